Context: an optimization exercise on an open-source flow, tuned for small area, a short achievable clock period and few clock cycles. The choices shown serve that exercise and are no tape-out recipe.
At most, simulation tests tie the RTL to the original design; equivalence was not proved.
Order is by start time. A run may have started before the one above it ended, and the first run may already hold edits.
The series may have gaps, and a smaller design here may also do less where the tests do not look.
Function not checked in run 1: the RTL went through the layout flow alone.
No activity file was given, so power comes from the tool's default toggle rates.

**design/flow/constraint.sdc**
```tcl
create_clock -name core_clock -period 10.0 [get_ports {clk}]
set_input_delay 2.0000 -clock core_clock [delete_from_list [all_inputs] [get_ports {clk}]]
set_output_delay 2.0000 -clock core_clock [all_outputs]
set_load 0.01 [all_outputs]
```
**design/flow/design.v**
```verilog
module rs_bm_decoder (
    input  wire         clk,
    input  wire         rst,
    input  wire         start,
    input  wire [4:0]   t_in,
    input  wire [377:0] word_in,
    output wire         ready,
    output reg          done,
    output reg          ok,
    output reg  [4:0]   nerr,
    output wire [377:0] word_out
);
  function [5:0] gf_mul(input [5:0] a, input [5:0] b);
    reg [10:0] p;
    integer i;
    begin
      p = 11'd0;
      for (i = 0; i < 6; i = i + 1)
        if (b[i]) p = p ^ ({5'd0, a} << i);
      for (i = 10; i >= 6; i = i - 1)
        if (p[i]) p = p ^ (11'b1000011 << (i - 6));
      gf_mul = p[5:0];
    end
  endfunction
  function [5:0] gf_pow(input integer k);
    reg [5:0] v;
    integer i;
    begin
      v = 6'd1;
      for (i = 0; i < k; i = i + 1)
        v = gf_mul(v, 6'd2);
      gf_pow = v;
    end
  endfunction
  function [5:0] gf_inv(input [5:0] a);
    reg [5:0] a2, a4, a8, a16, a32;
    begin
      a2  = gf_mul(a, a);
      a4  = gf_mul(a2, a2);
      a8  = gf_mul(a4, a4);
      a16 = gf_mul(a8, a8);
      a32 = gf_mul(a16, a16);
      gf_inv = gf_mul(gf_mul(gf_mul(a2, a4), gf_mul(a8, a16)), a32);
    end
  endfunction
  localparam [2:0] S_IDLE  = 3'd0,
                   S_SYN   = 3'd1,
                   S_BMI   = 3'd2,
                   S_BM    = 3'd3,
                   S_OMI   = 3'd4,
                   S_OMG   = 3'd5,
                   S_CHIEN = 3'd6,
                   S_FIN   = 3'd7;
  reg [2:0]   state;
  reg [5:0]   cnt;             
  reg [4:0]   tt;
  reg [5:0]   r   [0:62];      
  reg [5:0]   e   [0:62];      
  reg [5:0]   syn [1:62];      
  reg [5:0]   win [0:31];      
  reg [5:0]   lam [0:31];      
  reg [5:0]   bpl [0:31];      
  reg [5:0]   omg [0:30];      
  reg [5:0]   bdisc;           
  reg [5:0]   len;             
  reg [5:0]   roots;           
  reg [5:0]   xinv;            
  wire [5:0] two_t = {tt, 1'b0};
  assign ready = (state == S_IDLE);
  genvar g;
  generate
    for (g = 0; g < 63; g = g + 1) begin : g_out
      assign word_out[6*g +: 6] = ok ? (r[g] ^ e[g]) : r[g];
    end
  endgenerate
  reg [5:0] r_cur;
  always @* r_cur = r[cnt];
  reg [5:0] dot;
  integer ii;
  always @* begin
    dot = 6'd0;
    for (ii = 0; ii < 32; ii = ii + 1)
      dot = dot ^ gf_mul(lam[ii], win[ii]);
  end
  reg [5:0] syn_next;
  always @* begin
    syn_next = 6'd0;
    for (ii = 1; ii < 63; ii = ii + 1)
      if (ii == {26'd0, cnt} + 2) syn_next = syn[ii];
  end
  wire [5:0] dfac = gf_mul(dot, gf_inv(bdisc));
  wire       grow = (dot != 6'd0) && ({len, 1'b0} <= {1'b0, cnt});
  reg [5:0] lam_sum, odd_sum, omg_sum;
  always @* begin
    lam_sum = 6'd0;
    odd_sum = 6'd0;
    omg_sum = 6'd0;
    for (ii = 0; ii < 32; ii = ii + 1) begin
      lam_sum = lam_sum ^ lam[ii];
      if (ii % 2 == 1) odd_sum = odd_sum ^ lam[ii];
    end
    for (ii = 0; ii < 31; ii = ii + 1)
      omg_sum = omg_sum ^ omg[ii];
  end
  wire [5:0] e_val = gf_mul(gf_mul(omg_sum, xinv), gf_inv(odd_sum));
  wire       is_root = (lam_sum == 6'd0);
  reg [5:0] deg;
  always @* begin
    deg = 6'd0;
    for (ii = 1; ii < 32; ii = ii + 1)
      if (lam[ii] != 6'd0) deg = ii[5:0];
  end
  integer k;
  always @(posedge clk) begin
    if (rst) begin
      state <= S_IDLE;
      done  <= 1'b0;
      ok    <= 1'b0;
      nerr  <= 5'd0;
    end else begin
      done <= 1'b0;
      case (state)
        S_IDLE: begin
          if (start) begin
            for (k = 0; k < 63; k = k + 1) begin
              r[k] <= word_in[6*k +: 6];
              e[k] <= 6'd0;
            end
            for (k = 1; k < 63; k = k + 1)
              syn[k] <= 6'd0;
            tt    <= t_in;
            cnt   <= 6'd62;
            state <= S_SYN;
          end
        end
        S_SYN: begin
          for (k = 1; k < 63; k = k + 1)
            syn[k] <= gf_mul(syn[k], gf_pow(k)) ^ r_cur;
          cnt <= cnt - 6'd1;
          if (cnt == 6'd0) state <= S_BMI;
        end
        S_BMI: begin
          for (k = 0; k < 32; k = k + 1) begin
            win[k] <= (k == 0) ? syn[1] : 6'd0;
            lam[k] <= (k == 0) ? 6'd1 : 6'd0;
            bpl[k] <= (k == 1) ? 6'd1 : 6'd0;
          end
          len   <= 6'd0;
          bdisc <= 6'd1;
          cnt   <= 6'd0;
          state <= S_BM;
        end
        S_BM: begin
          win[0] <= syn_next;
          for (k = 1; k < 32; k = k + 1)
            win[k] <= win[k-1];
          if (dot == 6'd0) begin
            for (k = 1; k < 32; k = k + 1) bpl[k] <= bpl[k-1];
            bpl[0] <= 6'd0;
          end else begin
            for (k = 0; k < 32; k = k + 1)
              lam[k] <= lam[k] ^ gf_mul(dfac, bpl[k]);
            if (grow) begin
              for (k = 1; k < 32; k = k + 1) bpl[k] <= lam[k-1];
              bpl[0] <= 6'd0;
              len    <= cnt + 6'd1 - len;
              bdisc  <= dot;
            end else begin
              for (k = 1; k < 32; k = k + 1) bpl[k] <= bpl[k-1];
              bpl[0] <= 6'd0;
            end
          end
          cnt <= cnt + 6'd1;
          if (cnt + 6'd1 == two_t) state <= S_OMI;
        end
        S_OMI: begin
          for (k = 0; k < 32; k = k + 1)
            win[k] <= (k == 0) ? syn[1] : 6'd0;
          cnt   <= 6'd0;
          state <= S_OMG;
        end
        S_OMG: begin
          win[0] <= syn_next;
          for (k = 1; k < 32; k = k + 1)
            win[k] <= win[k-1];
          omg[30] <= (cnt < two_t) ? dot : 6'd0;
          for (k = 0; k < 30; k = k + 1)
            omg[k] <= omg[k+1];
          cnt <= cnt + 6'd1;
          if (cnt == 6'd30) begin
            cnt   <= 6'd0;
            roots <= 6'd0;
            xinv  <= 6'd1;
            state <= S_CHIEN;
          end
        end
        S_CHIEN: begin
          for (k = 0; k < 32; k = k + 1)
            lam[k] <= gf_mul(lam[k], gf_pow((63 - k) % 63));
          for (k = 0; k < 31; k = k + 1)
            omg[k] <= gf_mul(omg[k], gf_pow((63 - k) % 63));
          xinv <= gf_mul(xinv, gf_pow(62));
          e[62] <= is_root ? e_val : 6'd0;
          for (k = 0; k < 62; k = k + 1)
            e[k] <= e[k+1];
          if (is_root) roots <= roots + 6'd1;
          cnt <= cnt + 6'd1;
          if (cnt == 6'd62) state <= S_FIN;
        end
        S_FIN: begin
          if ((len <= {1'b0, tt}) && (deg == len) && (roots == len)) begin
            ok   <= 1'b1;
            nerr <= len[4:0];
          end else begin
            ok   <= 1'b0;
            nerr <= 5'd0;
          end
          done  <= 1'b1;
          state <= S_IDLE;
        end
        default: state <= S_IDLE;
      endcase
    end
  end
endmodule
```
**design/flow/run.sh**
```bash
#!/bin/bash
# synth_recipe.tcl (not shown) runs the flow's synth.tcl, then flattens the netlist and writes it again
# the make line also repeats each setting of config.mk as NAME=value (left out here)
make -C /OpenROAD-flow-scripts/flow DESIGN_CONFIG=/design/flow/config.mk WORK_HOME=/design/flow/orfs CLKGATE_MAP_FILE= SYNTH_SCRIPT=/design/flow/synth_recipe.tcl finish
```
**design/flow/config.mk**
```make
export PLATFORM = sky130hd
export DESIGN_NAME = rs_bm_decoder
export DESIGN_NICKNAME = rs_bm_decoder
export VERILOG_FILES = /design/flow/design.v
export SDC_FILE = /design/flow/constraint.sdc
export NUM_CORES = 8
export LEC_CHECK = 0
export CAP_MARGIN = 20
export CORE_MARGIN = 2
export CORE_UTILIZATION = 40
export SLEW_MARGIN = 20
```
==> results of run 1 <==
[cells by family after synthesis]
logic type	count (synthesis)	share of synthesized area, %
and+or+nand+nor	4990	15.18
DFF	1918	41.45
muxes	232	1.703
xor gates and xnor gates	4729	30.72
buffers and inverters	1154	3.371
adders and majority gates	99	0.8948
AOI/OAI and AO/OA	1419	6.676
[synthesized netlist by cell type (all sizes together) (20+ instances only)]
library cell,n
nor3,86
inv,201
o31ai,30
a22oi,133
a221o,20
and3,582
a221oi,78
edfxtp,1908
o21ai,356
o32ai,22
nand2b,22
nor2b,33
nand4,43
buf,273
and2,34
mux2i,218
o211ai,22
xor2,1025
ha,96
a22o,45
nor2,917
nand3,108
nor4,30
clkbuf,675
a211oi,43
o221ai,32
xnor3,64
nand2,3073
a21oi,266
o22ai,217
xnor2,3632
a31oi,28
[worst max-delay path, delay by kind of cell (launching register included)]
kind	cells	cell delay, ps
flip-flops	1	530
AND/OR/NAND/NOR	4	550
adder cells (fa/ha/maj)	2	670
AO/OA/AOI/OAI	4	820
multiplexers	1	270
buffers and inverters	2	500
XOR/XNOR	15	5910
[layer usage]
| metal | vias up | global-route usage, % |
|---|---|---|
| li1 | 49790 | - |
| met4 | 74 | 27.87 |
| met3 | 1849 | 10.83 |
| met5 | - | 0 |
| met2 | 7452 | 56.67 |
| met1 | 58000 | 47.15 |
[metrics by stage]
step                std cells  utilization (%)  power, mW  setup slack (ps)  instance area (um^2)
finish                  19920            46.47      28.70             490.1                160600
detailed placement      19430            44.21      19.91             793.2                152800
floorplan               14540                -      17.32              1071                138700
global placement        19430            44.21      19.80             782.1                152800
CTS                     19860            46.40      28.64             733.3                160400
global route            19880            46.45      29.77             147.8                160500
[state kept, by name, indices dropped and copies added (netlist names), 6 cells and up]
| register | cells |
|---|---|
| cnt | 6 |
| bpl | 181 |
| roots | 6 |
| r | 378 |
| syn | 372 |
| xinv | 6 |
| win | 192 |
| len | 6 |
| bdisc | 6 |
| lam | 186 |
| e | 378 |
| omg | 186 |
[area by class of cell]
cell class / count / share of cell area (%)
Tap cell: 4578 / 3.566
Sequential cell: 1918 / 35.80
Inverter: 206 / 0.4899
Clock inverter: 142 / 0.9035
Timing Repair Buffer: 1265 / 7.418
Multi-Input combinational cell: 11470 / 47.93
Clock buffer: 283 / 3.810
Antenna cell: 54 / 0.08412
[worst max-delay path by stage]
stage                from          to  slack [ps]
3_3_place_gp   lam[21][3]    e[62][1]         780
3_5_place_dp     bdisc[0]  lam[18][0]         790
2_1_floorplan         rst     r[0][0]        1070
4_1_cts        lam[21][3]    e[62][1]         730
5_1_grt        lam[21][3]    e[62][1]         150
6_report       lam[27][4]    e[62][1]         490
[power by group]
group | internal (mW) | total, mW | switching (mW)
clock network | 4.94 | 8.77 | 3.84
registers | 9.29 | 9.73 | 0.445
logic | 4.52 | 10.2 | 5.67
total | 18.7 | 28.7 | 9.95
==> flow_summary_export.csv, run 1 <==
group,metric,value,unit
route,vias,117200,
outcome,status,"timing/DRC/antenna clean",
setup_path,cpMostUsedCell,"xnor2_1",
hold_path,worst_hold_path.endpoint,"e[53][1]",
setup_path,reg2reg_slack,490,ps
route,wirelength,688600,um
global_route,groute.usage.overall,38.09,%
sta,maxSlewHeadroom,12.67,%
route,wire_per_inst,34.58,um
logic_synthesis,ys_top_cells_by_area,"edfxtp_1, xnor2_1, nand2_1",
setup_path,worstPathMaxFanout,31,
logic_synthesis,syn_area,138700,um^2
logic_synthesis,avgSynthCellArea,9.539,um^2
sta,finalMaxSlewViolations,0,
clock_tree,cts_tree,"built",
route,dr_wl_met3,77310,um
route,drt_iter0_markers,17030,
clock_tree,postCtsSetupRepairBufs,0,
floorplanning,die_area,351500,um^2
route,drc,0,
setup_path,crit_path_end_kind,"flip-flop",
clock_tree,clock_path_buffers,4,
sta,fmax,105.2,MHz
setup_path,setup.worst_path.start_class,"flip-flop",
sta,tightest_slew,1301,ps
final_layout,final_common_cell,"xnor2_1",
floorplanning,ios,772,
logic_synthesis,synth-warning-count,8,
setup_path,r2r-end,"e[62][1]",
power,total_leakage_power,56.55,nW
sta,hold_slack,461.4,ps
final_layout,syn_to_final_growth,15.81,%
setup_path,r2r_start,"lam[27][4]",
placement,routabilityCongestion,1.114,
floorplanning,core,345700,um^2
hold_path,hold_depth,1,
logic_synthesis,async_reset_ff_share,0,%
final_layout,drive_above_1_share,6.236,%
logic_synthesis,ys_seq_area_share,41.45,%
sta,final_hold_viol_count,0,
clock_tree,clk_pin_slew,60,ps
global_route,grt_pass1_vias,109200,
setup_path,r2r_cells,28,
clock_tree,cts_resized,0,
logic_synthesis,synth_top_area_share,41.31,%
clock_tree,worstSkewPairLatency,1070,ps
setup_path,arrival,10200,ps
global_route,grt_max_degree,256,
route,wl_met1,255500,um
final_layout,multi_input_area,76990,um^2
job,max_cap_viol_count,0,
clock_tree,cts.sinks,1918,
logic_synthesis,synth.distinct_cells,100,
global_route,antenna_found_initial,106,
final_layout,final_cell_mix,"xnor2_1, nand2_1, edfxtp_1",
final_layout,fin_nets,15580,
route,dr_wl_met2,294400,um
placement,dp_hpwl,511900,um
clock_tree,cts_root_buf,"clkbuf_16",
setup_path,cp_slowest_cell,"xnor2_1",
floorplanning,die_height,592.9,um
route,via_per_inst,5.883,
hold_path,hold_class,"reg2reg",
logic_synthesis,synth-seq-cells,1918,
clock_tree,cts.htree.levels,4,
final_layout,regArea,57510,um^2
placement,io_buffers,771,
power,peakVddDrop,0.2023,mV
floorplanning,fp.dieW,592.9,um
clock_tree,postCtsHoldBufs,0,
setup_path,crit_required,10690,ps
sta,fin_crit_sh,95.10,%
route,routed.top_layer,"met5",
floorplanning,start_util,40.13,%
logic_synthesis,synthFlopType,"edfxtp_1",
clock_tree,numCtsBuffers,233,
logic_synthesis,synth_edf_count,1908,
floorplanning,placementRows,216,
global_route,grt_pass1_wl,926900,um
logic_synthesis,synth_nets,15020,
global_route,grt_overflow,0,
sta,tns,0,ps
sta,skew,156.0,ps
route,drt.antenna.violating_nets,0,
sta,rsz0062_at_grt,"false",
route,drt_pre_antenna_iters,7,
setup_path,critical-path-max-stage-delay,770,ps
logic_synthesis,synthCells,14540,
logic_synthesis,yosys.area.top_type,"edfxtp_1",
final_layout,fill_cells,33000,
hold_path,min_from,"e[54][1]",
setup_path,crit_type,"reg2reg",
sta,setup_viol,0,
power,p_per_area,178.6,nW/um^2
sta,min_period,9510,ps
==> inputs of run 2 (changes only) <==
==> design/flow/design.v (replaced) <==
module rs_bm_decoder (
    input  wire         clk,
    input  wire         rst,
    input  wire         start,
    input  wire [4:0]   t_in,
    input  wire [377:0] word_in,
    output wire         ready,
    output reg          done,
    output reg          ok,
    output reg  [4:0]   nerr,
    output wire [377:0] word_out
);
  localparam integer P  = 4;                  
  localparam integer NG = (63 + P - 1) / P;   
  localparam integer NS = NG * P;             
  function [5:0] gf_mul(input [5:0] a, input [5:0] b);
    reg [10:0] p;
    integer i;
    begin
      p = 11'd0;
      for (i = 0; i < 6; i = i + 1)
        if (b[i]) p = p ^ ({5'd0, a} << i);
      for (i = 10; i >= 6; i = i - 1)
        if (p[i]) p = p ^ (11'b1000011 << (i - 6));
      gf_mul = p[5:0];
    end
  endfunction
  localparam [377:0] APOW = {6'd33, 6'd49, 6'd57, 6'd61, 6'd63, 6'd62, 6'd31, 6'd46, 6'd23, 6'd42, 6'd21, 6'd43, 6'd52, 6'd26, 6'd13, 6'd39, 6'd50, 6'd25, 6'd45, 6'd55, 6'd58, 6'd29, 6'd47, 6'd54, 6'd27, 6'd44, 6'd22, 6'd11, 6'd36, 6'd18, 6'd9, 6'd37, 6'd51, 6'd56, 6'd28, 6'd14, 6'd7, 6'd34, 6'd17, 6'd41, 6'd53, 6'd59, 6'd60, 6'd30, 6'd15, 6'd38, 6'd19, 6'd40, 6'd20, 6'd10, 6'd5, 6'd35, 6'd48, 6'd24, 6'd12, 6'd6, 6'd3, 6'd32, 6'd16, 6'd8, 6'd4, 6'd2, 6'd1};
  localparam [383:0] INV = {6'd32, 6'd3, 6'd16, 6'd55, 6'd58, 6'd59, 6'd8, 6'd36, 6'd60, 6'd17, 6'd29, 6'd10, 6'd18, 6'd38, 6'd4, 6'd42, 6'd41, 6'd12, 6'd30, 6'd7, 6'd5, 6'd48, 6'd47, 6'd13, 6'd19, 6'd50, 6'd9, 6'd56, 6'd21, 6'd27, 6'd2, 6'd63, 6'd6, 6'd45, 6'd53, 6'd11, 6'd34, 6'd20, 6'd15, 6'd23, 6'd24, 6'd14, 6'd35, 6'd26, 6'd39, 6'd51, 6'd54, 6'd61, 6'd25, 6'd22, 6'd40, 6'd46, 6'd28, 6'd52, 6'd37, 6'd57, 6'd44, 6'd31, 6'd43, 6'd49, 6'd62, 6'd33, 6'd1, 6'd0};
  localparam [1919:0] PNT = {6'd1, 6'd16, 6'd12, 6'd5, 6'd19, 6'd60, 6'd17, 6'd28, 6'd9, 6'd22, 6'd47, 6'd45, 6'd13, 6'd21, 6'd31, 6'd57, 6'd2, 6'd32, 6'd24, 6'd10, 6'd38, 6'd59, 6'd34, 6'd56, 6'd18, 6'd44, 6'd29, 6'd25, 6'd26, 6'd42, 6'd62, 6'd49, 6'd4, 6'd3, 6'd48, 6'd20, 6'd15, 6'd53, 6'd7, 6'd51, 6'd36, 6'd27, 6'd58, 6'd50, 6'd52, 6'd23, 6'd63, 6'd33, 6'd8, 6'd6, 6'd35, 6'd40, 6'd30, 6'd41, 6'd14, 6'd37, 6'd11, 6'd54, 6'd55, 6'd39, 6'd43, 6'd46, 6'd61, 6'd1, 6'd1, 6'd8, 6'd3, 6'd24, 6'd5, 6'd40, 6'd15, 6'd59, 6'd17, 6'd14, 6'd51, 6'd18, 6'd22, 6'd54, 6'd58, 6'd25, 6'd13, 6'd43, 6'd23, 6'd62, 6'd57, 6'd1, 6'd8, 6'd3, 6'd24, 6'd5, 6'd40, 6'd15, 6'd59, 6'd17, 6'd14, 6'd51, 6'd18, 6'd22, 6'd54, 6'd58, 6'd25, 6'd13, 6'd43, 6'd23, 6'd62, 6'd57, 6'd1, 6'd8, 6'd3, 6'd24, 6'd5, 6'd40, 6'd15, 6'd59, 6'd17, 6'd14, 6'd51, 6'd18, 6'd22, 6'd54, 6'd58, 6'd25, 6'd13, 6'd43, 6'd23, 6'd62, 6'd57, 6'd1, 6'd1, 6'd4, 6'd16, 6'd3, 6'd12, 6'd48, 6'd5, 6'd20, 6'd19, 6'd15, 6'd60, 6'd53, 6'd17, 6'd7, 6'd28, 6'd51, 6'd9, 6'd36, 6'd22, 6'd27, 6'd47, 6'd58, 6'd45, 6'd50, 6'd13, 6'd52, 6'd21, 6'd23, 6'd31, 6'd63, 6'd57, 6'd33, 6'd2, 6'd8, 6'd32, 6'd6, 6'd24, 6'd35, 6'd10, 6'd40, 6'd38, 6'd30, 6'd59, 6'd41, 6'd34, 6'd14, 6'd56, 6'd37, 6'd18, 6'd11, 6'd44, 6'd54, 6'd29, 6'd55, 6'd25, 6'd39, 6'd26, 6'd43, 6'd42, 6'd46, 6'd62, 6'd61, 6'd49, 6'd1, 6'd1, 6'd2, 6'd4, 6'd8, 6'd16, 6'd32, 6'd3, 6'd6, 6'd12, 6'd24, 6'd48, 6'd35, 6'd5, 6'd10, 6'd20, 6'd40, 6'd19, 6'd38, 6'd15, 6'd30, 6'd60, 6'd59, 6'd53, 6'd41, 6'd17, 6'd34, 6'd7, 6'd14, 6'd28, 6'd56, 6'd51, 6'd37, 6'd9, 6'd18, 6'd36, 6'd11, 6'd22, 6'd44, 6'd27, 6'd54, 6'd47, 6'd29, 6'd58, 6'd55, 6'd45, 6'd25, 6'd50, 6'd39, 6'd13, 6'd26, 6'd52, 6'd43, 6'd21, 6'd42, 6'd23, 6'd46, 6'd31, 6'd62, 6'd63, 6'd61, 6'd57, 6'd49, 6'd33, 6'd1, 6'd1, 6'd1, 6'd1, 6'd1, 6'd1, 6'd1, 6'd1, 6'd1, 6'd1, 6'd1, 6'd1, 6'd1, 6'd1, 6'd1, 6'd1, 6'd1, 6'd1, 6'd1, 6'd1, 6'd1, 6'd1, 6'd1, 6'd1, 6'd1, 6'd1, 6'd1, 6'd1, 6'd1, 6'd1, 6'd1, 6'd1, 6'd1, 6'd1, 6'd1, 6'd1, 6'd1, 6'd1, 6'd1, 6'd1, 6'd1, 6'd1, 6'd1, 6'd1, 6'd1, 6'd1, 6'd1, 6'd1, 6'd1, 6'd1, 6'd1, 6'd1, 6'd1, 6'd1, 6'd1, 6'd1, 6'd1, 6'd1, 6'd1, 6'd1, 6'd1, 6'd1, 6'd1, 6'd1, 6'd1};
  integer k, q;
  localparam [1:0] A_IDLE = 2'd0, A_SYN = 2'd1, A_RUN = 2'd2, A_FIN = 2'd3;
  reg [1:0]  a_state;
  reg [5:0]  R   [0:62];      
  reg [5:0]  W1  [0:62];      
  reg [4:0]  tA;
  reg [5:0]  synd;            
  reg [5:0]  win [1:31];      
  reg [5:0]  C   [0:31];      
  reg [5:0]  Bs  [0:31];      
  reg [5:0]  Bc  [0:31];      
  reg [5:0]  gam;             
  reg [5:0]  L;
  reg [5:0]  sh;
  reg [5:0]  n;
  reg        b_busy;
  reg [5:0]  bk;
  wire       b_free = !b_busy || (bk == NG + 1);
  wire       hand   = (a_state == A_FIN) && b_free;
  assign ready = (a_state == A_IDLE) || hand;
  reg [5:0] rot [0:62];
  reg [5:0] s_next;
  always @* begin
    s_next = 6'd0;
    for (k = 0; k < 63; k = k + 1) begin
      rot[k] = gf_mul(R[k], APOW[6*k +: 6]);
      s_next = s_next ^ rot[k];
    end
  end
  reg [5:0] d;
  always @* begin
    d = gf_mul(C[0], synd);
    for (k = 1; k < 32; k = k + 1)
      d = d ^ gf_mul(C[k], win[k]);
  end
  wire grow = (d != 6'd0) && ({L, 1'b0} <= {1'b0, n});
  always @(posedge clk) begin
    for (k = 0; k < 63; k = k + 1)
      R[k] <= ready ? word_in[6*k +: 6] : rot[k];
    if (ready) begin
      for (k = 0; k < 63; k = k + 1)
        W1[k] <= word_in[6*k +: 6];
      tA <= t_in;
    end
    synd   <= s_next;
    win[1] <= synd;
    for (k = 2; k < 32; k = k + 1)
      win[k] <= win[k-1];
    if (ready) begin
      for (k = 0; k < 32; k = k + 1) begin
        C[k]  <= (k == 0) ? 6'd1 : 6'd0;
        Bs[k] <= (k == 0) ? 6'd1 : 6'd0;
        Bc[k] <= (k == 0) ? 6'd1 : 6'd0;
      end
      gam <= 6'd1;
      L   <= 6'd0;
      sh  <= 6'd0;
      n   <= 6'd0;
    end else if (a_state == A_RUN) begin
      for (k = 0; k < 32; k = k + 1)
        C[k] <= gf_mul(gam, C[k]) ^ ((k == 0) ? 6'd0 : gf_mul(d, Bs[k-1]));
      if (grow) begin
        for (k = 0; k < 32; k = k + 1) begin
          Bs[k] <= C[k];
          Bc[k] <= C[k];
        end
        gam <= d;
        L   <= n + 6'd1 - L;
        sh  <= 6'd0;
      end else begin
        Bs[0] <= 6'd0;
        for (k = 1; k < 32; k = k + 1)
          Bs[k] <= Bs[k-1];
        sh <= sh + 6'd1;
      end
      n <= n + 6'd1;
    end
    if (rst) begin
      a_state <= A_IDLE;
    end else begin
      case (a_state)
        A_IDLE: if (start) a_state <= A_SYN;
        A_SYN:  a_state <= A_RUN;
        A_RUN:  if (n == {tA, 1'b0} - 6'd1) a_state <= A_FIN;
        A_FIN:  if (hand) a_state <= start ? A_SYN : A_IDLE;
      endcase
    end
  end
  reg [5:0]  TL  [0:31];      
  reg [5:0]  TB  [0:31];      
  reg [5:0]  W2  [0:62];      
  reg [5:0]  E   [0:NS-1];    
  reg [5:0]  gB, LB, shB;
  reg [4:0]  tB;
  reg        rootR [0:P-1];
  reg [5:0]  oddR  [0:P-1];
  reg [5:0]  bvR   [0:P-1];
  reg [5:0]  Z     [0:P-1];   
  reg [5:0]  BP;              
  reg [5:0]  rcnt;
  genvar g;
  generate
    for (g = 0; g < 63; g = g + 1) begin : g_out
      assign word_out[6*g +: 6] = W2[g];
    end
  endgenerate
  reg [5:0] lam_q [0:P-1];
  reg [5:0] odd_q [0:P-1];
  reg [5:0] bv_q  [0:P-1];
  always @* begin
    for (q = 0; q < P; q = q + 1) begin
      lam_q[q] = 6'd0;
      odd_q[q] = 6'd0;
      bv_q[q]  = 6'd0;
      for (k = 0; k < 32; k = k + 1) begin
        lam_q[q] = lam_q[q] ^ gf_mul(TL[k], APOW[6*((63 * 64 - ((k * q) % 63)) % 63) +: 6]);
        if (k % 2 == 1)
          odd_q[q] = odd_q[q] ^ gf_mul(TL[k], APOW[6*((63 * 64 - ((k * q) % 63)) % 63) +: 6]);
        bv_q[q] = bv_q[q] ^ gf_mul(TB[k], APOW[6*((63 * 64 - ((k * q) % 63)) % 63) +: 6]);
      end
    end
  end
  reg [5:0] e_q [0:P-1];
  reg [5:0] rsum;
  always @* begin
    rsum = rcnt;
    for (q = 0; q < P; q = q + 1) begin
      e_q[q] = rootR[q] ? gf_mul(Z[q], INV[6*gf_mul(bvR[q], oddR[q]) +: 6]) : 6'd0;
      rsum = rsum + {5'd0, rootR[q]};
    end
  end
  reg [5:0] degB;
  always @* begin
    degB = 6'd0;
    for (k = 1; k < 32; k = k + 1)
      if (TL[k] != 6'd0) degB = k;
  end
  wire [5:0] sB = ({tB, 1'b0} >= shB) ? ({tB, 1'b0} - shB) : ({tB, 1'b0} + 6'd63 - shB);
  wire [5:0] K  = gf_mul(gB, TL[0]);
  wire       fin = b_busy && (bk == NG);
  reg        degok;           
  wire       okf = degok && (rsum == LB);
  reg [5:0] Enext [0:NS-1];
  always @* begin
    for (k = 0; k < NS - P; k = k + 1)
      Enext[k] = E[k+P];
    for (q = 0; q < P; q = q + 1)
      Enext[NS-P+q] = e_q[q];
  end
  always @(posedge clk) begin
    for (k = 0; k < NS; k = k + 1)
      E[k] <= Enext[k];
    if (hand) begin
      for (k = 0; k < 32; k = k + 1) begin
        TL[k] <= C[k];
        TB[k] <= Bc[k];
      end
      gB  <= gam;
      LB  <= L;
      shB <= sh;
      tB  <= tA;
      for (k = 0; k < 63; k = k + 1)
        W2[k] <= W1[k];
    end else begin
      for (k = 0; k < 32; k = k + 1) begin
        TL[k] <= gf_mul(TL[k], APOW[6*((63 * 64 - ((k * P) % 63)) % 63) +: 6]);
        TB[k] <= gf_mul(TB[k], APOW[6*((63 * 64 - ((k * P) % 63)) % 63) +: 6]);
      end
      if (fin && okf)
        for (k = 0; k < 63; k = k + 1)
          W2[k] <= W2[k] ^ Enext[k];
    end
    for (q = 0; q < P; q = q + 1) begin
      rootR[q] <= (lam_q[q] == 6'd0) && (P * bk + q < 63) && (bk < NG);
      oddR[q]  <= odd_q[q];
      bvR[q]   <= bv_q[q];
      Z[q]     <= (bk == 6'd0) ? gf_mul(K, PNT[6*(64*q + sB) +: 6]) : gf_mul(Z[q], BP);
    end
    if (bk == 6'd0) BP <= PNT[6*(64*P + sB) +: 6];
    rcnt <= (bk == 6'd0) ? 6'd0 : rsum;
    degok <= (LB <= {1'b0, tB}) && (degB == LB);
    ok   <= okf;
    nerr <= okf ? LB[4:0] : 5'd0;
    if (rst) begin
      b_busy <= 1'b0;
      bk     <= 6'd0;
      done   <= 1'b0;
    end else begin
      done <= fin;
      if (hand) begin
        b_busy <= 1'b1;
        bk     <= 6'd0;
      end else if (b_busy) begin
        if (bk == NG + 1) b_busy <= 1'b0;
        else bk <= bk + 6'd1;
      end
    end
  end
endmodule
==> run 2 against run 1 <==
Effect of this change: still clean; synthesized cell count rose by 50%; global-route usage is 2.3 points higher; count of clock-buffer cells in the layout grew 176; sequential share of layout area down 5.4 points.
==> flow_summary_export.csv, run 2 <==
group,metric,value,unit
outcome,status,"timing/DRC/antenna clean",
setup_path,cpMostUsedCell,"xnor2_1",
setup_path,crit_path_end_kind,"flip-flop",
route,via_per_inst,5.526,
logic_synthesis,synth_edf_count,836,
final_layout,largest_registers,"R (378), W2 (378), W1 (372)",
sta,fin_crit_sh,70.48,%
logic_synthesis,synth_top_area_share,28.28,%
final_layout,fill_cells,45360,
placement,routabilityCongestion,1.061,
sta,min_period,7048,ps
logic_synthesis,synth-seq-cells,2791,
sta,finalMaxSlewViolations,0,
global_route,grt_pass1_wl,1311000,um
logic_synthesis,synth.distinct_cells,91,
final_layout,final_cell_mix,"xnor2_1, nand2_1, dfxtp_1",
sta,final_hold_viol_count,0,
setup_path,path_delay_family,"XOR/XNOR gates",
global_route,groute.usage.overall,40.43,%
global_route,grt_max_degree,224,
final_layout,regArea,64310,um^2
placement,io_buffers,771,
setup_path,arrival,7810,ps
floorplanning,fp.dieW,687.3,um
setup_path,crit_required,10770,ps
job,max_cap_viol_count,0,
logic_synthesis,synth_nets,22350,
hold_path,hold_class,"reg2reg",
sta,skew,113.9,ps
setup_path,cp_slowest_cell,"xnor3_2",
setup_path,crit_cells,17,
clock_tree,cts.htree.levels,5,
floorplanning,die_area,472400,um^2
setup_path,r2r_start,"C[30][1]",
hold_path,hold_depth,0,
floorplanning,die_height,687.3,um
logic_synthesis,ys_seq_area_share,34.39,%
final_layout,multi_input_area,114600,um^2
route,drt_iter0_markers,19690,
clock_tree,cts.sinks,2791,
global_route,grt_overflow,0,
route,drt_pre_antenna_iters,8,
logic_synthesis,syn_area,186800,um^2
setup_path,cp_num_buf_inv,3,
route,wire_per_inst,35.02,um
logic_synthesis,avgSynthCellArea,8.570,um^2
global_route,antenna_found_initial,144,
clock_tree,cts_tree,"built",
final_layout,syn_to_final_growth,13.16,%
logic_synthesis,synthFlopType,"dfxtp_1",
setup_path,cp_cell_sequence,"buf_4 -> nand2_1 -> xor2_1 -> xnor2_1 -> xnor3_1 -> xnor3_1 -> xnor3_1 -> xnor3_2 -> xor2_4 -> buf_4 -> buf_12 -> nand2_1 -> xor2_1 -> xnor2_1 -> xnor2_1 -> xnor2_1 -> a211oi_1",
clock_tree,cts_root_buf,"clkbuf_16",
clock_tree,postCtsHoldBufs,0,
route,wirelength,990100,um
placement,placed_area,199800,um^2
floorplanning,core,464200,um^2
clock_tree,numCtsBuffers,332,
clock_tree,postCtsSetupRepairBufs,0,
sta,tns,0,ps
sta,fmax,141.9,MHz
logic_synthesis,synthCells,21800,
clock_tree,clk_pin_slew,60,ps
clock_tree,clock_path_buffers,4,
final_layout,design_area,211400,um^2
route,vias,156200,
floorplanning,start_util,40.24,%
logic_synthesis,async_reset_ff_share,0,%
logic_synthesis,yosys-top-cells-count,"xnor2_1, nand2_1, dfxtp_1, xor2_1, clkbuf_1",
final_layout,final_common_cell,"xnor2_1",
floorplanning,placementRows,250,
setup_path,critical-path-max-stage-delay,660,ps
sta,tightest_slew,1378,ps
placement,dp_hpwl,754900,um
sta,rsz0062_at_grt,"false",
setup_path,worstPathMaxFanout,73,
setup_path,setup.worst_path.start,"C[30][1]",
sta,maxSlewHeadroom,7.486,%
logic_synthesis,yosys.area.top_type,"xnor2_1",
global_route,grt_pass1_vias,145200,
setup_path,crit_type,"reg2reg",
setup_path,setup.worst_path.start_class,"flip-flop",
route,drt.antenna.violating_nets,0,
logic_synthesis,ys_top_cells_by_area,"xnor2_1, dfxtp_1, edfxtp_1",
floorplanning,ios,772,
sta,setup_viol,0,
clock_tree,cts_resized,0,
hold_path,min_from,"E[10][0]",
clock_tree,worstSkewPairLatency,1060,ps
setup_path,r2r_cells,17,
logic_synthesis,synth-warning-count,21,
logic_synthesis,yosysMostFrequentCell,"xnor2_1",
route,drc,0,
final_layout,drive_above_1_share,5.738,%
final_layout,fin_nets,22240,
## run 2: cell types whose count changed after synthesis, moves of 590 or more
cell,delta
xnor2_1,+2414
dfxtp_1,+1945
o21ai_0,+690
nand2_1,+2269
clkbuf_1,+590
edfxtp_1,-1072
## run 2: kinds of logic after synthesis
kind of cell    count (synthesis)  synth area share [%]
buf+inv                      2057                 4.463
xor+xnor                     7582                 36.95
simple gates                 6442                 13.29
flops                        2791                 34.39
compound gates               2387                 7.570
mux                           363                 2.147
fa+ha+maj                     173                 1.183
## run 2: final cells by class
cell class	instances	area share, %
antenna	137	0.1622
clock buffer	459	4.420
clock inverter	151	0.8631
inverter	316	0.5683
multi-input combinational	16950	54.20
sequential	2791	30.43
tap	6174	3.655
timing repair buffer	1294	5.701
## run 2: routing by layer
| metal | vias to the layer above | wire length [um] | global-route usage, % |
|---|---|---|---|
| met5 | - | 410 | 0 |
| met4 | 64 | 75750 | 26.43 |
| met3 | 1930 | 78790 | 6.850 |
| met2 | 8175 | 438100 | 62.95 |
| met1 | 76990 | 397000 | 51.69 |
| li1 | 69060 | - | - |
## run 2: final timing paths
kind,endpoint,slack [ps]
worst min register to register,E[6][0],300
worst max register to register,C[3][4],2950
worst min-delay path,E[6][0],300
worst max-delay path,C[3][4],2950
## run 2: metrics by stage
step	instances	setup WS [ps]	hold WS (ps)	utilization, %
after CTS	28130	3102	307.5	45.45
after detailed placement	27520	3342	339.5	43.05
final	28270	2952	302.7	45.53
after global routing	28190	3036	325.5	45.49
after floorplan	21800	558.5	325.8	-
after global placement	27520	2377	338.5	43.03
Testbench counts for the RTL of run 2, summed over its fixed seeds: cycles 8,060.
Power of run 2 is left out: the tool's default activity adds up to more than one toggle a clock period on the data nets, which glitch-free logic cannot reach.
==> inputs of run 3 (changes only) <==
--- a/design/flow/design.v
+++ b/design/flow/design.v
@@ -46,37 +46,89 @@
   reg        b_busy;
   reg [5:0]  bk;
   wire       b_free = !b_busy || (bk == NG + 1);
-  wire       hand   = (a_state == A_FIN) && b_free;
-  assign ready = (a_state == A_IDLE) || hand;
+  wire       a_run  = (a_state == A_RUN);
+  wire       a_last = a_run && (n == {tA, 1'b0} - 6'd1);
+  reg        ready_q;         
+  wire       hand   = ready_q && (a_state != A_IDLE);
+  assign ready = ready_q;
+  reg [1:0] a_state_nx;
+  reg [5:0] n_nx, bk_nx;
+  reg       b_busy_nx;
+  wire [4:0] tA_nx = ready_q ? t_in : tA;
+  always @* begin
+    a_state_nx = a_state;
+    case (a_state)
+      A_IDLE: if (start) a_state_nx = A_SYN;
+      A_SYN:  a_state_nx = A_RUN;
+      A_RUN:  if (a_last) a_state_nx = hand ? (start ? A_SYN : A_IDLE) : A_FIN;
+      A_FIN:  if (hand) a_state_nx = start ? A_SYN : A_IDLE;
+    endcase
+    n_nx      = ready_q ? 6'd0 : (a_run ? n + 6'd1 : n);
+    b_busy_nx = b_busy;
+    bk_nx     = bk;
+    if (hand) begin
+      b_busy_nx = 1'b1;
+      bk_nx     = 6'd0;
+    end else if (b_busy) begin
+      if (bk == NG + 1) b_busy_nx = 1'b0;
+      else bk_nx = bk + 6'd1;
+    end
+    if (rst) begin
+      a_state_nx = A_IDLE;
+      b_busy_nx  = 1'b0;
+      bk_nx      = 6'd0;
+    end
+  end
+  wire ready_nx = (a_state_nx == A_IDLE) ||
+                  (((a_state_nx == A_FIN) ||
+                    ((a_state_nx == A_RUN) && (n_nx == {tA_nx, 1'b0} - 6'd1))) &&
+                   (!b_busy_nx || (bk_nx == NG + 1)));
   reg [5:0] rot [0:62];
   reg [5:0] s_next;
   always @* begin
     s_next = 6'd0;
     for (k = 0; k < 63; k = k + 1) begin
-      rot[k] = gf_mul(R[k], APOW[6*k +: 6]);
+      rot[k] = gf_mul(ready_q ? word_in[6*k +: 6] : R[k], APOW[6*k +: 6]);
       s_next = s_next ^ rot[k];
     end
   end
   reg [5:0] d;
-  always @* begin
-    d = gf_mul(C[0], synd);
-    for (k = 1; k < 32; k = k + 1)
-      d = d ^ gf_mul(C[k], win[k]);
-  end
+  reg [5:0] u, v;
+  always @* begin
+    u = gf_mul(C[0], synd);
+    v = 6'd0;
+    for (k = 1; k < 32; k = k + 1) begin
+      u = u ^ gf_mul(C[k], win[k]);
+      v = v ^ gf_mul(Bs[k-1], win[k]);
+    end
+  end
+  wire [5:0] d_nx = gf_mul(gam, u) ^ gf_mul(d, v);
   wire grow = (d != 6'd0) && ({L, 1'b0} <= {1'b0, n});
+  reg [5:0] Cn [0:31];
+  reg [5:0] Bcn [0:31];
+  always @* begin
+    for (k = 0; k < 32; k = k + 1) begin
+      Cn[k]  = a_run ? (gf_mul(gam, C[k]) ^ ((k == 0) ? 6'd0 : gf_mul(d, Bs[k-1]))) : C[k];
+      Bcn[k] = (a_run && grow) ? C[k] : Bc[k];
+    end
+  end
+  wire [5:0] gamn = (a_run && grow) ? d : gam;
+  wire [5:0] Ln   = (a_run && grow) ? (n + 6'd1 - L) : L;
+  wire [5:0] shn  = a_run ? (grow ? 6'd0 : sh + 6'd1) : sh;
   always @(posedge clk) begin
     for (k = 0; k < 63; k = k + 1)
-      R[k] <= ready ? word_in[6*k +: 6] : rot[k];
-    if (ready) begin
+      R[k] <= rot[k];
+    if (ready_q) begin
       for (k = 0; k < 63; k = k + 1)
         W1[k] <= word_in[6*k +: 6];
       tA <= t_in;
     end
     synd   <= s_next;
     win[1] <= synd;
+    d      <= (a_state == A_RUN) ? d_nx : synd;
     for (k = 2; k < 32; k = k + 1)
       win[k] <= win[k-1];
-    if (ready) begin
+    if (ready_q) begin
       for (k = 0; k < 32; k = k + 1) begin
         C[k]  <= (k == 0) ? 6'd1 : 6'd0;
         Bs[k] <= (k == 0) ? 6'd1 : 6'd0;
@@ -87,34 +139,18 @@
       sh  <= 6'd0;
       n   <= 6'd0;
     end else if (a_state == A_RUN) begin
-      for (k = 0; k < 32; k = k + 1)
-        C[k] <= gf_mul(gam, C[k]) ^ ((k == 0) ? 6'd0 : gf_mul(d, Bs[k-1]));
-      if (grow) begin
-        for (k = 0; k < 32; k = k + 1) begin
-          Bs[k] <= C[k];
-          Bc[k] <= C[k];
-        end
-        gam <= d;
-        L   <= n + 6'd1 - L;
-        sh  <= 6'd0;
-      end else begin
-        Bs[0] <= 6'd0;
-        for (k = 1; k < 32; k = k + 1)
-          Bs[k] <= Bs[k-1];
-        sh <= sh + 6'd1;
-      end
-      n <= n + 6'd1;
-    end
-    if (rst) begin
-      a_state <= A_IDLE;
-    end else begin
-      case (a_state)
-        A_IDLE: if (start) a_state <= A_SYN;
-        A_SYN:  a_state <= A_RUN;
-        A_RUN:  if (n == {tA, 1'b0} - 6'd1) a_state <= A_FIN;
-        A_FIN:  if (hand) a_state <= start ? A_SYN : A_IDLE;
-      endcase
-    end
+      for (k = 0; k < 32; k = k + 1) begin
+        C[k]  <= Cn[k];
+        Bc[k] <= Bcn[k];
+        Bs[k] <= grow ? C[k] : ((k == 0) ? 6'd0 : Bs[k-1]);
+      end
+      gam <= gamn;
+      L   <= Ln;
+      sh  <= shn;
+      n   <= n + 6'd1;
+    end
+    a_state <= a_state_nx;
+    ready_q <= ready_nx;
   end
   reg [5:0]  TL  [0:31];      
   reg [5:0]  TB  [0:31];      
@@ -182,12 +218,12 @@
       E[k] <= Enext[k];
     if (hand) begin
       for (k = 0; k < 32; k = k + 1) begin
-        TL[k] <= C[k];
-        TB[k] <= Bc[k];
-      end
-      gB  <= gam;
-      LB  <= L;
-      shB <= sh;
+        TL[k] <= Cn[k];
+        TB[k] <= Bcn[k];
+      end
+      gB  <= gamn;
+      LB  <= Ln;
+      shB <= shn;
       tB  <= tA;
       for (k = 0; k < 63; k = k + 1)
         W2[k] <= W1[k];
@@ -211,19 +247,8 @@
     degok <= (LB <= {1'b0, tB}) && (degB == LB);
     ok   <= okf;
     nerr <= okf ? LB[4:0] : 5'd0;
-    if (rst) begin
-      b_busy <= 1'b0;
-      bk     <= 6'd0;
-      done   <= 1'b0;
-    end else begin
-      done <= fin;
-      if (hand) begin
-        b_busy <= 1'b1;
-        bk     <= 6'd0;
-      end else if (b_busy) begin
-        if (bk == NG + 1) b_busy <= 1'b0;
-        else bk <= bk + 6'd1;
-      end
-    end
+    b_busy <= b_busy_nx;
+    bk     <= bk_nx;
+    done   <= fin && !rst;
   end
 endmodule
--- a/design/flow/config.mk
+++ b/design/flow/config.mk
@@ -5,7 +5,8 @@
 export SDC_FILE = /design/flow/constraint.sdc
 export NUM_CORES = 8
 export LEC_CHECK = 0
-export CAP_MARGIN = 20
+export CAP_MARGIN = 30
 export CORE_MARGIN = 2
 export CORE_UTILIZATION = 40
-export SLEW_MARGIN = 20
+export SETUP_SLACK_MARGIN = 5
+export SLEW_MARGIN = 30
==> run 3 against run 2 <==
Effect of this change: still clean on timing, DRC and antenna; sequential cell count grew 13; first-iteration DRC count grew 50%; critical path depth shrank 2; clock skew shrank 14 ps; sequential share of layout area shrank 3.0 points; register-to-register slack gained 1800 ps; via count grew 21%; final cell count grew 14%; utilization grew 1.0 points; final area grew 12%; global-route usage grew 7.5 points; synthesized cell count grew 13%; largest cell class unchanged.
==> flow_summary_export.csv, run 3 <==
group,metric,value,unit
route,wl_met1,485000,um
sta,fin_crit_sh,52.83,%
outcome,status,"timing/DRC/antenna clean",
setup_path,setup.worst_path.start,"win[23][2]",
job,max_cap_viol_count,0,
setup_path,cpMostUsedCell,"xnor2_1",
final_layout,final_cells,32160,
global_route,grt_pass1_vias,169200,
floorplanning,start_util,40.18,%
final_layout,syn_to_final_growth,15.87,%
sta,skew,100.0,ps
floorplanning,placementRows,262,
setup_path,path_delay_family,"XOR/XNOR gates",
sta,tightest_slew,1225,ps
final_layout,fin_nets,25450,
setup_path,worstPathMaxFanout,8,
placement,placed_cells,31200,
logic_synthesis,yosys.area.top_type,"xnor2_1",
setup_path,r2r-end,"d[2]",
sta,min_period,5283,ps
route,dr_wl_met3,161600,um
setup_path,crit_cells,15,
final_layout,final_common_cell,"xnor2_1",
route,dr_wl_met2,525700,um
sta,finalMaxSlewViolations,0,
logic_synthesis,yosys-top-cells-count,"xnor2_1, nand2_1, xor2_1, dfxtp_1, nor2_1",
sta,setup_viol,0,
clock_tree,worstSkewPairLatency,1080,ps
route,drt_iter0_markers,29470,
final_layout,final_cell_mix,"xnor2_1, nand2_1, xor2_1",
placement,dp_hpwl,978500,um
final_layout,fill_cells,49800,
logic_synthesis,ys_top_cells_by_area,"xnor2_1, dfxtp_1, edfxtp_1",
setup_path,critical-path-max-stage-delay,800,ps
placement,io_buffers,771,
logic_synthesis,avgSynthCellArea,8.300,um^2
floorplanning,fp.dieW,719.3,um
sta,final_hold_viol_count,0,
floorplanning,die_area,517400,um^2
clock_tree,cts_root_buf,"clkbuf_16",
clock_tree,cts.htree.levels,5,
floorplanning,die_height,719.3,um
global_route,grt_overflow,0,
logic_synthesis,yosys-mux-area-fraction,2.932,%
logic_synthesis,syn_area,204700,um^2
setup_path,cp_slowest_cell,"dfxtp_2",
setup_path,crit_required,10920,ps
setup_path,cp_cell_sequence,"buf_4 -> nand2_1 -> xor2_1 -> xnor2_1 -> xnor2_1 -> xnor2_1 -> xnor2_1 -> xnor2_2 -> xnor3_2 -> nand2_1 -> xnor3_1 -> xnor2_2 -> xnor2_1 -> xnor2_1 -> mux2_2",
logic_synthesis,yosysMostFrequentCell,"xnor2_1",
global_route,groute.usage.overall,47.90,%
logic_synthesis,synth-seq-cells,2804,
logic_synthesis,synthCells,24660,
setup_path,arrival,6210,ps
setup_path,endpoint,"d[2]",
logic_synthesis,synth-warning-count,23,
setup_path,r2r_start,"win[23][2]",
setup_path,cp_num_buf_inv,1,
sta,rsz0062_at_grt,"true",
global_route,grt_max_degree,172,
clock_tree,cts.sinks,2804,
logic_synthesis,synthFlopType,"dfxtp_1",
clock_tree,clk_pin_slew,60,ps
logic_synthesis,synth_top_area_share,29.95,%
floorplanning,core,509400,um^2
clock_tree,cts_tree,"built",
setup_path,reg2reg_slack,4720,ps
global_route,grt_pass1_wl,1662000,um
setup_path,crit_type,"reg2reg",
logic_synthesis,ys_seq_area_share,31.49,%
setup_path,setup.worst_path.start_class,"flip-flop",
clock_tree,numCtsBuffers,342,
setup_path,r2r_cells,15,
route,drc,0,
logic_synthesis,synth_simple_gate_area_share,14.47,%
final_layout,largest_registers,"R (378), W1 (378), W2 (378)",
route,drt.antenna.violating_nets,0,
route,wire_per_inst,40.22,um
sta,fmax,189.3,MHz
clock_tree,postCtsHoldBufs,0,
logic_synthesis,async_reset_ff_share,0,%
logic_synthesis,synth-compound-area-share,5.920,%
clock_tree,clock_path_buffers,4,
route,drt_pre_antenna_iters,7,
final_layout,drive_above_1_share,9.295,%
route,via_per_inst,5.877,
floorplanning,ios,772,
route,routed.top_layer,"met5",
sta,maxSlewHeadroom,18.33,%
global_route,antenna_found_initial,283,
logic_synthesis,synth_nets,25220,
route,wirelength,1293000,um
sta,tns,0,ps
route,vias,189000,
logic_synthesis,synth_comb_area_leader,"XOR/XNOR gates",
hold_path,hold_class,"reg2reg",
logic_synthesis,synth_xor_area_share,40.06,%
setup_path,crit_path_end_kind,"flip-flop",
logic_synthesis,synth-adder-area-share,1.067,%
placement,routabilityCongestion,1.147,
logic_synthesis,synth_edf_count,831,
logic_synthesis,synth.distinct_cells,95,
hold_path,hold_depth,0,
## run 3: cell count changes after synthesis, sizes merged, moves of 172 or more
cell / delta
nor2: +706
nand2: +512
a211oi: -343
xor2: +743
a21oi: +406
a311oi: +172
o21ai: -427
clkbuf: +205
xnor2: +954
## run 3: what timing repair did
action | CTS | global route
pin swaps | 25 | 72
gates cloned | 1 | 0
endpoints found under the setup margin | 106 | 96
gates resized for setup | 211 | 271
setup buffers | 37 | 41
## run 3: logic make-up after synthesis
| logic type | after synthesis |
|---|---|
| AO/OA/AOI/OAI | 2090 |
| buffers and inverters | 2143 |
| multiplexers | 554 |
| XOR/XNOR | 9201 |
| AND/OR/NAND/NOR | 7697 |
| adder cells (fa/ha/maj) | 171 |
| flip-flops | 2804 |
## run 3: worst min-delay path by stage
stage	start	to	slack [ps]
final	E[62][1]	E[58][1]	300
after global routing	E[62][1]	E[58][1]	310
after CTS	E[62][1]	E[58][1]	290
after detailed placement	win[29][5]	win[30][5]	330
after global placement	win[13][4]	win[14][4]	340
after floorplan	win[9][5]	win[10][5]	330
## run 3: routing by layer
metal	GRT usage [%]	vias to the layer above
met5	0.3606	-
met4	36.11	86
met3	18.21	4156
met2	68.54	14120
met1	57.98	92520
li1	-	78120
## run 3: per-stage QoR
step           utilization, %  cell area, um^2  setup WS, ps  hold slack [ps]
2_1_floorplan               -           204800          1074            325.8
3_3_place_gp            43.40           221100          3536            335.5
3_5_place_dp            43.49           221600          3952            333.3
4_1_cts                 46.10           234900          4974            286.6
5_1_grt                 46.46           236700          4880            308.8
6_report                46.56           237200          4717            299.9
## run 3: area by class of cell
cell class,count,area [um^2],area share [%]
inverter,312,1219,0.5139
clock inverter,165,2146,0.9048
tap,6732,8423,3.552
multi-input combinational,19710,134300,56.62
clock buffer,473,9758,4.114
antenna,241,603.1,0.2543
timing repair buffer,1719,15730,6.634
sequential,2804,65010,27.41
Testbench counts for the RTL of run 3, summed over its fixed seeds: cycles 7,966.
Power of run 3 is left out for the same reason.
==> inputs of run 4 (changes only) <==
--- a/design/flow/design.v
+++ b/design/flow/design.v
@@ -29,17 +29,18 @@
   localparam [383:0] INV = {6'd32, 6'd3, 6'd16, 6'd55, 6'd58, 6'd59, 6'd8, 6'd36, 6'd60, 6'd17, 6'd29, 6'd10, 6'd18, 6'd38, 6'd4, 6'd42, 6'd41, 6'd12, 6'd30, 6'd7, 6'd5, 6'd48, 6'd47, 6'd13, 6'd19, 6'd50, 6'd9, 6'd56, 6'd21, 6'd27, 6'd2, 6'd63, 6'd6, 6'd45, 6'd53, 6'd11, 6'd34, 6'd20, 6'd15, 6'd23, 6'd24, 6'd14, 6'd35, 6'd26, 6'd39, 6'd51, 6'd54, 6'd61, 6'd25, 6'd22, 6'd40, 6'd46, 6'd28, 6'd52, 6'd37, 6'd57, 6'd44, 6'd31, 6'd43, 6'd49, 6'd62, 6'd33, 6'd1, 6'd0};
   localparam [1919:0] PNT = {6'd1, 6'd16, 6'd12, 6'd5, 6'd19, 6'd60, 6'd17, 6'd28, 6'd9, 6'd22, 6'd47, 6'd45, 6'd13, 6'd21, 6'd31, 6'd57, 6'd2, 6'd32, 6'd24, 6'd10, 6'd38, 6'd59, 6'd34, 6'd56, 6'd18, 6'd44, 6'd29, 6'd25, 6'd26, 6'd42, 6'd62, 6'd49, 6'd4, 6'd3, 6'd48, 6'd20, 6'd15, 6'd53, 6'd7, 6'd51, 6'd36, 6'd27, 6'd58, 6'd50, 6'd52, 6'd23, 6'd63, 6'd33, 6'd8, 6'd6, 6'd35, 6'd40, 6'd30, 6'd41, 6'd14, 6'd37, 6'd11, 6'd54, 6'd55, 6'd39, 6'd43, 6'd46, 6'd61, 6'd1, 6'd1, 6'd8, 6'd3, 6'd24, 6'd5, 6'd40, 6'd15, 6'd59, 6'd17, 6'd14, 6'd51, 6'd18, 6'd22, 6'd54, 6'd58, 6'd25, 6'd13, 6'd43, 6'd23, 6'd62, 6'd57, 6'd1, 6'd8, 6'd3, 6'd24, 6'd5, 6'd40, 6'd15, 6'd59, 6'd17, 6'd14, 6'd51, 6'd18, 6'd22, 6'd54, 6'd58, 6'd25, 6'd13, 6'd43, 6'd23, 6'd62, 6'd57, 6'd1, 6'd8, 6'd3, 6'd24, 6'd5, 6'd40, 6'd15, 6'd59, 6'd17, 6'd14, 6'd51, 6'd18, 6'd22, 6'd54, 6'd58, 6'd25, 6'd13, 6'd43, 6'd23, 6'd62, 6'd57, 6'd1, 6'd1, 6'd4, 6'd16, 6'd3, 6'd12, 6'd48, 6'd5, 6'd20, 6'd19, 6'd15, 6'd60, 6'd53, 6'd17, 6'd7, 6'd28, 6'd51, 6'd9, 6'd36, 6'd22, 6'd27, 6'd47, 6'd58, 6'd45, 6'd50, 6'd13, 6'd52, 6'd21, 6'd23, 6'd31, 6'd63, 6'd57, 6'd33, 6'd2, 6'd8, 6'd32, 6'd6, 6'd24, 6'd35, 6'd10, 6'd40, 6'd38, 6'd30, 6'd59, 6'd41, 6'd34, 6'd14, 6'd56, 6'd37, 6'd18, 6'd11, 6'd44, 6'd54, 6'd29, 6'd55, 6'd25, 6'd39, 6'd26, 6'd43, 6'd42, 6'd46, 6'd62, 6'd61, 6'd49, 6'd1, 6'd1, 6'd2, 6'd4, 6'd8, 6'd16, 6'd32, 6'd3, 6'd6, 6'd12, 6'd24, 6'd48, 6'd35, 6'd5, 6'd10, 6'd20, 6'd40, 6'd19, 6'd38, 6'd15, 6'd30, 6'd60, 6'd59, 6'd53, 6'd41, 6'd17, 6'd34, 6'd7, 6'd14, 6'd28, 6'd56, 6'd51, 6'd37, 6'd9, 6'd18, 6'd36, 6'd11, 6'd22, 6'd44, 6'd27, 6'd54, 6'd47, 6'd29, 6'd58, 6'd55, 6'd45, 6'd25, 6'd50, 6'd39, 6'd13, 6'd26, 6'd52, 6'd43, 6'd21, 6'd42, 6'd23, 6'd46, 6'd31, 6'd62, 6'd63, 6'd61, 6'd57, 6'd49, 6'd33, 6'd1, 6'd1, 6'd1, 6'd1, 6'd1, 6'd1, 6'd1, 6'd1, 6'd1, 6'd1, 6'd1, 6'd1, 6'd1, 6'd1, 6'd1, 6'd1, 6'd1, 6'd1, 6'd1, 6'd1, 6'd1, 6'd1, 6'd1, 6'd1, 6'd1, 6'd1, 6'd1, 6'd1, 6'd1, 6'd1, 6'd1, 6'd1, 6'd1, 6'd1, 6'd1, 6'd1, 6'd1, 6'd1, 6'd1, 6'd1, 6'd1, 6'd1, 6'd1, 6'd1, 6'd1, 6'd1, 6'd1, 6'd1, 6'd1, 6'd1, 6'd1, 6'd1, 6'd1, 6'd1, 6'd1, 6'd1, 6'd1, 6'd1, 6'd1, 6'd1, 6'd1, 6'd1, 6'd1, 6'd1, 6'd1};
   integer k, q;
-  localparam [1:0] A_IDLE = 2'd0, A_SYN = 2'd1, A_RUN = 2'd2, A_FIN = 2'd3;
+  localparam [1:0] A_IDLE = 2'd0, A_RUN = 2'd2, A_FIN = 2'd3;
   reg [1:0]  a_state;
   reg [5:0]  R   [0:62];      
   reg [5:0]  W1  [0:62];      
   reg [4:0]  tA;
   reg [5:0]  synd;            
-  reg [5:0]  win [1:31];      
-  reg [5:0]  C   [0:31];      
+  reg [5:0]  win [1:30];      
+  reg [5:0]  C   [1:31];      
   reg [5:0]  Bs  [0:31];      
   reg [5:0]  Bc  [0:31];      
   reg [5:0]  gam;             
+  reg [5:0]  ib;              
   reg [5:0]  L;
   reg [5:0]  sh;
   reg [5:0]  n;
@@ -58,10 +59,10 @@
   always @* begin
     a_state_nx = a_state;
     case (a_state)
-      A_IDLE: if (start) a_state_nx = A_SYN;
-      A_SYN:  a_state_nx = A_RUN;
-      A_RUN:  if (a_last) a_state_nx = hand ? (start ? A_SYN : A_IDLE) : A_FIN;
-      A_FIN:  if (hand) a_state_nx = start ? A_SYN : A_IDLE;
+      A_IDLE: if (start) a_state_nx = A_RUN;
+      A_RUN:  if (a_last) a_state_nx = hand ? (start ? A_RUN : A_IDLE) : A_FIN;
+      A_FIN:  if (hand) a_state_nx = start ? A_RUN : A_IDLE;
+      default: a_state_nx = A_IDLE;
     endcase
     n_nx      = ready_q ? 6'd0 : (a_run ? n + 6'd1 : n);
     b_busy_nx = b_busy;
@@ -94,22 +95,27 @@
   end
   reg [5:0] d;
   reg [5:0] u, v;
-  always @* begin
-    u = gf_mul(C[0], synd);
-    v = 6'd0;
-    for (k = 1; k < 32; k = k + 1) begin
-      u = u ^ gf_mul(C[k], win[k]);
-      v = v ^ gf_mul(Bs[k-1], win[k]);
-    end
-  end
-  wire [5:0] d_nx = gf_mul(gam, u) ^ gf_mul(d, v);
+  reg [5:0] Cv [0:31];
+  always @* begin
+    Cv[0] = 6'd1;
+    for (k = 1; k < 32; k = k + 1)
+      Cv[k] = C[k];
+    u = gf_mul(C[1], synd);
+    v = gf_mul(Bs[0], synd);
+    for (k = 2; k < 32; k = k + 1) begin
+      u = u ^ gf_mul(C[k], win[k-1]);
+      v = v ^ gf_mul(Bs[k-1], win[k-1]);
+    end
+  end
+  wire [5:0] f    = gf_mul(d, ib);
+  wire [5:0] d_nx = s_next ^ u ^ gf_mul(f, v);
   wire grow = (d != 6'd0) && ({L, 1'b0} <= {1'b0, n});
   reg [5:0] Cn [0:31];
   reg [5:0] Bcn [0:31];
   always @* begin
     for (k = 0; k < 32; k = k + 1) begin
-      Cn[k]  = a_run ? (gf_mul(gam, C[k]) ^ ((k == 0) ? 6'd0 : gf_mul(d, Bs[k-1]))) : C[k];
-      Bcn[k] = (a_run && grow) ? C[k] : Bc[k];
+      Cn[k]  = (a_run && k > 0) ? (Cv[k] ^ gf_mul(f, Bs[k-1])) : Cv[k];
+      Bcn[k] = (a_run && grow) ? Cv[k] : Bc[k];
     end
   end
   wire [5:0] gamn = (a_run && grow) ? d : gam;
@@ -125,26 +131,28 @@
     end
     synd   <= s_next;
     win[1] <= synd;
-    d      <= (a_state == A_RUN) ? d_nx : synd;
-    for (k = 2; k < 32; k = k + 1)
+    d      <= ready_q ? s_next : d_nx;
+    for (k = 2; k < 31; k = k + 1)
       win[k] <= win[k-1];
     if (ready_q) begin
       for (k = 0; k < 32; k = k + 1) begin
-        C[k]  <= (k == 0) ? 6'd1 : 6'd0;
+        if (k > 0) C[k] <= 6'd0;
         Bs[k] <= (k == 0) ? 6'd1 : 6'd0;
         Bc[k] <= (k == 0) ? 6'd1 : 6'd0;
       end
       gam <= 6'd1;
+      ib  <= 6'd1;
       L   <= 6'd0;
       sh  <= 6'd0;
       n   <= 6'd0;
     end else if (a_state == A_RUN) begin
       for (k = 0; k < 32; k = k + 1) begin
-        C[k]  <= Cn[k];
+        if (k > 0) C[k] <= Cn[k];
         Bc[k] <= Bcn[k];
-        Bs[k] <= grow ? C[k] : ((k == 0) ? 6'd0 : Bs[k-1]);
+        Bs[k] <= grow ? Cv[k] : ((k == 0) ? 6'd0 : Bs[k-1]);
       end
       gam <= gamn;
+      if (grow) ib <= INV[6*d +: 6];
       L   <= Ln;
       sh  <= shn;
       n   <= n + 6'd1;
@@ -152,11 +160,11 @@
     a_state <= a_state_nx;
     ready_q <= ready_nx;
   end
-  reg [5:0]  TL  [0:31];      
+  reg [5:0]  TL  [1:31];      
   reg [5:0]  TB  [0:31];      
   reg [5:0]  W2  [0:62];      
   reg [5:0]  E   [0:NS-1];    
-  reg [5:0]  gB, LB, shB;
+  reg [5:0]  gB, LB, sB;       
   reg [4:0]  tB;
   reg        rootR [0:P-1];
   reg [5:0]  oddR  [0:P-1];
@@ -175,11 +183,11 @@
   reg [5:0] bv_q  [0:P-1];
   always @* begin
     for (q = 0; q < P; q = q + 1) begin
-      lam_q[q] = 6'd0;
+      lam_q[q] = 6'd1;
       odd_q[q] = 6'd0;
       bv_q[q]  = 6'd0;
       for (k = 0; k < 32; k = k + 1) begin
-        lam_q[q] = lam_q[q] ^ gf_mul(TL[k], APOW[6*((63 * 64 - ((k * q) % 63)) % 63) +: 6]);
+        if (k > 0) lam_q[q] = lam_q[q] ^ gf_mul(TL[k], APOW[6*((63 * 64 - ((k * q) % 63)) % 63) +: 6]);
         if (k % 2 == 1)
           odd_q[q] = odd_q[q] ^ gf_mul(TL[k], APOW[6*((63 * 64 - ((k * q) % 63)) % 63) +: 6]);
         bv_q[q] = bv_q[q] ^ gf_mul(TB[k], APOW[6*((63 * 64 - ((k * q) % 63)) % 63) +: 6]);
@@ -201,8 +209,7 @@
     for (k = 1; k < 32; k = k + 1)
       if (TL[k] != 6'd0) degB = k;
   end
-  wire [5:0] sB = ({tB, 1'b0} >= shB) ? ({tB, 1'b0} - shB) : ({tB, 1'b0} + 6'd63 - shB);
-  wire [5:0] K  = gf_mul(gB, TL[0]);
+  wire [5:0] K  = gB;          
   wire       fin = b_busy && (bk == NG);
   reg        degok;           
   wire       okf = degok && (rsum == LB);
@@ -218,18 +225,18 @@
       E[k] <= Enext[k];
     if (hand) begin
       for (k = 0; k < 32; k = k + 1) begin
-        TL[k] <= Cn[k];
+        if (k > 0) TL[k] <= Cn[k];
         TB[k] <= Bcn[k];
       end
       gB  <= gamn;
       LB  <= Ln;
-      shB <= shn;
+      sB  <= ({tA, 1'b0} >= shn) ? ({tA, 1'b0} - shn) : ({tA, 1'b0} + 6'd63 - shn);
       tB  <= tA;
       for (k = 0; k < 63; k = k + 1)
         W2[k] <= W1[k];
     end else begin
       for (k = 0; k < 32; k = k + 1) begin
-        TL[k] <= gf_mul(TL[k], APOW[6*((63 * 64 - ((k * P) % 63)) % 63) +: 6]);
+        if (k > 0) TL[k] <= gf_mul(TL[k], APOW[6*((63 * 64 - ((k * P) % 63)) % 63) +: 6]);
         TB[k] <= gf_mul(TB[k], APOW[6*((63 * 64 - ((k * P) % 63)) % 63) +: 6]);
       end
       if (fin && okf)
==> run 4 against run 3 <==
Effect of this change: the layout now fails its checks (antenna rules); utilization increased by 0.69 points; count of clock-buffer cells in the layout decreased by 4; final cell count decreased by 9.3%; clock skew increased by 12 ps; sequential share of layout area increased by 1.7 points; area after synthesis decreased by 7.9%; final area decreased by 6.4%; largest cell class unchanged.
==> flow_summary_export.csv, run 4 <==
group,metric,value,unit
final_layout,fill_cells,45700,
logic_synthesis,yosys-top-cells-count,"xnor2_1, nand2_1, dfxtp_1, xor2_1, nor2_1",
setup_path,setup.worst_path.start_class,"flip-flop",
placement,routabilityCongestion,1.194,
setup_path,cp_cell_sequence,"buf_4 -> nand2_1 -> xnor2_1 -> xnor2_1 -> xnor2_4 -> xnor2_1 -> xnor2_1 -> xnor2_1 -> xnor2_1 -> xnor2_1 -> xnor2_2 -> xor3_1 -> nand2_1 -> xnor2_1",
route,wirelength,1299000,um
logic_synthesis,synthFlopType,"dfxtp_1",
outcome,status,"complete, but fails checks",
floorplanning,placementRows,252,
logic_synthesis,yosys.area.top_type,"xnor2_1",
global_route,antenna_found_initial,330,
logic_synthesis,ys_seq_area_share,33.99,%
sta,finalMaxSlewViolations,0,
floorplanning,fp.dieW,690.4,um
sta,fin_crit_sh,56.26,%
clock_tree,worstSkewPairLatency,1080,ps
sta,skew,112.2,ps
setup_path,r2r-end,"d[2]",
route,vias,181000,
logic_synthesis,async_reset_ff_share,0,%
global_route,grt_max_degree,217,
hold_path,hold_depth,0,
floorplanning,die_area,476600,um^2
clock_tree,cts.sinks,2787,
logic_synthesis,yosysMostFrequentCell,"xnor2_1",
clock_tree,cts.htree.levels,5,
hold_path,hold_class,"reg2reg",
global_route,grt_overflow,0,
outcome,check-failures,"antenna rules",
sta,fmax,177.7,MHz
sta,tightest_slew,1258,ps
sta,final_hold_viol_count,0,
logic_synthesis,synth_top_area_share,29.09,%
setup_path,r2r_cells,14,
setup_path,reg2reg_slack,4370,ps
sta,rsz0062_at_grt,"true",
setup_path,cp_slowest_cell,"xnor2_1",
hold_path,min_from,"E[54][4]",
global_route,groute.usage.overall,52.84,%
setup_path,critical-path-max-stage-delay,710,ps
clock_tree,clk_pin_slew,60,ps
clock_tree,cts_root_buf,"clkbuf_16",
logic_synthesis,synthCells,21890,
global_route,grt_pass1_vias,152900,
setup_path,crit_required,10940,ps
clock_tree,clock_path_buffers,4,
setup_path,arrival,6570,ps
logic_synthesis,avgSynthCellArea,8.610,um^2
logic_synthesis,synth-seq-cells,2787,
setup_path,worstPathMaxFanout,8,
sta,hold_slack,303.5,ps
setup_path,r2r_start,"win[24][3]",
floorplanning,die_height,690.4,um
setup_path,crit_path_end_kind,"flip-flop",
logic_synthesis,synth.distinct_cells,88,
floorplanning,ios,772,
sta,min_period,5626,ps
final_layout,final_common_cell,"xnor2_1",
final_layout,final_cell_mix,"xnor2_1, nand2_1, xor2_1",
sta,setup_viol,0,
job,max_cap_viol_count,0,
final_layout,syn_to_final_growth,17.85,%
logic_synthesis,synth_nets,22450,
final_layout,regArea,64650,um^2
logic_synthesis,synth-warning-count,24,
clock_tree,cts_tree,"built",
route,wire_per_inst,44.51,um
logic_synthesis,syn_area,188400,um^2
setup_path,crit_type,"reg2reg",
route,drt_iter0_markers,32960,
logic_synthesis,ys_top_cells_by_area,"xnor2_1, dfxtp_1, edfxtp_1",
floorplanning,start_util,40.08,%
placement,dp_hpwl,965300,um
final_layout,fin_nets,22820,
clock_tree,postCtsHoldBufs,0,
clock_tree,numCtsBuffers,330,
final_layout,largest_registers,"R (378), W1 (378), W2 (378)",
route,drt.antenna.violating_nets,2,
global_route,grt_pass1_wl,1648000,um
setup_path,cpMostUsedCell,"xnor2_1",
hold_path,worst_hold_path.endpoint,"E[50][4]",
final_layout,multi_input_area,120300,um^2
route,drc,0,
sta,maxSlewHeadroom,16.15,%
final_layout,drive_above_1_share,10.48,%
floorplanning,core,470100,um^2
route,via_per_inst,6.201,
sta,tns,0,ps
route,drt_pre_antenna_iters,9,
placement,io_buffers,771,
logic_synthesis,synth_edf_count,825,
-- run 4: stage by stage --
step                      std cells  util, %  worst slack, ps  cell area, um^2
after floorplan               21890        -             1074           188600
after global placement        28040    43.57             2405           204800
after detailed placement      28050    43.67             3741           205300
after CTS                     28690    46.46             4999           218400
after global routing          28870    47.07             4815           221300
final                         29180    47.24             4374           222100
-- run 4: critical path: cells and delay by family, from the launching register on --
family / cells / cell delay [ps]
flip-flops: 1 / 590
AND/OR/NAND/NOR: 2 / 280
buffers and inverters: 1 / 460
XOR/XNOR: 11 / 4130
-- run 4: area by class of cell --
cell class	instances	area share [%]
antenna	426	0.4800
clock inverter	140	0.8332
multi-input combinational	17170	54.15
inverter	292	0.5121
clock buffer	469	4.257
timing repair buffer	1675	7.147
sequential	2787	29.11
tap	6223	3.506
-- run 4: worst max-delay path by stage --
stage | startpoint | endpoint | slack, ps | cells after the start
global placement | d[1] | Bs[15][3] | 2400 | 11
detailed placement | word_in[223] | d[1] | 3740 | 13
finish | win[24][3] | d[2] | 4370 | 14
floorplan | rcnt[0] | W2[0][0] | 1070 | 10
global route | win[12][3] | d[2] | 4810 | 16
CTS | Bs[14][4] | d[3] | 5000 | 16
-- run 4: metal layers --
metal	vias to the layer above	track usage [%]	wire length, um
li1	70240	-	-
met1	88090	63.00	479200
met2	17070	69.39	500600
met3	5468	28.25	185500
met4	102	41.16	130100
met5	-	6.241	3424
-- run 4: what timing repair did --
action / 4_1_cts / 5_1_grt
setup buffers: 30 / 55
pin swaps: 24 / 54
gates cloned: 2 / 5
endpoints found under the setup margin: 455 / 294
gates resized for setup: 259 / 334
-- run 4: kinds of logic (layout without fill, tap and decap cells) --
logic type / after synthesis / in the layout / synth area share, %
xor gates and xnor gates: 8125 / 8126 / 38.73
buffers and inverters: 1930 / 2576 / 3.988
AOI/OAI and AO/OA: 1817 / 1818 / 5.652
adders and majority gates: 178 / 178 / 1.206
other: 0 / 426 / 0
and+or+nand+nor: 6511 / 6511 / 13.33
muxes: 539 / 539 / 3.106
DFF: 2787 / 2787 / 33.99
Testbench counts for the RTL of run 4, summed over its fixed seeds: cycles 7,872.
Power of run 4 is left out for the same reason.
==> inputs of run 5 (changes only) <==
--- a/design/flow/design.v
+++ b/design/flow/design.v
@@ -10,7 +10,7 @@
     output reg  [4:0]   nerr,
     output wire [377:0] word_out
 );
-  localparam integer P  = 4;                  
+  localparam integer P  = 6;                  
   localparam integer NG = (63 + P - 1) / P;   
   localparam integer NS = NG * P;             
   function [5:0] gf_mul(input [5:0] a, input [5:0] b);
@@ -27,7 +27,7 @@
   endfunction
   localparam [377:0] APOW = {6'd33, 6'd49, 6'd57, 6'd61, 6'd63, 6'd62, 6'd31, 6'd46, 6'd23, 6'd42, 6'd21, 6'd43, 6'd52, 6'd26, 6'd13, 6'd39, 6'd50, 6'd25, 6'd45, 6'd55, 6'd58, 6'd29, 6'd47, 6'd54, 6'd27, 6'd44, 6'd22, 6'd11, 6'd36, 6'd18, 6'd9, 6'd37, 6'd51, 6'd56, 6'd28, 6'd14, 6'd7, 6'd34, 6'd17, 6'd41, 6'd53, 6'd59, 6'd60, 6'd30, 6'd15, 6'd38, 6'd19, 6'd40, 6'd20, 6'd10, 6'd5, 6'd35, 6'd48, 6'd24, 6'd12, 6'd6, 6'd3, 6'd32, 6'd16, 6'd8, 6'd4, 6'd2, 6'd1};
   localparam [383:0] INV = {6'd32, 6'd3, 6'd16, 6'd55, 6'd58, 6'd59, 6'd8, 6'd36, 6'd60, 6'd17, 6'd29, 6'd10, 6'd18, 6'd38, 6'd4, 6'd42, 6'd41, 6'd12, 6'd30, 6'd7, 6'd5, 6'd48, 6'd47, 6'd13, 6'd19, 6'd50, 6'd9, 6'd56, 6'd21, 6'd27, 6'd2, 6'd63, 6'd6, 6'd45, 6'd53, 6'd11, 6'd34, 6'd20, 6'd15, 6'd23, 6'd24, 6'd14, 6'd35, 6'd26, 6'd39, 6'd51, 6'd54, 6'd61, 6'd25, 6'd22, 6'd40, 6'd46, 6'd28, 6'd52, 6'd37, 6'd57, 6'd44, 6'd31, 6'd43, 6'd49, 6'd62, 6'd33, 6'd1, 6'd0};
-  localparam [1919:0] PNT = {6'd1, 6'd16, 6'd12, 6'd5, 6'd19, 6'd60, 6'd17, 6'd28, 6'd9, 6'd22, 6'd47, 6'd45, 6'd13, 6'd21, 6'd31, 6'd57, 6'd2, 6'd32, 6'd24, 6'd10, 6'd38, 6'd59, 6'd34, 6'd56, 6'd18, 6'd44, 6'd29, 6'd25, 6'd26, 6'd42, 6'd62, 6'd49, 6'd4, 6'd3, 6'd48, 6'd20, 6'd15, 6'd53, 6'd7, 6'd51, 6'd36, 6'd27, 6'd58, 6'd50, 6'd52, 6'd23, 6'd63, 6'd33, 6'd8, 6'd6, 6'd35, 6'd40, 6'd30, 6'd41, 6'd14, 6'd37, 6'd11, 6'd54, 6'd55, 6'd39, 6'd43, 6'd46, 6'd61, 6'd1, 6'd1, 6'd8, 6'd3, 6'd24, 6'd5, 6'd40, 6'd15, 6'd59, 6'd17, 6'd14, 6'd51, 6'd18, 6'd22, 6'd54, 6'd58, 6'd25, 6'd13, 6'd43, 6'd23, 6'd62, 6'd57, 6'd1, 6'd8, 6'd3, 6'd24, 6'd5, 6'd40, 6'd15, 6'd59, 6'd17, 6'd14, 6'd51, 6'd18, 6'd22, 6'd54, 6'd58, 6'd25, 6'd13, 6'd43, 6'd23, 6'd62, 6'd57, 6'd1, 6'd8, 6'd3, 6'd24, 6'd5, 6'd40, 6'd15, 6'd59, 6'd17, 6'd14, 6'd51, 6'd18, 6'd22, 6'd54, 6'd58, 6'd25, 6'd13, 6'd43, 6'd23, 6'd62, 6'd57, 6'd1, 6'd1, 6'd4, 6'd16, 6'd3, 6'd12, 6'd48, 6'd5, 6'd20, 6'd19, 6'd15, 6'd60, 6'd53, 6'd17, 6'd7, 6'd28, 6'd51, 6'd9, 6'd36, 6'd22, 6'd27, 6'd47, 6'd58, 6'd45, 6'd50, 6'd13, 6'd52, 6'd21, 6'd23, 6'd31, 6'd63, 6'd57, 6'd33, 6'd2, 6'd8, 6'd32, 6'd6, 6'd24, 6'd35, 6'd10, 6'd40, 6'd38, 6'd30, 6'd59, 6'd41, 6'd34, 6'd14, 6'd56, 6'd37, 6'd18, 6'd11, 6'd44, 6'd54, 6'd29, 6'd55, 6'd25, 6'd39, 6'd26, 6'd43, 6'd42, 6'd46, 6'd62, 6'd61, 6'd49, 6'd1, 6'd1, 6'd2, 6'd4, 6'd8, 6'd16, 6'd32, 6'd3, 6'd6, 6'd12, 6'd24, 6'd48, 6'd35, 6'd5, 6'd10, 6'd20, 6'd40, 6'd19, 6'd38, 6'd15, 6'd30, 6'd60, 6'd59, 6'd53, 6'd41, 6'd17, 6'd34, 6'd7, 6'd14, 6'd28, 6'd56, 6'd51, 6'd37, 6'd9, 6'd18, 6'd36, 6'd11, 6'd22, 6'd44, 6'd27, 6'd54, 6'd47, 6'd29, 6'd58, 6'd55, 6'd45, 6'd25, 6'd50, 6'd39, 6'd13, 6'd26, 6'd52, 6'd43, 6'd21, 6'd42, 6'd23, 6'd46, 6'd31, 6'd62, 6'd63, 6'd61, 6'd57, 6'd49, 6'd33, 6'd1, 6'd1, 6'd1, 6'd1, 6'd1, 6'd1, 6'd1, 6'd1, 6'd1, 6'd1, 6'd1, 6'd1, 6'd1, 6'd1, 6'd1, 6'd1, 6'd1, 6'd1, 6'd1, 6'd1, 6'd1, 6'd1, 6'd1, 6'd1, 6'd1, 6'd1, 6'd1, 6'd1, 6'd1, 6'd1, 6'd1, 6'd1, 6'd1, 6'd1, 6'd1, 6'd1, 6'd1, 6'd1, 6'd1, 6'd1, 6'd1, 6'd1, 6'd1, 6'd1, 6'd1, 6'd1, 6'd1, 6'd1, 6'd1, 6'd1, 6'd1, 6'd1, 6'd1, 6'd1, 6'd1, 6'd1, 6'd1, 6'd1, 6'd1, 6'd1, 6'd1, 6'd1, 6'd1, 6'd1, 6'd1};
+  localparam [2687:0] PNT = {6'd1, 6'd3, 6'd5, 6'd15, 6'd17, 6'd51, 6'd22, 6'd58, 6'd13, 6'd23, 6'd57, 6'd8, 6'd24, 6'd40, 6'd59, 6'd14, 6'd18, 6'd54, 6'd25, 6'd43, 6'd62, 6'd1, 6'd3, 6'd5, 6'd15, 6'd17, 6'd51, 6'd22, 6'd58, 6'd13, 6'd23, 6'd57, 6'd8, 6'd24, 6'd40, 6'd59, 6'd14, 6'd18, 6'd54, 6'd25, 6'd43, 6'd62, 6'd1, 6'd3, 6'd5, 6'd15, 6'd17, 6'd51, 6'd22, 6'd58, 6'd13, 6'd23, 6'd57, 6'd8, 6'd24, 6'd40, 6'd59, 6'd14, 6'd18, 6'd54, 6'd25, 6'd43, 6'd62, 6'd1, 6'd1, 6'd32, 6'd48, 6'd40, 6'd60, 6'd34, 6'd51, 6'd11, 6'd47, 6'd25, 6'd52, 6'd46, 6'd57, 6'd4, 6'd6, 6'd5, 6'd38, 6'd53, 6'd14, 6'd9, 6'd44, 6'd58, 6'd39, 6'd21, 6'd62, 6'd33, 6'd16, 6'd24, 6'd20, 6'd30, 6'd17, 6'd56, 6'd36, 6'd54, 6'd45, 6'd26, 6'd23, 6'd61, 6'd2, 6'd3, 6'd35, 6'd19, 6'd59, 6'd7, 6'd37, 6'd22, 6'd29, 6'd50, 6'd43, 6'd31, 6'd49, 6'd8, 6'd12, 6'd10, 6'd15, 6'd41, 6'd28, 6'd18, 6'd27, 6'd55, 6'd13, 6'd42, 6'd63, 6'd1, 6'd1, 6'd16, 6'd12, 6'd5, 6'd19, 6'd60, 6'd17, 6'd28, 6'd9, 6'd22, 6'd47, 6'd45, 6'd13, 6'd21, 6'd31, 6'd57, 6'd2, 6'd32, 6'd24, 6'd10, 6'd38, 6'd59, 6'd34, 6'd56, 6'd18, 6'd44, 6'd29, 6'd25, 6'd26, 6'd42, 6'd62, 6'd49, 6'd4, 6'd3, 6'd48, 6'd20, 6'd15, 6'd53, 6'd7, 6'd51, 6'd36, 6'd27, 6'd58, 6'd50, 6'd52, 6'd23, 6'd63, 6'd33, 6'd8, 6'd6, 6'd35, 6'd40, 6'd30, 6'd41, 6'd14, 6'd37, 6'd11, 6'd54, 6'd55, 6'd39, 6'd43, 6'd46, 6'd61, 6'd1, 6'd1, 6'd8, 6'd3, 6'd24, 6'd5, 6'd40, 6'd15, 6'd59, 6'd17, 6'd14, 6'd51, 6'd18, 6'd22, 6'd54, 6'd58, 6'd25, 6'd13, 6'd43, 6'd23, 6'd62, 6'd57, 6'd1, 6'd8, 6'd3, 6'd24, 6'd5, 6'd40, 6'd15, 6'd59, 6'd17, 6'd14, 6'd51, 6'd18, 6'd22, 6'd54, 6'd58, 6'd25, 6'd13, 6'd43, 6'd23, 6'd62, 6'd57, 6'd1, 6'd8, 6'd3, 6'd24, 6'd5, 6'd40, 6'd15, 6'd59, 6'd17, 6'd14, 6'd51, 6'd18, 6'd22, 6'd54, 6'd58, 6'd25, 6'd13, 6'd43, 6'd23, 6'd62, 6'd57, 6'd1, 6'd1, 6'd4, 6'd16, 6'd3, 6'd12, 6'd48, 6'd5, 6'd20, 6'd19, 6'd15, 6'd60, 6'd53, 6'd17, 6'd7, 6'd28, 6'd51, 6'd9, 6'd36, 6'd22, 6'd27, 6'd47, 6'd58, 6'd45, 6'd50, 6'd13, 6'd52, 6'd21, 6'd23, 6'd31, 6'd63, 6'd57, 6'd33, 6'd2, 6'd8, 6'd32, 6'd6, 6'd24, 6'd35, 6'd10, 6'd40, 6'd38, 6'd30, 6'd59, 6'd41, 6'd34, 6'd14, 6'd56, 6'd37, 6'd18, 6'd11, 6'd44, 6'd54, 6'd29, 6'd55, 6'd25, 6'd39, 6'd26, 6'd43, 6'd42, 6'd46, 6'd62, 6'd61, 6'd49, 6'd1, 6'd1, 6'd2, 6'd4, 6'd8, 6'd16, 6'd32, 6'd3, 6'd6, 6'd12, 6'd24, 6'd48, 6'd35, 6'd5, 6'd10, 6'd20, 6'd40, 6'd19, 6'd38, 6'd15, 6'd30, 6'd60, 6'd59, 6'd53, 6'd41, 6'd17, 6'd34, 6'd7, 6'd14, 6'd28, 6'd56, 6'd51, 6'd37, 6'd9, 6'd18, 6'd36, 6'd11, 6'd22, 6'd44, 6'd27, 6'd54, 6'd47, 6'd29, 6'd58, 6'd55, 6'd45, 6'd25, 6'd50, 6'd39, 6'd13, 6'd26, 6'd52, 6'd43, 6'd21, 6'd42, 6'd23, 6'd46, 6'd31, 6'd62, 6'd63, 6'd61, 6'd57, 6'd49, 6'd33, 6'd1, 6'd1, 6'd1, 6'd1, 6'd1, 6'd1, 6'd1, 6'd1, 6'd1, 6'd1, 6'd1, 6'd1, 6'd1, 6'd1, 6'd1, 6'd1, 6'd1, 6'd1, 6'd1, 6'd1, 6'd1, 6'd1, 6'd1, 6'd1, 6'd1, 6'd1, 6'd1, 6'd1, 6'd1, 6'd1, 6'd1, 6'd1, 6'd1, 6'd1, 6'd1, 6'd1, 6'd1, 6'd1, 6'd1, 6'd1, 6'd1, 6'd1, 6'd1, 6'd1, 6'd1, 6'd1, 6'd1, 6'd1, 6'd1, 6'd1, 6'd1, 6'd1, 6'd1, 6'd1, 6'd1, 6'd1, 6'd1, 6'd1, 6'd1, 6'd1, 6'd1, 6'd1, 6'd1, 6'd1, 6'd1};
   integer k, q;
   localparam [1:0] A_IDLE = 2'd0, A_RUN = 2'd2, A_FIN = 2'd3;
   reg [1:0]  a_state;
@@ -94,21 +94,21 @@
     end
   end
   reg [5:0] d;
-  reg [5:0] u, v;
+  reg [5:0] u;
+  reg [5:0] v;
   reg [5:0] Cv [0:31];
   always @* begin
     Cv[0] = 6'd1;
     for (k = 1; k < 32; k = k + 1)
       Cv[k] = C[k];
     u = gf_mul(C[1], synd);
-    v = gf_mul(Bs[0], synd);
     for (k = 2; k < 32; k = k + 1) begin
       u = u ^ gf_mul(C[k], win[k-1]);
-      v = v ^ gf_mul(Bs[k-1], win[k-1]);
     end
   end
   wire [5:0] f    = gf_mul(d, ib);
-  wire [5:0] d_nx = s_next ^ u ^ gf_mul(f, v);
+  wire [5:0] w    = s_next ^ u;
+  wire [5:0] d_nx = w ^ gf_mul(f, v);
   wire grow = (d != 6'd0) && ({L, 1'b0} <= {1'b0, n});
   reg [5:0] Cn [0:31];
   reg [5:0] Bcn [0:31];
@@ -132,6 +132,7 @@
     synd   <= s_next;
     win[1] <= synd;
     d      <= ready_q ? s_next : d_nx;
+    if (ready_q || grow) v <= ready_q ? s_next : w;
     for (k = 2; k < 31; k = k + 1)
       win[k] <= win[k-1];
     if (ready_q) begin
@@ -167,8 +168,7 @@
   reg [5:0]  gB, LB, sB;       
   reg [4:0]  tB;
   reg        rootR [0:P-1];
-  reg [5:0]  oddR  [0:P-1];
-  reg [5:0]  bvR   [0:P-1];
+  reg [5:0]  DR    [0:P-1];   
   reg [5:0]  Z     [0:P-1];   
   reg [5:0]  BP;              
   reg [5:0]  rcnt;
@@ -199,7 +199,7 @@
   always @* begin
     rsum = rcnt;
     for (q = 0; q < P; q = q + 1) begin
-      e_q[q] = rootR[q] ? gf_mul(Z[q], INV[6*gf_mul(bvR[q], oddR[q]) +: 6]) : 6'd0;
+      e_q[q] = rootR[q] ? gf_mul(Z[q], INV[6*DR[q] +: 6]) : 6'd0;
       rsum = rsum + {5'd0, rootR[q]};
     end
   end
@@ -245,8 +245,7 @@
     end
     for (q = 0; q < P; q = q + 1) begin
       rootR[q] <= (lam_q[q] == 6'd0) && (P * bk + q < 63) && (bk < NG);
-      oddR[q]  <= odd_q[q];
-      bvR[q]   <= bv_q[q];
+      DR[q]    <= gf_mul(bv_q[q], odd_q[q]);
       Z[q]     <= (bk == 6'd0) ? gf_mul(K, PNT[6*(64*q + sB) +: 6]) : gf_mul(Z[q], BP);
     end
     if (bk == 6'd0) BP <= PNT[6*(64*P + sB) +: 6];
==> design/flow/flow/run.sh (new file) <==
#!/bin/bash
set -euo pipefail
export SETUP_SLACK_MARGIN=5.5
export BUFFER_PORTS_ARGS="-buffer_cell sky130_fd_sc_hd__buf_2"
export MAX_REPAIR_ANTENNAS_ITER_DRT=10
bash standard.sh > standard.log 2>&1
==> design/flow/standard.sh (new file) <==
#!/bin/bash
# synth_recipe.tcl (not shown) runs the flow's synth.tcl, then flattens the netlist and writes it again
# the make line also repeats each setting of config.mk as NAME=value (left out here)
make -C /OpenROAD-flow-scripts/flow DESIGN_CONFIG=/design/flow/config.mk WORK_HOME=/design/flow/orfs CLKGATE_MAP_FILE= SYNTH_SCRIPT=/design/flow/synth_recipe.tcl "${@:-finish}"
--- a/design/flow/config.mk
+++ b/design/flow/config.mk
@@ -7,6 +7,6 @@
 export LEC_CHECK = 0
 export CAP_MARGIN = 30
 export CORE_MARGIN = 2
-export CORE_UTILIZATION = 40
-export SETUP_SLACK_MARGIN = 5
+export CORE_UTILIZATION = 35
+export PLACE_DENSITY = 0.5
 export SLEW_MARGIN = 30
removed: design/flow/run.sh
==> run 5 against run 4 <==
Effect of this change: the run now finishes clean; global-route usage is 16 points lower; critical path depth fell by 2; wire length down 18%; worst hold slack worse by 42 ps; clock skew increased by 6.1 ps; final area barely moved; die area is 16% higher; largest cell class unchanged; highest routed layer unchanged.
==> flow_summary_export.csv, run 5 <==
group,metric,value,unit
sta,skew,118.3,ps
clock_tree,cts_root_buf,"clkbuf_16",
job,max_cap_viol_count,0,
logic_synthesis,synthCells,21810,
clock_tree,cts.sinks,2795,
hold_path,hold_depth,0,
logic_synthesis,syn_area,190800,um^2
logic_synthesis,synth-seq-cells,2795,
route,drt_pre_antenna_iters,6,
sta,min_period,4626,ps
floorplanning,die_area,551200,um^2
logic_synthesis,ys_seq_area_share,33.70,%
sta,fmax,216.2,MHz
clock_tree,clk_pin_slew,60,ps
logic_synthesis,synth_edf_count,835,
route,via_per_inst,5.311,
logic_synthesis,yosys-top-cells-count,"xnor2_1, nand2_1, dfxtp_1, xor2_1, nor2_1",
route,drt.antenna.violating_nets,0,
sta,rsz0062_at_grt,"true",
clock_tree,postCtsHoldBufs,0,
floorplanning,ios,772,
logic_synthesis,ys_top_cells_by_area,"xnor2_1, dfxtp_1, edfxtp_1",
final_layout,fill_cells,54440,
logic_synthesis,synth_nets,22420,
final_layout,drive_above_1_share,13.03,%
hold_path,hold_class,"reg2reg",
route,dr_wl_met2,453600,um
route,wl_met1,434500,um
floorplanning,fp.dieW,742.4,um
global_route,grt_max_degree,176,
clock_tree,clock_path_buffers,4,
sta,setup_viol,0,
sta,fin_crit_sh,46.26,%
setup_path,setup.worst_path.start_class,"flip-flop",
global_route,grt_pass1_wl,1374000,um
route,routed.top_layer,"met5",
final_layout,final_common_cell,"xnor2_1",
global_route,grt_pass1_vias,145100,
logic_synthesis,async_reset_ff_share,0,%
sta,finalMaxSlewViolations,0,
global_route,grt_overflow,0,
logic_synthesis,synth_top_area_share,30.06,%
clock_tree,numCtsBuffers,336,
floorplanning,core,543900,um^2
global_route,antenna_found_initial,155,
logic_synthesis,avgSynthCellArea,8.751,um^2
setup_path,crit_path_end_kind,"flip-flop",
floorplanning,placementRows,271,
sta,tns,0,ps
final_layout,final_cell_mix,"xnor2_1, nand2_1, dfxtp_1",
placement,routabilityCongestion,1.061,
clock_tree,cts_tree,"built",
setup_path,crit_type,"reg2reg",
placement,io_buffers,771,
route,drt_iter0_markers,20260,
logic_synthesis,yosysMostFrequentCell,"xnor2_1",
setup_path,crit_required,10840,ps
placement,dp_hpwl,828900,um
logic_synthesis,synthFlopType,"dfxtp_1",
setup_path,worstPathMaxFanout,6,
final_layout,largest_registers,"R (378), W1 (378), W2 (378)",
route,vias,157900,
route,dr_wl_met3,92130,um
floorplanning,start_util,35.09,%
route,drc,0,
logic_synthesis,yosys.area.top_type,"xnor2_1",
setup_path,r2r_cells,12,
final_layout,fin_nets,22730,
sta,final_hold_viol_count,0,
sta,tightest_slew,1208,ps
global_route,groute.usage.overall,36.83,%
logic_synthesis,synth-warning-count,23,
route,wirelength,1062000,um
setup_path,arrival,5470,ps
final_layout,syn_to_final_growth,16.30,%
route,wire_per_inst,35.73,um
sta,maxSlewHeadroom,18.90,%
outcome,status,"timing/DRC/antenna clean",
clock_tree,cts.htree.levels,5,
logic_synthesis,synth.distinct_cells,81,
floorplanning,die_height,742.4,um
clock_tree,worstSkewPairLatency,1080,ps
run 5: cells by family (layout without fill, tap and decap cells):
group                    after synthesis  in the layout  synth area share (%)
adder cells (fa/ha/maj)              220            220                 1.474
buffers and inverters               1871           2472                 4.018
multiplexers                         458            458                 2.609
other                                  0             85                     0
flip-flops                          2795           2795                 33.70
AND/OR/NAND/NOR                     5954           5954                 12.18
XOR/XNOR                            8507           8507                 39.94
AO/OA/AOI/OAI                       2004           2004                 6.076
run 5: critical path: stages (launching register included):
cell	delay [ps]
edfxtp_1	780
inv_1	150
ha_1	670
xor2_1	150
xnor2_1	550
xnor2_1	360
xnor2_1	360
xnor2_1	130
xnor2_1	320
xnor2_1	220
xnor2_1	160
nand3_1	130
nor4_2	450
run 5: final cells by class:
cell class,count,area (um^2),share of cell area (%)
Clock inverter,153,1894,0.8535
Timing Repair Buffer,1506,11010,4.959
Timing Repair inverter,2,17.52,0.007892
Multi-Input combinational cell,17140,124400,56.05
Sequential cell,2795,64510,29.06
Tap cell,7234,9051,4.078
Clock buffer,472,9529,4.294
Antenna cell,85,212.7,0.09584
Inverter,339,1339,0.6032
run 5: path summary, 6_finish.rpt:
| kind | start | endpoint | slack, ps |
|---|---|---|---|
| setup / recovery | TL[17][0] | rootR[2] | 5370 |
| hold / removal | E[14][5] | E[8][5] | 260 |
| setup reg to reg | TL[17][0] | rootR[2] | 5370 |
| hold reg to reg | E[14][5] | E[8][5] | 260 |
run 5: per-layer routing:
layer / GRT usage [%] / vias to the layer above
met3: 7.027 / 2091
met5: 0 / -
met2: 55.78 / 8343
li1: - / 69690
met4: 22.95 / 62
met1: 48.27 / 77690
run 5: metrics by stage:
| step | util, % | cells | setup slack [ps] | cell area, um^2 | hold slack [ps] |
|---|---|---|---|---|---|
| 2_1_floorplan | - | 21810 | 492.4 | 191400 | 329.0 |
| 6_report | 40.81 | 29730 | 5374 | 221900 | 261.2 |
| 3_5_place_dp | 37.48 | 28870 | 4035 | 203800 | 339.6 |
| 3_3_place_gp | 37.31 | 28860 | 3795 | 202900 | 332.7 |
| 5_1_grt | 40.77 | 29650 | 5428 | 221800 | 266.7 |
| 4_1_cts | 40.30 | 29570 | 5299 | 219200 | 257.0 |
run 5: timing repair:
item	4_1_cts	5_1_grt
pin swaps	30	43
setup endpoints to repair	1316	672
setup buffers	66	58
resized for setup	445	266
cloned	14	10
endpoints found under the hold margin	0	0
Testbench counts for the RTL of run 5, summed over its fixed seeds: cycles 6,673.
Power of run 5 is left out for the same reason.
==> inputs of run 6 (changes only) <==
--- a/design/flow/design.v
+++ b/design/flow/design.v
@@ -29,7 +29,7 @@
   localparam [383:0] INV = {6'd32, 6'd3, 6'd16, 6'd55, 6'd58, 6'd59, 6'd8, 6'd36, 6'd60, 6'd17, 6'd29, 6'd10, 6'd18, 6'd38, 6'd4, 6'd42, 6'd41, 6'd12, 6'd30, 6'd7, 6'd5, 6'd48, 6'd47, 6'd13, 6'd19, 6'd50, 6'd9, 6'd56, 6'd21, 6'd27, 6'd2, 6'd63, 6'd6, 6'd45, 6'd53, 6'd11, 6'd34, 6'd20, 6'd15, 6'd23, 6'd24, 6'd14, 6'd35, 6'd26, 6'd39, 6'd51, 6'd54, 6'd61, 6'd25, 6'd22, 6'd40, 6'd46, 6'd28, 6'd52, 6'd37, 6'd57, 6'd44, 6'd31, 6'd43, 6'd49, 6'd62, 6'd33, 6'd1, 6'd0};
   localparam [2687:0] PNT = {6'd1, 6'd3, 6'd5, 6'd15, 6'd17, 6'd51, 6'd22, 6'd58, 6'd13, 6'd23, 6'd57, 6'd8, 6'd24, 6'd40, 6'd59, 6'd14, 6'd18, 6'd54, 6'd25, 6'd43, 6'd62, 6'd1, 6'd3, 6'd5, 6'd15, 6'd17, 6'd51, 6'd22, 6'd58, 6'd13, 6'd23, 6'd57, 6'd8, 6'd24, 6'd40, 6'd59, 6'd14, 6'd18, 6'd54, 6'd25, 6'd43, 6'd62, 6'd1, 6'd3, 6'd5, 6'd15, 6'd17, 6'd51, 6'd22, 6'd58, 6'd13, 6'd23, 6'd57, 6'd8, 6'd24, 6'd40, 6'd59, 6'd14, 6'd18, 6'd54, 6'd25, 6'd43, 6'd62, 6'd1, 6'd1, 6'd32, 6'd48, 6'd40, 6'd60, 6'd34, 6'd51, 6'd11, 6'd47, 6'd25, 6'd52, 6'd46, 6'd57, 6'd4, 6'd6, 6'd5, 6'd38, 6'd53, 6'd14, 6'd9, 6'd44, 6'd58, 6'd39, 6'd21, 6'd62, 6'd33, 6'd16, 6'd24, 6'd20, 6'd30, 6'd17, 6'd56, 6'd36, 6'd54, 6'd45, 6'd26, 6'd23, 6'd61, 6'd2, 6'd3, 6'd35, 6'd19, 6'd59, 6'd7, 6'd37, 6'd22, 6'd29, 6'd50, 6'd43, 6'd31, 6'd49, 6'd8, 6'd12, 6'd10, 6'd15, 6'd41, 6'd28, 6'd18, 6'd27, 6'd55, 6'd13, 6'd42, 6'd63, 6'd1, 6'd1, 6'd16, 6'd12, 6'd5, 6'd19, 6'd60, 6'd17, 6'd28, 6'd9, 6'd22, 6'd47, 6'd45, 6'd13, 6'd21, 6'd31, 6'd57, 6'd2, 6'd32, 6'd24, 6'd10, 6'd38, 6'd59, 6'd34, 6'd56, 6'd18, 6'd44, 6'd29, 6'd25, 6'd26, 6'd42, 6'd62, 6'd49, 6'd4, 6'd3, 6'd48, 6'd20, 6'd15, 6'd53, 6'd7, 6'd51, 6'd36, 6'd27, 6'd58, 6'd50, 6'd52, 6'd23, 6'd63, 6'd33, 6'd8, 6'd6, 6'd35, 6'd40, 6'd30, 6'd41, 6'd14, 6'd37, 6'd11, 6'd54, 6'd55, 6'd39, 6'd43, 6'd46, 6'd61, 6'd1, 6'd1, 6'd8, 6'd3, 6'd24, 6'd5, 6'd40, 6'd15, 6'd59, 6'd17, 6'd14, 6'd51, 6'd18, 6'd22, 6'd54, 6'd58, 6'd25, 6'd13, 6'd43, 6'd23, 6'd62, 6'd57, 6'd1, 6'd8, 6'd3, 6'd24, 6'd5, 6'd40, 6'd15, 6'd59, 6'd17, 6'd14, 6'd51, 6'd18, 6'd22, 6'd54, 6'd58, 6'd25, 6'd13, 6'd43, 6'd23, 6'd62, 6'd57, 6'd1, 6'd8, 6'd3, 6'd24, 6'd5, 6'd40, 6'd15, 6'd59, 6'd17, 6'd14, 6'd51, 6'd18, 6'd22, 6'd54, 6'd58, 6'd25, 6'd13, 6'd43, 6'd23, 6'd62, 6'd57, 6'd1, 6'd1, 6'd4, 6'd16, 6'd3, 6'd12, 6'd48, 6'd5, 6'd20, 6'd19, 6'd15, 6'd60, 6'd53, 6'd17, 6'd7, 6'd28, 6'd51, 6'd9, 6'd36, 6'd22, 6'd27, 6'd47, 6'd58, 6'd45, 6'd50, 6'd13, 6'd52, 6'd21, 6'd23, 6'd31, 6'd63, 6'd57, 6'd33, 6'd2, 6'd8, 6'd32, 6'd6, 6'd24, 6'd35, 6'd10, 6'd40, 6'd38, 6'd30, 6'd59, 6'd41, 6'd34, 6'd14, 6'd56, 6'd37, 6'd18, 6'd11, 6'd44, 6'd54, 6'd29, 6'd55, 6'd25, 6'd39, 6'd26, 6'd43, 6'd42, 6'd46, 6'd62, 6'd61, 6'd49, 6'd1, 6'd1, 6'd2, 6'd4, 6'd8, 6'd16, 6'd32, 6'd3, 6'd6, 6'd12, 6'd24, 6'd48, 6'd35, 6'd5, 6'd10, 6'd20, 6'd40, 6'd19, 6'd38, 6'd15, 6'd30, 6'd60, 6'd59, 6'd53, 6'd41, 6'd17, 6'd34, 6'd7, 6'd14, 6'd28, 6'd56, 6'd51, 6'd37, 6'd9, 6'd18, 6'd36, 6'd11, 6'd22, 6'd44, 6'd27, 6'd54, 6'd47, 6'd29, 6'd58, 6'd55, 6'd45, 6'd25, 6'd50, 6'd39, 6'd13, 6'd26, 6'd52, 6'd43, 6'd21, 6'd42, 6'd23, 6'd46, 6'd31, 6'd62, 6'd63, 6'd61, 6'd57, 6'd49, 6'd33, 6'd1, 6'd1, 6'd1, 6'd1, 6'd1, 6'd1, 6'd1, 6'd1, 6'd1, 6'd1, 6'd1, 6'd1, 6'd1, 6'd1, 6'd1, 6'd1, 6'd1, 6'd1, 6'd1, 6'd1, 6'd1, 6'd1, 6'd1, 6'd1, 6'd1, 6'd1, 6'd1, 6'd1, 6'd1, 6'd1, 6'd1, 6'd1, 6'd1, 6'd1, 6'd1, 6'd1, 6'd1, 6'd1, 6'd1, 6'd1, 6'd1, 6'd1, 6'd1, 6'd1, 6'd1, 6'd1, 6'd1, 6'd1, 6'd1, 6'd1, 6'd1, 6'd1, 6'd1, 6'd1, 6'd1, 6'd1, 6'd1, 6'd1, 6'd1, 6'd1, 6'd1, 6'd1, 6'd1, 6'd1, 6'd1};
   integer k, q;
-  localparam [1:0] A_IDLE = 2'd0, A_RUN = 2'd2, A_FIN = 2'd3;
+  localparam [1:0] A_IDLE = 2'd0, A_SYN = 2'd1, A_RUN = 2'd2, A_FIN = 2'd3;
   reg [1:0]  a_state;
   reg [5:0]  R   [0:62];      
   reg [5:0]  W1  [0:62];      
@@ -55,16 +55,18 @@
   reg [1:0] a_state_nx;
   reg [5:0] n_nx, bk_nx;
   reg       b_busy_nx;
+  reg       noc;
+  wire      early = b_busy && (bk == 6'd1) && noc;
   wire [4:0] tA_nx = ready_q ? t_in : tA;
   always @* begin
     a_state_nx = a_state;
     case (a_state)
-      A_IDLE: if (start) a_state_nx = A_RUN;
-      A_RUN:  if (a_last) a_state_nx = hand ? (start ? A_RUN : A_IDLE) : A_FIN;
-      A_FIN:  if (hand) a_state_nx = start ? A_RUN : A_IDLE;
-      default: a_state_nx = A_IDLE;
+      A_IDLE: if (start) a_state_nx = A_SYN;
+      A_SYN:  a_state_nx = A_RUN;
+      A_RUN:  if (a_last) a_state_nx = hand ? (start ? A_SYN : A_IDLE) : A_FIN;
+      A_FIN:  if (hand) a_state_nx = start ? A_SYN : A_IDLE;
     endcase
-    n_nx      = ready_q ? 6'd0 : (a_run ? n + 6'd1 : n);
+    n_nx      = (ready_q || (a_state == A_SYN)) ? 6'd0 : (a_run ? n + 6'd1 : n);
     b_busy_nx = b_busy;
     bk_nx     = bk;
     if (hand) begin
@@ -72,7 +74,7 @@
       bk_nx     = 6'd0;
     end else if (b_busy) begin
       if (bk == NG + 1) b_busy_nx = 1'b0;
-      else bk_nx = bk + 6'd1;
+      else bk_nx = early ? NG + 1 : bk + 6'd1;
     end
     if (rst) begin
       a_state_nx = A_IDLE;
@@ -93,33 +95,31 @@
       s_next = s_next ^ rot[k];
     end
   end
-  reg [5:0] d;
-  reg [5:0] u;
-  reg [5:0] v;
+  reg [5:0] d, u, v, b;
+  reg [5:0] a;
   reg [5:0] Cv [0:31];
   always @* begin
     Cv[0] = 6'd1;
     for (k = 1; k < 32; k = k + 1)
       Cv[k] = C[k];
-    u = gf_mul(C[1], synd);
-    for (k = 2; k < 32; k = k + 1) begin
-      u = u ^ gf_mul(C[k], win[k-1]);
-    end
+    a = gf_mul(C[1], synd);
+    for (k = 2; k < 32; k = k + 1)
+      a = a ^ gf_mul(C[k], win[k-1]);
   end
   wire [5:0] f    = gf_mul(d, ib);
-  wire [5:0] w    = s_next ^ u;
-  wire [5:0] d_nx = w ^ gf_mul(f, v);
+  wire [5:0] d_nx = synd ^ u ^ gf_mul(f, v);
+  wire [5:0] u_nx = a ^ gf_mul(f, b);
   wire grow = (d != 6'd0) && ({L, 1'b0} <= {1'b0, n});
   reg [5:0] Cn [0:31];
   reg [5:0] Bcn [0:31];
   always @* begin
     for (k = 0; k < 32; k = k + 1) begin
-      Cn[k]  = (a_run && k > 0) ? (Cv[k] ^ gf_mul(f, Bs[k-1])) : Cv[k];
-      Bcn[k] = (a_run && grow) ? Cv[k] : Bc[k];
-    end
-  end
-  wire [5:0] gamn = (a_run && grow) ? d : gam;
-  wire [5:0] Ln   = (a_run && grow) ? (n + 6'd1 - L) : L;
+      Cn[k]  = (k > 0) ? (Cv[k] ^ gf_mul(f, Bs[k-1])) : Cv[k];
+      Bcn[k] = grow ? Cv[k] : Bc[k];
+    end
+  end
+  wire [5:0] gamn = grow ? d : gam;
+  wire [5:0] Ln   = grow ? (n + 6'd1 - L) : L;
   wire [5:0] shn  = a_run ? (grow ? 6'd0 : sh + 6'd1) : sh;
   always @(posedge clk) begin
     for (k = 0; k < 63; k = k + 1)
@@ -131,11 +131,15 @@
     end
     synd   <= s_next;
     win[1] <= synd;
-    d      <= ready_q ? s_next : d_nx;
-    if (ready_q || grow) v <= ready_q ? s_next : w;
+    d <= (a_state == A_SYN) ? synd : ((a_run && !a_last) ? d_nx : 6'd0);
+    u <= (a_state == A_SYN) ? 6'd0 : u_nx;
+    if ((a_state == A_SYN) || grow) begin
+      v <= (a_state == A_SYN) ? synd : (synd ^ u);
+      b <= (a_state == A_SYN) ? s_next : (s_next ^ a);
+    end
     for (k = 2; k < 31; k = k + 1)
       win[k] <= win[k-1];
-    if (ready_q) begin
+    if (a_state == A_SYN) begin
       for (k = 0; k < 32; k = k + 1) begin
         if (k > 0) C[k] <= 6'd0;
         Bs[k] <= (k == 0) ? 6'd1 : 6'd0;
@@ -145,8 +149,7 @@
       ib  <= 6'd1;
       L   <= 6'd0;
       sh  <= 6'd0;
-      n   <= 6'd0;
-    end else if (a_state == A_RUN) begin
+    end else begin
       for (k = 0; k < 32; k = k + 1) begin
         if (k > 0) C[k] <= Cn[k];
         Bc[k] <= Bcn[k];
@@ -156,9 +159,9 @@
       if (grow) ib <= INV[6*d +: 6];
       L   <= Ln;
       sh  <= shn;
-      n   <= n + 6'd1;
     end
     a_state <= a_state_nx;
+    n       <= n_nx;
     ready_q <= ready_nx;
   end
   reg [5:0]  TL  [1:31];      
@@ -171,7 +174,7 @@
   reg [5:0]  DR    [0:P-1];   
   reg [5:0]  Z     [0:P-1];   
   reg [5:0]  BP;              
-  reg [5:0]  rcnt;
+  reg [5:0]  rem;             
   genvar g;
   generate
     for (g = 0; g < 63; g = g + 1) begin : g_out
@@ -195,12 +198,12 @@
     end
   end
   reg [5:0] e_q [0:P-1];
-  reg [5:0] rsum;
-  always @* begin
-    rsum = rcnt;
+  reg [2:0] npc;              
+  always @* begin
+    npc = 3'd0;
     for (q = 0; q < P; q = q + 1) begin
       e_q[q] = rootR[q] ? gf_mul(Z[q], INV[6*DR[q] +: 6]) : 6'd0;
-      rsum = rsum + {5'd0, rootR[q]};
+      npc = npc + {2'd0, rootR[q]};
     end
   end
   reg [5:0] degB;
@@ -210,9 +213,9 @@
       if (TL[k] != 6'd0) degB = k;
   end
   wire [5:0] K  = gB;          
-  wire       fin = b_busy && (bk == NG);
+  wire       fin = b_busy && ((bk == NG) || early);
   reg        degok;           
-  wire       okf = degok && (rsum == LB);
+  wire       okf = degok && (rem == {3'd0, npc});
   reg [5:0] Enext [0:NS-1];
   always @* begin
     for (k = 0; k < NS - P; k = k + 1)
@@ -239,7 +242,7 @@
         if (k > 0) TL[k] <= gf_mul(TL[k], APOW[6*((63 * 64 - ((k * P) % 63)) % 63) +: 6]);
         TB[k] <= gf_mul(TB[k], APOW[6*((63 * 64 - ((k * P) % 63)) % 63) +: 6]);
       end
-      if (fin && okf)
+      if (fin && okf && !early)
         for (k = 0; k < 63; k = k + 1)
           W2[k] <= W2[k] ^ Enext[k];
     end
@@ -249,8 +252,9 @@
       Z[q]     <= (bk == 6'd0) ? gf_mul(K, PNT[6*(64*q + sB) +: 6]) : gf_mul(Z[q], BP);
     end
     if (bk == 6'd0) BP <= PNT[6*(64*P + sB) +: 6];
-    rcnt <= (bk == 6'd0) ? 6'd0 : rsum;
+    rem  <= (bk == 6'd0) ? LB : rem - {3'd0, npc};
     degok <= (LB <= {1'b0, tB}) && (degB == LB);
+    noc   <= (LB == 6'd0) || !((LB <= {1'b0, tB}) && (degB == LB));
     ok   <= okf;
     nerr <= okf ? LB[4:0] : 5'd0;
     b_busy <= b_busy_nx;
==> run 6 against run 5 <==
Effect of this change: highest routed layer unchanged; die area decreased by 0.75%; final cell count decreased by 1.7%; count of clock-buffer cells in the layout decreased by 26.
==> flow_summary_export.csv, run 6 <==
group,metric,value,unit
outcome,status,"timing/DRC/antenna clean",
logic_synthesis,yosysMostFrequentCell,"xnor2_1",
final_layout,syn_to_final_growth,15.48,%
floorplanning,die_height,739.6,um
route,wirelength,1029000,um
setup_path,r2r_cells,12,
route,via_per_inst,5.263,
route,drt_pre_antenna_iters,6,
clock_tree,cts.htree.levels,5,
sta,tightest_slew,1252,ps
logic_synthesis,synth-seq-cells,2808,
floorplanning,start_util,35.09,%
clock_tree,cts_tree,"built",
global_route,groute.usage.overall,36.10,%
floorplanning,placementRows,270,
setup_path,setup.worst_path.start_class,"flip-flop",
global_route,grt_max_degree,205,
sta,skew,147.6,ps
sta,tns,0,ps
global_route,grt_overflow,0,
final_layout,drive_above_1_share,12.86,%
floorplanning,fp.dieW,739.6,um
sta,finalMaxSlewViolations,0,
final_layout,final_cells,29240,
logic_synthesis,yosys-top-cells-count,"xnor2_1, nand2_1, dfxtp_1, xor2_1, nor2_1",
logic_synthesis,ys_seq_area_share,34.12,%
sta,final_hold_viol_count,0,
final_layout,final_common_cell,"xnor2_1",
route,vias,153900,
clock_tree,cts.sinks,2808,
hold_path,hold_depth,0,
clock_tree,postCtsHoldBufs,0,
job,max_cap_viol_count,0,
placement,routabilityCongestion,1.059,
global_route,antenna_found_initial,150,
clock_tree,cts_root_buf,"clkbuf_16",
hold_path,hold_class,"reg2reg",
setup_path,crit_required,10780,ps
final_layout,largest_registers,"R (378), W1 (378), W2 (378)",
clock_tree,clk_pin_slew,70,ps
floorplanning,die_area,547100,um^2
placement,dp_hpwl,818500,um
route,drc,0,
sta,rsz0062_at_grt,"true",
floorplanning,core,539800,um^2
logic_synthesis,synth_nets,21770,
route,wire_per_inst,35.18,um
logic_synthesis,yosys.area.top_type,"xnor2_1",
placement,io_buffers,771,
setup_path,arrival,5610,ps
global_route,grt_pass1_wl,1341000,um
sta,setup_viol,0,
global_route,grt_pass1_vias,143200,
sta,maxSlewHeadroom,15.95,%
clock_tree,worstSkewPairLatency,1070,ps
logic_synthesis,synthCells,21160,
sta,fin_ws,5176,ps
clock_tree,clock_path_buffers,4,
route,drt.antenna.violating_nets,0,
sta,fin_crit_sh,48.24,%
logic_synthesis,synth_edf_count,841,
logic_synthesis,synth-warning-count,23,
setup_path,crit_type,"reg2reg",
logic_synthesis,async_reset_ff_share,0,%
logic_synthesis,avgSynthCellArea,8.951,um^2
logic_synthesis,synth.distinct_cells,91,
setup_path,crit_path_end_kind,"flip-flop",
final_layout,final_cell_mix,"xnor2_1, nand2_1, dfxtp_1",
route,drt_iter0_markers,18810,
clock_tree,numCtsBuffers,337,
logic_synthesis,synthFlopType,"dfxtp_1",
placement,pre_cts_ws,4189,ps
floorplanning,ios,772,
placement,placed_cells,28330,
sta,fmax,207.3,MHz
logic_synthesis,ys_top_cells_by_area,"xnor2_1, dfxtp_1, edfxtp_1",
logic_synthesis,syn_area,189400,um^2
setup_path,worstPathMaxFanout,6,
sta,min_period,4824,ps
logic_synthesis,synth_top_area_share,28.86,%
final_layout,fin_nets,22190,
run 6: cell count changes after synthesis, sizes merged, moves of 15 or more:
| cell | change |
|---|---|
| a21oi | +125 |
| a311oi | -173 |
| nand2b | +15 |
| xnor3 | +92 |
| xor2 | +82 |
| a21boi | +155 |
| and2 | +83 |
| mux2i | -157 |
| nor2 | -490 |
| a211oi | -15 |
| clkbuf | -179 |
| xnor2 | -265 |
run 6: per-stage QoR:
stage	instance area [um^2]	hold slack [ps]	utilization, %
floorplan	189800	329.0	-
global placement	201400	334.0	37.31
detailed placement	202300	335.8	37.48
CTS	216700	265.4	40.14
global route	218500	294.6	40.48
finish	218700	251.3	40.52
run 6: path summary, 6_finish.rpt:
kind                   from        to  slack [ps]
setup / recovery  TL[29][3]  rootR[2]        5180
hold / removal     E[56][5]  E[50][5]         250
setup reg to reg  TL[29][3]  rootR[2]        5180
hold reg to reg    E[56][5]  E[50][5]         250
run 6: critical path, cell delays in order (launching register included):
cell	delay, ps
dfxtp_1	630
inv_1	110
ha_2	720
xnor2_1	160
xnor2_1	270
xnor2_1	150
xnor2_1	560
xnor2_1	160
xnor2_1	190
xnor2_2	470
xnor2_1	110
or4b_2	740
nor4_1	350
run 6: area by class of cell:
type	count	area [um^2]
diodes	165	412.9
clock buffers	446	9345
clock inverters	177	2079
fillers	54310	321100
inverters	327	1260
multi-input cells	16660	121900
flip-flops and latches	2808	64790
well taps	7208	9019
repair buffers	1442	9923
run 6: cells by family after synthesis:
group	count (synthesis)	synth area share, %
XOR/XNOR	8417	40.77
AND/OR/NAND/NOR	5587	11.73
flip-flops	2808	34.12
AO/OA/AOI/OAI	2117	6.311
buffers and inverters	1693	3.654
multiplexers	317	1.924
adder cells (fa/ha/maj)	222	1.497
run 6: per-layer routing:
metal / part of all wire [%] / track usage [%] / vias to the layer above
met4: 8.0 / 22.76 / 42
met1: 41 / 46.80 / 76040
li1: - / - / 68010
met3: 7.9 / 6.108 / 1977
met2: 44 / 55.80 / 7813
met5: 0.029 / 0 / -
run 6: repair_timing:
action                     4_1_cts  5_1_grt
pin swaps                       21       27
setup endpoints to repair      669      441
gates cloned                     7        3
hold endpoints to repair         0        0
setup buffers                   61       45
gates resized for setup        378      194
Testbench counts for the RTL of run 6, summed over its fixed seeds: cycles 6,766.
Power of run 6 is left out for the same reason.
==> inputs of run 7 (changes only) <==
==> design/flow/flow/run.sh (replaced) <==
#!/bin/bash
set -euo pipefail
export SETUP_SLACK_MARGIN=6.2
export BUFFER_PORTS_ARGS="-buffer_cell sky130_fd_sc_hd__buf_2"
export MAX_REPAIR_ANTENNAS_ITER_DRT=10
bash standard.sh > standard.log 2>&1
==> run 7 against run 6 <==
Effect of this change: still clean on timing, DRC and antenna; sequential share of layout area fell by 2.4 points; synthesized cell count did not move; global-route usage grew 0.87 points; register-to-register slack better by 690 ps; via count up 3.6%; worst setup slack improved by 650 ps; non-clock buffer count up 768.
==> flow_summary_export.csv, run 7 <==
group,metric,value,unit
clock_tree,postCtsHoldBufs,0,
sta,maxSlewHeadroom,24.26,%
setup_path,critical-path-max-stage-delay,440,ps
floorplanning,fp.dieW,739.6,um
setup_path,crit_type,"in2reg",
logic_synthesis,synth_top_area_share,28.86,%
setup_path,cp_cell_sequence,"buf_2 -> xnor2_1 -> nor2_1 -> a21oi_4 -> xor2_4 -> xor2_1 -> xnor3_1 -> xor3_1 -> xnor2_1 -> xor2_1 -> xor2_2 -> xor2_1",
clock_tree,numCtsBuffers,337,
clock_tree,cts.sinks,2808,
logic_synthesis,synth-adder-area-share,1.497,%
setup_path,cpMostUsedCell,"xor2_1",
global_route,grt_use_met1,47.44,%
logic_synthesis,synth.distinct_cells,91,
sta,setup_viol,0,
placement,dp_hpwl,818500,um
route,wire_per_inst,35.63,um
sta,min_period,4176,ps
logic_synthesis,async_reset_ff_share,0,%
setup_path,path_delay_family,"XOR/XNOR gates",
global_route,grt_overflow,0,
floorplanning,start_util,35.09,%
sta,final_hold_viol_count,0,
setup_path,crit_required,10760,ps
logic_synthesis,yosys.area.top_type,"xnor2_1",
setup_path,cp_num_buf_inv,1,
logic_synthesis,synth_xor_area_share,40.77,%
logic_synthesis,synth-compound-area-share,6.311,%
setup_path,crit_path_end_kind,"flip-flop",
setup_path,crit_cells,12,
floorplanning,placementRows,270,
floorplanning,die_area,547100,um^2
sta,tightest_slew,1126,ps
clock_tree,cts.htree.levels,5,
logic_synthesis,synth_comb_area_leader,"XOR/XNOR gates",
logic_synthesis,synth_edf_count,841,
global_route,grt.met3_usage,6.675,%
placement,io_buffers,771,
final_layout,largest_registers,"R (378), W1 (378), W2 (378)",
clock_tree,clock_path_buffers,4,
sta,finalMaxSlewViolations,0,
logic_synthesis,ys_seq_area_share,34.12,%
global_route,grt_pass1_wl,1372000,um
hold_path,hold_depth,0,
global_route,groute.usage.overall,36.98,%
route,vias,159400,
logic_synthesis,synth-warning-count,23,
floorplanning,die_height,739.6,um
job,max_cap_viol_count,0,
clock_tree,worstSkewPairLatency,1060,ps
setup_path,cp_slowest_cell,"xnor3_1",
outcome,status,"timing/DRC/antenna clean",
sta,fmax,239.4,MHz
hold_path,hold_class,"reg2reg",
route,drc,0,
sta,rsz0062_at_grt,"true",
setup_path,worstPathMaxFanout,3,
route,drt.antenna.violating_nets,0,
global_route,antenna_found_initial,153,
clock_tree,cts_root_buf,"clkbuf_16",
logic_synthesis,yosysMostFrequentCell,"xnor2_1",
logic_synthesis,avgSynthCellArea,8.951,um^2
setup_path,setup.worst_path.start_class,"input pin",
route,drt_pre_antenna_iters,6,
sta,tns,0,ps
setup_path,arrival,4930,ps
final_layout,syn_to_final_growth,26.82,%
route,drt_iter0_markers,19570,
final_layout,fill_cells,52650,
logic_synthesis,synth_simple_gate_area_share,11.73,%
sta,fin_crit_sh,41.76,%
route,wirelength,1069000,um
logic_synthesis,synthFlopType,"dfxtp_1",
floorplanning,core,539800,um^2
setup_path,r2r_cells,13,
final_layout,drive_above_1_share,21.80,%
clock_tree,clk_pin_slew,70,ps
logic_synthesis,synth_nets,21770,
placement,routabilityCongestion,1.059,
global_route,grtUsageMet2,56.80,%
final_layout,final_common_cell,"xnor2_1",
floorplanning,ios,772,
clock_tree,cts_tree,"built",
global_route,grt_pass1_vias,146500,
logic_synthesis,ys_top_cells_by_area,"xnor2_1, dfxtp_1, edfxtp_1",
sta,skew,132.1,ps
route,via_per_inst,5.313,
final_layout,final_cell_mix,"xnor2_1, nand2_1, xor2_1",
logic_synthesis,synthCells,21160,
logic_synthesis,syn_area,189400,um^2
global_route,top_usage_layer,"met2",
final_layout,fin_nets,22960,
logic_synthesis,yosys-mux-area-fraction,1.924,%
logic_synthesis,yosys-top-cells-count,"xnor2_1, nand2_1, dfxtp_1, xor2_1, nor2_1",
logic_synthesis,synth-seq-cells,2808,
global_route,grt_max_degree,205,
[run 7: cell count changes in the layout (fill, tap and decap cells not counted), moves of 58 or more]
cell / previous run / this run
dfxtp_4: 3 / 152
ha_1: 199 / 140
buf_6: 25 / 119
xnor2_4: 61 / 248
xnor3_1: 153 / 92
dfxtp_1: 1850 / 1666
xor2_4: 17 / 75
buf_12: 38 / 164
xnor2_1: 5911 / 5216
xnor3_2: 8 / 68
buf_4: 581 / 1036
xnor2_2: 360 / 868
xor2_1: 1827 / 1681
xor2_2: 66 / 154
[run 7: final cells by class]
| cell class | count | area [um^2] | share of cell area [%] |
|---|---|---|---|
| Inverter | 327 | 1336 | 0.5563 |
| Sequential cell | 2808 | 65390 | 27.22 |
| Clock buffer | 446 | 9345 | 3.890 |
| Timing Repair inverter | 1 | 7.507 | 0.003125 |
| Clock inverter | 177 | 2079 | 0.8657 |
| Timing Repair Buffer | 2210 | 19830 | 8.255 |
| Multi-Input combinational cell | 16660 | 132800 | 55.28 |
| Tap cell | 7208 | 9019 | 3.754 |
| Antenna cell | 164 | 410.4 | 0.1708 |
[run 7: path summary, 6_finish.rpt]
path	start	endpoint	slack, ps
worst max-delay path	word_in[100]	b[2]	5820
worst min-delay path	E[56][5]	E[50][5]	260
worst max register to register	ready_q	b[1]	5870
worst min register to register	E[56][5]	E[50][5]	260
[run 7: layer usage]
metal  vias up  routed length, um
li1      69530                  -
met1     78880             421000
met2      8691             461500
met3      2272              92380
met4        52              93470
met5         -                572
[run 7: logic make-up (layout without fill, tap and decap cells)]
kind of cell,Yosys count,in the layout
AO/OA/AOI/OAI,2117,2117
other,0,164
buffers and inverters,1693,3161
adder cells (fa/ha/maj),222,222
XOR/XNOR,8417,8417
multiplexers,317,317
flip-flops,2808,2808
AND/OR/NAND/NOR,5587,5591
[run 7: repair_timing]
| action | CTS | global route |
|---|---|---|
| pin swaps | 253 | 462 |
| gates resized for setup | 1783 | 1040 |
| cloned | 52 | 40 |
| setup endpoints to repair | 1348 | 811 |
| hold endpoints to repair | 0 | 0 |
| setup buffers | 422 | 372 |
[run 7: per-stage QoR]
stage | hold WS [ps] | utilization, % | cell area, um^2 | std cells | setup slack, ps
floorplan | 329.0 | - | 189800 | 21160 | 2945
global placement | 334.0 | 37.31 | 201400 | 28330 | 3858
detailed placement | 335.8 | 37.48 | 202300 | 28330 | 4189
CTS | 265.4 | 42.54 | 229700 | 29430 | 5775
global route | 294.7 | 44.46 | 240000 | 29930 | 5840
finish | 261.7 | 44.50 | 240200 | 30010 | 5824
Power of run 7 is left out for the same reason.
==> inputs of run 8 (changes only) <==
--- a/design/flow/design.v
+++ b/design/flow/design.v
@@ -57,7 +57,7 @@
   reg       b_busy_nx;
   reg       noc;
   wire      early = b_busy && (bk == 6'd1) && noc;
-  wire [4:0] tA_nx = ready_q ? t_in : tA;
+  wire [4:0] tA_nx = (ready_q && start) ? t_in : tA;
   always @* begin
     a_state_nx = a_state;
     case (a_state)
@@ -96,6 +96,8 @@
     end
   end
   reg [5:0] d, u, v, b;
+  reg [5:0] ar;               
+  reg       gl;               
   reg [5:0] a;
   reg [5:0] Cv [0:31];
   always @* begin
@@ -108,7 +110,8 @@
   end
   wire [5:0] f    = gf_mul(d, ib);
   wire [5:0] d_nx = synd ^ u ^ gf_mul(f, v);
-  wire [5:0] u_nx = a ^ gf_mul(f, b);
+  wire [5:0] b_eff = gl ? (synd ^ ar) : b;
+  wire [5:0] u_nx = a ^ gf_mul(f, b_eff);
   wire grow = (d != 6'd0) && ({L, 1'b0} <= {1'b0, n});
   reg [5:0] Cn [0:31];
   reg [5:0] Bcn [0:31];
@@ -124,7 +127,7 @@
   always @(posedge clk) begin
     for (k = 0; k < 63; k = k + 1)
       R[k] <= rot[k];
-    if (ready_q) begin
+    if (ready_q && start) begin
       for (k = 0; k < 63; k = k + 1)
         W1[k] <= word_in[6*k +: 6];
       tA <= t_in;
@@ -135,8 +138,10 @@
     u <= (a_state == A_SYN) ? 6'd0 : u_nx;
     if ((a_state == A_SYN) || grow) begin
       v <= (a_state == A_SYN) ? synd : (synd ^ u);
-      b <= (a_state == A_SYN) ? s_next : (s_next ^ a);
-    end
+    end
+    b  <= (a_state == A_SYN) ? s_next : b_eff;
+    ar <= a;
+    gl <= (a_state != A_SYN) && grow;
     for (k = 2; k < 31; k = k + 1)
       win[k] <= win[k-1];
     if (a_state == A_SYN) begin
@@ -171,7 +176,8 @@
   reg [5:0]  gB, LB, sB;       
   reg [4:0]  tB;
   reg        rootR [0:P-1];
-  reg [5:0]  DR    [0:P-1];   
+  reg [5:0]  oddR  [0:P-1];   
+  reg [5:0]  bvR   [0:P-1];   
   reg [5:0]  Z     [0:P-1];   
   reg [5:0]  BP;              
   reg [5:0]  rem;             
@@ -202,7 +208,7 @@
   always @* begin
     npc = 3'd0;
     for (q = 0; q < P; q = q + 1) begin
-      e_q[q] = rootR[q] ? gf_mul(Z[q], INV[6*DR[q] +: 6]) : 6'd0;
+      e_q[q] = rootR[q] ? gf_mul(Z[q], INV[6*gf_mul(bvR[q], oddR[q]) +: 6]) : 6'd0;
       npc = npc + {2'd0, rootR[q]};
     end
   end
@@ -248,7 +254,8 @@
     end
     for (q = 0; q < P; q = q + 1) begin
       rootR[q] <= (lam_q[q] == 6'd0) && (P * bk + q < 63) && (bk < NG);
-      DR[q]    <= gf_mul(bv_q[q], odd_q[q]);
+      oddR[q]  <= odd_q[q];
+      bvR[q]   <= bv_q[q];
       Z[q]     <= (bk == 6'd0) ? gf_mul(K, PNT[6*(64*q + sB) +: 6]) : gf_mul(Z[q], BP);
     end
     if (bk == 6'd0) BP <= PNT[6*(64*P + sB) +: 6];
==> run 8 against run 7 <==
Effect of this change: register-to-register slack lost 360 ps; first-iteration DRC count grew 3.9%; final cell count down 0.14%; utilization down 0.66 points; clock skew increased by 9.6 ps.
==> flow_summary_export.csv, run 8 <==
group,metric,value,unit
global_route,grt_pass1_wl,1359000,um
logic_synthesis,synth.distinct_cells,102,
logic_synthesis,async_reset_ff_share,0,%
route,vias,160300,
setup_path,crit_type,"reg2reg",
final_layout,largest_registers,"R (378), W1 (378), W2 (378)",
hold_path,hold_class,"reg2reg",
sta,skew,141.6,ps
sta,maxSlewHeadroom,24.66,%
setup_path,r2r_cells,19,
route,drc,0,
logic_synthesis,syn_area,189000,um^2
setup_path,crit_required,10680,ps
logic_synthesis,synth_edf_count,835,
sta,final_hold_viol_count,0,
sta,fmax,222.7,MHz
clock_tree,clk_pin_slew,70,ps
setup_path,setup.worst_path.start_class,"flip-flop",
route,drt.antenna.violating_nets,0,
setup_path,crit_path_end_kind,"flip-flop",
floorplanning,die_height,738.9,um
floorplanning,start_util,35.19,%
global_route,grt_overflow,0,
logic_synthesis,synthFlopType,"dfxtp_1",
logic_synthesis,synth_nets,21840,
sta,setup_viol,0,
logic_synthesis,avgSynthCellArea,8.906,um^2
final_layout,final_cell_mix,"xnor2_1, nand2_1, dfxtp_1",
sta,min_period,4491,ps
logic_synthesis,yosys-top-cells-count,"xnor2_1, nand2_1, dfxtp_1, xor2_1, nor2_1",
setup_path,path_delay_family,"XOR/XNOR gates",
clock_tree,cts.sinks,2851,
logic_synthesis,synthCells,21230,
floorplanning,ios,772,
route,wire_per_inst,35.14,um
logic_synthesis,ys_seq_area_share,34.61,%
global_route,grt_pass1_vias,146900,
setup_path,cp_cell_sequence,"nand2_2 -> xnor3_1 -> xnor2_2 -> xor3_4 -> buf_4 -> buf_6 -> ha_4 -> mux4_2 -> nor3_2 -> a211o_2 -> buf_6 -> buf_4 -> nand2_2 -> xnor2_2 -> xnor3_1 -> xnor3_1 -> and2_4 -> xnor2_1 -> o21ai_1",
setup_path,worstPathMaxFanout,7,
final_layout,fin_nets,22940,
floorplanning,core,537200,um^2
sta,tns,0,ps
logic_synthesis,ys_top_cells_by_area,"xnor2_1, dfxtp_1, edfxtp_1",
global_route,grt_max_degree,183,
route,via_per_inst,5.351,
sta,fin_crit_sh,44.91,%
clock_tree,cts.htree.levels,5,
setup_path,cp_num_buf_inv,4,
global_route,antenna_found_initial,165,
floorplanning,placementRows,269,
setup_path,reg2reg_slack,5510,ps
setup_path,r2r-end,"W2[62][1]",
clock_tree,cts_root_buf,"clkbuf_16",
logic_synthesis,synth-warning-count,24,
setup_path,cp_slowest_cell,"mux4_2",
placement,dp_hpwl,798300,um
sta,rsz0062_at_grt,"true",
setup_path,crit_cells,19,
setup_path,endpoint,"W2[62][1]",
setup_path,r2r_start,"bvR[2][4]",
outcome,status,"timing/DRC/antenna clean",
final_layout,final_common_cell,"xnor2_1",
logic_synthesis,synth_top_area_share,29.68,%
sta,hold_slack,275.8,ps
logic_synthesis,yosys.area.top_type,"xnor2_1",
route,wirelength,1053000,um
floorplanning,die_area,546000,um^2
global_route,groute.usage.overall,36.41,%
route,drt_pre_antenna_iters,6,
clock_tree,clock_path_buffers,4,
sta,finalMaxSlewViolations,0,
logic_synthesis,synth-seq-cells,2851,
clock_tree,postCtsHoldBufs,0,
setup_path,cpMostUsedCell,"xnor3_1",
logic_synthesis,yosysMostFrequentCell,"xnor2_1",
final_layout,drive_above_1_share,19.80,%
hold_path,min_from,"E[53][2]",
clock_tree,cts_tree,"built",
floorplanning,fp.dieW,738.9,um
placement,io_buffers,771,
clock_tree,numCtsBuffers,343,
job,max_cap_viol_count,0,
clock_tree,worstSkewPairLatency,1070,ps
placement,routabilityCongestion,1.085,
setup_path,arrival,5170,ps
setup_path,setup.worst_path.start,"bvR[2][4]",
route,drt_iter0_markers,20330,
final_layout,syn_to_final_growth,24.58,%
setup_path,critical-path-max-stage-delay,490,ps
sta,tightest_slew,1122,ps
-- run 8: area by class of cell --
class,instances,area [um^2]
repair buffers,2107,18450
flip-flops and latches,2851,65930
inverters,337,1399
diodes,170,425.4
clock buffers,467,9814
clock inverters,165,2002
multi-input cells,16690,128500
repair inverters,1,5.005
well taps,7181,8985
fillers,52330,301700
-- run 8: per-layer routing --
| metal | share of wire [%] | track usage [%] | vias to the layer above |
|---|---|---|---|
| met5 | 0.036 | 0 | - |
| met4 | 8.7 | 24.43 | 54 |
| met3 | 9.2 | 7.610 | 2337 |
| met2 | 43 | 55.78 | 9247 |
| met1 | 39 | 46.14 | 79020 |
| li1 | - | - | 69670 |
-- run 8: cell families (layout without fill, tap and decap cells) --
group,after synthesis,after routing,synth area share [%]
other,0,170,0
multiplexers,424,424,2.523
flip-flops,2851,2851,34.61
adder cells (fa/ha/maj),226,226,1.528
AND/OR/NAND/NOR,5554,5559,11.62
XOR/XNOR,8376,8385,39.93
AO/OA/AOI/OAI,2089,2091,6.266
buffers and inverters,1705,3077,3.515
-- run 8: metrics by stage --
stage	util, %	cells	area (um^2)	setup WS (ps)
after floorplan	-	21230	189700	1875
after global placement	37.59	28320	201900	2907
after detailed placement	37.74	28320	202700	4252
after CTS	42.20	29440	226700	5469
after global routing	43.80	29870	235300	5392
final	43.84	29960	235500	5509
-- run 8: timing repair --
action,in CTS,in global routing
pin swaps,272,335
gates cloned,77,42
hold endpoints to repair,0,0
resized for setup,1274,912
setup buffers,403,317
endpoints found under the setup margin,1475,944
-- run 8: worst register-to-register path, delay by kind of cell, from the launching register on --
kind	cells	cell delay, ps
compound gates	2	280
fa+ha+maj	1	190
flops	1	370
mux	1	490
simple gates	4	410
xor+xnor	7	1950
buf+inv	4	510
-- run 8: how the worst min path moves through the flow --
stage,cells after the start,end,slack [ps]
detailed placement,0,E[49][1],350
floorplan,0,win[14][0],330
global route,0,E[41][1],300
CTS,0,E[47][2],290
global placement,0,E[10][3],350
finish,0,E[47][2],280
Testbench counts for the RTL of run 8, summed over its fixed seeds: cycles 6,766.
Power of run 8 is left out for the same reason.
==> inputs of run 9 (changes only) <==
--- a/design/flow/config.mk
+++ b/design/flow/config.mk
@@ -8,5 +8,6 @@
 export CAP_MARGIN = 30
 export CORE_MARGIN = 2
 export CORE_UTILIZATION = 35
+export CTS_CLUSTER_SIZE = 30
 export PLACE_DENSITY = 0.5
 export SLEW_MARGIN = 30
==> run 9 against run 8 <==
Effect of this change: synthesized cell count unchanged; worst setup slack unchanged; first-iteration DRC count unchanged; global-route usage unchanged; critical path type unchanged; highest routed layer unchanged; clock skew unchanged; count of clock-buffer cells in the layout unchanged; final area unchanged; non-clock buffer count unchanged; register-to-register slack about the same; final cell count unchanged; die area unchanged.
==> flow_summary_export.csv, run 9 <==
group,metric,value,unit
logic_synthesis,synth_nets,21840,
logic_synthesis,synthFlopType,"dfxtp_1",
global_route,top_usage_layer,"met2",
global_route,antenna_found_initial,165,
logic_synthesis,syn_area,189000,um^2
sta,fin_crit_sh,44.91,%
placement,placed_cells,28320,
route,via_per_inst,5.351,
final_layout,fill_cells,52330,
clock_tree,cts_root_buf,"clkbuf_16",
sta,min_period,4491,ps
logic_synthesis,synth_top_area_share,29.68,%
final_layout,multi_input_area,128500,um^2
sta,hold_slack,275.8,ps
global_route,grt_max_degree,183,
route,drc,0,
sta,skew,141.6,ps
logic_synthesis,synth_edf_count,835,
global_route,grt.met3_usage,7.610,%
global_route,grt_pass1_vias,146900,
logic_synthesis,ys_top_cells_by_area,"xnor2_1, dfxtp_1, edfxtp_1",
final_layout,fin_nets,22940,
hold_path,hold_depth,0,
route,vias,160300,
logic_synthesis,ys_seq_area_share,34.61,%
clock_tree,cts_tree,"built",
logic_synthesis,yosysMostFrequentCell,"xnor2_1",
logic_synthesis,avgSynthCellArea,8.906,um^2
logic_synthesis,async_reset_ff_share,0,%
floorplanning,start_util,35.19,%
setup_path,r2r_cells,19,
final_layout,final_cells,29960,
final_layout,final_common_cell,"xnor2_1",
setup_path,crit_required,10680,ps
logic_synthesis,synth-warning-count,24,
floorplanning,ios,772,
logic_synthesis,yosys-top-cells-count,"xnor2_1, nand2_1, dfxtp_1, xor2_1, nor2_1",
sta,finalMaxSlewViolations,0,
floorplanning,fp.dieW,738.9,um
placement,dp_hpwl,798300,um
setup_path,worstPathMaxFanout,7,
floorplanning,die_height,738.9,um
route,drt_iter0_markers,20330,
setup_path,arrival,5170,ps
final_layout,drive_above_1_share,19.80,%
sta,maxSlewHeadroom,24.66,%
sta,tns,0,ps
hold_path,hold_class,"reg2reg",
clock_tree,numCtsBuffers,343,
setup_path,r2r_start,"bvR[2][4]",
setup_path,reg2reg_slack,5510,ps
setup_path,setup.worst_path.start_class,"flip-flop",
global_route,grt_overflow,0,
placement,io_buffers,771,
clock_tree,clk_pin_slew,70,ps
job,max_cap_viol_count,0,
clock_tree,cts.htree.levels,5,
route,wirelength,1053000,um
route,drt.antenna.violating_nets,0,
clock_tree,clock_path_buffers,4,
sta,tightest_slew,1122,ps
final_layout,final_cell_mix,"xnor2_1, nand2_1, dfxtp_1",
sta,final_hold_viol_count,0,
floorplanning,core,537200,um^2
setup_path,setup.worst_path.start,"bvR[2][4]",
route,drt_pre_antenna_iters,6,
logic_synthesis,synth-seq-cells,2851,
clock_tree,postCtsHoldBufs,0,
floorplanning,die_area,546000,um^2
global_route,grt_pass1_wl,1359000,um
outcome,status,"timing/DRC/antenna clean",
route,wire_per_inst,35.14,um
logic_synthesis,synthCells,21230,
floorplanning,placementRows,269,
final_layout,syn_to_final_growth,24.58,%
final_layout,regArea,65930,um^2
setup_path,crit_type,"reg2reg",
placement,routabilityCongestion,1.085,
hold_path,min_from,"E[53][2]",
global_route,grt_use_met1,46.14,%
setup_path,crit_path_end_kind,"flip-flop",
sta,fmax,222.7,MHz
clock_tree,cts.sinks,2851,
sta,rsz0062_at_grt,"true",
clock_tree,worstSkewPairLatency,1070,ps
final_layout,post-route-util,43.84,%
logic_synthesis,synth.distinct_cells,102,
final_layout,largest_registers,"R (378), W1 (378), W2 (378)",
sta,setup_viol,0,
logic_synthesis,yosys.area.top_type,"xnor2_1",
global_route,groute.usage.overall,36.41,%
global_route,grtUsageMet2,55.78,%
## run 9: cell counts in the layout (fill, tap and decap cells not counted)
No cell type changed its count.
## run 9: metal layers
metal  part of all wire (%)  up-vias
met5                  0.036        -
met3                    9.2     2337
met2                     43     9247
li1                       -    69670
met4                    8.7       54
met1                     39    79020
## run 9: cells by family after synthesis
group	after synthesis	synth area share [%]
xor+xnor	8376	39.93
simple gates	5554	11.62
flops	2851	34.61
compound gates	2089	6.266
buf+inv	1705	3.515
mux	424	2.523
fa+ha+maj	226	1.528
## run 9: timing repair
action,4_1_cts,5_1_grt
endpoints found under the setup margin,1475,944
cloned,77,42
setup buffers,403,317
resized for setup,1274,912
pin swaps,272,335
## run 9: final timing paths
check                                  to
worst max-delay path            W2[62][1]
worst min register to register   E[47][2]
worst max register to register  W2[62][1]
worst min-delay path             E[47][2]
## run 9: area by class of cell
type,count,share of cell area (%)
Timing Repair inverter,1,0.002125
Clock inverter,165,0.8501
Multi-Input combinational cell,16690,54.56
Tap cell,7181,3.815
Sequential cell,2851,28.00
Antenna cell,170,0.1806
Timing Repair Buffer,2107,7.836
Clock buffer,467,4.168
Inverter,337,0.5940
## run 9: per-stage QoR
step           cell area (um^2)  setup WS (ps)
6_report                 235500           5509
4_1_cts                  226700           5469
5_1_grt                  235300           5392
3_3_place_gp             201900           2907
3_5_place_dp             202700           4252
2_1_floorplan            189700           1875
## run 9: critical path, cell delays in order (launching register included)
cell     delay (ps)
dfxtp_4         370
nand2_2          50
xnor3_1         410
xnor2_2         210
xor3_4          440
buf_4           170
buf_6           130
ha_4            180
mux4_2          490
nor3_2          140
a211o_2         190
buf_6           120
buf_4            90
nand2_2          50
xnor2_2         170
xnor3_1         390
xnor3_1         190
and2_4          160
xnor2_1         140
o21ai_1          80
Power of run 9 is left out for the same reason.
==> inputs of run 10 (changes only) <==
--- a/design/flow/design.v
+++ b/design/flow/design.v
@@ -176,8 +176,7 @@
   reg [5:0]  gB, LB, sB;       
   reg [4:0]  tB;
   reg        rootR [0:P-1];
-  reg [5:0]  oddR  [0:P-1];   
-  reg [5:0]  bvR   [0:P-1];   
+  reg [5:0]  DR    [0:P-1];   
   reg [5:0]  Z     [0:P-1];   
   reg [5:0]  BP;              
   reg [5:0]  rem;             
@@ -208,7 +207,7 @@
   always @* begin
     npc = 3'd0;
     for (q = 0; q < P; q = q + 1) begin
-      e_q[q] = rootR[q] ? gf_mul(Z[q], INV[6*gf_mul(bvR[q], oddR[q]) +: 6]) : 6'd0;
+      e_q[q] = rootR[q] ? gf_mul(Z[q], INV[6*DR[q] +: 6]) : 6'd0;
       npc = npc + {2'd0, rootR[q]};
     end
   end
@@ -254,8 +253,7 @@
     end
     for (q = 0; q < P; q = q + 1) begin
       rootR[q] <= (lam_q[q] == 6'd0) && (P * bk + q < 63) && (bk < NG);
-      oddR[q]  <= odd_q[q];
-      bvR[q]   <= bv_q[q];
+      DR[q]    <= gf_mul(bv_q[q], odd_q[q]);
       Z[q]     <= (bk == 6'd0) ? gf_mul(K, PNT[6*(64*q + sB) +: 6]) : gf_mul(Z[q], BP);
     end
     if (bk == 6'd0) BP <= PNT[6*(64*P + sB) +: 6];
--- a/design/flow/config.mk
+++ b/design/flow/config.mk
@@ -8,6 +8,5 @@
 export CAP_MARGIN = 30
 export CORE_MARGIN = 2
 export CORE_UTILIZATION = 35
-export CTS_CLUSTER_SIZE = 30
 export PLACE_DENSITY = 0.5
 export SLEW_MARGIN = 30
==> run 10 against run 9 <==
Effect of this change: still clean; wire length rose by 0.20%; register-to-register slack improved by 510 ps; area after synthesis rose by 0.24%; sequential cell count fell by 36; final cell count barely moved; largest cell class unchanged; highest routed layer unchanged.
==> flow_summary_export.csv, run 10 <==
group,metric,value,unit
outcome,status,"timing/DRC/antenna clean",
final_layout,multi_input_area,133600,um^2
setup_path,cpMostUsedCell,"xnor2_1",
logic_synthesis,synth_nets,21870,
logic_synthesis,synthCells,21260,
placement,dp_hpwl,804700,um
clock_tree,worstSkewPairLatency,1070,ps
floorplanning,fp.dieW,739.8,um
logic_synthesis,synth_edf_count,835,
route,drc,0,
floorplanning,core,539800,um^2
clock_tree,clock_path_buffers,4,
final_layout,final_common_cell,"xnor2_1",
route,wire_per_inst,35.19,um
global_route,groute.usage.overall,36.57,%
logic_synthesis,yosys-top-cells-count,"xnor2_1, nand2_1, dfxtp_1, xor2_1, nor2_1",
sta,final_hold_viol_count,0,
route,via_per_inst,5.327,
floorplanning,ios,772,
floorplanning,start_util,35.10,%
clock_tree,cts.htree.levels,5,
clock_tree,cts.sinks,2815,
logic_synthesis,yosysMostFrequentCell,"xnor2_1",
hold_path,worst_hold_path.endpoint,"E[50][4]",
placement,io_buffers,771,
setup_path,r2r-end,"DR[3][3]",
global_route,grt_max_degree,204,
setup_path,crit_path_end_kind,"flip-flop",
logic_synthesis,async_reset_ff_share,0,%
sta,hold_slack,267.0,ps
hold_path,min_from,"E[56][4]",
logic_synthesis,synth_top_area_share,29.64,%
setup_path,cp_slowest_cell,"xnor3_2",
setup_path,crit_required,10810,ps
logic_synthesis,synth-seq-cells,2815,
final_layout,drive_above_1_share,21.41,%
clock_tree,cts_tree,"built",
final_layout,final_cell_mix,"xnor2_1, nand2_1, dfxtp_1",
sta,setup_viol,0,
logic_synthesis,syn_area,189500,um^2
global_route,antenna_found_initial,132,
setup_path,crit_type,"reg2reg",
setup_path,r2r_start,"TB[28][0]",
setup_path,path_delay_family,"XOR/XNOR gates",
placement,routabilityCongestion,1.078,
sta,fmax,251.2,MHz
setup_path,r2r_cells,12,
route,drt_iter0_markers,20360,
floorplanning,placementRows,270,
hold_path,hold_depth,0,
logic_synthesis,ys_seq_area_share,34.15,%
final_layout,fin_nets,22980,
logic_synthesis,synthFlopType,"dfxtp_1",
sta,tns,0,ps
setup_path,critical-path-max-stage-delay,580,ps
setup_path,arrival,4790,ps
logic_synthesis,synth.distinct_cells,85,
clock_tree,cts_root_buf,"clkbuf_16",
route,drt.antenna.violating_nets,0,
sta,rsz0062_at_grt,"true",
logic_synthesis,avgSynthCellArea,8.913,um^2
setup_path,cp_num_buf_inv,1,
hold_path,hold_class,"reg2reg",
setup_path,setup.worst_path.start_class,"flip-flop",
sta,finalMaxSlewViolations,0,
route,vias,159700,
job,max_cap_viol_count,0,
sta,min_period,3981,ps
global_route,grt_pass1_wl,1365000,um
logic_synthesis,yosys.area.top_type,"xnor2_1",
global_route,grt_overflow,0,
logic_synthesis,ys_top_cells_by_area,"xnor2_1, dfxtp_1, edfxtp_1",
sta,tightest_slew,1193,ps
final_layout,syn_to_final_growth,26.42,%
sta,skew,154.0,ps
logic_synthesis,synth-warning-count,23,
final_layout,fill_cells,52660,
setup_path,reg2reg_slack,6020,ps
final_layout,regArea,65470,um^2
route,wirelength,1055000,um
global_route,grt_pass1_vias,146600,
floorplanning,die_height,739.8,um
final_layout,largest_registers,"R (378), W1 (378), W2 (378)",
setup_path,worstPathMaxFanout,6,
floorplanning,die_area,547300,um^2
route,drt_pre_antenna_iters,8,
clock_tree,numCtsBuffers,341,
clock_tree,clk_pin_slew,60,ps
sta,fin_crit_sh,39.81,%
sta,maxSlewHeadroom,19.77,%
setup_path,cp_cell_sequence,"buf_4 -> xnor2_2 -> xnor2_1 -> xnor2_1 -> xnor2_2 -> xnor2_1 -> xnor2_1 -> xnor3_2 -> nor2_1 -> xnor2_1 -> xnor2_1 -> xnor3_1",
## run 10: changes by cell type after synthesis, sizes merged, moves of 36 or more
cell    change
buf       +183
nor2       +95
nand2     -108
mux2i      -55
clkbuf    -195
nor2b      +37
xnor2      +78
xor2       +55
dfxtp      -36
## run 10: how the worst max path moves through the flow
stage / cells past startpoint / endpoint / startpoint
finish: 12 / DR[3][3] / TB[28][0]
global route: 20 / sB[4] / n[4]
CTS: 22 / sB[4] / n[2]
global placement: 13 / b[0] / word_in[355]
floorplan: 2 / W1[0][0] / start
detailed placement: 13 / b[0] / word_in[311]
## run 10: final cells by class
class	instances	area share [%]
inverters	322	0.5625
diodes	121	0.1264
well taps	7208	3.765
multi-input cells	16770	55.76
repair inverters	1	0.004701
clock inverters	161	0.8503
repair buffers	2119	7.622
clock buffers	468	3.977
flip-flops and latches	2815	27.33
## run 10: per-layer routing
metal,track usage [%],vias up,wire (um)
li1,-,69630,-
met1,47.08,78810,417900
met2,55.51,8916,449600
met3,7.530,2321,98320
met4,23.94,40,88940
met5,0,-,330
## run 10: cell families (layout without fill, tap and decap cells)
kind of cell	count (synthesis)	after routing	share of synthesized area, %
buffers and inverters	1678	3071	3.569
AND/OR/NAND/NOR	5619	5619	11.84
XOR/XNOR	8492	8492	40.69
multiplexers	349	349	2.073
other	0	121	0
AO/OA/AOI/OAI	2085	2086	6.184
flip-flops	2815	2815	34.15
adder cells (fa/ha/maj)	222	222	1.498
## run 10: through the flow
| stage | instance area, um^2 | std cells | util, % | setup WS (ps) |
|---|---|---|---|---|
| final | 239500 | 29980 | 44.37 | 6019 |
| after CTS | 231700 | 29570 | 42.92 | 6033 |
| after detailed placement | 202700 | 28400 | 37.55 | 4350 |
| after global routing | 239400 | 29910 | 44.34 | 5952 |
| after floorplan | 189900 | 21260 | - | 1864 |
| after global placement | 201900 | 28400 | 37.40 | 3759 |
## run 10: timing repair
action	in CTS	in global routing
pin swaps	343	329
setup buffers	496	260
gates resized for setup	1854	860
hold buffers	0	0
setup endpoints to repair	1436	637
gates cloned	42	30
Testbench counts for the RTL of run 10, summed over its fixed seeds: cycles 6,766.
Power of run 10 is left out for the same reason.
==> inputs of run 11 (changes only) <==
==> design/flow/flow/run.sh (replaced) <==
#!/bin/bash
set -euo pipefail
export SETUP_SLACK_MARGIN=6.5
export BUFFER_PORTS_ARGS="-buffer_cell sky130_fd_sc_hd__buf_2"
export MAX_REPAIR_ANTENNAS_ITER_DRT=10
bash standard.sh > standard.log 2>&1
==> run 11 against run 10 <==
Effect of this change: register-to-register slack got worse by 70 ps; worst setup slack got worse by 74 ps; final cell count rose by 3.6%; area after synthesis did not move; sequential share of layout area fell by 2.3 points; sequential cell count did not move; wire length rose by 2.7%; first-iteration DRC count rose by 2.4%; worst hold slack got worse by 6.1 ps; synthesized cell count did not move; count of clock-buffer cells in the layout fell by 10; non-clock buffer count rose by 1131.
==> flow_summary_export.csv, run 11 <==
group,metric,value,unit
logic_synthesis,synthFlopType,"dfxtp_1",
logic_synthesis,synth.distinct_cells,85,
clock_tree,numCtsBuffers,336,
route,drt_pre_antenna_iters,6,
logic_synthesis,async_reset_ff_share,0,%
placement,io_buffers,771,
final_layout,final_cell_mix,"xnor2_1, nand2_1, buf_4",
sta,finalMaxSlewViolations,0,
route,drt_iter0_markers,20840,
global_route,grt_pass1_wl,1379000,um
floorplanning,ios,772,
floorplanning,die_height,739.8,um
route,wire_per_inst,34.88,um
final_layout,design_area,262400,um^2
placement,dp_hpwl,795500,um
clock_tree,cts_root_buf,"clkbuf_16",
setup_path,setup.worst_path.start_class,"flip-flop",
setup_path,arrival,4770,ps
logic_synthesis,avgSynthCellArea,8.913,um^2
sta,min_period,4055,ps
clock_tree,cts.htree.levels,5,
global_route,groute.usage.overall,36.82,%
job,max_cap_viol_count,0,
placement,placed_area,202800,um^2
final_layout,fin_nets,24100,
logic_synthesis,synth-seq-cells,2815,
sta,tns,0,ps
logic_synthesis,yosysMostFrequentCell,"xnor2_1",
floorplanning,start_util,35.10,%
route,vias,166400,
floorplanning,core,539800,um^2
sta,rsz0062_at_grt,"true",
final_layout,final_common_cell,"xnor2_1",
global_route,grt_max_degree,190,
global_route,grt_pass1_vias,152000,
clock_tree,postCtsHoldBufs,0,
route,drt.antenna.violating_nets,0,
logic_synthesis,syn_area,189500,um^2
floorplanning,fp.dieW,739.8,um
logic_synthesis,synth_edf_count,835,
clock_tree,cts_tree,"built",
sta,fmax,246.6,MHz
sta,tightest_slew,1128,ps
sta,fin_ws,5945,ps
clock_tree,worstSkewPairLatency,1070,ps
logic_synthesis,synthCells,21260,
global_route,antenna_found_initial,138,
sta,final_hold_viol_count,0,
setup_path,r2r_cells,23,
sta,setup_viol,0,
setup_path,crit_type,"reg2reg",
sta,maxSlewHeadroom,24.79,%
setup_path,crit_path_end_kind,"flip-flop",
route,via_per_inst,5.357,
logic_synthesis,synth_nets,21870,
setup_path,crit_required,10720,ps
logic_synthesis,yosys-top-cells-count,"xnor2_1, nand2_1, dfxtp_1, xor2_1, nor2_1",
logic_synthesis,ys_top_cells_by_area,"xnor2_1, dfxtp_1, edfxtp_1",
clock_tree,clock_path_buffers,4,
placement,pre_cts_ws,4287,ps
sta,skew,123.4,ps
placement,routabilityCongestion,1.088,
clock_tree,clk_pin_slew,60,ps
logic_synthesis,synth-warning-count,23,
setup_path,worstPathMaxFanout,4,
floorplanning,die_area,547300,um^2
logic_synthesis,ys_seq_area_share,34.15,%
clock_tree,cts.sinks,2815,
outcome,status,"timing/DRC/antenna clean",
floorplanning,placementRows,270,
final_layout,largest_registers,"R (378), W1 (378), W2 (378)",
logic_synthesis,synth_top_area_share,29.64,%
final_layout,drive_above_1_share,29.76,%
logic_synthesis,yosys.area.top_type,"xnor2_1",
final_layout,syn_to_final_growth,38.50,%
global_route,grt_overflow,0,
sta,fin_crit_sh,40.55,%
route,wirelength,1083000,um
hold_path,hold_depth,0,
final_layout,fill_cells,50330,
hold_path,hold_class,"reg2reg",
route,drc,0,
==> run 11: kinds of logic (layout without fill, tap and decap cells) <==
group	after synthesis	in the layout	share of synthesized area, %
compound gates	2085	2087	6.184
xor+xnor	8492	8492	40.69
fa+ha+maj	222	222	1.498
buf+inv	1678	4189	3.569
flops	2815	2815	34.15
mux	349	349	2.073
other cells	0	80	0
simple gates	5619	5619	11.84
==> run 11: layout make-up <==
cell class	instances	area (um^2)	area share, %
antenna	80	200.2	0.07628
clock buffer	458	9435	3.595
tap	7208	9019	3.436
timing repair inverter	1	20.02	0.007628
sequential	2815	65740	25.05
multi-input combinational	16770	141400	53.88
inverter	322	1365	0.5201
timing repair buffer	3250	33220	12.66
clock inverter	158	2038	0.7766
==> run 11: what timing repair did <==
action / CTS / global route
gates resized for setup: 3077 / 2144
setup buffers: 1082 / 684
gates cloned: 106 / 78
pin swaps: 503 / 977
endpoints found under the setup margin: 1968 / 1343
==> run 11: worst paths after layout <==
kind | startpoint | to | slack [ps]
worst max-delay path | n[2] | sB[4] | 5950
worst min-delay path | E[47][4] | E[41][4] | 260
worst max register to register | n[2] | sB[4] | 5950
worst min register to register | E[47][4] | E[41][4] | 260
==> run 11: metal layers <==
metal | share of wire (%) | track usage (%) | vias to the layer above | routed length (um)
li1 | - | - | 71750 | -
met1 | 39 | 47.28 | 82190 | 419500
met3 | 9.5 | 6.730 | 2715 | 103100
met5 | 0.037 | 0.008735 | - | 402
met4 | 8.9 | 24.50 | 52 | 96490
met2 | 43 | 56.53 | 9691 | 464000
==> run 11: per-stage QoR <==
step	util (%)	hold slack, ps	instances
6_report	48.61	260.9	31060
5_1_grt	48.58	269.2	30990
4_1_cts	45.10	264.3	30220
3_5_place_dp	37.56	355.6	28420
3_3_place_gp	37.42	354.0	28410
2_1_floorplan	-	329.0	21260
==> run 11: critical path, cell delays in order, from the launching register on <==
cell and delay [ps]:
dfxtp_4 360, inv_4 40, ha_4 200, a21o_1 150, a21o_1 150, a21o_1 160
a21oi_2 180, o21bai_4 150, or2_4 310, and3_4 180, a21oi_4 170, inv_2 60
fa_2 420, nand2b_4 100, a21oi_4 50, o21bai_1 180, a21oi_2 90, o21bai_4 180
buf_6 120, nand2_1 80, a31oi_4 160, nor2_1 50, nor2_1 140, xnor2_1 90
Power of run 11 is left out for the same reason.
==> inputs of run 12 (changes only) <==
==> design/flow/flow/run.sh (replaced) <==
#!/bin/bash
set -euo pipefail
export SETUP_SLACK_MARGIN=6.2
export BUFFER_PORTS_ARGS="-buffer_cell sky130_fd_sc_hd__buf_2"
export MAX_REPAIR_ANTENNAS_ITER_DRT=10
bash standard.sh > standard.log 2>&1
--- a/design/flow/config.mk
+++ b/design/flow/config.mk
@@ -5,8 +5,8 @@
 export SDC_FILE = /design/flow/constraint.sdc
 export NUM_CORES = 8
 export LEC_CHECK = 0
-export CAP_MARGIN = 30
+export CAP_MARGIN = 20
 export CORE_MARGIN = 2
 export CORE_UTILIZATION = 35
 export PLACE_DENSITY = 0.5
-export SLEW_MARGIN = 30
+export SLEW_MARGIN = 20
==> run 12 against run 11 <==
Effect of this change: synthesized cell count did not move; final area fell by 9.0%; via count fell by 4.4%; final cell count fell by 3.5%; wire length fell by 3.1%; non-clock buffer count fell by 1150; utilization fell by 4.4 points; die area did not move; worst hold slack improved by 28 ps.
==> flow_summary_export.csv, run 12 <==
group,metric,value,unit
setup_path,crit_required,10780,ps
global_route,groute.usage.overall,36.56,%
final_layout,largest_registers,"R (378), W1 (378), W2 (378)",
floorplanning,ios,772,
global_route,grt_pass1_vias,146100,
route,vias,159100,
final_layout,drive_above_1_share,21.10,%
final_layout,fill_cells,52690,
final_layout,fin_nets,22960,
sta,fin_ws,5865,ps
logic_synthesis,syn_area,189500,um^2
logic_synthesis,synth_nets,21870,
logic_synthesis,yosys-top-cells-count,"xnor2_1, nand2_1, dfxtp_1, xor2_1, nor2_1",
clock_tree,worstSkewPairLatency,1070,ps
global_route,grtUsageMet2,55.66,%
final_layout,multi_input_area,133100,um^2
setup_path,setup.worst_path.start_class,"flip-flop",
sta,tightest_slew,1311,ps
logic_synthesis,yosysMostFrequentCell,"xnor2_1",
hold_path,worst_hold_path.endpoint,"E[14][4]",
floorplanning,die_area,547300,um^2
global_route,grt_overflow,0,
final_layout,syn_to_final_growth,26.04,%
logic_synthesis,avgSynthCellArea,8.913,um^2
logic_synthesis,synth-warning-count,23,
sta,tns,0,ps
placement,routabilityCongestion,1.078,
sta,skew,142.3,ps
setup_path,crit_type,"reg2reg",
logic_synthesis,synthCells,21260,
setup_path,reg2reg_slack,5860,ps
floorplanning,start_util,35.10,%
placement,pre_cts_ws,3995,ps
sta,fmax,241.8,MHz
clock_tree,numCtsBuffers,341,
logic_synthesis,synth-compound-area-share,6.184,%
global_route,grt_max_degree,204,
logic_synthesis,synth-adder-area-share,1.498,%
logic_synthesis,yosys-mux-area-fraction,2.073,%
clock_tree,cts_root_buf,"clkbuf_16",
logic_synthesis,synth_xor_area_share,40.69,%
clock_tree,cts.htree.levels,5,
logic_synthesis,synth_simple_gate_area_share,11.84,%
global_route,antenna_found_initial,129,
route,drt_pre_antenna_iters,8,
hold_path,min_from,"E[20][4]",
placement,dp_hpwl,804300,um
floorplanning,die_height,739.8,um
sta,setup_viol,0,
setup_path,arrival,4920,ps
outcome,status,"timing/DRC/antenna clean",
route,drt.antenna.violating_nets,0,
final_layout,post-route-util,44.24,%
logic_synthesis,synth-seq-cells,2815,
route,via_per_inst,5.309,
clock_tree,clock_path_buffers,4,
global_route,top_usage_layer,"met2",
global_route,grt_use_met1,47.17,%
setup_path,r2r_cells,10,
route,wire_per_inst,35.04,um
floorplanning,placementRows,270,
setup_path,crit_path_end_kind,"flip-flop",
route,drt_iter0_markers,20180,
job,max_cap_viol_count,0,
setup_path,r2r_start,"TL[2][5]",
sta,min_period,4135,ps
clock_tree,clk_pin_slew,70,ps
logic_synthesis,synth.distinct_cells,85,
sta,fin_crit_sh,41.35,%
placement,io_buffers,771,
final_layout,design_area,238800,um^2
sta,finalMaxSlewViolations,0,
clock_tree,cts.sinks,2815,
route,drc,0,
sta,maxSlewHeadroom,11.98,%
sta,final_hold_viol_count,0,
hold_path,hold_class,"reg2reg",
final_layout,final_common_cell,"xnor2_1",
logic_synthesis,yosys.area.top_type,"xnor2_1",
floorplanning,core,539800,um^2
global_route,grt_pass1_wl,1362000,um
route,wirelength,1050000,um
final_layout,regArea,65510,um^2
placement,placed_area,202100,um^2
logic_synthesis,synthFlopType,"dfxtp_1",
logic_synthesis,async_reset_ff_share,0,%
logic_synthesis,ys_seq_area_share,34.15,%
final_layout,final_cell_mix,"xnor2_1, nand2_1, dfxtp_1",
sta,rsz0062_at_grt,"true",
hold_path,hold_depth,0,
logic_synthesis,synth_comb_area_leader,"XOR/XNOR gates",
clock_tree,cts_tree,"built",
global_route,grt.met3_usage,7.227,%
floorplanning,fp.dieW,739.8,um
logic_synthesis,synth_top_area_share,29.64,%
logic_synthesis,ys_top_cells_by_area,"xnor2_1, dfxtp_1, edfxtp_1",
setup_path,r2r-end,"rootR[4]",
setup_path,worstPathMaxFanout,6,
logic_synthesis,synth_edf_count,835,
-- run 12: worst max-delay path, stage by stage, from the launching register on --
cell and delay [ps]:
dfxtp_2 630, xor2_2 280, xnor2_1 690, xnor2_1 360
xnor2_1 480, xnor2_1 170, xnor2_2 240, xnor2_4 400
nor2_1 60, nand3b_1 160, nor4bb_1 430
-- run 12: kinds of logic after synthesis --
group	after synthesis
compound gates	2085
fa+ha+maj	222
simple gates	5619
buf+inv	1678
mux	349
flops	2815
xor+xnor	8492
-- run 12: cell type report --
cell class                 instances  share of cell area [%]
tap                             7208                   3.776
inverter                         322                  0.5579
clock inverter                   156                  0.8303
timing repair buffer            2100                   7.502
antenna                          110                  0.1153
multi-input combinational      16770                   55.73
sequential                      2815                   27.43
clock buffer                     480                   4.064
-- run 12: repair_timing --
action                                 in CTS  in global routing
pin swaps                                 282                312
setup endpoints to repair                1435                657
setup buffers                             438                319
hold buffers                                0                  0
gates cloned                               35                 15
resized for setup                        1755                949
endpoints found under the hold margin       0                  0
-- run 12: how the worst max path moves through the flow --
stage | startpoint | to | slack [ps]
after floorplan | start | W1[0][0] | 1860
after CTS | TB[11][2] | DR[1][1] | 5930
final | TL[2][5] | rootR[4] | 5860
after detailed placement | word_in[348] | b[0] | 4000
after global placement | word_in[355] | b[0] | 3760
after global routing | n[2] | sB[4] | 5990
-- run 12: routing by layer --
metal / part of all wire [%] / vias to the layer above / wire length [um]
met4: 8.4 / 48 / 88550
li1: - / 69510 / -
met5: 0.032 / - / 333
met3: 8.9 / 2292 / 93470
met2: 43 / 8603 / 449100
met1: 40 / 78600 / 418300
-- run 12: through the flow --
stage / cells / hold slack [ps]
2_1_floorplan: 21260 / 329.0
3_3_place_gp: 28400 / 353.8
3_5_place_dp: 28410 / 354.7
4_1_cts: 29520 / 287.3
5_1_grt: 29900 / 309.7
6_report: 29960 / 288.4
Power of run 12 is left out for the same reason.
==> inputs of run 13 (changes only) <==
--- a/design/flow/config.mk
+++ b/design/flow/config.mk
@@ -5,8 +5,8 @@
 export SDC_FILE = /design/flow/constraint.sdc
 export NUM_CORES = 8
 export LEC_CHECK = 0
-export CAP_MARGIN = 20
+export CAP_MARGIN = 25
 export CORE_MARGIN = 2
 export CORE_UTILIZATION = 35
 export PLACE_DENSITY = 0.5
-export SLEW_MARGIN = 20
+export SLEW_MARGIN = 25
==> run 13 against run 12 <==
Effect of this change: critical path depth is 1 higher; clock skew is 10 ps higher; sequential cell count unchanged; critical endpoint is now b[1]; largest cell class unchanged.
==> flow_summary_export.csv, run 13 <==
group,metric,value,unit
logic_synthesis,synth_top_area_share,29.64,%
logic_synthesis,yosys-top-cells-count,"xnor2_1, nand2_1, dfxtp_1, xor2_1, nor2_1",
sta,finalMaxSlewViolations,0,
setup_path,r2r_cells,14,
final_layout,largest_registers,"R (378), W1 (378), W2 (378)",
hold_path,hold_class,"reg2reg",
clock_tree,clk_pin_slew,60,ps
setup_path,crit_path_end_kind,"flip-flop",
floorplanning,ios,772,
hold_path,hold_depth,0,
setup_path,setup.worst_path.start,"word_in[47]",
logic_synthesis,ys_seq_area_share,34.15,%
sta,fin_crit_sh,39.91,%
route,drc,0,
logic_synthesis,ys_top_cells_by_area,"xnor2_1, dfxtp_1, edfxtp_1",
global_route,grt_overflow,0,
final_layout,fin_nets,23050,
sta,tns,0,ps
floorplanning,core,539800,um^2
final_layout,final_common_cell,"xnor2_1",
setup_path,r2r-end,"DR[5][1]",
sta,fmax,250.6,MHz
logic_synthesis,synthFlopType,"dfxtp_1",
route,via_per_inst,5.306,
logic_synthesis,synth.distinct_cells,85,
floorplanning,start_util,35.10,%
global_route,grt_pass1_vias,146000,
route,wire_per_inst,35.14,um
outcome,status,"timing/DRC/antenna clean",
placement,placed_area,202300,um^2
route,vias,159500,
floorplanning,die_height,739.8,um
setup_path,r2r_start,"TB[29][0]",
clock_tree,cts.htree.levels,5,
floorplanning,placementRows,270,
job,max_cap_viol_count,0,
logic_synthesis,yosysMostFrequentCell,"xnor2_1",
sta,tightest_slew,1181,ps
clock_tree,numCtsBuffers,336,
sta,final_hold_viol_count,0,
clock_tree,postCtsHoldBufs,0,
clock_tree,cts_root_buf,"clkbuf_16",
logic_synthesis,synth_edf_count,835,
sta,rsz0062_at_grt,"true",
sta,skew,152.5,ps
route,wirelength,1056000,um
setup_path,worstPathMaxFanout,3,
sta,setup_viol,0,
setup_path,setup.worst_path.start_class,"input pin",
clock_tree,worstSkewPairLatency,1080,ps
global_route,grt_pass1_wl,1361000,um
logic_synthesis,synthCells,21260,
sta,min_period,3991,ps
route,drt_iter0_markers,20210,
final_layout,design_area,240300,um^2
logic_synthesis,async_reset_ff_share,0,%
setup_path,reg2reg_slack,6010,ps
setup_path,crit_type,"in2reg",
global_route,groute.usage.overall,36.56,%
hold_path,min_from,"E[26][4]",
placement,io_buffers,771,
logic_synthesis,synth-warning-count,23,
clock_tree,clock_path_buffers,4,
clock_tree,cts_tree,"built",
placement,dp_hpwl,804400,um
setup_path,crit_required,10870,ps
setup_path,arrival,4860,ps
sta,hold_slack,283.0,ps
final_layout,drive_above_1_share,21.64,%
clock_tree,cts.sinks,2815,
logic_synthesis,synth_nets,21870,
global_route,antenna_found_initial,132,
logic_synthesis,synth-seq-cells,2815,
sta,maxSlewHeadroom,20.57,%
logic_synthesis,syn_area,189500,um^2
placement,routabilityCongestion,1.078,
hold_path,worst_hold_path.endpoint,"E[20][4]",
logic_synthesis,yosys.area.top_type,"xnor2_1",
global_route,grt_max_degree,204,
route,drt_pre_antenna_iters,6,
final_layout,final_cell_mix,"xnor2_1, nand2_1, dfxtp_1",
final_layout,syn_to_final_growth,26.80,%
floorplanning,die_area,547300,um^2
floorplanning,fp.dieW,739.8,um
logic_synthesis,avgSynthCellArea,8.913,um^2
route,drt.antenna.violating_nets,0,
## run 13: cell counts after synthesis
No cell type changed its count.
## run 13: worst max path at each step
stage	end	slack [ps]	depth (start not counted)
after floorplan	W1[0][0]	1860	2
after global placement	b[0]	3760	13
after detailed placement	b[0]	4340	13
after CTS	DR[1][1]	5940	13
after global routing	sB[4]	5950	22
final	b[1]	6010	11
## run 13: cell families (layout without fill, tap and decap cells)
logic type / count (synthesis) / after routing / share of synthesized area (%)
compound gates: 2085 / 2086 / 6.184
xor+xnor: 8492 / 8492 / 40.69
fa+ha+maj: 222 / 222 / 1.498
buf+inv: 1678 / 3138 / 3.569
flops: 2815 / 2815 / 34.15
mux: 349 / 349 / 2.073
other cells: 0 / 129 / 0
simple gates: 5619 / 5619 / 11.84
## run 13: repair_timing
| item | 4_1_cts | 5_1_grt |
|---|---|---|
| setup endpoints to repair | 1440 | 617 |
| pin swaps | 256 | 394 |
| gates cloned | 43 | 30 |
| setup buffers | 436 | 396 |
| resized for setup | 1783 | 975 |
## run 13: worst max-delay path, cell delays in order
cell	delay, ps
buf_2	190
xnor2_1	370
nor2_1	100
a21oi_2	270
xnor2_1	310
xnor3_1	560
xnor2_2	250
xnor2_1	160
xor3_1	470
nand2_1	80
o21ai_0	80
## run 13: layer usage
metal | up-vias | routed length, um | global-route usage [%]
li1 | 69740 | - | -
met1 | 78810 | 423300 | 47.29
met2 | 8546 | 451200 | 55.58
met3 | 2351 | 90660 | 6.983
met4 | 42 | 90650 | 24.07
met5 | - | 276 | 0
## run 13: layout make-up
class                   instances  area (um^2)
clock inverters               142         1632
diodes                        129        322.8
flip-flops and latches       2815        65460
multi-input cells           16770       133600
repair inverters                1        11.26
fillers                     52620       299600
inverters                     322         1340
clock buffers                 480         9588
well taps                    7208         9019
repair buffers               2193        19340
## run 13: stage by stage
step | instances | util (%) | setup slack [ps]
floorplan | 21260 | - | 1864
detailed placement | 28400 | 37.48 | 4337
CTS | 29500 | 42.63 | 5945
global route | 29980 | 44.47 | 5951
global placement | 28400 | 37.40 | 3759
finish | 30060 | 44.51 | 6009
Power of run 13 is left out for the same reason.
==> inputs of run 14 (changes only) <==
==> design/flow/flow/run.sh (replaced) <==
#!/bin/bash
set -euo pipefail
export SETUP_SLACK_MARGIN=6.0
export BUFFER_PORTS_ARGS="-buffer_cell sky130_fd_sc_hd__buf_2"
export MAX_REPAIR_ANTENNAS_ITER_DRT=10
bash standard.sh > standard.log 2>&1
--- a/design/flow/config.mk
+++ b/design/flow/config.mk
@@ -5,8 +5,8 @@
 export SDC_FILE = /design/flow/constraint.sdc
 export NUM_CORES = 8
 export LEC_CHECK = 0
-export CAP_MARGIN = 25
+export CAP_MARGIN = 30
 export CORE_MARGIN = 2
 export CORE_UTILIZATION = 35
 export PLACE_DENSITY = 0.5
-export SLEW_MARGIN = 25
+export SLEW_MARGIN = 30
==> run 14 against run 13 <==
Effect of this change: clock skew is 7.2 ps higher; final cell count is 1.8% lower; sequential share of layout area is 1.2 points higher.
==> flow_summary_export.csv, run 14 <==
group,metric,value,unit
sta,skew,159.8,ps
setup_path,crit_type,"reg2reg",
clock_tree,cts.htree.levels,5,
final_layout,final_common_cell,"xnor2_1",
clock_tree,cts.sinks,2815,
clock_tree,postCtsHoldBufs,0,
route,wire_per_inst,33.99,um
logic_synthesis,syn_area,189500,um^2
sta,setup_viol,0,
logic_synthesis,yosys.area.top_type,"xnor2_1",
logic_synthesis,async_reset_ff_share,0,%
logic_synthesis,synth_top_area_share,29.64,%
final_layout,syn_to_final_growth,20.96,%
logic_synthesis,ys_top_cells_by_area,"xnor2_1, dfxtp_1, edfxtp_1",
route,drc,0,
floorplanning,fp.dieW,739.8,um
final_layout,final_cell_mix,"xnor2_1, nand2_1, dfxtp_1",
sta,min_period,4244,ps
setup_path,setup.worst_path.start_class,"flip-flop",
sta,maxSlewHeadroom,23.25,%
sta,rsz0062_at_grt,"true",
placement,placed_cells,28380,
logic_synthesis,synth_edf_count,835,
clock_tree,numCtsBuffers,333,
final_layout,final_cells,29510,
setup_path,crit_required,10830,ps
clock_tree,clk_pin_slew,60,ps
sta,tns,0,ps
floorplanning,start_util,35.10,%
clock_tree,clock_path_buffers,4,
global_route,groute.usage.overall,34.96,%
floorplanning,die_area,547300,um^2
final_layout,largest_registers,"R (378), W1 (378), W2 (378)",
clock_tree,cts_tree,"built",
clock_tree,cts_root_buf,"clkbuf_16",
global_route,grt_max_degree,180,
sta,tightest_slew,1141,ps
floorplanning,core,539800,um^2
global_route,grt_pass1_vias,143900,
placement,dp_hpwl,779000,um
placement,io_buffers,771,
final_layout,drive_above_1_share,17.41,%
route,wirelength,1003000,um
hold_path,hold_class,"reg2reg",
setup_path,crit_path_end_kind,"flip-flop",
logic_synthesis,yosysMostFrequentCell,"xnor2_1",
route,drt_pre_antenna_iters,6,
final_layout,fin_nets,22560,
placement,routabilityCongestion,1.075,
floorplanning,die_height,739.8,um
floorplanning,ios,772,
sta,fin_crit_sh,42.44,%
global_route,grt_pass1_wl,1311000,um
logic_synthesis,synthFlopType,"dfxtp_1",
logic_synthesis,yosys-top-cells-count,"xnor2_1, nand2_1, dfxtp_1, xor2_1, nor2_1",
logic_synthesis,synth-seq-cells,2815,
clock_tree,worstSkewPairLatency,1090,ps
logic_synthesis,avgSynthCellArea,8.913,um^2
global_route,grt_overflow,0,
job,max_cap_viol_count,0,
logic_synthesis,synthCells,21260,
setup_path,worstPathMaxFanout,6,
logic_synthesis,synth.distinct_cells,85,
sta,final_hold_viol_count,0,
setup_path,arrival,5070,ps
route,drt.antenna.violating_nets,0,
logic_synthesis,synth_nets,21870,
outcome,status,"timing/DRC/antenna clean",
route,via_per_inst,5.268,
floorplanning,placementRows,270,
sta,finalMaxSlewViolations,0,
global_route,antenna_found_initial,150,
route,vias,155400,
logic_synthesis,ys_seq_area_share,34.15,%
logic_synthesis,synth-warning-count,23,
route,drt_iter0_markers,19740,
sta,fmax,235.7,MHz
run 14: cell types whose count changed in the layout (fill, tap and decap cells not counted), moves of 26 or more:
cell / change
xnor2_1: +357
buf_4: -327
xnor2_2: -277
xnor2_4: -80
buf_12: -67
xor2_1: +60
diode_2: -56
dfxtp_1: +54
buf_6: -50
buf_16: -35
dfxtp_4: -34
xor2_4: -34
xor2_2: -26
run 14: worst paths after layout:
kind                  start        to  slack [ps]  cells after the start
setup / recovery  TB[17][3]  DR[5][1]        5760                     12
hold / removal     E[26][2]  E[20][2]         270                      0
setup reg to reg  TB[17][3]  DR[5][1]        5760                     12
hold reg to reg    E[26][2]  E[20][2]         270                      0
run 14: repair_timing:
item                                    4_1_cts  5_1_grt
pin swaps                                   115      189
resized for setup                          1108      667
cloned                                       17       11
endpoints found under the setup margin     1482      472
setup buffers                               212      203
run 14: area by class of cell:
type / instances / area, um^2
Antenna cell: 73 / 182.7
Fill cell: 53520 / 310600
Multi-Input combinational cell: 16770 / 128400
Tap cell: 7208 / 9019
Sequential cell: 2815 / 65310
Timing Repair Buffer: 1706 / 13440
Clock inverter: 152 / 2033
Clock buffer: 462 / 9495
Inverter: 322 / 1286
run 14: cells by family (layout without fill, tap and decap cells):
family          Yosys count  count (layout)  share of synthesized area (%)
xor+xnor               8492            8492                          40.69
simple gates           5619            5620                          11.84
flops                  2815            2815                          34.15
compound gates         2085            2086                          6.184
buf+inv                1678            2642                          3.569
mux                     349             349                          2.073
fa+ha+maj               222             222                          1.498
other cells               0              73                              0
run 14: metal layers:
layer  global-route usage (%)  up-vias  routed length [um]
li1                         -    68620                   -
met1                    45.29    76390              400500
met2                    54.37     8277              435200
met3                    6.435     2098               90190
met4                    20.55       70               76630
met5                        0        -                 448
run 14: worst max-delay path, cell delays in order (launching register included):
cell	delay, ps
dfxtp_2	430
xnor2_1	490
xnor2_1	200
xnor2_2	500
xnor2_1	300
xnor2_1	200
xnor2_1	200
xnor2_2	480
xor2_4	390
nor2_1	90
xnor2_1	150
xnor2_1	210
xnor3_1	430
run 14: stage by stage:
stage / setup slack [ps] / util, % / hold slack [ps] / cell area [um^2]
4_1_cts: 5733 / 41.35 / 258.3 / 223200
3_3_place_gp: 3909 / 37.30 / 336.6 / 201400
2_1_floorplan: 1864 / - / 329.0 / 189900
5_1_grt: 5739 / 42.43 / 284.7 / 229000
3_5_place_dp: 4284 / 37.45 / 345.5 / 202200
6_report: 5756 / 42.46 / 269.6 / 229200
Power of run 14 is left out for the same reason.
==> inputs of run 15 (changes only) <==
==> design/flow/flow/run.sh (replaced) <==
#!/bin/bash
set -euo pipefail
export SETUP_SLACK_MARGIN=6.3
export BUFFER_PORTS_ARGS="-buffer_cell sky130_fd_sc_hd__buf_2"
export MAX_REPAIR_ANTENNAS_ITER_DRT=10
bash standard.sh > standard.log 2>&1
--- a/design/flow/config.mk
+++ b/design/flow/config.mk
@@ -8,5 +8,5 @@
 export CAP_MARGIN = 30
 export CORE_MARGIN = 2
 export CORE_UTILIZATION = 35
-export PLACE_DENSITY = 0.5
+export PLACE_DENSITY = 0.55
 export SLEW_MARGIN = 30
==> run 15 against run 14 <==
Effect of this change: non-clock buffer count up 867; still clean on timing, DRC and antenna; wire length grew 5.5%; via count rose by 4.0%; sequential share of layout area down 1.9 points; sequential cell count stayed put; die area unchanged; synthesized cell count unchanged.
==> flow_summary_export.csv, run 15 <==
group,metric,value,unit
setup_path,r2r_cells,14,
job,max_cap_viol_count,0,
final_layout,final_cells,30440,
route,vias,161700,
logic_synthesis,synth.distinct_cells,85,
setup_path,crit_path_end_kind,"flip-flop",
logic_synthesis,async_reset_ff_share,0,%
logic_synthesis,synth_edf_count,835,
logic_synthesis,synthFlopType,"dfxtp_1",
hold_path,min_from,"E[50][1]",
final_layout,final_cell_mix,"xnor2_1, nand2_1, xor2_1",
placement,dp_hpwl,801200,um
sta,min_period,3978,ps
logic_synthesis,synth-warning-count,23,
sta,tns,0,ps
logic_synthesis,synth_top_area_share,29.64,%
global_route,groute.usage.overall,36.65,%
final_layout,final_common_cell,"xnor2_1",
route,drc,0,
setup_path,r2r_start,"TB[28][0]",
setup_path,crit_type,"reg2reg",
floorplanning,core,539800,um^2
sta,fmax,251.4,MHz
sta,maxSlewHeadroom,21.06,%
floorplanning,ios,772,
sta,finalMaxSlewViolations,0,
global_route,grt_max_degree,221,
final_layout,fin_nets,23420,
global_route,grt_pass1_wl,1368000,um
route,via_per_inst,5.312,
logic_synthesis,syn_area,189500,um^2
clock_tree,cts_tree,"built",
logic_synthesis,yosysMostFrequentCell,"xnor2_1",
logic_synthesis,synth-seq-cells,2815,
sta,final_hold_viol_count,0,
logic_synthesis,yosys.area.top_type,"xnor2_1",
floorplanning,fp.dieW,739.8,um
logic_synthesis,synth_nets,21870,
logic_synthesis,synthCells,21260,
outcome,status,"timing/DRC/antenna clean",
clock_tree,worstSkewPairLatency,1100,ps
setup_path,cp_cell_sequence,"buf_4 -> xnor2_4 -> xnor2_1 -> xnor2_1 -> xnor2_1 -> xnor2_2 -> xnor2_2 -> xnor2_2 -> xor2_4 -> buf_4 -> nor2_1 -> xnor2_2 -> xnor2_1 -> xnor3_1",
clock_tree,postCtsHoldBufs,0,
final_layout,syn_to_final_growth,30.55,%
final_layout,largest_registers,"R (378), W1 (378), W2 (378)",
sta,fin_crit_sh,39.78,%
logic_synthesis,ys_seq_area_share,34.15,%
global_route,grt_pass1_vias,149200,
clock_tree,clk_pin_slew,70,ps
clock_tree,numCtsBuffers,331,
sta,setup_viol,0,
logic_synthesis,avgSynthCellArea,8.913,um^2
route,wirelength,1058000,um
route,drt_pre_antenna_iters,6,
floorplanning,placementRows,270,
setup_path,setup.worst_path.start_class,"flip-flop",
placement,placed_area,202500,um^2
setup_path,crit_required,10800,ps
placement,routabilityCongestion,1.066,
clock_tree,cts_root_buf,"clkbuf_16",
final_layout,drive_above_1_share,24.37,%
floorplanning,die_area,547300,um^2
setup_path,critical-path-max-stage-delay,450,ps
route,wire_per_inst,34.77,um
sta,rsz0062_at_grt,"true",
clock_tree,cts.sinks,2815,
floorplanning,start_util,35.10,%
sta,tightest_slew,1176,ps
clock_tree,cts.htree.levels,5,
setup_path,cp_slowest_cell,"xnor2_2",
hold_path,hold_depth,0,
global_route,grt_overflow,0,
floorplanning,die_height,739.8,um
placement,io_buffers,771,
sta,hold_slack,248.7,ps
route,drt.antenna.violating_nets,0,
hold_path,worst_hold_path.endpoint,"E[44][1]",
setup_path,arrival,4780,ps
logic_synthesis,ys_top_cells_by_area,"xnor2_1, dfxtp_1, edfxtp_1",
setup_path,r2r-end,"DR[5][3]",
setup_path,setup.worst_path.start,"TB[28][0]",
hold_path,hold_class,"reg2reg",
setup_path,worstPathMaxFanout,5,
final_layout,design_area,247400,um^2
route,drt_iter0_markers,19560,
placement,placed_cells,28390,
global_route,antenna_found_initial,133,
sta,skew,209.9,ps
clock_tree,clock_path_buffers,4,
setup_path,reg2reg_slack,6020,ps
logic_synthesis,yosys-top-cells-count,"xnor2_1, nand2_1, dfxtp_1, xor2_1, nor2_1",
==> run 15: cell types whose count changed in the layout (fill, tap and decap cells not counted), sizes merged <==
cell,before,now
or2,9,8
bufinv,27,25
buf,1679,2521
bufbuf,9,16
clkinv,95,98
clkinvlp,25,39
clkbuf,480,501
inv,327,307
diode,73,138
==> run 15: what timing repair did <==
action                                  in CTS  in global routing
resized for setup                         2305               1163
pin swaps                                  418                497
cloned                                      63                 28
endpoints found under the setup margin    1752                965
setup buffers                              750                453
==> run 15: cell families (layout without fill, tap and decap cells) <==
group                      count (synthesis)  after routing  synth area share, %
muxes                                    349            349                2.073
buffers and inverters                   1678           3507                3.569
DFF                                     2815           2815                34.15
and+or+nand+nor                         5619           5619                11.84
adders and majority gates                222            222                1.498
xor gates and xnor gates                8492           8492                40.69
AOI/OAI and AO/OA                       2085           2086                6.184
other                                      0            138                    0
==> run 15: worst max path at each step <==
stage / end
6_report: DR[5][3]
5_1_grt: sB[4]
4_1_cts: sB[4]
3_5_place_dp: b[0]
3_3_place_gp: b[0]
2_1_floorplan: W1[0][0]
==> run 15: critical path, delay by kind of cell (launching register included) <==
kind | cells | cell delay, ps
buffers and inverters | 2 | 360
xor gates and xnor gates | 11 | 2860
and+or+nand+nor | 1 | 190
DFF | 1 | 390
==> run 15: final cells by class <==
class | instances | area, um^2
antenna | 138 | 345.3
clock buffer | 465 | 9489
clock inverter | 146 | 1844
fill | 51540 | 292500
inverter | 322 | 1356
multi-input combinational | 16770 | 136000
sequential | 2815 | 65680
tap | 7208 | 9019
timing repair buffer | 2573 | 23610
timing repair inverter | 1 | 11.26
==> run 15: per-layer routing <==
metal / wire, um / share of wire (%) / global-route usage, %
met5: 282 / 0.027 / 0
met2: 450800 / 43 / 55.73
met4: 96880 / 9.2 / 25.38
met3: 97690 / 9.2 / 7.351
met1: 412700 / 39 / 46.72
==> run 15: through the flow <==
| step | util [%] | setup slack [ps] |
|---|---|---|
| floorplan | - | 1864 |
| CTS | 43.72 | 6004 |
| detailed placement | 37.51 | 3961 |
| global route | 45.79 | 5913 |
| global placement | 37.40 | 3750 |
| finish | 45.82 | 6022 |
Power of run 15 is left out for the same reason.

==> static timing again, ports no longer ideal <==
How much do the figures lean on ideal ports? The routed layouts below were timed once more, with nothing changed but the port constraints.
Step 1, drivers: a clkbuf_16 drives clk and a buf_2 each remaining input, both assumed.
Step 2 moves the port delays by t, midway between the first and last clock arrival at a register: inputs arrive t later, outputs are due t later. That takes back most of the time a late clock gives input paths.
Slacks: ideal / step 1 / step 2; pairs: ideal / step 1.
run	t (ns)	setup WS [ns]	worst hold slack (ns)	worst register clock-pin slew, ns	pins driven straight from the clock port
run 1	1.098	0.490 / 0.490 / 0.490	0.461 / 0.461 / 0.461	0.07 / 0.07	1
run 2	1.118	2.952 / 2.951 / 2.952	0.303 / 0.303 / 0.303	0.08 / 0.08	1
run 3	1.159	4.717 / 4.717 / 4.122	0.300 / 0.300 / 0.300	0.08 / 0.08	1
run 4	1.161	4.374 / 4.374 / 3.855	0.304 / 0.304 / 0.304	0.08 / 0.08	1
run 5	1.147	5.374 / 5.374 / 4.415	0.261 / 0.261 / 0.261	0.09 / 0.09	1
run 6	1.123	5.176 / 5.176 / 4.418	0.251 / 0.251 / 0.251	0.08 / 0.08	1
run 7	1.123	5.824 / 5.763 / 4.740	0.262 / 0.262 / 0.262	0.09 / 0.09	1
run 8	1.124	5.509 / 5.509 / 4.998	0.276 / 0.276 / 0.276	0.07 / 0.07	1
run 9	1.124	5.509 / 5.509 / 4.998	0.276 / 0.276 / 0.276	0.07 / 0.07	1
run 10	1.117	6.019 / 6.019 / 4.952	0.267 / 0.267 / 0.267	0.08 / 0.08	1
run 11	1.147	5.945 / 5.945 / 4.960	0.261 / 0.261 / 0.261	0.08 / 0.08	1
run 12	1.126	5.865 / 5.865 / 4.948	0.288 / 0.288 / 0.288	0.08 / 0.08	1
run 13	1.137	6.009 / 5.936 / 4.931	0.283 / 0.283 / 0.283	0.07 / 0.07	1
run 14	1.132	5.756 / 5.756 / 4.895	0.270 / 0.270 / 0.270	0.08 / 0.08	1
run 15	1.120	6.022 / 6.003 / 4.951	0.249 / 0.249 / 0.249	0.08 / 0.08	1
The setup slack of run 7, which loses most, moves by -0.061 ns with the drivers and by -1.084 ns with both steps.
